Context: an optimization exercise on an open-source flow, tuned for small area, a short achievable clock period and few clock cycles. The choices shown serve that exercise and are no tape-out recipe.
RTL that was checked went through simulation tests only; none was proved equivalent to the original.
The runs stand in the order in which they began. Some may have run side by side, so a run need not build on the results above it, and the first need not be the original design.
Some runs may be left out. An edit can pass the tests and still lose a function that they never use.
No functional check of the RTL was part of runs 1, 6 to 16 and 18.
No activity file was given, so power comes from the tool's default toggle rates.

===== design/flow/design.v =====
module peak_detector (
    input  wire        clk,
    input  wire        rst,         
    input  wire        in_valid,
    output wire        in_ready,
    input  wire [63:0] in_data,
    input  wire        in_last,
    output reg         done,
    output wire [4:0]  peak_count,
    input  wire [4:0]  rd_idx,
    output wire [14:0] rd_bin,
    output wire [63:0] rd_amp,
    output reg  [14:0] absmax_bin,
    output wire [63:0] absmax_amp
);
    localparam CAP = 20;
    localparam PW  = 24;             
    localparam LW  = 63 - PW;        
    function automatic [1:0] ucmp(input [63:0] x, input [63:0] y);
        reg [63:0] g, p;
        integer i, w;
        begin
            for (i = 0; i < 64; i = i + 1) begin
                g[i] = x[i] & ~y[i];
                p[i] = x[i] | ~y[i];
            end
            for (w = 64; w > 1; w = w / 2)
                for (i = 0; i < w / 2; i = i + 1) begin
                    g[i] = g[2*i+1] | (p[2*i+1] & g[2*i]);
                    p[i] = p[2*i+1] & p[2*i];
                end
            ucmp = {g[0], p[0]};
        end
    endfunction
    function automatic is_nan(input [63:0] x);
        is_nan = (&x[62:52]) && (|x[51:0]);
    endfunction
    reg  [14:0]    cnt;          
    reg  [63:0]    prev1;        
    reg            rising_r;     
    reg  [CAP-1:0] ger;          
    reg  [CAP-1:0] eqr;          
    reg            rdy;
    reg  [4:0]     count;
    reg  [62:0]    amax;
    reg  [62:0]    amp  [0:CAP-1];
    reg  [14:0]    bin  [0:CAP-1];
    reg  [4:0]     rank [0:CAP-1];
    assign in_ready   = rdy;
    assign peak_count = count;
    assign absmax_amp = {1'b0, amax};
    wire beat  = in_valid & rdy;
    wire first = (cnt == 15'd0);
    wire full  = (count == CAP[4:0]);
    reg [CAP-1:0] valid, wr19, wfill, gtp, eqp, pick, sel;
    reg [1:0]     c;
    integer k;
    always @(*) begin
        for (k = 0; k < CAP; k = k + 1) begin
            valid[k] = (count > k);
            wr19[k]  = (rank[k] == 5'd19);
            wfill[k] = (count == k);
            c        = ucmp({{(64-PW){1'b0}}, amp[k][62:LW]},
                            {{(64-PW){1'b0}}, in_data[62:LW]});
            gtp[k]   = valid[k] & c[1];
            eqp[k]   = valid[k] & c[0] & ~c[1];
        end
    end
    wire [CAP-1:0] wsel = full ? wr19 : wfill;
    reg found;
    always @(*) begin
        found = 1'b0;
        for (k = 0; k < CAP; k = k + 1) begin
            pick[k] = eqr[k] & ~found;
            found   = found | eqr[k];
        end
    end
    reg [62:0] mux_amp;
    reg [14:0] mux_bin;
    always @(*) begin
        mux_amp = 63'd0;
        mux_bin = 15'd0;
        for (k = 0; k < CAP; k = k + 1) begin
            sel[k]  = (done & valid[k] & (rank[k] == rd_idx)) | pick[k];
            mux_amp = mux_amp | (amp[k] & {63{sel[k]}});
            mux_bin = mux_bin | (bin[k] & {15{sel[k]}});
        end
    end
    assign rd_amp = {1'b0, mux_amp};
    assign rd_bin = mux_bin;
    wire [1:0] clow    = ucmp({{(64-LW){1'b0}}, mux_amp[LW-1:0]},
                              {{(64-LW){1'b0}}, prev1[LW-1:0]});
    wire       ge_low  = clow[1] | clow[0];
    wire [1:0] cnb     = ucmp({1'b0, in_data[62:0]}, {1'b0, prev1[62:0]});
    wire       in_gt_p = cnb[1];                   
    wire       in_lt_p = ~(cnb[1] | cnb[0]);       
    wire       in_nan  = is_nan(in_data);
    wire       in_pos  = ~in_data[63] & ~in_nan & (|in_data[62:0]);
    wire       rising  = prev1[63] ? ~is_nan(prev1) : in_gt_p;
    wire       falling = in_data[63] ? ~in_nan : in_lt_p;
    wire [1:0] cmx     = ucmp({1'b0, in_data[62:0]}, {1'b0, amax});
    wire       abs_gt  = ~in_data[63] & ~in_nan & cmx[1];
    wire       cand_pot = in_pos & rising & ~first & ~in_last;
    wire       need_res = cand_pot & (|eqp) & ~(full & (|(gtp & wr19)));
    wire       admit    = rising_r & falling & (~full | ~(|(ger & wr19)));
    reg  [4:0] t;
    always @(*) begin
        t = 5'd0;
        for (k = 0; k < CAP; k = k + 1)
            t = t + {4'd0, ger[k]};
    end
    wire [14:0] cand_bin = cnt - 15'd1;
    always @(posedge clk) begin
        if (rst) begin
            cnt      <= 15'd0;
            done     <= 1'b0;
            rdy      <= 1'b1;
            rising_r <= 1'b0;
            eqr      <= {CAP{1'b0}};
        end else if (!rdy) begin
            for (k = 0; k < CAP; k = k + 1)
                if (pick[k]) ger[k] <= ge_low;
            eqr <= eqr & ~pick;
            rdy <= ((eqr & ~pick) == {CAP{1'b0}});
        end else if (beat) begin
            done  <= in_last;
            cnt   <= in_last ? 15'd0 : cnt + 15'd1;
            prev1 <= in_data;
            if (first) begin
                amax       <= 63'd0;
                absmax_bin <= 15'd0;
            end else if (abs_gt) begin
                amax       <= in_data[62:0];
                absmax_bin <= cnt;
            end
            rising_r <= cand_pot;
            ger      <= gtp;
            eqr      <= need_res ? eqp : {CAP{1'b0}};
            rdy      <= ~need_res;
            if (first)
                count <= 5'd0;
            else if (admit) begin
                if (!full) count <= count + 5'd1;
                for (k = 0; k < CAP; k = k + 1) begin
                    if (wsel[k]) begin
                        amp[k]  <= prev1[62:0];
                        bin[k]  <= cand_bin;
                        rank[k] <= t;
                    end else if (valid[k] & ~ger[k])
                        rank[k] <= rank[k] + 5'd1;
                end
            end
        end
    end
endmodule

===== design/flow/run.sh =====
#!/bin/bash
# synth_recipe.tcl (not shown) runs the flow's synth.tcl, then flattens the netlist and writes it again
# the make line also repeats each setting of config.mk as NAME=value (left out here)
make -C /OpenROAD-flow-scripts/flow DESIGN_CONFIG=/design/flow/config.mk WORK_HOME=/design/flow/orfs CLKGATE_MAP_FILE= SYNTH_SCRIPT=/design/flow/synth_recipe.tcl finish

===== design/flow/config.mk =====
export PLATFORM = sky130hd
export DESIGN_NAME = peak_detector
export DESIGN_NICKNAME = peak_detector
export VERILOG_FILES = /design/flow/design.v
export SDC_FILE = /design/flow/constraint.sdc
export NUM_CORES = 8
export LEC_CHECK = 0
export CAP_MARGIN = 40
export CORE_MARGIN = 2
export CORE_UTILIZATION = 30
export SLEW_MARGIN = 40

===== design/flow/constraint.sdc =====
create_clock -name core_clock -period 7.5 [get_ports {clk}]
set_input_delay 1.5000 -clock core_clock [delete_from_list [all_inputs] [get_ports {clk}]]
set_output_delay 1.5000 -clock core_clock [all_outputs]
set_load 0.01 [all_outputs]

==> results of run 1 <==
-- final cells by class --
| cell class | instances | share of cell area (%) |
|---|---|---|
| Clock inverter | 103 | 0.967 |
| Timing Repair Buffer | 708 | 7.48 |
| Clock buffer | 248 | 5.08 |
| Antenna cell | 10 | 0.0248 |
| Sequential cell | 1865 | 55.1 |
| Multi-Input combinational cell | 3726 | 25.8 |
| Inverter | 280 | 1.04 |
| Tap cell | 3705 | 4.59 |
-- critical path: stages (launching register included) --
cell             delay, ps
edfxtp_1               640
inv_1                  210
ha_1                   370
nor4b_1                710
or4_1                  320
nor2_1                 100
buf_4                  170
buf_4                  200
a222oi_1               360
nand3_1                240
a221oi_1               400
and3_1                 370
inv_1                   70
clkdlybuf4s50_1        480
-- power groups by stage --
stage,registers [mW],logic [mW],clock network (mW)
after floorplan,11.8,0.855,0
after global placement,11.8,1.85,0
after detailed placement,11.8,1.90,0
after CTS,11.6,1.91,9.59
after global routing,11.6,2.02,9.95
final,11.6,1.96,9.52
-- routing by layer --
layer  vias to the layer above  part of all wire, %
met5                         -                0.023
met3                       757                   11
met1                     32200                   38
met2                      4481                   44
met4                        12                  7.0
li1                      26200                    -
-- placed cells by master (no fill, tap or decap), types with 127 or more instances in the layout --
cell type and n:
o21ai_0 189, a222oi_1 184, a22oi_1 286, nor2_1 304, buf_4 326, nand3_1 198, nand4_1 136, inv_1 271
edfxtp_1 1827, a21oi_1 157, a221oi_1 210, xnor2_1 127, maj3_1 167, nand2_1 406, clkdlybuf4s50_1 230, clkbuf_16 196
-- sequential cells by signal, indices dropped and copies added, names as in the netlist --
name / flops
cnt: 15
count: 5
absmax_bin: 15
rank: 100
rdy: 1
amax: 63
eqr: 20
amp: 1260
prev1: 64
done: 1
rising_r: 1
ger: 20
bin: 300
-- cells by family after synthesis --
kind of cell	count (synthesis)	share of synthesized area (%)
xor gates and xnor gates	189	1.98
DFF	1865	66.6
AOI/OAI and AO/OA	1713	15.6
buffers and inverters	673	3.25
and+or+nand+nor	1581	9.40
adders and majority gates	223	2.95
other	1	0.00449
muxes	18	0.216
-- final timing paths --
| kind | from | end | slack (ps) | cells past startpoint |
|---|---|---|---|---|
| worst max register to register | count[1]$_SDFFCE_PP0P_ | ger[4]$_DFFE_PP_ | 1280 | 18 |
| worst max-delay path | count[1]$_SDFFCE_PP0P_ | rd_amp[29] | 480 | 13 |
| worst min-delay path | done$_SDFFE_PP0P_ | done$_SDFFE_PP0P_ | 470 | 2 |
| worst min register to register | done$_SDFFE_PP0P_ | done$_SDFFE_PP0P_ | 470 | 2 |
-- through the flow --
step                utilization (%)  instances  area (um^2)  power [mW]  setup TNS [ps]
global placement               34.1      10300        94300        13.7               0
floorplan                         -       6264        83600        12.7        -1140190
global route                   36.5      10600       101000        23.5               0
CTS                            36.4      10600       101000        23.1               0
finish                         36.5      10600       101000        23.0               0
detailed placement             34.2      10300        94700        13.7               0
==> run summary, run 1 <==
detailed placer's ending HPWL=244000 um; Clock Skews=45.5 ps; CP Capture Type=output port; post-route minimum period=7020 ps; Crit Path Category=reg -> out; CTS-repair resized insts=0; Worst Setup Slack, final=476 ps; CP max FO=17; Via density=5.98; clock group share of total power=41.3%; Syn-to-layout area delta=20.9%; Mapped Cells=6263; DR iter-0 viols=10.6k; Synth cell types=96; worst slack, placed=594 ps; routing usage on met1=31.0%; Power per Cell Area=228 nW/um^2; Worst IR Drop VDD=0.000272 V; Ports=238; Yosys top cell by area=edfxtp_1; Vias=63.6k; Sequential Area=55600 um^2; combinational fraction of design power=8.5%; EDFF count, synth=1827; Achievable Freq=0.142 GHz; Psw=5.68 mW; grt met2 use=36.2%; top cells by count, synth=edfxtp_1 (1827), nand2_1 (408), nor2_1 (320); H-tree levels=4; critical path data arrival time=5520 ps; clock root cell=clkbuf_16; Post-Syn Area per Cell=13.3 um^2; post-route ant nets=0; CTS tree=done; layout cell share with drive strength beyond 1=13.1%; die area=283000 um^2; Post-Syn Area=83600 um^2; WL final=348000 um; Final Hold Fails=0; antenna violations before repair=16; most common cell in the netlist=edfxtp_1; CTS sink count=1865; sw frac=24.7%; Worst-Skew Late Latency=870 ps; Yosys Warn Count=4; internal power=17.4 mW; Worst EP required=6000 ps; CTS buffer count=194; Synth async-reset ratio=0%; dominant synthesized flop cell=edfxtp_1; Startpoint Class=flip-flop; hold_ws=465 ps; drc violations=0; fill cell count=26.4k; global route overflow=0; Lkg Pwr=32.9 nW; final layout net count=6896; ratio of final minimum period to clock period=93.7%; synthesized flop and latch total=1865; Max Cap Viol=0; CTS clk-pin slew, worst paths=70 ps; Final Wtd Congestion=1.04; Slew @ Worst Pin=987 ps; post-cts hold buffer count=0; status=finished clean; chip height=532 um; final-report max-slew violation count=0; IO Port Bufs=235; Pre-Repair DR Iteration Count=9; vias in the first global route=60.4k; die extent in x=532 um; busiest grt layer=met2; pin count of the biggest net entering global routing=51; Initial Utilization=30.2%; Site Rows=193; clk buf depth=3; RSZ-0062 raised after global routing=no; Routed WL per cell=32.7 um; sequential power share=50.2%; footprint of the multi-input gates=26000 um^2; Core Footprint=277000 um^2; worst min path class=reg -> reg; Synth top area share=65.6%; Synth area leaders=edfxtp_1 (66%), a22oi_1 (2.6%), a222oi_1 (2.2%); met3 Use GR=4.93%; setup repair bufs after CTS=0; final setup vio count=0; global-route wire length before repair=481000 um; GRT Util Overall=23.7%; post-synthesis sequential area ratio=66.6%; Rel. slew slack=34.2%
==> run 2: changes to the inputs <==
--- a/design/flow/design.v
+++ b/design/flow/design.v
@@ -44,2 +44,6 @@
     reg  [4:0]     count;
+    reg  [CAP-1:0] vmask;        
+    reg  [CAP-1:0] rden;         
+    reg  [CAP-1:0] pick;         
+    reg            first;        
     reg  [62:0]    amax;
@@ -52,5 +56,4 @@
     wire beat  = in_valid & rdy;
-    wire first = (cnt == 15'd0);
-    wire full  = (count == CAP[4:0]);
-    reg [CAP-1:0] valid, wr19, wfill, gtp, eqp, pick, sel;
+    wire full  = vmask[CAP-1];
+    reg [CAP-1:0] valid, wr19, wfill, gtp, eqp, sel;
     reg [1:0]     c;
@@ -59,5 +62,5 @@
         for (k = 0; k < CAP; k = k + 1) begin
-            valid[k] = (count > k);
+            valid[k] = vmask[k];
             wr19[k]  = (rank[k] == 5'd19);
-            wfill[k] = (count == k);
+            wfill[k] = ~vmask[k] & ((k == 0) ? 1'b1 : vmask[(k == 0) ? 0 : k-1]);
             c        = ucmp({{(64-PW){1'b0}}, amp[k][62:LW]},
@@ -69,10 +72,13 @@
     wire [CAP-1:0] wsel = full ? wr19 : wfill;
-    reg found;
-    always @(*) begin
-        found = 1'b0;
-        for (k = 0; k < CAP; k = k + 1) begin
-            pick[k] = eqr[k] & ~found;
-            found   = found | eqr[k];
+    function automatic [CAP-1:0] lowest(input [CAP-1:0] x);
+        reg f;
+        integer i;
+        begin
+            f = 1'b0;
+            for (i = 0; i < CAP; i = i + 1) begin
+                lowest[i] = x[i] & ~f;
+                f = f | x[i];
+            end
         end
-    end
+    endfunction
     reg [62:0] mux_amp;
@@ -83,3 +89,3 @@
         for (k = 0; k < CAP; k = k + 1) begin
-            sel[k]  = (done & valid[k] & (rank[k] == rd_idx)) | pick[k];
+            sel[k]  = (rden[k] & (rank[k] == rd_idx)) | pick[k];
             mux_amp = mux_amp | (amp[k] & {63{sel[k]}});
@@ -103,4 +109,7 @@
     wire       cand_pot = in_pos & rising & ~first & ~in_last;
+    wire [CAP-1:0] eqr_left = eqr & ~pick;
     wire       need_res = cand_pot & (|eqp) & ~(full & (|(gtp & wr19)));
     wire       admit    = rising_r & falling & (~full | ~(|(ger & wr19)));
+    wire [CAP-1:0] vmask_nx = first ? {CAP{1'b0}} :
+                              (admit & ~full) ? {vmask[CAP-2:0], 1'b1} : vmask;
     reg  [4:0] t;
@@ -119,2 +128,5 @@
             eqr      <= {CAP{1'b0}};
+            pick     <= {CAP{1'b0}};
+            rden     <= {CAP{1'b0}};
+            first    <= 1'b1;
         end else if (!rdy) begin
@@ -122,6 +134,10 @@
                 if (pick[k]) ger[k] <= ge_low;
-            eqr <= eqr & ~pick;
-            rdy <= ((eqr & ~pick) == {CAP{1'b0}});
+            eqr  <= eqr_left;
+            pick <= lowest(eqr_left);
+            rdy  <= (eqr_left == {CAP{1'b0}});
         end else if (beat) begin
             done  <= in_last;
+            first <= in_last;
+            rden  <= in_last ? vmask_nx : {CAP{1'b0}};
+            vmask <= vmask_nx;
             cnt   <= in_last ? 15'd0 : cnt + 15'd1;
@@ -138,2 +154,3 @@
             eqr      <= need_res ? eqp : {CAP{1'b0}};
+            pick     <= need_res ? lowest(eqp) : {CAP{1'b0}};
             rdy      <= ~need_res;
--- a/design/flow/config.mk
+++ b/design/flow/config.mk
@@ -7,5 +7,7 @@
 export LEC_CHECK = 0
-export CAP_MARGIN = 40
+export CAP_MARGIN = 20
 export CORE_MARGIN = 2
-export CORE_UTILIZATION = 30
-export SLEW_MARGIN = 40
+export CORE_UTILIZATION = 50
+export CTS_BUF_LIST = sky130_fd_sc_hd__clkbuf_4 sky130_fd_sc_hd__clkbuf_8
+export SETUP_SLACK_MARGIN = 3.0
+export SLEW_MARGIN = 20
==> run 2 against run 1 <==
  * Critical path depth decreased by 1
  * Register-to-register slack improved by 1500 ps
  * Setup slack improved by 1400 ps
  * Sequential power increased by 3%
  * Critical path type is now in -> out
  * Critical endpoint is now rd_amp[39]
  * Largest cell class unchanged
  * Largest power group unchanged
==> run summary, run 2 <==
status=finished clean; dominant synthesized flop cell=edfxtp_1; hold_ws=451 ps (-14.4 ps); Hold Crit Endpoint=eqr[6]$_SDFFE_PP0P_; CTS buffer count=343 (+77%); Slew @ Worst Pin=1320 ps (+338 ps); vias in the first global route=74.7k (+24%); WP depth=12 (-1); Overall Power=25.9 mW (+13%); pin count of the biggest net entering global routing=60 (+18%); Critical Path Max Stage Delay=420 ps (-290 ps); final instance area=117000 um^2 (+16%); clock root cell=clkbuf_8; Mapped Cells=6978 (+11%); sw frac=27.9% (+3.2 points); ratio of final minimum period to clock period=75.3% (-18 points); Achievable Freq=0.177 GHz (+24%); Worst Setup Slack, final=1860 ps (+1380 ps); post-synthesis sequential area ratio=63.4% (-3.2 points); H-tree levels=5 (+1); die extent in x=428 um (-19%); worst min path class=reg -> reg; Synth area leaders=edfxtp_1 (62%), a22oi_1 (4.5%), a221oi_1 (2.6%); IO Port Bufs=235 (unchanged); CTS clk-pin slew, worst paths=60 ps (about the same); GRT Util Overall=49.7% (+26 points); final layout net count=8283 (+20%); Biggest register=amp; post-route minimum period=5640 ps (-1380 ps); Yosys top cell by area=edfxtp_1; layout cell share with drive strength beyond 1=28.7% (+16 points); CP max FO=6 (-11); chip height=428 um (-19%); Via density=7.51 (+26%); DR iter-0 viols=16.2k (+53%); Yosys Warn Count=4 (unchanged); most frequent cells in the layout=edfxtp_1 (1847), buf_4 (605), a22oi_1 (485), clkbuf_8 (356), nor2_1 (287); Worst-Skew Late Latency=1130 ps (+260 ps); worst slack, placed=289 ps (-306 ps); Power per Cell Area=221 nW/um^2 (-2.9%); r2r startpoint=pick[12]$_SDFFE_PP0P_; combinational fraction of design power=15.9% (+7.4 points); die area=183000 um^2 (-35%); Final Wtd Congestion=1.06 (+2.0%); detailed placer's ending HPWL=283000 um (+16%); Crit Path Category=in -> out; drc violations=0 (unchanged); Worst IR Drop VDD=0.000304 V (+12%); Critical path buffers and inverters=5 (unchanged); final-report max-slew violation count=0 (unchanged); Post-Syn Area per Cell=12.9 um^2 (-3.4%); hold path depth=2 (unchanged); Ports=238 (unchanged); global route overflow=0 (unchanged); Post-Place Cell Area=97700 um^2 (+3.2%); setup TNS=0 ps (unchanged); Site Rows=155 (-20%); sequential power share=46.4% (-3.8 points); Rel. slew slack=11.7% (-23 points); most common cell after layout, fill and taps aside=edfxtp_1; flop2flop setup slack=2780 ps (+1500 ps); Core Footprint=179000 um^2 (-35%); cell with the largest stage delay on the worst path=a221oi_4; CTS sink count=1925 (+3.2%); Syn-to-layout area delta=30.2%; CP Launch Point=rd_idx[0]; Worst EP required=6000 ps (about the same); clk buf depth=4 (+1); EDFF count, synth=1847 (+1.1%); Pre-Repair DR Iteration Count=14 (+5); CP Capture Type=output port; WL final=479000 um (+38%); Max Cap Viol=0 (unchanged); Routed WL per cell=44.3 um (+36%); top cells by count, synth=edfxtp_1 (1847), a22oi_1 (535), nor2_1 (323); critical path's top delay family=compound AO/OA/AOI/OAI gates; RSZ-0062 raised after global routing=yes; Synth async-reset ratio=0% (unchanged); Lkg Pwr=40.3 nW (+23%); Psw=7.22 mW (+27%); Startpoint Class=input pin; synthesized flop and latch total=1925 (+3.2%); final setup vio count=0 (unchanged); Largest register FFs=1260 (unchanged); post-cts hold buffer count=0 (unchanged); Initial Utilization=50.4% (+20 points); internal power=18.7 mW (+7.8%); Synth top area share=61.6% (-4.0 points); Worst R2R Path Depth=17 (-1); antenna violations before repair=38 (+22); Vias=81.2k (+28%); clock group share of total power=37.7% (-3.6 points); crit-path cells=buf_16, buf_12, buf_4, xnor2_2, and2_4, a21o_4, buf_6, a22o_1, a221oi_4, and3_1, nand4_1, buf_2; Synth cell types=101 (+5.2%); most common cell in the netlist=edfxtp_1; critical path data arrival time=4140 ps (-1380 ps); post-route ant nets=0 (unchanged); CTS tree=done; biggest regs=amp: 1260 flops, bin: 300 flops, rank: 100 flops; Clock Skews=64.1 ps (+18.7 ps); Post-Syn Area=90000 um^2 (+7.7%); min-delay src=eqr[6]$_SDFFE_PP0P_; r2r endpoint=ger[17]$_DFFE_PP_; global-route wire length before repair=628000 um (+30%); Final Hold Fails=0 (unchanged)
==> run 2: power by group through the flow <==
stage	Clock [mW]	Sequential (mW)	Combinational, mW
2_1_floorplan	0	12.2	1.20
3_3_place_gp	0	12.2	2.44
3_5_place_dp	0	12.2	2.46
4_1_cts	9.72	12.0	3.20
5_1_grt	10.2	12.0	4.15
6_report	9.79	12.0	4.12
==> run 2: area by class of cell <==
type | instances | area, um^2
Inverter | 272 | 1120
Tap cell | 2355 | 2950
Clock inverter | 144 | 888
Clock buffer | 450 | 5590
Sequential cell | 1925 | 57100
Antenna cell | 34 | 85.1
Fill cell | 13200 | 61500
Timing Repair Buffer | 1289 | 15000
Timing Repair inverter | 1 | 8.76
Multi-Input combinational cell | 4334 | 34400
==> run 2: logic make-up after synthesis <==
group                      count (synthesis)  synth area share [%]
DFF                                     1925                  63.4
muxes                                     49                 0.545
and+or+nand+nor                         1791                  10.8
AOI/OAI and AO/OA                       2104                  17.6
xor gates and xnor gates                 188                  1.83
other                                      1               0.00417
buffers and inverters                    727                  3.45
adders and majority gates                193                  2.41
==> run 2: worst max path at each step <==
stage / end / slack (ps)
3_3_place_gp: rd_amp[20] / 160
5_1_grt: rd_amp[33] / 1970
3_5_place_dp: rd_amp[23] / 290
6_report: rd_amp[39] / 1860
2_1_floorplan: absmax_bin[0]$_SDFFCE_PP0P_ / 1550
4_1_cts: rd_amp[49] / 2060
==> run 2: metrics by stage <==
stage | std cells | utilization [%]
floorplan | 6979 | -
global placement | 9534 | 54.7
detailed placement | 9536 | 54.7
CTS | 10600 | 63.3
global route | 10800 | 65.6
finish | 10800 | 65.6
==> run 2: layer usage <==
layer | routed length [um] | GRT usage [%] | part of all wire [%]
met1 | 156000 | 60.9 | 33
met3 | 73900 | 17.3 | 15
met2 | 194000 | 70.0 | 41
met5 | 191 | 0.494 | 0.040
met4 | 54600 | 42.7 | 11
==> run 2: worst reg2reg max path, cell delays in order, from the launching register on <==
cell	delay [ps]
dfxtp_2	560
buf_4	470
a22o_1	400
a221oi_1	230
and3_1	210
nand4_1	100
a221oi_1	330
nand4_1	330
buf_4	250
buf_4	120
nor2_1	300
a2111oi_0	140
a31oi_1	310
o21ai_4	130
buf_12	170
o21ai_4	180
buf_12	150
nand3_1	80
==> run 2: what timing repair did <==
item / CTS / global route
gates cloned: 52 / 26
setup buffers: 389 / 173
endpoints found under the setup margin: 2015 / 1445
resized for setup: 1221 / 472
pin swaps: 251 / 254
endpoints found under the hold margin: 0 / 0
Testbench counts for the RTL of run 2, summed over its fixed seeds: cycles 59,226.
==> run 3: changes to the inputs <==
==> design/flow/config.mk (replaced) <==
export PLATFORM = sky130hd
export DESIGN_NAME = peak_detector
export DESIGN_NICKNAME = peak_detector
export VERILOG_FILES = /design/flow/design.v
export SDC_FILE = /design/flow/constraint.sdc
export NUM_CORES = 8
export LEC_CHECK = 0
export CAP_MARGIN = 40
export CORE_MARGIN = 2
export CORE_UTILIZATION = 30
export SETUP_SLACK_MARGIN = 3.0
export SLEW_MARGIN = 40
==> run 3 against run 2 <==
  * Count of clock-buffer cells in the layout decreased by 208
  * Worst hold slack improved by 2.2 ps
  * Via count decreased by 0.24%
  * Sequential share of layout area decreased by 0.93 points
  * Die area increased by 66%
  * First-iteration DRC count increased by 2.0%
  * Largest cell class unchanged
  * Largest power group unchanged
  * Highest routed layer unchanged
==> run summary, run 3 <==
vias in the first global route=74.2k (-0.64%); Post-Syn Area=90000 um^2 (unchanged); Synth async-reset ratio=0% (unchanged); clock root cell=clkbuf_16; biggest regs=amp: 1260 flops, bin: 300 flops, rank: 100 flops; most common cell after layout, fill and taps aside=edfxtp_1; GRT Util Overall=29.9% (-20 points); WL final=480000 um (+0.22%); Yosys top cell by area=edfxtp_1; final layout net count=8129 (-1.9%); antenna violations before repair=32 (-16%); Core Footprint=299000 um^2 (+67%); H-tree levels=4 (-1); critical path data arrival time=4230 ps (+90 ps); synthesized flop and latch total=1925 (unchanged); global-route wire length before repair=629000 um (+0.18%); EDFF count, synth=1847 (unchanged); Ports=238 (unchanged); global route overflow=0 (unchanged); Yosys Warn Count=4 (unchanged); Mapped Cells=6978 (unchanged); post-route minimum period=5730 ps (+89.6 ps); Largest register FFs=1260 (unchanged); fill cell count=27.4k (+110%); status=finished clean; Initial Utilization=30.1% (-20 points); die extent in x=552 um (+29%); drc violations=0 (unchanged); CTS clk-pin slew, worst paths=60 ps (about the same); CTS tree=done; Power per Cell Area=223 nW/um^2 (+0.94%); Clock Skews=93.2 ps (+29.1 ps); Synth area leaders=edfxtp_1 (62%), a22oi_1 (4.5%), a221oi_1 (2.6%); DR iter-0 viols=16.5k (+2.0%); Synth top area share=61.6% (unchanged); Lkg Pwr=40.2 nW (-0.34%); chip height=552 um (+29%); CTS buffer count=205 (-40%); top cells by count, synth=edfxtp_1 (1847), a22oi_1 (535), nor2_1 (323); Worst EP required=6000 ps (about the same); most frequent cells in the layout=edfxtp_1 (1847), buf_4 (581), a22oi_1 (496), nor2_1 (292), nand2_1 (281); CP Capture Type=output port; Max Cap Viol=0 (unchanged); pin count of the biggest net entering global routing=66 (+10%); Crit Path Category=in -> out; layout cell share with drive strength beyond 1=26.6% (-2.2 points); worst min path class=reg -> reg; RSZ-0062 raised after global routing=yes; Syn-to-layout area delta=32.7%; post-synthesis sequential area ratio=63.4% (unchanged); Synth cell types=101 (unchanged); Biggest register=amp; Final Wtd Congestion=1.01 (-4.1%); Slew @ Worst Pin=1190 ps (-131 ps); CP max FO=7 (+1); final-report max-slew violation count=0 (unchanged); Final Hold Fails=0 (unchanged); Pre-Repair DR Iteration Count=10 (-4); Site Rows=201 (+30%); die area=304000 um^2 (+66%); post-route ant nets=0 (unchanged); detailed placer's ending HPWL=280000 um (-0.88%); clk buf depth=4 (unchanged); most common cell in the netlist=edfxtp_1; hold_ws=453 ps (+2.15 ps); final setup vio count=0 (unchanged); Worst IR Drop VDD=0.000237 V (-22%); setup TNS=0 ps (unchanged); Via density=6.66 (-11%); Routed WL per cell=39.5 um (-11%); Rel. slew slack=19.8% (+8.2 points); Final Util=39.9% (-26 points); Vias=81.0k (-0.24%); Post-Syn Area per Cell=12.9 um^2 (unchanged); dominant synthesized flop cell=edfxtp_1; CTS sink count=1925 (unchanged); Worst-Skew Late Latency=950 ps (-180 ps); IO Port Bufs=235 (unchanged); ratio of final minimum period to clock period=76.4% (+1.2 points); Achievable Freq=0.174 GHz (-1.6%); Startpoint Class=input pin
==> run 3: cell counts after synthesis <==
Identical to the previous run, type by type.
==> run 3: critical path: stages <==
cell and delay, ps:
buf_12 120, buf_12 170, buf_12 120, xor2_4 160, nor4_4 40, buf_4 160
a21o_4 250, buf_6 130, buf_12 140, buf_16 150, a221oi_2 330, and3_4 280
nand4_1 340, buf_2 280
==> run 3: final timing paths <==
path	from	endpoint	slack [ps]	depth (start not counted)
worst max-delay path	rd_idx[0]	rd_amp[52]	1770	14
worst min-delay path	eqr[6]$_SDFFE_PP0P_	eqr[6]$_SDFFE_PP0P_	450	2
worst max register to register	ger[0]$_DFFE_PP_	rank[0][2]$_DFFE_PP_	2730	14
worst min register to register	eqr[6]$_SDFFE_PP0P_	eqr[6]$_SDFFE_PP0P_	450	2
==> run 3: kinds of logic after synthesis <==
group | Yosys count | synth area share (%)
AOI/OAI and AO/OA | 2104 | 17.6
xor gates and xnor gates | 188 | 1.83
adders and majority gates | 193 | 2.41
buffers and inverters | 727 | 3.45
DFF | 1925 | 63.4
muxes | 49 | 0.545
other | 1 | 0.00417
and+or+nand+nor | 1791 | 10.8
==> run 3: cell type report <==
cell class | count | area (um^2) | area share, %
tap | 3958 | 4950 | 4.15
sequential | 1925 | 57100 | 47.8
timing repair buffer | 1276 | 15400 | 12.9
clock buffer | 242 | 5350 | 4.48
inverter | 272 | 1120 | 0.938
antenna | 22 | 55.1 | 0.0461
clock inverter | 123 | 1290 | 1.08
multi-input combinational | 4332 | 34100 | 28.6
==> run 3: through the flow <==
step,power (mW),cells,worst slack [ps],instance area [um^2]
after floorplan,13.4,6979,1550,90300
final,26.7,12200,1770,119000
after global routing,27.0,12100,1800,119000
after detailed placement,14.8,11100,250,100000
after global placement,14.7,11100,127,99600
after CTS,25.6,12000,1920,116000
==> run 3: metal layers <==
layer / track usage (%) / vias to the layer above / share of wire, %
li1: - / 30200 / -
met1: 36.3 / 39600 / 33
met2: 41.9 / 8643 / 40
met3: 12.8 / 2427 / 17
met4: 22.0 / 28 / 9.9
met5: 0 / - / 0.066
==> run 3: what timing repair did <==
action                                 4_1_cts  5_1_grt
pin swaps                                  259      218
hold buffers                                 0        0
setup endpoints to repair                 2002     1239
endpoints found under the hold margin        0        0
resized for setup                         1285      373
setup buffers                              388      113
gates cloned                                71       33
==> run 3: power by group <==
part / switching (mW) / leakage (nW) / internal [mW]
sequential: 0.116 / 17.3 / 11.9
clock: 4.57 / 3.25 / 5.94
combinational: 2.58 / 19.7 / 1.61
total: 7.26 / 40.2 / 19.4
==> run 4: changes to the inputs <==
--- a/design/flow/config.mk
+++ b/design/flow/config.mk
@@ -7,6 +7,8 @@
 export LEC_CHECK = 0
-export CAP_MARGIN = 40
+export CAP_MARGIN = 20
 export CORE_MARGIN = 2
-export CORE_UTILIZATION = 30
-export SETUP_SLACK_MARGIN = 3.0
-export SLEW_MARGIN = 40
+export CORE_UTILIZATION = 60
+export CTS_CLUSTER_DIAMETER = 60
+export CTS_CLUSTER_SIZE = 30
+export SETUP_SLACK_MARGIN = 2.0
+export SLEW_MARGIN = 20
==> run 4 against run 3 <==
  * Sequential power hardly changed
  * Combinational power is 32% lower
  * Wire length is 9.3% lower
  * Clock power is 17% lower
  * Die area is 50% lower
  * Sequential cell count stayed put
  * Utilization is 33 points higher
  * Critical endpoint is now rd_amp[36]
  * Still clean on timing, DRC and antenna
  * Worst hold slack better by 3.9 ps
==> run summary, run 4 <==
status=finished clean; Final Util=73.0% (+33 points); simple-gate portion of the synthesized area=10.8% (unchanged); Via density=8.08 (+21%); fill cell count=9667 (-65%); Initial Utilization=60.2% (+30 points); WL final=435000 um (-9.3%); Sequential Area=57100 um^2 (about the same); Final Hold Fails=0 (unchanged); Synth cell types=101 (unchanged); CTS tree=done; Rel. slew slack=8.59% (-11 points); post-synthesis sequential area ratio=63.4% (unchanged); CTS sink count=1925 (unchanged); crit-path cells=buf_12, buf_12, buf_12, buf_8, xnor2_4, buf_6, and2_4, buf_12, buf_4, and3_4, a2111oi_4, and3_1, nand4_1, buf_6, dlygate4sd2_1; top cells by count, synth=edfxtp_1 (1847), a22oi_1 (535), nor2_1 (323); Crit Path Category=in -> out; clk buf depth=3 (-1); antenna violations before repair=32 (unchanged); post-route minimum period=5770 ps (+33.9 ps); Core Footprint=149000 um^2 (-50%); Post-Syn Area=90000 um^2 (unchanged); EDFF count, synth=1847 (unchanged); post-route ant nets=0 (unchanged); Synth async-reset ratio=0% (unchanged); drc violations=0 (unchanged); final layout net count=7778 (-4.3%); xor/xnor cell area share of the yosys netlist=1.83% (unchanged); worst min path class=reg -> reg; Yosys top cell by area=edfxtp_1; chip height=391 um (-29%); most frequent cells in the layout=edfxtp_1 (1847), a22oi_1 (503), buf_4 (501), nor2_1 (296), nand2_1 (287); Worst Setup Slack, final=1730 ps (-33.9 ps); IO Port Bufs=235 (unchanged); largest family of logic cells by synthesized area=compound AO/OA/AOI/OAI gates; die extent in x=391 um (-29%); Synth top area share=61.6% (unchanged); Max Cap Viol=0 (unchanged); Vias=79.3k (-2.0%); multiplexer area fraction after synthesis=0.545% (unchanged); Site Rows=142 (-29%); post-cts hold buffer count=0 (unchanged); Worst-Skew Late Latency=850 ps (-100 ps); Post-Syn Area per Cell=12.9 um^2 (unchanged); Critical Path Max Stage Delay=380 ps (+40 ps); footprint of the multi-input gates=32600 um^2 (-4.5%); Slew @ Worst Pin=1370 ps (+177 ps); biggest regs=amp: 1260 flops, bin: 300 flops, rank: 100 flops; setup TNS=0 ps (unchanged); RSZ-0062 raised after global routing=yes; layout cell share with drive strength beyond 1=20.0% (-6.6 points); Yosys Warn Count=4 (unchanged); Final Wtd Congestion=1.12 (+10%); ratio of final minimum period to clock period=76.9% (+0.45 points); pin count of the biggest net entering global routing=79 (+20%); DR iter-0 viols=18.1k (+9.4%); Achievable Freq=0.173 GHz (-0.59%); complex-gate fraction of the synthesized area=17.6% (unchanged); GRT Util Overall=55.0% (+25 points); cell with the largest stage delay on the worst path=a2111oi_4; Biggest register=amp; Largest register FFs=1260 (unchanged); vias in the first global route=72.4k (-2.5%); critical path data arrival time=4270 ps (+40 ps); detailed placer's ending HPWL=262000 um (-6.6%); Worst EP required=6000 ps (about the same); CP max FO=6 (-1); Syn-to-layout area delta=21.3%; global route overflow=0 (unchanged); most common cell in the netlist=edfxtp_1; Startpoint Class=input pin; CTS clk-pin slew, worst paths=70 ps (about the same); Lkg Pwr=36.8 nW (-8.6%); global-route wire length before repair=578000 um (-8.1%); CTS buffer count=143 (-30%); worst slack, placed=463 ps (+213 ps); Clock Skews=77.5 ps (-15.7 ps); most common cell after layout, fill and taps aside=edfxtp_1; Adder-Cell Fraction of Synth Area=2.41% (unchanged); dominant synthesized flop cell=edfxtp_1; most used cell along the critical path=buf_12; final-report max-slew violation count=0 (unchanged); Mapped Cells=6978 (unchanged); H-tree levels=4 (unchanged); Routed WL per cell=44.3 um (+12%); Worst IR Drop VDD=0.000269 V (+14%); Power per Cell Area=216 nW/um^2 (-3.3%); Pre-Repair DR Iteration Count=13 (+3); Ports=238 (unchanged); final setup vio count=0 (unchanged); die area=153000 um^2 (-50%); clock root cell=clkbuf_16; Synth area leaders=edfxtp_1 (62%), a22oi_1 (4.5%), a221oi_1 (2.6%); synthesized flop and latch total=1925 (unchanged); CP Capture Type=output port
==> run 4: cell counts after synthesis <==
Identical to the previous run, type by type.
==> run 4: worst max-delay path, delay by kind of cell <==
kind	cells	cell delay, ps
AO/OA/AOI/OAI	1	380
XOR/XNOR	1	120
buffers and inverters	9	1470
AND/OR/NAND/NOR	4	780
==> run 4: what timing repair did <==
item	4_1_cts	5_1_grt
pin swaps	110	146
setup endpoints to repair	1198	1419
gates cloned	35	11
gates resized for setup	599	305
setup buffers	198	108
==> run 4: kinds of logic after synthesis <==
kind of cell	after synthesis
AOI/OAI and AO/OA	2104
DFF	1925
and+or+nand+nor	1791
buffers and inverters	727
adders and majority gates	193
xor gates and xnor gates	188
muxes	49
other	1
==> run 4: cell type report <==
class	instances	share of cell area (%)
Antenna cell	22	0.0505
Clock buffer	158	3.54
Clock inverter	102	1.19
Inverter	272	0.941
Multi-Input combinational cell	4332	29.9
Sequential cell	1925	52.3
Tap cell	2016	2.31
Timing Repair Buffer	987	9.79
==> run 4: final timing paths <==
check	from	to	slack (ps)	cells after the start
worst max register to register	prev1[24]$_DFFE_PP_	amp[10][59]$_DFFE_PP_	1950	13
worst min register to register	eqr[5]$_SDFFE_PP0P_	eqr[5]$_SDFFE_PP0P_	460	2
worst min-delay path	eqr[5]$_SDFFE_PP0P_	eqr[5]$_SDFFE_PP0P_	460	2
worst max-delay path	rd_idx[2]	rd_amp[36]	1730	15
==> run 4: where the power goes <==
group,internal (mW),switching [mW],total [mW]
Combinational,0.932,1.94,2.87
Sequential,11.9,0.176,12.0
Clock,4.31,4.36,8.67
Total,17.1,6.48,23.6
==> run 4: per-stage QoR <==
step                      instances  power [mW]  hold WS [ps]  cell area (um^2)
after floorplan                6979        13.4           417             90200
after global placement         9180        14.6           426             96900
after detailed placement       9180        14.7           441             97000
after CTS                      9673        23.2           451            107000
after global routing           9793        23.8           471            109000
final                          9814        23.6           457            109000
==> run 4: per-layer routing <==
metal  GRT usage [%]  vias up  wire, um
li1                -    29400         -
met1            67.1    38000    135000
met2            72.9     9151    166000
met3            29.5     2745     87100
met4            40.7       52     46700
met5           0.606        -       858
==> run 5: changes to the inputs <==
==> design/flow/flow/run.sh (new file) <==
#!/bin/bash
# Own flow: the standard layout, except that the synthesis maps the
# combinational logic with an area-oriented ABC script (flow/area.script).
# Registers are mapped exactly as in the standard synthesis (ABC only sees
# combinational logic). Each tool's output goes to its own log here.
set -euo pipefail
W=$PWD
{
  echo 'proc abc {args} {'
  echo '  set i [lsearch $args -script]'
  echo "  set args [lreplace \$args [expr {\$i+1}] [expr {\$i+1}] $W/flow/area.script]"
  echo '  yosys abc {*}$args'
  echo '}'
  cat synth_recipe.tcl
} > my_synth.tcl
sed "s#SYNTH_SCRIPT=[^ ]*#SYNTH_SCRIPT=$W/my_synth.tcl#" standard.sh > my_standard.sh
bash my_standard.sh synth > synth.log 2>&1
bash my_standard.sh finish > layout.log 2>&1
==> design/flow/flow/area.script (new file) <==
&get -n
&st
&dch
&nf -R 1000 -a
&put
topo
stime -c
==> design/flow/standard.sh (new file) <==
#!/bin/bash
# synth_recipe.tcl (not shown) runs the flow's synth.tcl, then flattens the netlist and writes it again
# the make line also repeats each setting of config.mk as NAME=value (left out here)
make -C /OpenROAD-flow-scripts/flow DESIGN_CONFIG=/design/flow/config.mk WORK_HOME=/design/flow/orfs CLKGATE_MAP_FILE= SYNTH_SCRIPT=/design/flow/synth_recipe.tcl "${@:-finish}"
--- a/design/flow/config.mk
+++ b/design/flow/config.mk
@@ -9,6 +9,4 @@
 export CORE_MARGIN = 2
-export CORE_UTILIZATION = 60
-export CTS_CLUSTER_DIAMETER = 60
-export CTS_CLUSTER_SIZE = 30
-export SETUP_SLACK_MARGIN = 2.0
+export CORE_UTILIZATION = 50
+export SETUP_SLACK_MARGIN = 2.5
 export SLEW_MARGIN = 20
removed: design/flow/run.sh
==> run 5 against run 4 <==
  * Global-route usage fell by 16 points
  * Largest power group unchanged
  * Sequential share of layout area rose by 0.43 points
  * Critical endpoint is now rd_amp[19]
  * Cell area fell by 0.87%
  * Utilization fell by 6.5 points
==> run summary, run 5 <==
status=finished clean; Synth cell types=70 (-31%); most frequent cells in the layout=edfxtp_1 (1847), nand2_1 (565), buf_4 (480), nor2_1 (465), a222oi_1 (348); layout cell share with drive strength beyond 1=23.7% (+3.7 points); Max Cap Viol=0 (unchanged); Initial Utilization=50.3% (-9.9 points); CTS buffer count=200 (+40%); Synth top area share=67.8% (+6.2 points); CP Launch Point=rd_idx[1]; DR iter-0 viols=11.5k (-37%); critical path data arrival time=4490 ps (+220 ps); Crit Path Category=in -> out; Clock Skews=55.6 ps (-21.9 ps); Slew @ Worst Pin=1100 ps (-273 ps); Vias=66.2k (-17%); Worst R2R Path Depth=22 (+9); Synth area leaders=edfxtp_1 (68%), a222oi_1 (4.3%), nand2_1 (2.6%); antenna violations before repair=10 (-69%); clk buf depth=3 (unchanged); grt met2 use=57.3% (-16 points); die extent in x=408 um (+4.4%); global route overflow=0 (unchanged); met3 Use GR=10.1% (-19 points); synthesized flop and latch total=1925 (unchanged); Post-Syn Area=81800 um^2 (-9.1%); IO Port Bufs=235 (unchanged); Pre-Repair DR Iteration Count=14 (+1); CP max FO=7 (+1); post-cts hold buffer count=0 (unchanged); fill cell count=11.7k (+21%); CTS tree=done; Overall Power=25.4 mW (+7.9%); H-tree levels=4 (unchanged); Mapped Cells=5963 (-15%); Routed WL per cell=35.3 um (-20%); routing usage on met1=52.4% (-15 points); most common cell after layout, fill and taps aside=edfxtp_1; non-filler cells, final=9632 (-1.9%); drc violations=0 (unchanged); pin count of the biggest net entering global routing=79 (unchanged); post-synthesis sequential area ratio=69.7% (+6.4 points); final setup vio count=0 (unchanged); Synth async-reset ratio=0% (unchanged); Core Footprint=163000 um^2 (+8.8%); GRT Util Overall=38.8% (-16 points); cell count after placement=8698 (-5.3%); final-report max-slew violation count=0 (unchanged); most common cell in the netlist=edfxtp_1; Final Wtd Congestion=0.990 (-11%); Site Rows=148 (+4.2%); Syn-to-layout area delta=32.3%; RSZ-0062 raised after global routing=yes; post-route minimum period=5990 ps (+220 ps); Final Hold Fails=0 (unchanged); worst min path class=reg -> reg; crit path to=rd_amp[19]; Rel. slew slack=26.8% (+18 points); EDFF count, synth=1847 (unchanged); Final Util=66.5% (-6.5 points); CTS sink count=1925 (unchanged); dominant synthesized flop cell=edfxtp_1; CP Capture Type=output port; biggest regs=amp: 1260 flops, bin: 300 flops, rank: 100 flops; final layout net count=7398 (-4.9%); Post-Syn Area per Cell=13.7 um^2 (+6.4%); CTS clk-pin slew, worst paths=50 ps (-20 ps); ratio of final minimum period to clock period=79.8% (+2.9 points); Biggest register=amp; Yosys Warn Count=4 (unchanged); Via density=6.87 (-15%); busiest grt layer=met2; r2r endpoint=ger[11]$_DFFE_PP_; top cells by count, synth=edfxtp_1 (1847), nand2_1 (574), nor2_1 (500); detailed placer's ending HPWL=201000 um (-23%); flop2flop setup slack=2170 ps (+220 ps); WL final=340000 um (-22%); Yosys top cell by area=edfxtp_1; chip height=408 um (+4.4%); Lkg Pwr=37.2 nW (+1.1%); setup TNS=0 ps (unchanged); clock root cell=clkbuf_16; vias in the first global route=60.4k (-17%); post-route ant nets=0 (unchanged); Worst EP required=6000 ps (about the same); Ports=238 (unchanged); Achievable Freq=0.167 GHz (-3.7%); Power per Cell Area=235 nW/um^2 (+8.8%); global-route wire length before repair=459000 um (-20%); r2r startpoint=rank[2][2]$_DFFE_PP_; Worst-Skew Late Latency=890 ps (+40 ps); Largest register FFs=1260 (unchanged); die area=167000 um^2 (+9.0%); Startpoint Class=input pin; Worst IR Drop VDD=0.000275 V (+2.1%)
[run 5: power by group]
part           leakage (nW)  switching (mW)  total (mW)  internal (mW)
clock                  3.24            4.44        10.2           5.79
combinational          16.6            2.07        3.25           1.19
sequential             17.3          0.0857        12.0           11.9
[run 5: area by class of cell]
| class | instances | area (um^2) | share of cell area [%] |
|---|---|---|---|
| clock buffers | 241 | 5220 | 4.83 |
| well taps | 2175 | 2720 | 2.52 |
| repair inverters | 1 | 5.00 | 0.00463 |
| repair buffers | 1112 | 13500 | 12.5 |
| clock inverters | 128 | 1470 | 1.36 |
| flip-flops and latches | 1925 | 57000 | 52.7 |
| inverters | 265 | 1150 | 1.06 |
| diodes | 9 | 22.5 | 0.0208 |
| multi-input cells | 3776 | 27000 | 25.0 |
[run 5: per-layer routing]
metal  vias to the layer above  share of wire, %
met3                       979                14
met5                         -             0.015
met2                      5243                43
li1                      27100                 -
met1                     32900                36
met4                         8               7.2
[run 5: what timing repair did]
item | CTS | global route
setup buffers | 301 | 162
hold endpoints to repair | 0 | 0
pin swaps | 342 | 308
endpoints found under the setup margin | 1948 | 1727
cloned | 67 | 23
resized for setup | 1087 | 425
[run 5: worst min-delay path by stage]
stage,startpoint,to,slack (ps),cells past startpoint
4_1_cts,eqr[1]$_SDFFE_PP0P_,eqr[1]$_SDFFE_PP0P_,480,2
2_1_floorplan,eqr[1]$_SDFFE_PP0P_,eqr[1]$_SDFFE_PP0P_,440,2
3_3_place_gp,eqr[1]$_SDFFE_PP0P_,eqr[1]$_SDFFE_PP0P_,460,2
5_1_grt,eqr[1]$_SDFFE_PP0P_,eqr[1]$_SDFFE_PP0P_,500,2
3_5_place_dp,eqr[1]$_SDFFE_PP0P_,eqr[1]$_SDFFE_PP0P_,470,2
6_report,eqr[1]$_SDFFE_PP0P_,eqr[1]$_SDFFE_PP0P_,500,2
[run 5: worst max-delay path: stages]
cell      delay (ps)
buf_12           130
buf_12           140
buf_4            140
xor2_2           140
nor4_2            70
a31o_4           290
buf_12           140
buf_16           150
buf_8            140
a222oi_1         530
nand4_1          370
nor3_1           310
buf_4            230
clkinv_4          60
buf_6            110
[run 5: logic make-up (layout without fill, tap and decap cells)]
| logic type | count (synthesis) | count (layout) | share of synthesized area (%) |
|---|---|---|---|
| flip-flops | 1925 | 1925 | 69.7 |
| AND/OR/NAND/NOR | 1898 | 1899 | 10.9 |
| buffers and inverters | 267 | 1747 | 1.23 |
| adder cells (fa/ha/maj) | 59 | 59 | 0.985 |
| XOR/XNOR | 179 | 179 | 1.92 |
| AO/OA/AOI/OAI | 1616 | 1619 | 15.0 |
| multiplexers | 18 | 18 | 0.220 |
| other | 1 | 11 | 0.00459 |
[run 5: stage by stage]
stage / hold slack, ps / worst slack [ps] / area [um^2]
after CTS: 481 / 1640 / 105000
after detailed placement: 474 / -93.2 / 90500
after global placement: 459 / -499 / 90400
final: 496 / 1510 / 108000
after global routing: 500 / 1590 / 108000
after floorplan: 444 / 181 / 81900
==> run 6: changes to the inputs <==
--- a/design/flow/design.v
+++ b/design/flow/design.v
@@ -45,5 +45,6 @@
     reg  [CAP-1:0] vmask;        
-    reg  [CAP-1:0] rden;         
     reg  [CAP-1:0] pick;         
     reg            first;        
+    reg  [LW-1:0]  tlow;         
+    reg            tph;          
     reg  [62:0]    amax;
@@ -89,3 +90,3 @@
         for (k = 0; k < CAP; k = k + 1) begin
-            sel[k]  = (rden[k] & (rank[k] == rd_idx)) | pick[k];
+            sel[k]  = (done & vmask[k] & (rank[k] == rd_idx)) | pick[k];
             mux_amp = mux_amp | (amp[k] & {63{sel[k]}});
@@ -96,3 +97,3 @@
     assign rd_bin = mux_bin;
-    wire [1:0] clow    = ucmp({{(64-LW){1'b0}}, mux_amp[LW-1:0]},
+    wire [1:0] clow    = ucmp({{(64-LW){1'b0}}, tlow},
                               {{(64-LW){1'b0}}, prev1[LW-1:0]});
@@ -121,2 +122,4 @@
     wire [14:0] cand_bin = cnt - 15'd1;
+    always @(posedge clk)
+        tlow <= mux_amp[LW-1:0];
     always @(posedge clk) begin
@@ -129,10 +132,12 @@
             pick     <= {CAP{1'b0}};
-            rden     <= {CAP{1'b0}};
             first    <= 1'b1;
         end else if (!rdy) begin
-            for (k = 0; k < CAP; k = k + 1)
-                if (pick[k]) ger[k] <= ge_low;
-            eqr  <= eqr_left;
-            pick <= lowest(eqr_left);
-            rdy  <= (eqr_left == {CAP{1'b0}});
+            tph <= ~tph;
+            if (tph) begin
+                for (k = 0; k < CAP; k = k + 1)
+                    if (pick[k]) ger[k] <= ge_low;
+                eqr  <= eqr_left;
+                pick <= lowest(eqr_left);
+                rdy  <= (eqr_left == {CAP{1'b0}});
+            end
         end else if (beat) begin
@@ -140,3 +145,2 @@
             first <= in_last;
-            rden  <= in_last ? vmask_nx : {CAP{1'b0}};
             vmask <= vmask_nx;
@@ -156,2 +160,3 @@
             rdy      <= ~need_res;
+            tph      <= 1'b0;
             if (first)
==> run 6 against run 5 <==
  * Via count down 0.57%
  * Largest power group unchanged
  * Synthesized cell count down 0.18%
  * Combinational power down 1%
  * Largest cell class unchanged
==> run summary, run 6 <==
status=finished clean; Syn-to-layout area delta=32.9%; Final Wtd Congestion=0.975 (-1.5%); CP Launch Point=rd_idx[0]; Achievable Freq=0.170 GHz (+1.9%); Final Hold Fails=0 (unchanged); WL final=343000 um (+1.0%); most common cell in the netlist=edfxtp_1; Clock Skews=63.9 ps (+8.37 ps); Startpoint Class=input pin; drc violations=0 (unchanged); Synth area leaders=edfxtp_1 (68%), a222oi_1 (3.8%), nand2_1 (2.8%); sw frac=25.9% (-0.049 points); Initial Utilization=50.3% (about the same); worst slack, placed=124 ps (+217 ps); biggest regs=amp: 1260 flops, bin: 300 flops, rank: 100 flops; die area=167000 um^2 (+0.11%); final instance area=109000 um^2 (+0.61%); Final Util=66.9% (+0.33 points); Vias=65.8k (-0.57%); ratio of final minimum period to clock period=78.3% (-1.5 points); Worst IR Drop VDD=0.000256 V (-6.8%); Rel. slew slack=19.1% (-7.7 points); global-route wire length before repair=456000 um (-0.75%); die extent in x=409 um (about the same); Largest register FFs=1260 (unchanged); Synth async-reset ratio=0% (unchanged); post-cts hold buffer count=0 (unchanged); CTS tree=done; Synth cell types=68 (-2.9%); global route overflow=0 (unchanged); post-synthesis sequential area ratio=70.2% (+0.42 points); Site Rows=148 (unchanged); combinational fraction of design power=12.6% (-0.2 points); Overall Power=25.4 mW (-0.14%); final setup vio count=0 (unchanged); Via density=6.82 (-0.69%); CTS buffer count=199 (-0.50%); EDFF count, synth=1848 (+0.054%); non-filler cells, final=9644 (+0.12%); CP max FO=6 (-1); Biggest register=amp; DR iter-0 viols=12.1k (+5.8%); Worst-Skew Late Latency=880 ps (about the same); CP Capture Type=output port; dominant synthesized flop cell=edfxtp_1; Lkg Pwr=37.1 nW (-0.23%); vias in the first global route=61.0k (+1.1%); most common cell after layout, fill and taps aside=edfxtp_1; Max Cap Viol=0 (unchanged); Psw=6.57 mW (-0.33%); most frequent cells in the layout=edfxtp_1 (1848), nand2_1 (595), buf_4 (467), nor2_1 (442), a222oi_1 (311); Slew @ Worst Pin=1200 ps (+99.4 ps); clock root cell=clkbuf_16; Post-Syn Area per Cell=13.8 um^2 (+0.30%); cell count after placement=8716 (+0.21%); IO Port Bufs=235 (unchanged); top cells by count, synth=edfxtp_1 (1848), nand2_1 (616), nor2_1 (486); final-report max-slew violation count=0 (unchanged); CTS clk-pin slew, worst paths=60 ps (about the same); GRT Util Overall=38.4% (-0.38 points); Power per Cell Area=233 nW/um^2 (-0.75%); Yosys Warn Count=4 (unchanged); antenna violations before repair=16 (+6); synthesized flop and latch total=1945 (+1.0%); sequential power share=47.8% (+0.8 points); Yosys top cell by area=edfxtp_1; clk buf depth=3 (unchanged); CTS sink count=1945 (+1.0%); post-route ant nets=0 (unchanged); Core Footprint=163000 um^2 (+0.11%); Pre-Repair DR Iteration Count=17 (+3); final layout net count=7406 (+0.11%); Mapped Cells=5952 (-0.18%); setup TNS=0 ps (unchanged); Worst EP required=6000 ps (about the same); RSZ-0062 raised after global routing=yes; Worst Setup Slack, final=1620 ps (+112 ps); Routed WL per cell=35.6 um (+0.87%); Crit Path Category=in -> out; r2r startpoint=ger[1]$_DFFE_PP_; clock group share of total power=39.6% (-0.6 points); Ports=238 (unchanged); layout cell share with drive strength beyond 1=23.5% (-0.21 points); Post-Place Cell Area=91100 um^2 (+0.70%); H-tree levels=4 (unchanged); pin count of the biggest net entering global routing=62 (-22%); internal power=18.8 mW (about the same); chip height=409 um (about the same); worst min path class=reg -> reg; detailed placer's ending HPWL=194000 um (-3.2%); Post-Syn Area=81900 um^2 (+0.11%); min-delay src=eqr[17]$_SDFFE_PP0P_; critical path data arrival time=4380 ps (-110 ps); post-route minimum period=5880 ps (-112 ps); Synth top area share=67.8% (about the same); hold_ws=493 ps (-3.43 ps)
-- run 6: power groups by stage --
stage          sequential [mW]  combinational, mW  clock (mW)
6_report                  12.1               3.21        10.1
2_1_floorplan             12.3               1.04           0
4_1_cts                   12.1               2.88        10.0
3_3_place_gp              12.3               2.36           0
5_1_grt                   12.1               3.29        10.5
3_5_place_dp              12.3               2.37           0
-- run 6: path summary, 6_finish.rpt --
path | end | slack, ps | depth (start not counted)
setup / recovery | rd_amp[47] | 1620 | 13
hold / removal | eqr[17]$_SDFFE_PP0P_ | 490 | 2
setup reg to reg | rank[1][4]$_DFFE_PP_ | 2490 | 14
hold reg to reg | eqr[17]$_SDFFE_PP0P_ | 490 | 2
-- run 6: timing repair --
| item | in CTS | in global routing |
|---|---|---|
| resized for setup | 1000 | 335 |
| setup buffers | 306 | 133 |
| pin swaps | 380 | 328 |
| setup endpoints to repair | 1940 | 1925 |
| cloned | 54 | 51 |
| endpoints found under the hold margin | 0 | 0 |
-- run 6: logic make-up (layout without fill, tap and decap cells) --
group                      count (synthesis)  count (layout)  synth area share [%]
and+or+nand+nor                         1972            1973                  11.3
DFF                                     1945            1945                  70.2
AOI/OAI and AO/OA                       1547            1564                  14.5
buffers and inverters                    249            1741                  1.15
xor gates and xnor gates                 181             181                  1.94
adders and majority gates                 55              55                 0.935
muxes                                      2               2                0.0245
other                                      1               8               0.00458
-- run 6: worst max-delay path, stage by stage --
cell	delay (ps)
buf_12	110
buf_16	140
buf_4	140
buf_8	120
xor2_4	150
nor4_4	60
a41o_4	330
buf_12	170
buf_4	140
a222oi_1	490
nand4_1	410
or3_4	450
buf_6	130
-- run 6: final cells by class --
cell class	count	area, um^2
repair buffers	1116	13900
fillers	11500	53900
clock buffers	263	5360
inverters	247	1050
flip-flops and latches	1945	57400
diodes	6	15.0
clock inverters	112	1220
repair inverters	3	22.5
multi-input cells	3777	27100
well taps	2175	2720
-- run 6: per-layer routing --
layer / up-vias / global-route usage, % / routed length (um)
li1: 27100 / - / -
met4: 10 / 22.4 / 26100
met5: - / 0 / 107
met3: 1073 / 10.1 / 43900
met2: 4978 / 58.2 / 152000
met1: 32700 / 50.2 / 121000
==> run 7: changes to the inputs <==
--- a/design/flow/config.mk
+++ b/design/flow/config.mk
@@ -9,4 +9,6 @@
 export CORE_MARGIN = 2
-export CORE_UTILIZATION = 50
-export SETUP_SLACK_MARGIN = 2.5
+export CORE_UTILIZATION = 65
+export CTS_CLUSTER_DIAMETER = 60
+export CTS_CLUSTER_SIZE = 30
+export SETUP_SLACK_MARGIN = 2.0
 export SLEW_MARGIN = 20
==> run 7 against run 6 <==
  * Still clean
  * Power shrank 9.0%
  * Non-clock buffer count decreased by 265
  * First-iteration DRC count grew 20%
  * Global-route usage grew 9.4 points
  * Cell count is 9.3% lower
  * Utilization increased by 14 points
  * Clock skew fell by 4.2 ps
  * Clock power is 19% lower
  * Critical endpoint is now rd_amp[52]
==> run summary, run 7 <==
status=finished clean; Site Rows=130 (-12%); most common cell after layout, fill and taps aside=edfxtp_1; post-cts hold buffer count=0 (unchanged); Worst R2R Path Depth=18 (+4); final-report max-slew violation count=0 (unchanged); Syn-to-layout area delta=24.4%; Mapped Cells=5952 (unchanged); Lkg Pwr=34.1 nW (-8.0%); IO Port Bufs=235 (unchanged); r2r endpoint=amp[4][0]$_DFFE_PP_; post-synthesis sequential area ratio=70.2% (unchanged); biggest regs=amp: 1260 flops, bin: 300 flops, rank: 100 flops; setup TNS=0 ps (unchanged); antenna violations before repair=16 (unchanged); final layout net count=7092 (-4.2%); EDFF count, synth=1848 (unchanged); CP Capture Type=output port; Critical path buffers and inverters=7 (unchanged); Achievable Freq=0.166 GHz (-2.3%); final setup vio count=0 (unchanged); most used cell along the critical path=buf_12; cell with the largest stage delay on the worst path=a222oi_1; Hold Crit Endpoint=eqr[1]$_SDFFE_PP0P_; DR iter-0 viols=14.5k (+20%); Biggest register=amp; drc violations=0 (unchanged); Final Hold Fails=0 (unchanged); Routed WL per cell=37.2 um (+4.5%); Worst EP required=6000 ps (about the same); Pre-Repair DR Iteration Count=13 (-4); Yosys Warn Count=4 (unchanged); Core Footprint=125000 um^2 (-23%); die area=129000 um^2 (-23%); CTS tree=done; global-route wire length before repair=439000 um (-3.8%); CTS buffer count=135 (-32%); Synth async-reset ratio=0% (unchanged); pin count of the biggest net entering global routing=79 (+27%); Worst IR Drop VDD=0.000317 V (+24%); most common cell in the netlist=edfxtp_1; chip height=359 um (-12%); Crit Path Category=in -> out; Yosys top cell by area=edfxtp_1; detailed placer's ending HPWL=172000 um (-12%); post-route minimum period=6010 ps (+139 ps); Initial Utilization=65.4% (+15 points); vias in the first global route=62.1k (+1.7%); Clock Skews=59.7 ps (-4.24 ps); dominant synthesized flop cell=edfxtp_1; Critical Path Max Stage Delay=700 ps (+210 ps); Synth area leaders=edfxtp_1 (68%), a222oi_1 (3.8%), nand2_1 (2.8%); Slew @ Worst Pin=1360 ps (+164 ps); flop2flop setup slack=1850 ps (-640 ps); r2r startpoint=prev1[36]$_DFFE_PP_; Post-Syn Area per Cell=13.8 um^2 (unchanged); clk buf depth=3 (unchanged); Max Cap Viol=0 (unchanged); die extent in x=359 um (-12%); crit-path cells=buf_12, buf_12, buf_12, buf_8, xor2_4, nor4_4, buf_12, a41o_4, buf_6, a222oi_1, nand4_1, or3_4, buf_6; layout cell share with drive strength beyond 1=18.5% (-5.0 points); clock root cell=clkbuf_16; ratio of final minimum period to clock period=80.2% (+1.9 points); CTS sink count=1945 (unchanged); top cells by count, synth=edfxtp_1 (1848), nand2_1 (616), nor2_1 (486); critical path's top delay family=compound AO/OA/AOI/OAI gates; GRT Util Overall=47.9% (+9.4 points); Rel. slew slack=8.84% (-10 points); Largest register FFs=1260 (unchanged); critical path data arrival time=4510 ps (+130 ps); RSZ-0062 raised after global routing=yes; Vias=67.0k (+1.8%); Via density=7.66 (+12%); Synth top area share=67.8% (unchanged); hold path depth=2 (unchanged); min-delay src=eqr[1]$_SDFFE_PP0P_; WL final=325000 um (-5.2%); Worst-Skew Late Latency=860 ps (-20 ps); CP max FO=6 (unchanged); Final Wtd Congestion=0.964 (-1.1%); Ports=238 (unchanged); CTS clk-pin slew, worst paths=80 ps (+20 ps); synthesized flop and latch total=1945 (unchanged); global route overflow=0 (unchanged); Post-Syn Area=81900 um^2 (unchanged); most frequent cells in the layout=edfxtp_1 (1848), nand2_1 (605), nor2_1 (459), buf_4 (347), a222oi_1 (311); Power per Cell Area=227 nW/um^2 (-2.8%); Synth cell types=68 (unchanged); post-route ant nets=0 (unchanged); H-tree levels=4 (unchanged); hold_ws=500 ps (+7.27 ps); worst min path class=reg -> reg; Startpoint Class=input pin
[run 7: cell counts after synthesis]
Identical to the previous run, type by type.
[run 7: cell type report]
type,count,area [um^2]
antenna,18,45.0
timing repair inverter,1,5.00
timing repair buffer,851,9800
inverter,247,993
tap,1650,2060
clock buffer,146,3550
sequential,1945,57400
clock inverter,96,1210
multi-input combinational,3794,26700
fill,6668,23400
[run 7: repair_timing]
action	4_1_cts	5_1_grt
setup endpoints to repair	1543	1409
pin swaps	269	227
setup buffers	207	95
gates resized for setup	721	255
cloned	53	18
[run 7: per-layer routing]
| metal | vias to the layer above | share of wire [%] | global-route usage, % |
|---|---|---|---|
| met3 | 1788 | 17 | 16.9 |
| met1 | 32000 | 31 | 59.3 |
| met4 | 6 | 10 | 36.6 |
| met5 | - | 0.010 | 0 |
| li1 | 26400 | - | - |
| met2 | 6788 | 42 | 69.6 |
[run 7: logic make-up (layout without fill, tap and decap cells)]
logic type	count (synthesis)	count (layout)	synth area share, %
buffers and inverters	249	1341	1.15
XOR/XNOR	181	181	1.94
AND/OR/NAND/NOR	1972	1973	11.3
other	1	20	0.00458
AO/OA/AOI/OAI	1547	1581	14.5
flip-flops	1945	1945	70.2
adder cells (fa/ha/maj)	55	55	0.935
multiplexers	2	2	0.0245
[run 7: how the worst max path moves through the flow]
stage / from / to / cells past startpoint
detailed placement: in_data[42] / pick[3]$_SDFFE_PP0P_ / 19
floorplan: in_valid / amp[3][0]$_DFFE_PP_ / 4
finish: rd_idx[0] / rd_amp[52] / 13
global route: rd_idx[0] / rd_bin[8] / 14
global placement: in_data[61] / pick[1]$_SDFFE_PP0P_ / 20
CTS: rd_idx[0] / rd_amp[47] / 13
[run 7: tightest hold or removal path, stage by stage (launching register included)]
cell and delay (ps):
dfxtp_1 340, nand2_1 60, a21oi_1 60
[run 7: power by group]
group | switching (mW) | internal (mW)
clock | 4.08 | 4.08
sequential | 0.158 | 12.0
combinational | 1.84 | 0.962
[run 7: metrics by stage]
stage | utilization, % | cells | total power, mW | instance area [um^2] | worst slack [ps]
2_1_floorplan | - | 5953 | 13.4 | 82000 | -791
3_3_place_gp | 71.5 | 8111 | 14.6 | 89600 | 339
3_5_place_dp | 71.5 | 8112 | 14.6 | 89600 | 353
4_1_cts | 79.5 | 8614 | 22.7 | 99500 | 1750
5_1_grt | 81.3 | 8730 | 23.5 | 102000 | 1470
6_report | 81.3 | 8748 | 23.1 | 102000 | 1490
==> run 8: changes to the inputs <==
--- a/design/flow/config.mk
+++ b/design/flow/config.mk
@@ -10,4 +10,3 @@
 export CORE_UTILIZATION = 65
-export CTS_CLUSTER_DIAMETER = 60
-export CTS_CLUSTER_SIZE = 30
+export GPL_TIMING_DRIVEN = 1
 export SETUP_SLACK_MARGIN = 2.0
==> run 8 against run 7 <==
  * Cell area up 0.87%
  * Setup slack gained 82 ps
  * Synthesized area unchanged
  * Sequential power hardly changed
  * Combinational power about the same
  * Power is 7.3% higher
  * Utilization rose by 0.71 points
  * Highest routed layer unchanged
==> run summary, run 8 <==
critical path data arrival time=4430 ps (-80 ps); most frequent cells in the layout=edfxtp_1 (1848), nand2_1 (607), nor2_1 (459), buf_4 (330), a222oi_1 (311); Biggest register=amp; most common cell in the netlist=edfxtp_1; detailed placer's ending HPWL=172000 um (unchanged); drc violations=0 (unchanged); min-delay src=eqr[1]$_SDFFE_PP0P_; layout cell share with drive strength beyond 1=18.2% (-0.35 points); post-synthesis sequential area ratio=70.2% (unchanged); CTS buffer count=189 (+40%); fill cell count=6564 (-1.6%); chip height=359 um (unchanged); Largest register FFs=1260 (unchanged); pin count of the biggest net entering global routing=79 (unchanged); H-tree levels=4 (unchanged); CP Launch Point=rd_idx[1]; WL final=325000 um (-0.13%); Final Wtd Congestion=0.964 (unchanged); Initial Utilization=65.4% (unchanged); top cells by count, synth=edfxtp_1 (1848), nand2_1 (616), nor2_1 (486); Ports=238 (unchanged); Final Hold Fails=0 (unchanged); worst min path class=reg -> reg; Via density=7.65 (-0.16%); CTS clk-pin slew, worst paths=60 ps (-20 ps); Worst-Skew Late Latency=860 ps (about the same); CTS sink count=1945 (unchanged); EDFF count, synth=1848 (unchanged); clock root cell=clkbuf_16; die area=129000 um^2 (unchanged); Post-Syn Area per Cell=13.8 um^2 (unchanged); vias in the first global route=63.0k (+1.5%); setup TNS=0 ps (unchanged); Vias=67.4k (+0.60%); Synth async-reset ratio=0% (unchanged); final instance area=103000 um^2 (+0.87%); Worst EP required=6000 ps (about the same); Synth cell types=68 (unchanged); Synth area leaders=edfxtp_1 (68%), a222oi_1 (3.8%), nand2_1 (2.8%); synthesized flop and latch total=1945 (unchanged); die extent in x=359 um (unchanged); CP max FO=5 (-1); GRT Util Overall=48.6% (+0.73 points); CP Capture Type=output port; Yosys Warn Count=4 (unchanged); final layout net count=7102 (+0.14%); Clock Skews=43.4 ps (-16.3 ps); global route overflow=0 (unchanged); post-route ant nets=0 (unchanged); post-cts hold buffer count=0 (unchanged); non-filler cells, final=8814 (+0.75%); Lkg Pwr=34.5 nW (+1.2%); Site Rows=130 (unchanged); global-route wire length before repair=446000 um (+1.7%); Core Footprint=125000 um^2 (unchanged); biggest regs=amp: 1260 flops, bin: 300 flops, rank: 100 flops; Achievable Freq=0.169 GHz (+1.4%); Syn-to-layout area delta=25.5%; Worst IR Drop VDD=0.000289 V (-8.6%); Pre-Repair DR Iteration Count=14 (+1); Post-Place Cell Area=89600 um^2 (unchanged); most common cell after layout, fill and taps aside=edfxtp_1; ratio of final minimum period to clock period=79.1% (-1.1 points); Rel. slew slack=13.5% (+4.7 points); antenna violations before repair=10 (-6); DR iter-0 viols=13.9k (-4.2%); IO Port Bufs=235 (unchanged); Synth top area share=67.8% (unchanged); dominant synthesized flop cell=edfxtp_1; Post-Syn Area=81900 um^2 (unchanged); RSZ-0062 raised after global routing=yes; post-route minimum period=5930 ps (-81.8 ps); Slew @ Worst Pin=1300 ps (-63.2 ps); hold_ws=491 ps (-8.98 ps); Crit Path Category=in -> out; final setup vio count=0 (unchanged); Routed WL per cell=36.8 um (-0.87%); Yosys top cell by area=edfxtp_1; final-report max-slew violation count=0 (unchanged); status=finished clean; Overall Power=24.8 mW (+7.3%); Power per Cell Area=241 nW/um^2 (+6.4%); Mapped Cells=5952 (unchanged); cell count after placement=8112 (unchanged); Startpoint Class=input pin; r2r startpoint=prev1[31]$_DFFE_PP_; CTS tree=done; Max Cap Viol=0 (unchanged); clk buf depth=3 (unchanged)
-- run 8: critical path, stage by stage --
cell      delay, ps
buf_12          120
buf_12          150
buf_12          130
xor2_1          120
nor4_1           60
buf_4           150
a41o_4          350
buf_12          190
buf_12          140
a222oi_1        540
nand3_1         320
or3_4           480
buf_6           130
-- run 8: final timing paths --
path	endpoint	slack (ps)	cells after the start
setup / recovery	rd_amp[28]	1570	13
hold reg to reg	eqr[1]$_SDFFE_PP0P_	490	2
hold / removal	eqr[1]$_SDFFE_PP0P_	490	2
setup reg to reg	amp[7][3]$_DFFE_PP_	2100	17
-- run 8: routing by layer --
layer,share of wire [%],vias to the layer above,routed length [um],global-route usage (%)
li1,-,26500,-,-
met1,30,32300,99000,60.1
met2,43,6838,140000,70.5
met3,17,1739,54500,18.1
met4,9.7,16,31400,35.9
met5,0.070,-,228,0.740
-- run 8: layout make-up --
type,instances,area [um^2],share of cell area [%]
well taps,1650,2060,2.01
clock buffers,246,5040,4.91
inverters,247,993,0.967
diodes,10,25.0,0.0244
clock inverters,114,1240,1.21
multi-input cells,3791,26600,25.9
flip-flops and latches,1945,57400,55.9
repair buffers,810,9340,9.09
repair inverters,1,5.00,0.00487
-- run 8: stage by stage --
| stage | util [%] | setup slack (ps) |
|---|---|---|
| after floorplan | - | -791 |
| after global placement | 71.5 | 339 |
| after detailed placement | 71.5 | 353 |
| after CTS | 80.6 | 1830 |
| after global routing | 82.0 | 1600 |
| final | 82.0 | 1570 |
-- run 8: logic make-up after synthesis --
group / synth area share [%]
simple gates: 11.3
xor+xnor: 1.94
other cells: 0.00458
compound gates: 14.5
buf+inv: 1.15
flops: 70.2
fa+ha+maj: 0.935
mux: 0.0245
-- run 8: power breakdown --
group	total (mW)	switching (mW)	internal, mW
Clock	9.80	4.33	5.47
Sequential	12.1	0.157	12.0
Combinational	2.84	1.88	0.966
-- run 8: what timing repair did --
item | in CTS | in global routing
gates cloned | 58 | 7
setup endpoints to repair | 1313 | 879
pin swaps | 270 | 254
setup buffers | 189 | 76
gates resized for setup | 661 | 243
==> run 9: changes to the inputs <==
==> design/flow/flow/run.sh (replaced) <==
#!/bin/bash
# Own flow: the standard layout, except that synthesis maps the
# combinational logic with ABC in two parts: the read port's logic (the
# input cone of rd_amp and rd_bin, up to the registers) with the standard
# speed script (flow/speed.script), the rest with an area-oriented script
# (flow/area.script). Registers are mapped exactly as in the standard
# synthesis (ABC only sees combinational logic). Each tool's output goes to
# its own log here.
set -euo pipefail
W=$PWD
{
  echo 'proc abc {args} {'
  echo '  set i [lsearch $args -script]'
  echo "  set sargs [lreplace \$args [expr {\$i+1}] [expr {\$i+1}] $W/flow/speed.script]"
  echo "  set aargs [lreplace \$args [expr {\$i+1}] [expr {\$i+1}] $W/flow/area.script]"
  echo '  yosys select -set rdc o:rd_amp o:rd_bin %cie*'
  echo '  yosys abc {*}$sargs @rdc'
  echo '  yosys abc {*}$aargs'
  echo '}'
  cat synth_recipe.tcl
} > my_synth.tcl
sed "s#SYNTH_SCRIPT=[^ ]*#SYNTH_SCRIPT=$W/my_synth.tcl#" standard.sh > my_standard.sh
bash my_standard.sh synth > synth.log 2>&1
bash my_standard.sh finish > layout.log 2>&1
==> design/flow/flow/speed.script (new file) <==
&get -n
&st
&dch
&nf
&st
&syn2
&if -g -K 6
&synch2
&nf
&st
&syn2
&if -g -K 6
&synch2
&nf
&st
&syn2
&if -g -K 6
&synch2
&nf
&st
&syn2
&if -g -K 6
&synch2
&nf
&st
&syn2
&if -g -K 6
&synch2
&nf
&put
buffer -c
topo
stime -c
upsize -c
dnsize -c
--- a/design/flow/config.mk
+++ b/design/flow/config.mk
@@ -9,5 +9,4 @@
 export CORE_MARGIN = 2
-export CORE_UTILIZATION = 65
-export GPL_TIMING_DRIVEN = 1
-export SETUP_SLACK_MARGIN = 2.0
+export CORE_UTILIZATION = 55
+export SETUP_SLACK_MARGIN = 2.5
 export SLEW_MARGIN = 20
==> run 9 against run 8 <==
  * Worst hold slack lost 17 ps
  * Clock skew grew 30 ps
  * Largest power group unchanged
  * Synthesized cell count grew 7.2%
  * Count of clock-buffer cells in the layout fell by 19
  * Critical endpoint is now rd_amp[53]
==> run summary, run 9 <==
Biggest register=amp; Max Cap Viol=0 (unchanged); chip height=397 um (+10%); post-route ant nets=0 (unchanged); post-cts hold buffer count=0 (unchanged); Routed WL per cell=38.3 um (+3.9%); flop2flop setup slack=2440 ps (+340 ps); final setup vio count=0 (unchanged); Synth area leaders=edfxtp_1 (65%), a222oi_1 (3.7%), dfxtp_1 (2.3%); r2r startpoint=amax[1]$_SDFFCE_PP0P_; Overall Power=25.8 mW (+4.2%); DR iter-0 viols=14.2k (+1.9%); Final Util=71.8% (-10 points); met3 Use GR=13.9% (-4.2 points); Final Wtd Congestion=1.02 (+6.2%); worst slack, placed=-382 ps (-734 ps); sequential power share=47.1% (-1.9 points); Synth top area share=65.5% (-2.3 points); clock group share of total power=40.9% (+1.4 points); Post-Syn Area=84700 um^2 (+3.5%); EDFF count, synth=1848 (unchanged); worst min path class=reg -> reg; Post-Syn Area per Cell=13.3 um^2 (-3.4%); Startpoint Class=input pin; combinational fraction of design power=12.0% (+0.5 points); fill cell count=10.4k (+58%); die area=157000 um^2 (+22%); internal power=19.1 mW (+3.7%); grt met2 use=64.7% (-5.8 points); global-route wire length before repair=492000 um (+10%); Synth cell types=82 (+21%); Worst Setup Slack, final=1310 ps (-254 ps); Slew @ Worst Pin=1210 ps (-85.7 ps); die extent in x=397 um (+10%); ratio of final minimum period to clock period=82.5% (+3.4 points); CP Capture Type=output port; vias in the first global route=65.3k (+3.7%); Worst IR Drop VDD=0.000359 V (+24%); most common cell in the netlist=edfxtp_1; CTS tree=done; CTS sink count=1945 (unchanged); Achievable Freq=0.162 GHz (-4.1%); GRT Util Overall=44.6% (-4.1 points); Worst-Skew Late Latency=890 ps (+30 ps); CTS clk-pin slew, worst paths=70 ps (about the same); most common cell after layout, fill and taps aside=edfxtp_1; Rel. slew slack=18.1% (+4.6 points); synthesized flop and latch total=1945 (unchanged); Clock Skews=73.2 ps (+29.8 ps); critical path data arrival time=4690 ps (+260 ps); drc violations=0 (unchanged); Final Hold Fails=0 (unchanged); post-synthesis sequential area ratio=67.8% (-2.4 points); Hold Crit Endpoint=tlow[24]$_DFF_P_; pin count of the biggest net entering global routing=71 (-10%); H-tree levels=4 (unchanged); layout cell share with drive strength beyond 1=23.1% (+5.0 points); hold path depth=2 (unchanged); clk buf depth=3 (unchanged); Yosys top cell by area=edfxtp_1; busiest grt layer=met2; Site Rows=144 (+11%); final instance area=110000 um^2 (+7.2%); RSZ-0062 raised after global routing=yes; Worst EP required=6000 ps (about the same); Initial Utilization=55.2% (-10 points); post-route minimum period=6190 ps (+254 ps); Mapped Cells=6381 (+7.2%); Syn-to-layout area delta=30.0%; r2r endpoint=absmax_bin[3]$_SDFFCE_PP0P_; antenna violations before repair=19 (+9); Synth async-reset ratio=0% (unchanged); status=finished clean; Psw=6.72 mW (+5.7%); Via density=7.27 (-4.9%); min-delay src=amp[7][24]$_DFFE_PP_; biggest regs=amp: 1260 flops, bin: 300 flops, rank: 100 flops; routing usage on met1=58.8% (-1.3 points); Core Footprint=154000 um^2 (+23%); global route overflow=0 (unchanged); WL final=379000 um (+17%); dominant synthesized flop cell=edfxtp_1; Crit Path Category=in -> out; CP max FO=7 (+2); footprint of the multi-input gates=27900 um^2 (+4.8%); sw frac=26.0% (+0.36 points); Yosys Warn Count=4 (unchanged); final layout net count=7789 (+9.7%); CTS buffer count=196 (+3.7%); Ports=238 (unchanged); Sequential Area=57400 um^2 (about the same); setup TNS=0 ps (unchanged); Post-Place Cell Area=95400 um^2 (+6.5%); Largest register FFs=1260 (unchanged); most frequent cells in the layout=edfxtp_1 (1848), buf_4 (583), nor2_1 (425), clkinv_1 (419), nand2_1 (414); detailed placer's ending HPWL=232000 um (+35%); IO Port Bufs=235 (unchanged); Lkg Pwr=37.4 nW (+8.3%); Vias=72.1k (+6.9%); final-report max-slew violation count=0 (unchanged); Power per Cell Area=234 nW/um^2 (-2.8%); Pre-Repair DR Iteration Count=12 (-2); top cells by count, synth=edfxtp_1 (1848), nor2_1 (494), clkinv_1 (435); Worst R2R Path Depth=22 (+5); clock root cell=clkbuf_16
==> run 9: cell types whose count changed after synthesis, sizes merged, moves of 29 or more <==
cell,before,now
buf,2,36
xor2,113,84
nand2,616,427
a21oi,211,260
a22oi,193,246
o21ai,168,278
o221ai,45,80
clkinv,247,435
clkbuf,0,40
==> run 9: cell type report <==
| cell class | count | area share (%) |
|---|---|---|
| clock buffers | 227 | 4.65 |
| repair inverters | 3 | 0.0182 |
| multi-input cells | 3915 | 25.3 |
| flip-flops and latches | 1945 | 52.1 |
| clock inverters | 143 | 1.65 |
| inverters | 446 | 1.74 |
| diodes | 19 | 0.0431 |
| well taps | 2044 | 2.32 |
| repair buffers | 1165 | 12.2 |
==> run 9: how the worst max path moves through the flow <==
stage	to	start	slack, ps	depth (start not counted)
2_1_floorplan	amp[3][0]$_DFFE_PP_	in_valid	-780	4
3_3_place_gp	amax[61]$_SDFFCE_PP0P_	in_data[1]	-360	21
3_5_place_dp	amax[62]$_SDFFCE_PP0P_	in_data[1]	-380	21
4_1_cts	rd_amp[57]	rd_idx[4]	1410	19
5_1_grt	rd_amp[57]	rd_idx[4]	1240	19
6_report	rd_amp[53]	rd_idx[1]	1310	16
==> run 9: critical path, stage by stage <==
cell	delay, ps
buf_6	100
buf_12	140
buf_8	130
buf_12	130
buf_8	120
xor2_4	170
nor4_4	100
and2_4	190
nor2_4	170
inv_8	100
buf_16	160
buf_4	210
a222oi_1	630
nand4_1	240
or3_1	430
buf_2	150
==> run 9: timing repair <==
item,CTS,global route
endpoints found under the setup margin,1930,1964
resized for setup,318,892
setup buffers,54,243
pin swaps,49,283
cloned,16,47
==> run 9: logic make-up (layout without fill, tap and decap cells) <==
logic type,count (synthesis),count (layout),share of synthesized area (%)
compound gates,1838,1838,16.1
xor+xnor,178,178,1.87
simple gates,1844,1844,10.8
buf+inv,522,1984,2.57
mux,3,3,0.0354
fa+ha+maj,50,50,0.845
flops,1945,1945,67.8
other cells,1,21,0.00443
==> run 9: power by group through the flow <==
stage,Clock (mW),Combinational (mW),Sequential (mW)
2_1_floorplan,0,1.07,12.3
3_3_place_gp,0,2.41,12.4
3_5_place_dp,0,2.44,12.4
4_1_cts,10.5,2.57,12.2
5_1_grt,10.9,3.16,12.2
6_report,10.6,3.11,12.2
==> run 9: layer usage <==
metal,vias up,share of wire (%)
met2,6830,42
met1,35100,34
met3,1553,16
met4,22,8.2
li1,28500,-
met5,-,0.075
==> run 9: stage by stage <==
stage / instances / hold WS (ps)
after floorplan: 6382 / 438
after global placement: 9155 / 472
after detailed placement: 9155 / 467
after CTS: 9595 / 477
after global routing: 9889 / 509
final: 9907 / 474
==> run 10: changes to the inputs <==
==> design/flow/flow/run.sh (replaced) <==
#!/bin/bash
# Own flow: the standard layout, except that synthesis maps the
# combinational logic with an area-oriented ABC script (flow/area.script)
# and keeps ABC off a few complex cells (flow/abc_dont_use.txt) that have no
# stronger sizes, so the resizer can still size the read port's gates.
# Registers are mapped exactly as in the standard synthesis (ABC only sees
# combinational logic). Each tool's output goes to its own log here.
set -euo pipefail
W=$PWD
{
  echo 'proc abc {args} {'
  echo '  set i [lsearch $args -script]'
  echo "  set args [lreplace \$args [expr {\$i+1}] [expr {\$i+1}] $W/flow/area.script]"
  echo "  foreach c {$(cat flow/abc_dont_use.txt | tr '\n' ' ')} { lappend args -dont_use \$c }"
  echo '  yosys abc {*}$args'
  echo '}'
  cat synth_recipe.tcl
} > my_synth.tcl
sed "s#SYNTH_SCRIPT=[^ ]*#SYNTH_SCRIPT=$W/my_synth.tcl#" standard.sh > my_standard.sh
bash my_standard.sh synth > synth.log 2>&1
bash my_standard.sh finish > layout.log 2>&1
==> design/flow/flow/abc_dont_use.txt (new file) <==
sky130_fd_sc_hd__a222oi_1
sky130_fd_sc_hd__a221o_1
sky130_fd_sc_hd__a221o_2
sky130_fd_sc_hd__a221o_4
sky130_fd_sc_hd__a221oi_1
sky130_fd_sc_hd__a221oi_2
sky130_fd_sc_hd__a221oi_4
sky130_fd_sc_hd__a211o_1
sky130_fd_sc_hd__a211o_2
sky130_fd_sc_hd__a211o_4
sky130_fd_sc_hd__a211oi_1
sky130_fd_sc_hd__a211oi_2
sky130_fd_sc_hd__a211oi_4
sky130_fd_sc_hd__a2111oi_0
sky130_fd_sc_hd__a2111o_1
--- a/design/flow/config.mk
+++ b/design/flow/config.mk
@@ -9,4 +9,5 @@
 export CORE_MARGIN = 2
-export CORE_UTILIZATION = 55
-export SETUP_SLACK_MARGIN = 2.5
+export CORE_UTILIZATION = 65
+export GPL_TIMING_DRIVEN = 1
+export SETUP_SLACK_MARGIN = 2.0
 export SLEW_MARGIN = 20
removed: design/flow/flow/speed.script
==> run 10 against run 9 <==
  * Still clean
  * Via count is 4.6% lower
  * Clock power is 9.6% lower
  * Synthesized cell count is 1.0% lower
  * Setup slack better by 380 ps
  * Wire length is 11% lower
  * Cell count is 7.5% lower
  * Sequential share of layout area is 3.5 points higher
  * Non-clock buffer count is 372 lower
  * Highest routed layer unchanged
==> run summary, run 10 <==
drc violations=0 (unchanged); pin count of the biggest net entering global routing=64 (-9.9%); Synth async-reset ratio=0% (unchanged); die area=130000 um^2 (-17%); non-filler cells, final=9166 (-7.5%); Biggest register=amp; status=finished clean; most common cell in the netlist=edfxtp_1; Sequential Area=57400 um^2 (about the same); CTS clk-pin slew, worst paths=60 ps (about the same); Worst IR Drop VDD=0.000293 V (-18%); post-route minimum period=5800 ps (-382 ps); clock root cell=clkbuf_16; vias in the first global route=63.7k (-2.5%); Max Cap Viol=0 (unchanged); Final Wtd Congestion=0.997 (-2.5%); ratio of final minimum period to clock period=77.4% (-5.1 points); Startpoint Class=input pin; Routed WL per cell=36.8 um (-3.8%); layout cell share with drive strength beyond 1=17.6% (-5.5 points); Vias=68.7k (-4.6%); top cells by count, synth=edfxtp_1 (1848), nand2_1 (686), a22oi_1 (625); Final Hold Fails=0 (unchanged); footprint of the multi-input gates=27700 um^2 (-0.61%); final-report max-slew violation count=0 (unchanged); global-route wire length before repair=454000 um (-7.6%); worst min path class=reg -> reg; H-tree levels=4 (unchanged); setup TNS=0 ps (unchanged); Power per Cell Area=238 nW/um^2 (+1.3%); final layout net count=7441 (-4.5%); Synth top area share=66.9% (+1.5 points); Slew @ Worst Pin=1270 ps (+60.9 ps); hold_ws=495 ps (+21.3 ps); RSZ-0062 raised after global routing=yes; final setup vio count=0 (unchanged); fill cell count=6523 (-37%); CP Capture Type=flip-flop; Lkg Pwr=34.8 nW (-7.1%); global route overflow=0 (unchanged); Largest register FFs=1260 (unchanged); IO Port Bufs=235 (unchanged); CTS sink count=1945 (unchanged); WL final=337000 um (-11%); Synth area leaders=edfxtp_1 (67%), a22oi_1 (5.7%), nand2_1 (3.1%); detailed placer's ending HPWL=184000 um (-21%); EDFF count, synth=1848 (unchanged); CP max FO=55 (+48); Achievable Freq=0.172 GHz (+6.6%); Worst-Skew Late Latency=880 ps (about the same); CTS buffer count=187 (-4.6%); Core Footprint=127000 um^2 (-17%); critical path data arrival time=6310 ps (+1620 ps); DR iter-0 viols=14.0k (-1.5%); Clock Skews=41.0 ps (-32.1 ps); GRT Util Overall=49.5% (+5.0 points); Pre-Repair DR Iteration Count=11 (-1); chip height=361 um (-8.9%); Yosys top cell by area=edfxtp_1; cell count after placement=8489 (-7.3%); Ports=238 (unchanged); Yosys Warn Count=4 (unchanged); Post-Syn Area=82900 um^2 (-2.2%); synthesized flop and latch total=1945 (unchanged); dominant synthesized flop cell=edfxtp_1; Initial Utilization=65.3% (+10 points); clk buf depth=3 (unchanged); die extent in x=361 um (-8.9%); Worst EP required=8000 ps (+2000 ps); Rel. slew slack=15.2% (-3.0 points); Crit Path Category=in -> reg; most common cell after layout, fill and taps aside=edfxtp_1; CTS tree=done; antenna violations before repair=23 (+4); Final Util=81.3% (+9.5 points); Via density=7.50 (+3.1%); Syn-to-layout area delta=24.5%; most frequent cells in the layout=edfxtp_1 (1848), nand2_1 (676), a22oi_1 (557), nor2_1 (439), buf_4 (350); Post-Syn Area per Cell=13.1 um^2 (-1.2%); post-route ant nets=0 (unchanged); Mapped Cells=6317 (-1.0%); Synth cell types=64 (-22%); biggest regs=amp: 1260 flops, bin: 300 flops, rank: 100 flops; Site Rows=131 (-9.0%); post-synthesis sequential area ratio=69.3% (+1.5 points)
[run 10: path summary, 6_finish.rpt]
kind / start / to / slack [ps] / cells after the start
hold / removal: amp[5][7]$_DFFE_PP_ / tlow[7]$_DFF_P_ / 500 / 2
setup reg to reg: prev1[11]$_DFFE_PP_ / amp[19][8]$_DFFE_PP_ / 1770 / 16
hold reg to reg: amp[5][7]$_DFFE_PP_ / tlow[7]$_DFF_P_ / 500 / 2
setup / recovery: in_data[59] / amp[19][8]$_DFFE_PP_ / 1700 / 16
[run 10: cells by family (layout without fill, tap and decap cells)]
logic type / Yosys count / after routing / share of synthesized area [%]
AOI/OAI and AO/OA: 1704 / 1722 / 14.2
adders and majority gates: 66 / 66 / 1.06
other: 1 / 20 / 0.00452
muxes: 1 / 1 / 0.0121
xor gates and xnor gates: 181 / 181 / 1.91
DFF: 1945 / 1945 / 69.3
and+or+nand+nor: 2166 / 2172 / 12.4
buffers and inverters: 253 / 1397 / 1.15
[run 10: where the power goes]
| group | switching [mW] | internal, mW | leakage (nW) | total, mW |
|---|---|---|---|---|
| registers | 0.185 | 12.0 | 17.5 | 12.2 |
| clock network | 4.32 | 5.26 | 2.96 | 9.58 |
| logic | 1.88 | 0.897 | 14.3 | 2.78 |
| total | 6.38 | 18.2 | 34.8 | 24.5 |
[run 10: through the flow]
stage	worst slack, ps	area [um^2]	total power [mW]
final	1700	103000	24.5
after global routing	1800	103000	24.9
after CTS	1710	101000	24.1
after detailed placement	437	90500	14.6
after global placement	509	90500	14.6
after floorplan	1700	83100	13.4
[run 10: critical path: stages]
cell and delay [ps]:
clkdlybuf4s50_1 450, clkinv_1 90, buf_4 270, buf_4 330, o22ai_1 160, nand2b_1 150
o2111ai_1 120, a2bb2oi_1 700, nand4_1 240, nor2_1 150, o211ai_1 420, a21oi_2 370
nand3_4 170, buf_4 290, nor2_4 360, buf_12 380
[run 10: area by class of cell]
cell class | instances | area share [%]
repair inverters | 2 | 0.00969
flip-flops and latches | 1945 | 55.6
diodes | 18 | 0.0436
well taps | 1662 | 2.01
multi-input cells | 4144 | 26.8
clock inverters | 98 | 1.01
inverters | 251 | 0.988
clock buffers | 253 | 4.90
repair buffers | 793 | 8.57
[run 10: layer usage]
| layer | vias up | wire (um) | track usage [%] |
|---|---|---|---|
| li1 | 27000 | - | - |
| met1 | 32700 | 103000 | 61.2 |
| met2 | 7113 | 142000 | 71.1 |
| met3 | 1870 | 57200 | 18.8 |
| met4 | 20 | 34600 | 37.3 |
| met5 | - | 454 | 1.44 |
[run 10: repair_timing]
action / in CTS / in global routing
endpoints found under the setup margin: 1547 / 1846
gates cloned: 44 / 14
hold buffers: 0 / 0
setup buffers: 170 / 72
pin swaps: 96 / 108
gates resized for setup: 461 / 360
==> run 11: changes to the inputs <==
--- a/design/flow/config.mk
+++ b/design/flow/config.mk
@@ -13 +13,2 @@
 export SLEW_MARGIN = 20
+export TNS_END_PERCENT = 0
==> run 11 against run 10 <==
  * Sequential share of layout area increased by 1.6 points
  * Critical path depth decreased by 7
  * Clock power increased by 2%
  * Largest power group unchanged
  * Clock skew increased by 16 ps
  * Sequential power about the same
  * Maximum frequency decreased by 0.44%
==> run summary, run 11 <==
worst min path class=reg -> reg; layout cell share with drive strength beyond 1=12.7% (-4.9 points); global route overflow=0 (unchanged); detailed placer's ending HPWL=177000 um (-3.5%); Final Util=79.0% (-2.3 points); critical path's top delay family=buffers and inverters; post-route minimum period=5830 ps (+25.8 ps); clk buf depth=3 (unchanged); Worst IR Drop VDD=0.000317 V (+8.0%); sequential power share=49.7% (about the same); Yosys Warn Count=4 (unchanged); Ports=238 (unchanged); antenna violations before repair=17 (-26%); cell with the largest stage delay on the worst path=xnor2_2; Sequential Area=57400 um^2 (unchanged); Critical Path Max Stage Delay=720 ps (+20 ps); Worst-Skew Late Latency=880 ps (about the same); Pre-Repair DR Iteration Count=8 (-3); clock root cell=clkbuf_16; Synth async-reset ratio=0% (unchanged); die extent in x=361 um (unchanged); Routed WL per cell=34.1 um (-7.5%); die area=130000 um^2 (unchanged); Final Wtd Congestion=0.989 (-0.86%); CTS sink count=1945 (unchanged); Via density=7.25 (-3.4%); Final Hold Fails=0 (unchanged); CP max FO=25 (-55%); Synth area leaders=edfxtp_1 (67%), a22oi_1 (5.7%), nand2_1 (3.1%); drc violations=0 (unchanged); critical path data arrival time=4330 ps (-1980 ps); vias in the first global route=61.5k (-3.4%); Overall Power=24.5 mW (-0.31%); sw frac=25.1% (-0.93 points); crit path to=rd_amp[37]; setup TNS=0 ps (unchanged); global-route wire length before repair=431000 um (-5.0%); Syn-to-layout area delta=21.0%; Site Rows=131 (unchanged); Yosys top cell by area=edfxtp_1; footprint of the multi-input gates=26500 um^2 (-4.5%); RSZ-0062 raised after global routing=yes; Initial Utilization=65.3% (unchanged); Achievable Freq=0.172 GHz (-0.44%); clock group share of total power=39.8% (+0.8 points); Lkg Pwr=33.6 nW (-3.4%); Crit Path Category=in -> out; EDFF count, synth=1848 (unchanged); internal power=18.3 mW (+0.94%); status=finished clean; crit-path cells=buf_6, xnor2_2, a41o_4, buf_12, a22o_1, a21oi_1, nand4_1, or3_4, clkdlybuf4s50_1; final setup vio count=0 (unchanged); r2r endpoint=amp[10][41]$_DFFE_PP_; Synth cell types=64 (unchanged); CTS clk-pin slew, worst paths=60 ps (about the same); Worst EP required=6000 ps (-2000 ps); Critical path buffers and inverters=3 (-3); CTS tree=done; dominant synthesized flop cell=edfxtp_1; most common cell in the netlist=edfxtp_1; WP depth=9 (-7); DR iter-0 viols=11.4k (-18%); Vias=65.3k (-4.9%); Slew @ Worst Pin=1140 ps (-133 ps); post-cts hold buffer count=0 (unchanged); final-report max-slew violation count=0 (unchanged); IO Port Bufs=235 (unchanged); flop2flop setup slack=2100 ps (+330 ps); combinational fraction of design power=10.5% (-0.8 points); top cells by count, synth=edfxtp_1 (1848), nand2_1 (686), a22oi_1 (625); synthesized flop and latch total=1945 (unchanged); Max Cap Viol=0 (unchanged); Post-Syn Area per Cell=13.1 um^2 (unchanged); most frequent cells in the layout=edfxtp_1 (1848), nand2_1 (680), a22oi_1 (606), nor2_1 (445), a21oi_1 (325); ratio of final minimum period to clock period=77.7% (+0.34 points); GRT Util Overall=46.7% (-2.8 points); biggest regs=amp: 1260 flops, bin: 300 flops, rank: 100 flops; chip height=361 um (unchanged); CP Capture Type=output port; post-synthesis sequential area ratio=69.3% (unchanged); Synth top area share=66.9% (unchanged); Post-Syn Area=82900 um^2 (unchanged); post-route ant nets=0 (unchanged); pin count of the biggest net entering global routing=79 (+23%); CTS buffer count=192 (+2.7%); Largest register FFs=1260 (unchanged); most common cell after layout, fill and taps aside=edfxtp_1; Startpoint Class=input pin; Rel. slew slack=24.0% (+8.8 points); Mapped Cells=6317 (unchanged); Clock Skews=57.0 ps (+16.0 ps); fill cell count=7428 (+14%); final layout net count=7304 (-1.8%); CP Launch Point=rd_idx[4]; H-tree levels=4 (unchanged); hold_ws=452 ps (-43.1 ps); Psw=6.13 mW (-3.9%); Biggest register=amp; Core Footprint=127000 um^2 (unchanged); Power per Cell Area=244 nW/um^2 (+2.6%); WL final=307000 um (-8.9%); Worst R2R Path Depth=15 (-1); r2r startpoint=prev1[27]$_DFFE_PP_
==> run 11: cell counts after synthesis <==
Identical to the previous run, type by type.
==> run 11: what timing repair did <==
| action | in CTS | in global routing |
|---|---|---|
| pin swaps | 65 | 37 |
| hold endpoints to repair | 0 | 0 |
| setup buffers | 85 | 34 |
| cloned | 37 | 1 |
| gates resized for setup | 253 | 84 |
| endpoints found under the setup margin | 1343 | 1850 |
==> run 11: worst min-delay path, stage by stage (launching register included) <==
cell and delay, ps:
edfxtp_1 320, nand2_1 50, nand3_1 70
==> run 11: how the worst min path moves through the flow <==
| stage | start | end | cells past startpoint |
|---|---|---|---|
| final | amp[5][7]$_DFFE_PP_ | tlow[7]$_DFF_P_ | 2 |
| after detailed placement | amp[5][7]$_DFFE_PP_ | tlow[7]$_DFF_P_ | 2 |
| after global routing | amp[5][7]$_DFFE_PP_ | tlow[7]$_DFF_P_ | 2 |
| after global placement | eqr[1]$_SDFFE_PP0P_ | eqr[1]$_SDFFE_PP0P_ | 2 |
| after floorplan | eqr[1]$_SDFFE_PP0P_ | eqr[1]$_SDFFE_PP0P_ | 2 |
| after CTS | amp[5][7]$_DFFE_PP_ | tlow[7]$_DFF_P_ | 2 |
==> run 11: power groups by stage <==
stage / sequential [mW] / clock (mW) / combinational (mW)
after CTS: 12.1 / 9.68 / 2.43
after detailed placement: 12.4 / 0 / 2.26
after global routing: 12.1 / 10.1 / 2.64
after global placement: 12.3 / 0 / 2.22
after floorplan: 12.3 / 0 / 1.06
final: 12.2 / 9.74 / 2.56
==> run 11: metal layers <==
metal | vias up | routed length [um] | global-route usage (%) | share of wire, %
met5 | - | 284 | 0 | 0.092
met3 | 1246 | 49100 | 15.8 | 16
li1 | 26800 | - | - | -
met4 | 30 | 25300 | 31.2 | 8.2
met1 | 31400 | 100000 | 60.2 | 33
met2 | 5899 | 132000 | 67.6 | 43
==> run 11: metrics by stage <==
| stage | area [um^2] | worst slack, ps | cells |
|---|---|---|---|
| final | 100000 | 1670 | 9018 |
| after detailed placement | 90600 | 643 | 8495 |
| after floorplan | 83100 | 1700 | 6318 |
| after CTS | 99500 | 1670 | 8974 |
| after global placement | 90600 | 671 | 8495 |
| after global routing | 100000 | 1670 | 9012 |
==> run 11: layout make-up <==
class | instances | share of cell area [%]
inverter | 251 | 0.966
clock buffer | 260 | 5.22
clock inverter | 97 | 1.08
timing repair buffer | 650 | 7.00
multi-input combinational | 4147 | 26.4
tap | 1662 | 2.07
antenna | 6 | 0.0150
sequential | 1945 | 57.3
==> run 11: cells by family (layout without fill, tap and decap cells) <==
family	Yosys count	count (layout)	share of synthesized area, %
simple gates	2166	2177	12.4
flops	1945	1945	69.3
compound gates	1704	1720	14.2
buf+inv	253	1258	1.15
xor+xnor	181	181	1.91
fa+ha+maj	66	66	1.06
other cells	1	8	0.00452
mux	1	1	0.0121
==> run 12: changes to the inputs <==
--- a/design/flow/config.mk
+++ b/design/flow/config.mk
@@ -13,2 +13,2 @@
 export SLEW_MARGIN = 20
-export TNS_END_PERCENT = 0
+export TNS_END_PERCENT = 10
==> run 12 against run 11 <==
  * Count of clock-buffer cells in the layout shrank 7
  * Register-to-register slack got worse by 300 ps
  * Clock skew decreased by 16 ps
  * Non-clock buffer count grew 85
  * Cell count up 0.83%
  * Cell area is 1.5% higher
  * Sequential share of layout area decreased by 0.83 points
  * Synthesized cell count is the same
  * Worst hold slack better by 31 ps
  * Combinational power increased by 4%
  * Wire length up 6.9%
  * Maximum frequency shrank 0.57%
  * Critical path type is now in -> reg
  * Highest routed layer unchanged
==> run summary, run 12 <==
clock root cell=clkbuf_16; fill cell count=6838 (-7.9%); Final Util=80.1% (+1.2 points); Post-Syn Area per Cell=13.1 um^2 (unchanged); final-report max-slew violation count=0 (unchanged); Vias=67.2k (+2.8%); Rel. slew slack=17.6% (-6.4 points); post-route ant nets=0 (unchanged); CTS tree=done; EDFF count, synth=1848 (unchanged); combinational fraction of design power=10.9% (+0.4 points); post-synthesis sequential area ratio=69.3% (unchanged); post-route minimum period=5860 ps (+33.7 ps); Synth cell types=64 (unchanged); pin count of the biggest net entering global routing=64 (-19%); CTS sink count=1945 (unchanged); Largest register FFs=1260 (unchanged); synthesized flop and latch total=1945 (unchanged); Slew @ Worst Pin=1240 ps (+96.6 ps); Synth area leaders=edfxtp_1 (67%), a22oi_1 (5.7%), nand2_1 (3.1%); Crit Path Category=in -> reg; top cells by count, synth=edfxtp_1 (1848), nand2_1 (686), a22oi_1 (625); setup TNS=0 ps (unchanged); critical path data arrival time=6430 ps (+2100 ps); r2r startpoint=prev1[33]$_DFFE_PP_; DR iter-0 viols=14.1k (+24%); min-delay src=amp[5][7]$_DFFE_PP_; Site Rows=131 (unchanged); hold_ws=483 ps (+30.5 ps); non-filler cells, final=9093 (+0.83%); Initial Utilization=65.3% (unchanged); Routed WL per cell=36.1 um (+6.0%); Synth top area share=66.9% (unchanged); Yosys Warn Count=4 (unchanged); CTS clk-pin slew, worst paths=60 ps (about the same); Power per Cell Area=240 nW/um^2 (-1.7%); die extent in x=361 um (unchanged); Synth async-reset ratio=0% (unchanged); antenna violations before repair=16 (-1); Pre-Repair DR Iteration Count=10 (+2); Syn-to-layout area delta=22.8%; Core Footprint=127000 um^2 (unchanged); CP max FO=15 (-40%); global-route wire length before repair=450000 um (+4.4%); Biggest register=amp; Startpoint Class=input pin; ratio of final minimum period to clock period=78.2% (+0.45 points); GRT Util Overall=49.1% (+2.4 points); Sequential Area=57400 um^2 (unchanged); cell count after placement=8489 (-0.071%); H-tree levels=4 (unchanged); Yosys top cell by area=edfxtp_1; footprint of the multi-input gates=27000 um^2 (+2.1%); Worst EP required=8060 ps (+2060 ps); vias in the first global route=63.0k (+2.5%); final instance area=102000 um^2 (+1.5%); Final Hold Fails=0 (unchanged); CTS buffer count=187 (-2.6%); dominant synthesized flop cell=edfxtp_1; chip height=361 um (unchanged); post-cts hold buffer count=0 (unchanged); IO Port Bufs=235 (unchanged); Lkg Pwr=34.2 nW (+1.7%); Final Wtd Congestion=0.997 (+0.87%); most common cell in the netlist=edfxtp_1; drc violations=0 (unchanged); CP Launch Point=in_data[31]; biggest regs=amp: 1260 flops, bin: 300 flops, rank: 100 flops; most frequent cells in the layout=edfxtp_1 (1848), nand2_1 (679), a22oi_1 (609), nor2_1 (444), buf_4 (322); clk buf depth=3 (unchanged); clock group share of total power=39.2% (-0.6 points); Via density=7.39 (+1.9%); RSZ-0062 raised after global routing=yes; layout cell share with drive strength beyond 1=14.7% (+2.0 points); Clock Skews=40.7 ps (-16.4 ps); Max Cap Viol=0 (unchanged); Worst IR Drop VDD=0.000344 V (+8.7%); internal power=18.1 mW (-1.2%); sequential power share=49.9% (+0.2 points); Post-Syn Area=82900 um^2 (unchanged); WL final=328000 um (+6.9%); Mapped Cells=6317 (unchanged); global route overflow=0 (unchanged); detailed placer's ending HPWL=184000 um (+3.6%); Ports=238 (unchanged); Post-Place Cell Area=90500 um^2 (-0.12%); Worst-Skew Late Latency=870 ps (about the same); Psw=6.28 mW (+2.4%); final setup vio count=0 (unchanged); sw frac=25.8% (+0.68 points); die area=130000 um^2 (unchanged); Achievable Freq=0.171 GHz (-0.57%); final layout net count=7382 (+1.1%); worst min path class=reg -> reg; CP Capture Type=flip-flop; most common cell after layout, fill and taps aside=edfxtp_1; status=finished clean
## run 12: changes by cell type in the layout (fill, tap and decap cells not counted), moves of 8 or more
cell	previous run	this run
buf_4	292	322
dlygate4sd2_1	40	65
dlymetal6s2s_1	23	3
clkdlybuf4s50_1	164	145
buf_6	19	37
a21oi_1	325	310
buf_12	89	102
a21oi_2	13	25
clkinv_1	270	259
buf_8	4	14
xor2_4	3	13
buf_16	10	19
nor3_1	159	151
## run 12: final timing paths
path | endpoint | slack [ps] | depth (start not counted)
max reg2reg | amp[9][19]$_DFFE_PP_ | 1800 | 21
max | amp[9][19]$_DFFE_PP_ | 1640 | 19
min reg2reg | tlow[7]$_DFF_P_ | 480 | 2
min | tlow[7]$_DFF_P_ | 480 | 2
## run 12: area by class of cell
cell class	count	area share, %
multi-input combinational	4143	26.5
antenna	4	0.00984
sequential	1945	56.4
timing repair inverter	2	0.00984
clock inverter	98	1.03
timing repair buffer	735	7.98
inverter	251	0.992
clock buffer	253	4.97
tap	1662	2.04
## run 12: power groups by stage
stage | Sequential [mW] | Combinational, mW | Clock (mW)
2_1_floorplan | 12.3 | 1.06 | 0
3_3_place_gp | 12.4 | 2.20 | 0
3_5_place_dp | 12.4 | 2.24 | 0
4_1_cts | 12.2 | 2.47 | 9.42
5_1_grt | 12.2 | 2.70 | 9.86
6_report | 12.2 | 2.65 | 9.56
## run 12: kinds of logic (layout without fill, tap and decap cells)
family | count (synthesis) | count (layout) | synth area share, %
simple gates | 2166 | 2172 | 12.4
compound gates | 1704 | 1721 | 14.2
xor+xnor | 181 | 181 | 1.91
other cells | 1 | 6 | 0.00452
buf+inv | 253 | 1339 | 1.15
fa+ha+maj | 66 | 66 | 1.06
flops | 1945 | 1945 | 69.3
mux | 1 | 1 | 0.0121
## run 12: worst max-delay path, stage by stage
cell and delay, ps:
clkdlybuf4s50_1 660, nor2_1 110, a21oi_1 220, o211ai_1 360
nor2_1 300, nand3_1 300, a31oi_4 300, o21bai_1 100
nand4_1 110, nor2_1 60, o211ai_1 720, buf_4 350
a21oi_4 60, nand3_4 140, buf_12 250, buf_4 290
nor2_4 60, buf_12 200, clkbuf_16 220
## run 12: through the flow
| step | setup WS, ps | power (mW) |
|---|---|---|
| 6_report | 1640 | 24.4 |
| 5_1_grt | 1680 | 24.7 |
| 4_1_cts | 1620 | 24.0 |
| 3_5_place_dp | 437 | 14.6 |
| 3_3_place_gp | 509 | 14.6 |
| 2_1_floorplan | 1700 | 13.4 |
## run 12: metal layers
metal	routed length (um)	vias up	track usage, %
met5	325	-	0.888
met4	31000	20	36.9
met3	55000	1584	17.5
met2	140000	6523	70.5
met1	103000	32200	61.3
li1	-	26900	-
## run 12: repair_timing
item                       in CTS  in global routing
setup endpoints to repair    1547               1877
setup buffers                 144                 50
pin swaps                      85                 27
gates resized for setup       451                 91
gates cloned                   41                  9
hold endpoints to repair        0                  0
==> run 13: changes to the inputs <==
==> design/flow/flow/area.script (replaced) <==
&get -n
&st
&dch
&nf -R 10 -a
&put
topo
stime -c
--- a/design/flow/config.mk
+++ b/design/flow/config.mk
@@ -10,2 +10,4 @@
 export CORE_UTILIZATION = 65
+export CTS_CLUSTER_DIAMETER = 60
+export CTS_CLUSTER_SIZE = 30
 export GPL_TIMING_DRIVEN = 1
@@ -13,2 +15,2 @@
 export SLEW_MARGIN = 20
-export TNS_END_PERCENT = 10
+export TNS_END_PERCENT = 0
==> run 13 against run 12 <==
  * Sequential power is essentially flat
  * Still clean on timing, DRC and antenna
  * Critical path type is now reg -> reg
  * Critical path depth down 5
  * Sequential share of layout area rose by 1.4 points
  * Register-to-register slack worse by 200 ps
  * Global-route usage decreased by 0.086 points
  * Cell count decreased by 1.5%
==> run summary, run 13 <==
synthesized flop and latch total=1945 (unchanged); clock root cell=clkbuf_16; drc violations=0 (unchanged); post-cts hold buffer count=0 (unchanged); Worst EP required=7930 ps (-130 ps); GRT Util Overall=49.0% (-0.086 points); clk buf depth=3 (unchanged); Synth async-reset ratio=0% (unchanged); final layout net count=7284 (-1.3%); Max Cap Viol=0 (unchanged); most frequent cells in the layout=edfxtp_1 (1848), nand2_1 (621), a22oi_1 (618), nor2_1 (387), a21oi_1 (321); ratio of final minimum period to clock period=78.6% (+0.42 points); CP max FO=22 (+7); Lkg Pwr=33.1 nW (-3.2%); Worst-Skew Late Latency=840 ps (-30 ps); Mapped Cells=6351 (+0.54%); busiest grt layer=met2; most common cell after layout, fill and taps aside=edfxtp_1; post-route minimum period=5900 ps (+31.5 ps); Power per Cell Area=231 nW/um^2 (-3.7%); antenna violations before repair=19 (+3); grt met2 use=69.4% (-1.1 points); die extent in x=362 um (+0.37%); CP Capture Type=flip-flop; EDFF count, synth=1848 (unchanged); sequential power share=52.9% (+3.0 points); internal power=16.8 mW (-7.2%); Startpoint Class=flip-flop; post-route ant nets=0 (unchanged); Slew @ Worst Pin=1300 ps (+66.1 ps); detailed placer's ending HPWL=191000 um (+4.1%); Overall Power=22.9 mW (-5.9%); CTS buffer count=138 (-26%); CTS tree=done; die area=131000 um^2 (+0.75%); Core Footprint=128000 um^2 (+0.39%); global-route wire length before repair=452000 um (+0.44%); Yosys Warn Count=4 (unchanged); dominant synthesized flop cell=edfxtp_1; Critical Path Max Stage Delay=1030 ps (+310 ps); status=finished clean; WL final=325000 um (-1.1%); critical path data arrival time=6320 ps (-110 ps); layout cell share with drive strength beyond 1=12.3% (-2.4 points); Via density=7.44 (+0.73%); Rel. slew slack=12.4% (-5.2 points); worst min path class=reg -> reg; Final Hold Fails=0 (unchanged); top cells by count, synth=edfxtp_1 (1848), a22oi_1 (633), nand2_1 (623); Yosys top cell by area=edfxtp_1; vias in the first global route=62.0k (-1.6%); Largest register FFs=1260 (unchanged); most common cell in the netlist=edfxtp_1; crit-path cells=clkinv_1, nor2_1, nor3_1, o2111ai_1, a21oi_1, o31ai_2, a31oi_1, buf_4, or2_0, a21oi_1, o211a_1, nand4_1, buf_4, nor2_2; Vias=66.6k (-0.80%); Pre-Repair DR Iteration Count=9 (-1); sw frac=26.8% (+1.0 points); H-tree levels=4 (unchanged); chip height=362 um (+0.37%); pin count of the biggest net entering global routing=79 (+23%); Biggest register=amp; cell with the largest stage delay on the worst path=nor2_2; final setup vio count=0 (unchanged); Synth top area share=66.4% (-0.50 points); Initial Utilization=65.5% (+0.24 points); Worst IR Drop VDD=0.000320 V (-7.0%); final-report max-slew violation count=0 (unchanged); worst slack, placed=502 ps (+65.2 ps); Synth cell types=64 (unchanged); Post-Syn Area=83500 um^2 (+0.76%); Worst Setup Slack, final=1600 ps (-31.5 ps); Clock Skews=60.2 ps (+19.6 ps); CTS clk-pin slew, worst paths=100 ps (+40 ps); Final Wtd Congestion=1.06 (+6.7%); met3 Use GR=18.9% (+1.4 points); post-synthesis sequential area ratio=68.8% (-0.52 points); Psw=6.14 mW (-2.2%); IO Port Bufs=235 (unchanged); DR iter-0 viols=13.0k (-7.7%); non-filler cells, final=8955 (-1.5%); cell count after placement=8509 (+0.24%); Syn-to-layout area delta=19.0%; Synth area leaders=edfxtp_1 (66%), a22oi_1 (5.7%), nand2_1 (2.8%); Achievable Freq=0.170 GHz (-0.53%); CTS sink count=1945 (unchanged); biggest regs=amp: 1260 flops, bin: 300 flops, rank: 100 flops; Site Rows=131 (unchanged); Post-Syn Area per Cell=13.2 um^2 (+0.22%); Ports=238 (unchanged); Crit Path Category=reg -> reg; routing usage on met1=63.6% (+2.2 points); Routed WL per cell=36.3 um (+0.46%); clock group share of total power=35.5% (-3.7 points); RSZ-0062 raised after global routing=yes; global route overflow=0 (unchanged); combinational fraction of design power=11.6% (+0.7 points)
==> run 13: routing by layer <==
layer	share of wire [%]	wire [um]
met5	0.078	253
met4	8.0	26000
met3	17	56000
met2	42	136000
met1	33	107000
==> run 13: repair_timing <==
item / 4_1_cts / 5_1_grt
pin swaps: 67 / 17
resized for setup: 319 / 43
cloned: 34 / 0
endpoints found under the setup margin: 1795 / 1861
setup buffers: 123 / 20
endpoints found under the hold margin: 0 / 0
==> run 13: power by group through the flow <==
stage / sequential [mW] / clock (mW) / combinational [mW]
6_report: 12.1 / 8.14 / 2.65
5_1_grt: 12.1 / 8.42 / 2.71
4_1_cts: 12.1 / 8.07 / 2.50
3_5_place_dp: 12.4 / 0 / 2.30
3_3_place_gp: 12.4 / 0 / 2.26
2_1_floorplan: 12.3 / 0 / 1.06
==> run 13: worst max-delay path: cells and delay by family, from the launching register on <==
family | cells | cell delay, ps
AOI/OAI and AO/OA | 6 | 1670
buffers and inverters | 3 | 990
DFF | 1 | 940
and+or+nand+nor | 5 | 1880
==> run 13: through the flow <==
stage	TNS [ps]	instance area, um^2	hold slack [ps]	utilization [%]
floorplan	-1053520	83500	431	-
global placement	0	90900	448	71.3
detailed placement	0	91000	455	71.4
CTS	0	98900	464	77.6
global route	0	99300	500	77.9
finish	0	99400	468	77.9
==> run 13: final cells by class <==
type | count | area, um^2
Inverter | 239 | 908
Multi-Input combinational cell | 4180 | 27000
Timing Repair Buffer | 663 | 7150
Sequential cell | 1945 | 57400
Clock buffer | 159 | 3720
Tap cell | 1662 | 2080
Clock inverter | 93 | 1070
Antenna cell | 14 | 35.0
Fill cell | 7494 | 28100
==> run 13: cell families (layout without fill, tap and decap cells) <==
| kind of cell | after synthesis | in the layout | share of synthesized area, % |
|---|---|---|---|
| other | 1 | 16 | 0.00449 |
| AND/OR/NAND/NOR | 2196 | 2200 | 12.9 |
| multiplexers | 1 | 1 | 0.0120 |
| buffers and inverters | 241 | 1154 | 1.09 |
| AO/OA/AOI/OAI | 1719 | 1729 | 14.2 |
| flip-flops | 1945 | 1945 | 68.8 |
| XOR/XNOR | 181 | 181 | 1.90 |
| adder cells (fa/ha/maj) | 67 | 67 | 1.06 |
==> run 13: path summary, 6_finish.rpt <==
check | startpoint | to | cells after the start | slack (ps)
max | prev1[15]$_DFFE_PP_ | amp[1][54]$_DFFE_PP_ | 14 | 1600
min | done$_SDFFE_PP0P_ | done$_SDFFE_PP0P_ | 2 | 470
max reg2reg | prev1[15]$_DFFE_PP_ | amp[1][54]$_DFFE_PP_ | 14 | 1600
min reg2reg | done$_SDFFE_PP0P_ | done$_SDFFE_PP0P_ | 2 | 470
==> run 14: changes to the inputs <==
--- a/design/flow/flow/run.sh
+++ b/design/flow/flow/run.sh
@@ -18,3 +18,3 @@
 } > my_synth.tcl
-sed "s#SYNTH_SCRIPT=[^ ]*#SYNTH_SCRIPT=$W/my_synth.tcl#" standard.sh > my_standard.sh
+sed -e "s#SYNTH_SCRIPT=[^ ]*#SYNTH_SCRIPT=$W/my_synth.tcl#" -e "s#\"\${@:-finish}\"#BUFFER_PORTS_ARGS=\"-buffer_cell sky130_fd_sc_hd__buf_2\" \"\${@:-finish}\"#" standard.sh > my_standard.sh
 bash my_standard.sh synth > synth.log 2>&1
==> run 14 against run 13 <==
  * Still clean
  * Non-clock buffer count decreased by 141
  * Sequential cell count unchanged
  * Via count increased by 0.52%
  * Utilization decreased by 2.5 points
  * Register-to-register slack improved by 60 ps
  * Sequential power about the same
  * Maximum frequency decreased by 3.2%
  * Critical path depth increased by 1
  * Setup slack got worse by 190 ps
  * Worst hold slack got worse by 7.9 ps
  * Critical path type is now in -> reg
==> run summary, run 14 <==
CP Capture Type=flip-flop; biggest regs=amp: 1260 flops, bin: 300 flops, rank: 100 flops; top layer in use=met5; Pre-Repair DR Iteration Count=11 (+2); RSZ-0062 raised after global routing=yes; setup TNS=0 ps (unchanged); final instance area=96200 um^2 (-3.2%); Synth top area share=66.4% (unchanged); Yosys Warn Count=4 (unchanged); dominant synthesized flop cell=edfxtp_1; CTS clk-pin slew, worst paths=70 ps (-30 ps); Site Rows=131 (unchanged); EDFF count, synth=1848 (unchanged); Synth async-reset ratio=0% (unchanged); status=finished clean; Mapped Cells=6351 (unchanged); Post-Syn Area=83500 um^2 (unchanged); metal1 wirelength=109000 um (+2.2%); CP max FO=37 (+68%); GRT Util Overall=49.7% (+0.69 points); detailed placer's ending HPWL=185000 um (-3.1%); Syn-to-layout area delta=15.2%; die area=131000 um^2 (unchanged); drc violations=0 (unchanged); Biggest register=amp; Synth area leaders=edfxtp_1 (66%), a22oi_1 (5.7%), nand2_1 (2.8%); pin count of the biggest net entering global routing=79 (unchanged); Lkg Pwr=32.0 nW (-3.1%); Via density=7.56 (+1.6%); critical path data arrival time=6800 ps (+480 ps); Largest register FFs=1260 (unchanged); Slew @ Worst Pin=1360 ps (+57.7 ps); Worst-Skew Late Latency=820 ps (-20 ps); Worst IR Drop VDD=0.000316 V (-1.2%); WL final=329000 um (+1.2%); CTS buffer count=140 (+1.4%); layout cell share with drive strength beyond 1=12.9% (+0.60 points); vias in the first global route=60.4k (-2.6%); worst slack, placed=1000 ps (+498 ps); top cells by count, synth=edfxtp_1 (1848), a22oi_1 (633), nand2_1 (623); chip height=362 um (unchanged); clock root cell=clkbuf_16; Initial Utilization=65.5% (unchanged); H-tree levels=4 (unchanged); post-route minimum period=6090 ps (+193 ps); hold_ws=460 ps (-7.88 ps); CTS tree=done; Post-Place Cell Area=89300 um^2 (-1.9%); DR iter-0 viols=12.6k (-3.3%); Clock Skews=52.1 ps (-8.12 ps); most common cell in the netlist=edfxtp_1; final-report max-slew violation count=0 (unchanged); ratio of final minimum period to clock period=81.2% (+2.6 points); Vias=67.0k (+0.52%); most frequent cells in the layout=edfxtp_1 (1848), a22oi_1 (631), nand2_1 (623), nor2_1 (386), a21oi_1 (334); Routed WL per cell=37.1 um (+2.2%); Synth cell types=64 (unchanged); post-cts hold buffer count=0 (unchanged); post-route ant nets=0 (unchanged); Worst Setup Slack, final=1410 ps (-193 ps); final layout net count=7173 (-1.5%); Startpoint Class=input pin; Ports=238 (unchanged); synthesized flop and latch total=1945 (unchanged); antenna violations before repair=51 (+32); post-synthesis sequential area ratio=68.8% (unchanged); Max Cap Viol=0 (unchanged); worst min path class=reg -> reg; fill cell count=8082 (+7.8%); Rel. slew slack=8.65% (-3.7 points); Worst EP required=8210 ps (+280 ps); most common cell after layout, fill and taps aside=edfxtp_1; Crit Path Category=in -> reg; global route overflow=0 (unchanged); die extent in x=362 um (unchanged); WL met3=59300 um (+5.8%); Power per Cell Area=237 nW/um^2 (+2.8%); Yosys top cell by area=edfxtp_1; Core Footprint=128000 um^2 (unchanged); global-route wire length before repair=453000 um (about the same); clk buf depth=3 (unchanged); Post-Syn Area per Cell=13.2 um^2 (unchanged); CTS sink count=1945 (unchanged); Final Wtd Congestion=1.06 (-0.26%); Achievable Freq=0.164 GHz (-3.2%); IO Port Bufs=235 (unchanged); met2 WL post-DR=133000 um (-2.1%); Final Hold Fails=0 (unchanged); final setup vio count=0 (unchanged)
==> run 14: area by class of cell <==
class / count / area, um^2 / area share (%)
clock buffer: 152 / 3660 / 3.81
multi-input combinational: 4208 / 27000 / 28.0
clock inverter: 93 / 1170 / 1.21
antenna: 42 / 105 / 0.109
tap: 1662 / 2080 / 2.16
sequential: 1945 / 57400 / 59.7
inverter: 239 / 897 / 0.932
timing repair buffer: 522 / 3900 / 4.05
==> run 14: where the power goes <==
group	internal (mW)	switching, mW
sequential	12.0	0.153
combinational	0.679	1.88
clock	3.92	4.22
==> run 14: path summary, 6_finish.rpt <==
kind                                          start                    to  slack (ps)  depth (start not counted)
worst max-delay path                    in_data[42]  pick[5]$_SDFFE_PP0P_        1410                         15
worst min register to register  eqr[1]$_SDFFE_PP0P_   eqr[1]$_SDFFE_PP0P_         460                          2
worst min-delay path            eqr[1]$_SDFFE_PP0P_   eqr[1]$_SDFFE_PP0P_         460                          2
worst max register to register  prev1[32]$_DFFE_PP_  amp[8][33]$_DFFE_PP_        1660                         14
==> run 14: what timing repair did <==
| item | CTS | global route |
|---|---|---|
| setup endpoints to repair | 719 | 1428 |
| resized for setup | 122 | 1 |
| pin swaps | 55 | 3 |
| setup buffers | 56 | 8 |
| cloned | 42 | 0 |
==> run 14: layer usage <==
layer	vias up	global-route usage (%)
met5	-	3.77
met3	1504	24.1
li1	26600	-
met1	32300	63.9
met4	62	30.8
met2	6474	67.2
==> run 14: kinds of logic after synthesis <==
logic type	Yosys count	synth area share, %
other	1	0.00449
muxes	1	0.0120
adders and majority gates	67	1.06
xor gates and xnor gates	181	1.90
and+or+nand+nor	2196	12.9
buffers and inverters	241	1.09
DFF	1945	68.8
AOI/OAI and AO/OA	1719	14.2
==> run 14: stage by stage <==
stage	total power, mW	instances	utilization [%]
detailed placement	14.6	8466	70.0
finish	22.8	8863	75.5
global route	23.1	8832	75.4
global placement	14.5	8464	70.0
floorplan	13.4	6352	-
CTS	22.6	8809	75.2
==> run 14: critical path, stage by stage <==
cell and delay (ps):
buf_2 480, clkinv_1 500, a21boi_0 630, o31ai_1 250, a21boi_0 980, o211ai_1 340, nand2_1 210, o21ai_0 140
a311oi_1 430, a41oi_1 230, nand4b_1 220, buf_4 260, or2_0 260, o22a_1 180, nor3_1 160
==> run 15: changes to the inputs <==
--- a/design/flow/design.v
+++ b/design/flow/design.v
@@ -48,3 +48,3 @@
     reg  [LW-1:0]  tlow;         
-    reg            tph;          
+    reg  [1:0]     tph;          
     reg  [62:0]    amax;
@@ -134,10 +134,18 @@
         end else if (!rdy) begin
-            tph <= ~tph;
-            if (tph) begin
-                for (k = 0; k < CAP; k = k + 1)
-                    if (pick[k]) ger[k] <= ge_low;
-                eqr  <= eqr_left;
-                pick <= lowest(eqr_left);
-                rdy  <= (eqr_left == {CAP{1'b0}});
-            end
+            case (tph)
+                2'd0: begin
+                    pick <= lowest(eqr);
+                    tph  <= 2'd1;
+                end
+                2'd1:
+                    tph  <= 2'd2;
+                default: begin
+                    for (k = 0; k < CAP; k = k + 1)
+                        if (pick[k]) ger[k] <= ge_low;
+                    eqr  <= eqr_left;
+                    pick <= lowest(eqr_left);
+                    tph  <= 2'd1;
+                    rdy  <= (eqr_left == {CAP{1'b0}});
+                end
+            endcase
         end else if (beat) begin
@@ -157,6 +165,6 @@
             ger      <= gtp;
-            eqr      <= need_res ? eqp : {CAP{1'b0}};
-            pick     <= need_res ? lowest(eqp) : {CAP{1'b0}};
+            eqr      <= eqp;
+            pick     <= {CAP{1'b0}};
             rdy      <= ~need_res;
-            tph      <= 1'b0;
+            tph      <= 2'd0;
             if (first)
==> design/flow/flow/run.sh (replaced) <==
#!/bin/bash
# Own flow: the standard layout (standard.sh) with three changes:
#  * synthesis maps the combinational logic with an area-oriented ABC script
#    (flow/area.script) and keeps ABC off the complex cells listed in
#    flow/abc_dont_use.txt; registers are mapped exactly as in the standard
#    synthesis (ABC only sees combinational logic);
#  * every port still gets a buffer, but a buf_2 (BUFFER_PORTS_ARGS) that the
#    resizer may size up or down;
#  * the resizer may change a cell's footprint (MATCH_CELL_FOOTPRINT=0), so it
#    can size gates up on critical paths.
# Each tool's output goes to its own log here (synth.log, layout.log and the
# ORFS logs under orfs/logs).
set -euo pipefail
W=$PWD
{
  echo 'proc abc {args} {'
  echo '  set i [lsearch $args -script]'
  echo "  set args [lreplace \$args [expr {\$i+1}] [expr {\$i+1}] $W/flow/area.script]"
  echo "  foreach c {$(cat flow/abc_dont_use.txt | tr '\n' ' ')} { lappend args -dont_use \$c }"
  echo '  yosys abc {*}$args'
  echo '}'
  cat synth_recipe.tcl
} > my_synth.tcl
EXTRA="BUFFER_PORTS_ARGS=\"-buffer_cell sky130_fd_sc_hd__buf_2\" MATCH_CELL_FOOTPRINT=0"
sed -e "s#SYNTH_SCRIPT=[^ ]*#SYNTH_SCRIPT=$W/my_synth.tcl#" \
    -e "s#\"\${@:-finish}\"#$EXTRA \"\${@:-finish}\"#" standard.sh > my_standard.sh
bash my_standard.sh synth > synth.log 2>&1
bash my_standard.sh finish > layout.log 2>&1
==> run 15 against run 14 <==
  * Setup slack better by 250 ps
  * Global-route usage is 0.48 points higher
  * Largest power group unchanged
  * Critical path depth is 7 lower
  * Still clean
  * Count of clock-buffer cells in the layout is 17 higher
  * Critical path type is now in -> out
  * Largest cell class unchanged
  * Non-clock buffer count is 12 higher
  * Sequential share of layout area is 0.090 points higher
  * Cell area hardly changed
  * Synthesized area hardly changed
  * Die area hardly changed
  * Combinational power is 35% lower
  * Worst hold slack better by 6.5 ps
==> run summary, run 15 <==
most common cell after layout, fill and taps aside=edfxtp_1; worst slack, placed=782 ps (-218 ps); Power per Cell Area=227 nW/um^2 (-4.4%); WL final=335000 um (+2.0%); fill cell count=8082 (unchanged); RSZ-0062 raised after global routing=yes; H-tree levels=4 (unchanged); final-report max-slew violation count=0 (unchanged); hold_ws=467 ps (+6.50 ps); post-cts hold buffer count=0 (unchanged); r2r startpoint=prev1[22]$_DFFE_PP_; synthesized flop and latch total=1947 (+0.10%); Startpoint Class=input pin; critical path data arrival time=4340 ps (-2460 ps); Worst EP required=6000 ps (-2210 ps); clock root cell=clkbuf_16; clk buf depth=3 (unchanged); global route overflow=0 (unchanged); worst min path class=reg -> reg; cell count after placement=8475 (+0.11%); detailed placer's ending HPWL=193000 um (+4.4%); crit-path cells=buf_8, xor2_1, nor4_4, a41o_2, a22oi_1, nand3_1, or3_1, buf_2; pin count of the biggest net entering global routing=79 (unchanged); biggest regs=amp: 1260 flops, bin: 300 flops, rank: 100 flops; post-synthesis sequential area ratio=68.8% (about the same); Critical Path Max Stage Delay=900 ps (-80 ps); global-route wire length before repair=458000 um (+1.1%); min-delay src=rising_r$_SDFFE_PP0P_; final setup vio count=0 (unchanged); Crit Path Category=in -> out; Max Cap Viol=0 (unchanged); CTS buffer count=141 (+0.71%); Worst Setup Slack, final=1660 ps (+252 ps); Worst-Skew Late Latency=830 ps (about the same); Site Rows=131 (unchanged); Hold Crit Endpoint=rising_r$_SDFFE_PP0P_; antenna violations before repair=30 (-41%); Yosys top cell by area=edfxtp_1; most frequent cells in the layout=edfxtp_1 (1849), a22oi_1 (771), nand2_1 (654), nor2_1 (398), a21oi_1 (327); Worst IR Drop VDD=0.000319 V (+0.93%); DR iter-0 viols=13.5k (+6.8%); flop2flop setup slack=1830 ps (+170 ps); Syn-to-layout area delta=15.1% (about the same); top cells by count, synth=edfxtp_1 (1849), a22oi_1 (771), nand2_1 (656); Pre-Repair DR Iteration Count=14 (+3); CP max FO=20 (-46%); Clock Skews=40.9 ps (-11.2 ps); Achievable Freq=0.171 GHz (+4.3%); Synth area leaders=edfxtp_1 (66%), a22oi_1 (6.9%), nand2_1 (2.9%); Largest register FFs=1260 (unchanged); Rel. slew slack=3.33% (-5.3 points); IO Port Bufs=235 (unchanged); CTS tree=done; cell with the largest stage delay on the worst path=a41o_2; chip height=363 um (about the same); Sequential Area=57500 um^2 (about the same); CTS clk-pin slew, worst paths=80 ps (about the same); Yosys Warn Count=4 (unchanged); Vias=67.3k (+0.44%); Synth top area share=66.5% (about the same); Synth cell types=64 (unchanged); setup TNS=0 ps (unchanged); final layout net count=7157 (-0.22%); post-route ant nets=0 (unchanged); GRT Util Overall=50.1% (+0.48 points); Mapped Cells=6341 (-0.16%); Initial Utilization=65.5% (about the same); EDFF count, synth=1849 (+0.054%); ratio of final minimum period to clock period=77.8% (-3.4 points); Post-Syn Area per Cell=13.2 um^2 (+0.17%); Biggest register=amp; most common cell in the netlist=edfxtp_1; Ports=238 (unchanged); vias in the first global route=61.6k (+2.1%); Synth async-reset ratio=0% (unchanged); status=finished clean; dominant synthesized flop cell=edfxtp_1; layout cell share with drive strength beyond 1=12.7% (-0.28 points); r2r endpoint=amp[7][32]$_DFFE_PP_; post-route minimum period=5840 ps (-252 ps); Post-Syn Area=83500 um^2 (about the same); Final Wtd Congestion=1.07 (+0.81%); CTS sink count=1947 (+0.10%); Slew @ Worst Pin=1430 ps (+71.5 ps); drc violations=0 (unchanged); Final Hold Fails=0 (unchanged); hold path depth=2 (unchanged); die area=131000 um^2 (about the same); Lkg Pwr=32.7 nW (+2.1%); Routed WL per cell=37.9 um (+2.2%); Core Footprint=128000 um^2 (unchanged); CP Capture Type=output port; Worst R2R Path Depth=13 (-1); Via density=7.61 (+0.65%); footprint of the multi-input gates=26600 um^2 (-1.5%); non-filler cells, final=8844 (-0.21%); die extent in x=363 um (about the same)
[run 15: changes by cell type after synthesis, moves of 27 or more]
cell / previous run / this run
nand3_1: 287 / 191
nand2b_1: 197 / 102
a31oi_1: 64 / 37
nor3_1: 138 / 183
a22o_1: 139 / 84
o31ai_1: 38 / 9
nand2_1: 623 / 656
a22oi_1: 633 / 771
[run 15: where the power goes]
part	switching, mW	internal, mW	leakage (nW)
registers	0.118	11.9	17.5
clock network	4.02	4.05	2.30
logic	1.26	0.409	12.9
[run 15: repair_timing]
action	CTS	global route
pin swaps	23	6
gates cloned	20	3
setup buffers	41	19
gates resized for setup	68	28
setup endpoints to repair	1635	1532
[run 15: metrics by stage]
step                      util (%)  instance area, um^2  total power [mW]
after detailed placement      70.3                89700              13.8
after global placement        70.3                89700              13.8
after CTS                     74.9                95600              21.6
after floorplan                  -                83800              13.0
after global routing          75.4                96100              22.2
final                         75.4                96200              21.8
[run 15: cell families after synthesis]
family,share of synthesized area [%]
compound gates,14.9
xor+xnor,1.89
fa+ha+maj,1.13
buf+inv,1.15
flops,68.8
mux,0.0240
other cells,0.00449
simple gates,12.1
[run 15: area by class of cell]
class / count / area share, %
well taps: 1662 / 2.16
multi-input cells: 4165 / 27.6
inverters: 251 / 0.983
flip-flops and latches: 1947 / 59.8
repair buffers: 534 / 4.40
diodes: 33 / 0.0859
clock buffers: 169 / 3.97
clock inverters: 83 / 0.974
[run 15: worst max path at each step]
stage / startpoint / cells past startpoint / to
floorplan: in_valid / 4 / amp[7][0]$_DFFE_PP_
global placement: in_data[42] / 15 / amp[17][17]$_DFFE_PP_
detailed placement: in_data[42] / 15 / amp[17][17]$_DFFE_PP_
CTS: rd_idx[3] / 12 / rd_amp[20]
global route: rd_idx[0] / 10 / rd_amp[51]
finish: rd_idx[3] / 8 / rd_amp[45]
[run 15: metal layers]
metal  track usage (%)  part of all wire, %
met3              20.8                   17
met4              39.2                   10
met1              62.7                   31
met2              69.1                   41
met5             0.888                 0.12
[run 15: worst max-delay path, delay by kind of cell]
| family | cells | cell delay, ps |
|---|---|---|
| AOI/OAI and AO/OA | 2 | 1100 |
| and+or+nand+nor | 3 | 1120 |
| xor gates and xnor gates | 1 | 160 |
| buffers and inverters | 2 | 420 |
==> run 16: changes to the inputs <==
--- a/design/flow/config.mk
+++ b/design/flow/config.mk
@@ -15,2 +15,2 @@
 export SLEW_MARGIN = 20
-export TNS_END_PERCENT = 0
+export TNS_END_PERCENT = 100
==> run 16 against run 15 <==
  * Still clean on timing, DRC and antenna
  * Via count is 0.36% lower
  * Critical endpoint is now rd_amp[47]
  * Sequential power hardly changed
  * Non-clock buffer count up 25
==> run summary, run 16 <==
H-tree levels=4 (unchanged); post-route ant nets=0 (unchanged); Crit Path Category=in -> out; critical path data arrival time=4080 ps (-260 ps); fill cell count=8012 (-0.87%); CTS tree=done; drc violations=0 (unchanged); CTS sink count=1947 (unchanged); antenna violations before repair=29 (-3.3%); WL final=330000 um (-1.5%); final-report max-slew violation count=0 (unchanged); EDFF count, synth=1849 (unchanged); post-synthesis sequential area ratio=68.8% (unchanged); Post-Syn Area=83500 um^2 (unchanged); Startpoint Class=input pin; final layout net count=7176 (+0.27%); Achievable Freq=0.179 GHz (+4.5%); post-cts hold buffer count=0 (unchanged); Synth area leaders=edfxtp_1 (66%), a22oi_1 (6.9%), nand2_1 (2.9%); global-route wire length before repair=455000 um (-0.63%); most frequent cells in the layout=edfxtp_1 (1849), a22oi_1 (769), nand2_1 (653), nor2_1 (398), a21oi_1 (331); Power per Cell Area=227 nW/um^2 (about the same); ratio of final minimum period to clock period=74.5% (-3.4 points); Final Wtd Congestion=1.04 (-3.0%); Yosys top cell by area=edfxtp_1; most common cell in the netlist=edfxtp_1; post-route minimum period=5580 ps (-252 ps); layout cell share with drive strength beyond 1=13.2% (+0.55 points); CTS clk-pin slew, worst paths=60 ps (-20 ps); Final Hold Fails=0 (unchanged); Clock Skews=55.4 ps (+14.5 ps); global route overflow=0 (unchanged); Initial Utilization=65.5% (unchanged); hold_ws=479 ps (+12.8 ps); cell count after placement=8455 (-0.24%); IO Port Bufs=235 (unchanged); worst min path class=reg -> reg; clock root cell=clkbuf_16; pin count of the biggest net entering global routing=79 (unchanged); CP max FO=17 (-15%); Critical Path Max Stage Delay=590 ps (-310 ps); Synth async-reset ratio=0% (unchanged); most common cell after layout, fill and taps aside=edfxtp_1; Synth cell types=64 (unchanged); top cells by count, synth=edfxtp_1 (1849), a22oi_1 (771), nand2_1 (656); status=finished clean; Worst IR Drop VDD=0.000292 V (-8.7%); dominant synthesized flop cell=edfxtp_1; vias in the first global route=61.3k (-0.47%); Slew @ Worst Pin=1320 ps (-112 ps); Rel. slew slack=11.1% (+7.8 points); Worst EP required=6000 ps (about the same); Mapped Cells=6341 (unchanged); clk buf depth=3 (unchanged); Post-Syn Area per Cell=13.2 um^2 (unchanged); Lkg Pwr=32.8 nW (+0.40%); RSZ-0062 raised after global routing=yes; Ports=238 (unchanged); die area=131000 um^2 (unchanged); cell with the largest stage delay on the worst path=a22oi_1; Yosys Warn Count=4 (unchanged); Largest register FFs=1260 (unchanged); CP Capture Type=output port; CTS buffer count=140 (-0.71%); Via density=7.57 (-0.43%); setup TNS=0 ps (unchanged); Syn-to-layout area delta=15.5%; Vias=67.0k (-0.36%); Sequential Area=57500 um^2 (unchanged); Biggest register=amp; Core Footprint=128000 um^2 (unchanged); DR iter-0 viols=12.9k (-4.3%); Site Rows=131 (unchanged); chip height=363 um (unchanged); Worst-Skew Late Latency=840 ps (about the same); footprint of the multi-input gates=26600 um^2 (+0.11%); GRT Util Overall=49.6% (-0.58 points); final setup vio count=0 (unchanged); Synth top area share=66.5% (unchanged); non-filler cells, final=8850 (+0.068%); biggest regs=amp: 1260 flops, bin: 300 flops, rank: 100 flops; die extent in x=363 um (unchanged); Overall Power=21.9 mW (+0.41%); Pre-Repair DR Iteration Count=9 (-5); Routed WL per cell=37.3 um (-1.6%); Max Cap Viol=0 (unchanged); crit-path cells=buf_16, buf_6, xnor2_4, a41o_4, buf_12, buf_4, a22oi_1, and4_1, nand2_1, buf_2; synthesized flop and latch total=1947 (unchanged); detailed placer's ending HPWL=191000 um (-1.5%)
[run 16: cell count changes in the layout (fill, tap and decap cells not counted), moves of 5 or more]
| cell | previous run | this run |
|---|---|---|
| inv_6 | 17 | 23 |
| clkbuf_1 | 16 | 9 |
| clkinv_8 | 8 | 15 |
| buf_4 | 236 | 249 |
| xor2_2 | 8 | 17 |
| clkinv_1 | 256 | 251 |
| diode_2 | 33 | 20 |
| xor2_1 | 103 | 94 |
| buf_6 | 4 | 16 |
| a41o_2 | 17 | 12 |
[run 16: layout make-up]
| cell class | instances | area share, % |
|---|---|---|
| clock inverters | 95 | 1.19 |
| repair buffers | 559 | 4.62 |
| well taps | 1662 | 2.15 |
| inverters | 251 | 0.996 |
| flip-flops and latches | 1947 | 59.6 |
| multi-input cells | 4160 | 27.6 |
| diodes | 20 | 0.0519 |
| clock buffers | 156 | 3.82 |
[run 16: logic make-up (layout without fill, tap and decap cells)]
group,count (synthesis),after routing,share of synthesized area [%]
compound gates,1800,1818,14.9
xor+xnor,180,180,1.89
fa+ha+maj,73,73,1.13
buf+inv,253,1061,1.15
flops,1947,1947,68.8
mux,2,2,0.0240
other cells,1,22,0.00449
simple gates,2085,2085,12.1
[run 16: report_power, final]
group / leakage, nW / internal, mW / switching, mW / total [mW]
sequential: 17.5 / 11.9 / 0.141 / 12.1
clock: 2.34 / 4.07 / 4.12 / 8.19
combinational: 13.0 / 0.415 / 1.20 / 1.62
[run 16: final timing paths]
check                                         start               endpoint  slack, ps  depth (start not counted)
worst max-delay path                      rd_idx[4]             rd_amp[47]       1920                         10
worst min-delay path            eqr[7]$_SDFFE_PP0P_    eqr[7]$_SDFFE_PP0P_        480                          2
worst max register to register  prev1[13]$_DFFE_PP_  amp[14][42]$_DFFE_PP_       1980                         14
worst min register to register  eqr[7]$_SDFFE_PP0P_    eqr[7]$_SDFFE_PP0P_        480                          2
[run 16: what timing repair did]
action / in CTS / in global routing
pin swaps: 37 / 1
cloned: 17 / 1
setup buffers: 74 / 29
resized for setup: 87 / 41
endpoints found under the setup margin: 1745 / 1750
[run 16: critical path, delay by kind of cell]
| family | cells | cell delay [ps] |
|---|---|---|
| XOR/XNOR | 1 | 240 |
| AND/OR/NAND/NOR | 2 | 470 |
| AO/OA/AOI/OAI | 2 | 950 |
| buffers and inverters | 5 | 870 |
[run 16: stage by stage]
step	instance area, um^2	setup WS [ps]	utilization (%)
after floorplan	83900	1420	-
after global placement	89500	423	70.2
after detailed placement	89500	434	70.2
after CTS	95800	1940	75.2
after global routing	96500	1940	75.6
final	96500	1920	75.7
[run 16: per-layer routing]
layer | share of wire, % | track usage, % | wire (um) | vias to the layer above
li1 | - | - | - | 26700
met1 | 32 | 64.0 | 106000 | 32100
met2 | 41 | 68.9 | 135000 | 6611
met3 | 17 | 18.7 | 57800 | 1591
met4 | 9.5 | 36.0 | 31300 | 32
met5 | 0.057 | 0 | 188 | -
==> run 17: changes to the inputs <==
--- a/design/flow/design.v
+++ b/design/flow/design.v
@@ -16,3 +16,3 @@
     localparam CAP = 20;
-    localparam PW  = 24;             
+    localparam PW  = 22;             
     localparam LW  = 63 - PW;        
@@ -48,3 +48,3 @@
     reg  [LW-1:0]  tlow;         
-    reg  [1:0]     tph;          
+    reg            tph;          
     reg  [62:0]    amax;
@@ -134,18 +134,10 @@
         end else if (!rdy) begin
-            case (tph)
-                2'd0: begin
-                    pick <= lowest(eqr);
-                    tph  <= 2'd1;
-                end
-                2'd1:
-                    tph  <= 2'd2;
-                default: begin
-                    for (k = 0; k < CAP; k = k + 1)
-                        if (pick[k]) ger[k] <= ge_low;
-                    eqr  <= eqr_left;
-                    pick <= lowest(eqr_left);
-                    tph  <= 2'd1;
-                    rdy  <= (eqr_left == {CAP{1'b0}});
-                end
-            endcase
+            tph <= ~tph;
+            if (tph) begin
+                for (k = 0; k < CAP; k = k + 1)
+                    if (pick[k]) ger[k] <= ge_low;
+                eqr  <= eqr_left;
+                pick <= lowest(eqr_left);
+                rdy  <= (eqr_left == {CAP{1'b0}});
+            end
         end else if (beat) begin
@@ -165,6 +157,6 @@
             ger      <= gtp;
-            eqr      <= eqp;
-            pick     <= {CAP{1'b0}};
+            eqr      <= need_res ? eqp : {CAP{1'b0}};
+            pick     <= need_res ? lowest(eqp) : {CAP{1'b0}};
             rdy      <= ~need_res;
-            tph      <= 2'd0;
+            tph      <= 1'b0;
             if (first)
==> design/flow/flow/run.sh (replaced) <==
#!/bin/bash
# Own flow: the standard layout, except that synthesis maps the
# combinational logic with an area-oriented ABC script (flow/area.script)
# and keeps ABC off a few complex cells (flow/abc_dont_use.txt) that have no
# stronger sizes, so the resizer can still size the read port's gates.
# Registers are mapped exactly as in the standard synthesis (ABC only sees
# combinational logic). Each tool's output goes to its own log here.
set -euo pipefail
W=$PWD
{
  echo 'proc abc {args} {'
  echo '  set i [lsearch $args -script]'
  echo "  set args [lreplace \$args [expr {\$i+1}] [expr {\$i+1}] $W/flow/area.script]"
  echo "  foreach c {$(cat flow/abc_dont_use.txt | tr '\n' ' ')} { lappend args -dont_use \$c }"
  echo '  yosys abc {*}$args'
  echo '}'
  cat synth_recipe.tcl
} > my_synth.tcl
sed -e "s#SYNTH_SCRIPT=[^ ]*#SYNTH_SCRIPT=$W/my_synth.tcl#" -e "s#\"\${@:-finish}\"#BUFFER_PORTS_ARGS=\"-buffer_cell sky130_fd_sc_hd__buf_2\" \"\${@:-finish}\"#" standard.sh > my_standard.sh
bash my_standard.sh synth > synth.log 2>&1
bash my_standard.sh finish > layout.log 2>&1
--- a/design/flow/config.mk
+++ b/design/flow/config.mk
@@ -15,2 +15,2 @@
 export SLEW_MARGIN = 20
-export TNS_END_PERCENT = 100
+export TNS_END_PERCENT = 0
==> run 17 against run 16 <==
  * Utilization down 1.0 points
  * Sequential share of layout area up 1.0 points
  * Synthesized area down 0.72%
  * Cell count down 2.0%
  * Sequential cell count unchanged
  * Still clean on timing, DRC and antenna
  * Die area down 0.71%
  * Maximum frequency down 5.1%
  * Critical path type unchanged
  * Highest routed layer unchanged
  * Cell area down 1.7%
==> run summary, run 17 <==
EDFF count, synth=1848 (-0.054%); clk buf depth=3 (unchanged); Vias=64.3k (-4.1%); status=finished clean; Mapped Cells=6223 (-1.9%); H-tree levels=4 (unchanged); Via density=7.41 (-2.2%); vias in the first global route=58.7k (-4.2%); GRT Util Overall=47.1% (-2.5 points); Startpoint Class=input pin; Synth async-reset ratio=0% (unchanged); non-filler cells, final=8676 (-2.0%); cell count after placement=8324 (-1.5%); Pre-Repair DR Iteration Count=15 (+6); Slew @ Worst Pin=1360 ps (+37.7 ps); Worst-Skew Late Latency=830 ps (about the same); ratio of final minimum period to clock period=78.4% (+4.0 points); critical path data arrival time=4380 ps (+300 ps); final-report max-slew violation count=0 (unchanged); CP Capture Type=output port; Initial Utilization=65.3% (-0.22 points); WL final=313000 um (-5.4%); synthesized flop and latch total=1947 (unchanged); Post-Syn Area=83000 um^2 (-0.72%); Ports=238 (unchanged); die area=130000 um^2 (-0.71%); Biggest register=amp; Core Footprint=127000 um^2 (-0.39%); Synth area leaders=edfxtp_1 (67%), a22oi_1 (5.7%), nand2_1 (2.8%); Clock Skews=41.6 ps (-13.8 ps); Power per Cell Area=239 nW/um^2 (+5.5%); Yosys top cell by area=edfxtp_1; CTS tree=done; CTS sink count=1947 (unchanged); CTS buffer count=139 (-0.71%); Final Hold Fails=0 (unchanged); most common cell after layout, fill and taps aside=edfxtp_1; Lkg Pwr=31.6 nW (-3.7%); Crit Path Category=in -> out; top cells by count, synth=edfxtp_1 (1848), a22oi_1 (625), nand2_1 (614); Rel. slew slack=8.55% (-2.5 points); Post-Syn Area per Cell=13.3 um^2 (+1.2%); r2r endpoint=amp[15][49]$_DFFE_PP_; die extent in x=361 um (-0.35%); Routed WL per cell=36.0 um (-3.5%); chip height=361 um (-0.35%); Largest register FFs=1260 (unchanged); CP Launch Point=rd_idx[4]; post-route minimum period=5880 ps (+297 ps); clock root cell=clkbuf_16; post-route ant nets=0 (unchanged); biggest regs=amp: 1260 flops, bin: 300 flops, rank: 100 flops; min-delay src=eqr[1]$_SDFFE_PP0P_; detailed placer's ending HPWL=184000 um (-3.3%); antenna violations before repair=21 (-28%); Worst EP required=6000 ps (about the same); most frequent cells in the layout=edfxtp_1 (1848), a22oi_1 (622), nand2_1 (613), a21oi_1 (365), nor2_1 (331); RSZ-0062 raised after global routing=yes; Synth cell types=68 (+6.3%); drc violations=0 (unchanged); dominant synthesized flop cell=edfxtp_1; final setup vio count=0 (unchanged); IO Port Bufs=235 (unchanged); Worst R2R Path Depth=14 (unchanged); Site Rows=131 (unchanged); global route overflow=0 (unchanged); most common cell in the netlist=edfxtp_1; Synth top area share=66.9% (+0.44 points); Yosys Warn Count=4 (unchanged); Max Cap Viol=0 (unchanged); met3 Use GR=17.8% (-0.87 points); Hold Crit Endpoint=eqr[1]$_SDFFE_PP0P_; worst min path class=reg -> reg; Overall Power=22.7 mW (+3.7%); Achievable Freq=0.170 GHz (-5.1%); final layout net count=7004 (-2.4%); post-synthesis sequential area ratio=69.3% (+0.48 points); CTS clk-pin slew, worst paths=60 ps (about the same); hold path depth=2 (unchanged); Worst IR Drop VDD=0.000294 V (+0.87%); Final Wtd Congestion=1.10 (+6.0%); routing usage on met1=61.7% (-2.2 points); global-route wire length before repair=430000 um (-5.4%); busiest grt layer=met2; grt met2 use=65.9% (-3.0 points); flop2flop setup slack=1890 ps (-90 ps); CP max FO=24 (+7); layout cell share with drive strength beyond 1=12.4% (-0.81 points); r2r startpoint=prev1[33]$_DFFE_PP_; DR iter-0 viols=11.7k (-9.3%); Syn-to-layout area delta=14.3%; pin count of the biggest net entering global routing=79 (unchanged); post-cts hold buffer count=0 (unchanged)
## run 17: cell families (layout without fill, tap and decap cells)
| family | Yosys count | count (layout) | share of synthesized area, % |
|---|---|---|---|
| mux | 2 | 2 | 0.0241 |
| flops | 1947 | 1947 | 69.3 |
| simple gates | 2031 | 2032 | 12.0 |
| buf+inv | 243 | 994 | 1.11 |
| xor+xnor | 179 | 179 | 1.89 |
| compound gates | 1752 | 1768 | 14.6 |
| fa+ha+maj | 68 | 68 | 1.08 |
| other cells | 1 | 24 | 0.00452 |
## run 17: repair_timing
action	CTS	global route
setup buffers	51	16
endpoints found under the setup margin	299	1623
gates cloned	16	1
pin swaps	30	7
gates resized for setup	64	27
## run 17: area by class of cell
cell class	instances	area, um^2
Clock buffer	148	3520
Clock inverter	98	1240
Sequential cell	1947	57500
Fill cell	8042	32200
Antenna cell	22	55.1
Inverter	241	916
Timing Repair Buffer	507	3790
Multi-Input combinational cell	4051	25800
Tap cell	1662	2080
## run 17: worst max-delay path by stage
stage | endpoint | cells after the start
after floorplan | amp[2][0]$_DFFE_PP_ | 4
after global placement | amp[7][14]$_DFFE_PP_ | 14
after detailed placement | pick[17]$_SDFFE_PP0P_ | 17
after CTS | rd_amp[14] | 11
after global routing | rd_amp[58] | 8
final | rd_amp[58] | 8
## run 17: worst max-delay path, stage by stage
cell and delay [ps]:
buf_8 200, xnor2_2 870, a41o_4 810, buf_12 280, a22oi_1 90, and4_1 210
nand2_1 180, buf_2 170
## run 17: metal layers
layer / up-vias / routed length (um)
met5: - / 478
met2: 5925 / 130000
met3: 1336 / 52300
met1: 31000 / 104000
li1: 26000 / -
met4: 18 / 25700
## run 17: metrics by stage
step / hold slack [ps] / setup slack [ps] / TNS [ps] / instance area (um^2) / utilization, %
final: 473 / 1620 / 0 / 94800 / 74.7
after detailed placement: 456 / 936 / 0 / 88600 / 69.8
after global routing: 499 / 1770 / 0 / 94800 / 74.6
after global placement: 455 / 967 / 0 / 88500 / 69.7
after floorplan: 431 / -805 / -557540 / 83000 / -
after CTS: 466 / 1870 / 0 / 94500 / 74.4
## run 17: power by group
part	leakage (nW)	internal, mW	switching [mW]
clock network	2.29	3.97	4.15
registers	17.5	12.0	0.187
logic	11.9	0.667	1.73
Testbench counts for the RTL of run 17, summed over its fixed seeds: cycles 59,402.
==> run 18: changes to the inputs <==
--- a/design/flow/design.v
+++ b/design/flow/design.v
@@ -16,3 +16,3 @@
     localparam CAP = 20;
-    localparam PW  = 22;             
+    localparam PW  = 24;             
     localparam LW  = 63 - PW;        
@@ -48,3 +48,3 @@
     reg  [LW-1:0]  tlow;         
-    reg            tph;          
+    reg  [1:0]     tph;          
     reg  [62:0]    amax;
@@ -111,3 +111,4 @@
     wire [CAP-1:0] eqr_left = eqr & ~pick;
-    wire       need_res = cand_pot & (|eqp) & ~(full & (|(gtp & wr19)));
+    wire       need_res = cand_pot & (|eqp);
+    wire       hopeless = full & (|(ger & wr19));
     wire       admit    = rising_r & falling & (~full | ~(|(ger & wr19)));
@@ -134,10 +135,20 @@
         end else if (!rdy) begin
-            tph <= ~tph;
-            if (tph) begin
-                for (k = 0; k < CAP; k = k + 1)
-                    if (pick[k]) ger[k] <= ge_low;
-                eqr  <= eqr_left;
-                pick <= lowest(eqr_left);
-                rdy  <= (eqr_left == {CAP{1'b0}});
-            end
+            case (tph)
+                2'd0: begin
+                    pick <= hopeless ? {CAP{1'b0}} : lowest(eqr);
+                    eqr  <= hopeless ? {CAP{1'b0}} : eqr;
+                    rdy  <= hopeless;
+                    tph  <= 2'd1;
+                end
+                2'd1:
+                    tph  <= 2'd2;
+                default: begin
+                    for (k = 0; k < CAP; k = k + 1)
+                        if (pick[k]) ger[k] <= ge_low;
+                    eqr  <= eqr_left;
+                    pick <= lowest(eqr_left);
+                    tph  <= 2'd1;
+                    rdy  <= (eqr_left == {CAP{1'b0}});
+                end
+            endcase
         end else if (beat) begin
@@ -157,6 +168,6 @@
             ger      <= gtp;
-            eqr      <= need_res ? eqp : {CAP{1'b0}};
-            pick     <= need_res ? lowest(eqp) : {CAP{1'b0}};
+            eqr      <= eqp;
+            pick     <= {CAP{1'b0}};
             rdy      <= ~need_res;
-            tph      <= 1'b0;
+            tph      <= 2'd0;
             if (first)
==> design/flow/flow/run.sh (replaced) <==
#!/bin/bash
# Own flow: the standard layout (standard.sh) with three changes:
#  * synthesis maps the combinational logic with an area-oriented ABC script
#    (flow/area.script) and keeps ABC off the complex cells listed in
#    flow/abc_dont_use.txt; registers are mapped exactly as in the standard
#    synthesis (ABC only sees combinational logic);
#  * every port still gets a buffer, but a buf_2 (BUFFER_PORTS_ARGS) that the
#    resizer may size up or down;
#  * the resizer may change a cell's footprint (MATCH_CELL_FOOTPRINT=0), so it
#    can size gates up on critical paths.
# Each tool's output goes to its own log here (synth.log, layout.log and the
# ORFS logs under orfs/logs).
set -euo pipefail
W=$PWD
{
  echo 'proc abc {args} {'
  echo '  set i [lsearch $args -script]'
  echo "  set args [lreplace \$args [expr {\$i+1}] [expr {\$i+1}] $W/flow/area.script]"
  echo "  foreach c {$(cat flow/abc_dont_use.txt | tr '\n' ' ')} { lappend args -dont_use \$c }"
  echo '  yosys abc {*}$args'
  echo '}'
  cat synth_recipe.tcl
} > my_synth.tcl
EXTRA="BUFFER_PORTS_ARGS=\"-buffer_cell sky130_fd_sc_hd__buf_2\" MATCH_CELL_FOOTPRINT=0"
sed -e "s#SYNTH_SCRIPT=[^ ]*#SYNTH_SCRIPT=$W/my_synth.tcl#" \
    -e "s#\"\${@:-finish}\"#$EXTRA \"\${@:-finish}\"#" standard.sh > my_standard.sh
bash my_standard.sh synth > synth.log 2>&1
bash my_standard.sh finish > layout.log 2>&1
--- a/design/flow/config.mk
+++ b/design/flow/config.mk
@@ -13,4 +13,4 @@
 export GPL_TIMING_DRIVEN = 1
-export SETUP_SLACK_MARGIN = 2.0
+export SETUP_SLACK_MARGIN = 2.3
 export SLEW_MARGIN = 20
-export TNS_END_PERCENT = 0
+export TNS_END_PERCENT = 100
==> run 18 against run 17 <==
  * Still clean on timing, DRC and antenna
  * Sequential share of layout area decreased by 3.2 points
  * Worst hold slack better by 1.1 ps
  * Count of clock-buffer cells in the layout fell by 3
  * Via count is 5.8% higher
  * First-iteration DRC count increased by 16%
  * Synthesized area rose by 0.55%
  * Critical path type is now in -> reg
  * Largest cell class unchanged
==> run summary, run 18 <==
IO Port Bufs=235 (unchanged); critical path data arrival time=5980 ps (+1600 ps); most used cell along the critical path=buf_12; Crit Path Category=in -> reg; CTS buffer count=137 (-1.4%); Startpoint Class=input pin; Largest register FFs=1260 (unchanged); Power per Cell Area=221 nW/um^2 (-7.7%); Final Wtd Congestion=1.06 (-3.3%); Post-Syn Area=83400 um^2 (+0.55%); Site Rows=131 (unchanged); crit-path cells=buf_2, clkinvlp_4, nand2_1, o21ai_0, nor3_1, nor2b_1, o21bai_1, a31o_1, o2111a_1, a31oi_1, nor3_2, nand3_4, buf_12, nor2_4, buf_12; Worst IR Drop VDD=0.000303 V (+3.0%); H-tree levels=4 (unchanged); post-synthesis sequential area ratio=68.9% (-0.37 points); die area=131000 um^2 (+0.54%); most frequent cells in the layout=edfxtp_1 (1849), nand2_1 (624), a22oi_1 (575), nor2_1 (414), a21oi_1 (315); clock root cell=clkbuf_16; die extent in x=362 um (+0.27%); post-route ant nets=0 (unchanged); Overall Power=22.1 mW (-2.5%); Rel. slew slack=7.75% (-0.80 points); Synth top area share=66.6% (-0.33 points); clk buf depth=3 (unchanged); Routed WL per cell=38.2 um (+6.0%); Lkg Pwr=33.4 nW (+5.5%); EDFF count, synth=1849 (+0.054%); post-route minimum period=5710 ps (-176 ps); Final Hold Fails=0 (unchanged); dominant synthesized flop cell=edfxtp_1; global-route wire length before repair=457000 um (+6.2%); Synth area leaders=edfxtp_1 (67%), a22oi_1 (5.7%), nand2_1 (2.9%); non-filler cells, final=8933 (+3.0%); Achievable Freq=0.175 GHz (+3.1%); synthesized flop and latch total=1947 (unchanged); final layout net count=7263 (+3.7%); Worst EP required=7770 ps (+1770 ps); Yosys Warn Count=4 (unchanged); top cells by count, synth=edfxtp_1 (1849), nand2_1 (635), a22oi_1 (633); Critical Path Max Stage Delay=760 ps (-110 ps); antenna violations before repair=26 (+24%); Post-Syn Area per Cell=13.2 um^2 (-1.1%); Pre-Repair DR Iteration Count=13 (-2); detailed placer's ending HPWL=181000 um (-1.8%); Ports=238 (unchanged); Mapped Cells=6327 (+1.7%); Synth cell types=66 (-2.9%); DR iter-0 viols=13.6k (+16%); Synth async-reset ratio=0% (unchanged); drc violations=0 (unchanged); Syn-to-layout area delta=20.1%; chip height=362 um (+0.27%); Biggest register=amp; Max Cap Viol=0 (unchanged); final setup vio count=0 (unchanged); Worst-Skew Late Latency=850 ps (+20 ps); global route overflow=0 (unchanged); CTS tree=done; Yosys top cell by area=edfxtp_1; cell with the largest stage delay on the worst path=nor2b_1; layout cell share with drive strength beyond 1=18.0% (+5.6 points); Vias=68.0k (+5.8%); pin count of the biggest net entering global routing=79 (unchanged); Clock Skews=54.4 ps (+12.8 ps); GRT Util Overall=50.0% (+3.0 points); most common cell after layout, fill and taps aside=edfxtp_1; RSZ-0062 raised after global routing=yes; most common cell in the netlist=edfxtp_1; WL final=341000 um (+9.1%); setup TNS=0 ps (unchanged); worst min path class=reg -> reg; Via density=7.61 (+2.8%); CP Capture Type=flip-flop; cell count after placement=8424 (+1.2%); flop2flop setup slack=2160 ps (+270 ps); final-report max-slew violation count=0 (unchanged); CTS clk-pin slew, worst paths=90 ps (+30 ps); status=finished clean; Slew @ Worst Pin=1370 ps (+14.9 ps); CP max FO=78 (+230%); biggest regs=amp: 1260 flops, bin: 300 flops, rank: 100 flops; vias in the first global route=61.4k (+4.6%); Core Footprint=128000 um^2 (+0.39%); CTS sink count=1947 (unchanged); Initial Utilization=65.4% (+0.11 points); ratio of final minimum period to clock period=76.1% (-2.3 points)
## run 18: cell count changes in the layout (fill, tap and decap cells not counted), sizes merged, moves of 27 or more
cell	before	now
buf	507	613
nor2	354	439
nor3	97	140
o22ai	52	94
nand2b	159	120
o211ai	63	36
## run 18: stage by stage
stage	worst slack (ps)	util, %	hold WS (ps)	area, um^2
floorplan	1970	-	426	83700
finish	1790	78.6	474	100000
CTS	2180	76.7	467	97800
detailed placement	341	70.0	449	89300
global placement	248	70.0	441	89300
global route	2080	78.6	498	100000
## run 18: worst paths after layout
| path | start | end | depth (start not counted) |
|---|---|---|---|
| worst max register to register | prev1[19]$_DFFE_PP_ | amp[9][60]$_DFFE_PP_ | 13 |
| worst min-delay path | done$_SDFFE_PP0P_ | done$_SDFFE_PP0P_ | 2 |
| worst max-delay path | in_data[39] | amp[9][60]$_DFFE_PP_ | 15 |
| worst min register to register | done$_SDFFE_PP0P_ | done$_SDFFE_PP0P_ | 2 |
## run 18: kinds of logic (layout without fill, tap and decap cells)
logic type               after synthesis  after routing  share of synthesized area (%)
AND/OR/NAND/NOR                     2146           2149                           12.5
flip-flops                          1947           1947                           68.9
AO/OA/AOI/OAI                       1746           1780                           14.5
buffers and inverters                234           1121                           1.06
XOR/XNOR                             181            181                           1.90
adder cells (fa/ha/maj)               71             71                           1.11
other                                  1             21                        0.00450
multiplexers                           1              1                         0.0120
## run 18: area by class of cell
cell class              count  area [um^2]
fillers                  7431        27300
repair buffers            642         6230
clock inverters           100         1260
repair inverters            2         10.0
inverters                 232          916
well taps                1662         2080
multi-input cells        4184        28600
clock buffers             145         3530
diodes                     19         47.5
flip-flops and latches   1947        57500
## run 18: timing repair
action / in CTS / in global routing
gates resized for setup: 275 / 239
pin swaps: 89 / 137
setup buffers: 119 / 54
hold buffers: 0 / 0
cloned: 49 / 20
setup endpoints to repair: 1792 / 1747
## run 18: worst max-delay path, delay by kind of cell
kind	cells	cell delay, ps
simple gates	6	1650
compound gates	5	1150
buf+inv	4	1190
## run 18: where the power goes
group	internal, mW	total [mW]	switching [mW]
sequential	12.0	12.1	0.104
clock	4.01	8.20	4.19
combinational	0.505	1.89	1.38
total	16.5	22.1	5.68
## run 18: metal layers
metal | share of wire, % | GRT usage, % | vias to the layer above | wire length, um
li1 | - | - | 26800 | -
met1 | 31 | 62.0 | 32700 | 107000
met2 | 41 | 70.1 | 6663 | 140000
met3 | 18 | 22.4 | 1804 | 61600
met4 | 9.4 | 35.0 | 38 | 32000
met5 | 0.25 | 1.66 | - | 839
==> run 19: changes to the inputs <==
--- a/design/flow/design.v
+++ b/design/flow/design.v
@@ -47,4 +47,3 @@
     reg            first;        
-    reg  [LW-1:0]  tlow;         
-    reg  [1:0]     tph;          
+    reg            tph;          
     reg  [62:0]    amax;
@@ -97,3 +96,3 @@
     assign rd_bin = mux_bin;
-    wire [1:0] clow    = ucmp({{(64-LW){1'b0}}, tlow},
+    wire [1:0] clow    = ucmp({{(64-LW){1'b0}}, mux_amp[LW-1:0]},
                               {{(64-LW){1'b0}}, prev1[LW-1:0]});
@@ -123,4 +122,2 @@
     wire [14:0] cand_bin = cnt - 15'd1;
-    always @(posedge clk)
-        tlow <= mux_amp[LW-1:0];
     always @(posedge clk) begin
@@ -135,20 +132,14 @@
         end else if (!rdy) begin
-            case (tph)
-                2'd0: begin
-                    pick <= hopeless ? {CAP{1'b0}} : lowest(eqr);
-                    eqr  <= hopeless ? {CAP{1'b0}} : eqr;
-                    rdy  <= hopeless;
-                    tph  <= 2'd1;
-                end
-                2'd1:
-                    tph  <= 2'd2;
-                default: begin
-                    for (k = 0; k < CAP; k = k + 1)
-                        if (pick[k]) ger[k] <= ge_low;
-                    eqr  <= eqr_left;
-                    pick <= lowest(eqr_left);
-                    tph  <= 2'd1;
-                    rdy  <= (eqr_left == {CAP{1'b0}});
-                end
-            endcase
+            if (!tph) begin
+                pick <= hopeless ? {CAP{1'b0}} : lowest(eqr);
+                eqr  <= hopeless ? {CAP{1'b0}} : eqr;
+                rdy  <= hopeless;
+                tph  <= 1'b1;
+            end else begin
+                for (k = 0; k < CAP; k = k + 1)
+                    if (pick[k]) ger[k] <= ge_low;
+                eqr  <= eqr_left;
+                pick <= lowest(eqr_left);
+                rdy  <= (eqr_left == {CAP{1'b0}});
+            end
         end else if (beat) begin
@@ -171,3 +162,3 @@
             rdy      <= ~need_res;
-            tph      <= 2'd0;
+            tph      <= 1'b0;
             if (first)
==> run 19 against run 18 <==
  * Still clean on timing, DRC and antenna
  * First-iteration DRC count increased by 18%
  * Clock power decreased by 2%
  * Power decreased by 1.5%
  * Die area decreased by 1.1%
  * Register-to-register slack improved by 40 ps
  * Setup slack improved by 240 ps
  * Cell count increased by 0.50%
  * Critical endpoint is now rdy$_SDFF_PP1_
==> run summary, run 19 <==
Biggest register=amp; final layout net count=7299 (+0.50%); Synth area leaders=edfxtp_1 (67%), a22oi_1 (6.4%), nand2_1 (3.2%); pin count of the biggest net entering global routing=79 (unchanged); CP max FO=38 (-51%); final setup vio count=0 (unchanged); vias in the first global route=61.7k (+0.39%); chip height=360 um (-0.56%); Mapped Cells=6306 (-0.33%); global-route wire length before repair=467000 um (+2.2%); most common cell in the netlist=edfxtp_1; Final Hold Fails=0 (unchanged); CP Capture Type=flip-flop; internal power=16.2 mW (-1.6%); combinational fraction of design power=8.6% (about the same); clock group share of total power=37.0% (about the same); Via density=7.73 (+1.5%); Slew @ Worst Pin=1370 ps (-5.11 ps); IO Port Bufs=235 (unchanged); Worst R2R Path Depth=15 (+2); Worst IR Drop VDD=0.000277 V (-8.5%); dominant synthesized flop cell=edfxtp_1; Site Rows=130 (-0.76%); setup TNS=0 ps (unchanged); Post-Syn Area per Cell=13.1 um^2 (-0.80%); Ports=238 (unchanged); antenna violations before repair=39 (+50%); Power per Cell Area=219 nW/um^2 (-0.73%); r2r endpoint=amp[19][33]$_DFFE_PP_; Pre-Repair DR Iteration Count=11 (-2); Crit Path Category=in -> reg; CTS clk-pin slew, worst paths=70 ps (-20 ps); biggest regs=amp: 1260 flops, bin: 300 flops, rank: 100 flops; Startpoint Class=input pin; sequential power share=54.4% (about the same); CTS buffer count=138 (+0.73%); status=finished clean; Routed WL per cell=39.5 um (+3.4%); Clock Skews=38.1 ps (-16.3 ps); Achievable Freq=0.183 GHz (+4.3%); GRT Util Overall=51.9% (+1.9 points); Lkg Pwr=33.5 nW (+0.31%); Vias=69.4k (+2.0%); RSZ-0062 raised after global routing=yes; die area=130000 um^2 (-1.1%); synthesized flop and latch total=1907 (-2.1%); most common cell after layout, fill and taps aside=edfxtp_1; most frequent cells in the layout=edfxtp_1 (1848), nand2_1 (691), a22oi_1 (651), nor2_1 (486), buf_4 (290); post-cts hold buffer count=0 (unchanged); CTS sink count=1907 (-2.1%); hold_ws=454 ps (-20.0 ps); Rel. slew slack=8.86% (+1.1 points); sw frac=25.7% (+0.052 points); r2r startpoint=prev1[12]$_DFFE_PP_; flop2flop setup slack=2200 ps (+40 ps); Initial Utilization=65.6% (+0.18 points); post-route ant nets=0 (unchanged); WL final=354000 um (+3.9%); worst min path class=reg -> reg; CP Launch Point=in_data[50]; ratio of final minimum period to clock period=72.9% (-3.1 points); global route overflow=0 (unchanged); top cells by count, synth=edfxtp_1 (1848), nand2_1 (704), a22oi_1 (698); post-route minimum period=5470 ps (-235 ps); Max Cap Viol=0 (unchanged); CTS tree=done; DR iter-0 viols=16.0k (+18%); clock root cell=clkbuf_16; layout cell share with drive strength beyond 1=17.7% (-0.27 points); Synth top area share=67.3% (+0.73 points); final-report max-slew violation count=0 (unchanged); Psw=5.60 mW (-1.3%); Worst-Skew Late Latency=840 ps (about the same); Synth async-reset ratio=0% (unchanged); EDFF count, synth=1848 (-0.054%); drc violations=0 (unchanged); Core Footprint=126000 um^2 (-1.4%); Largest register FFs=1260 (unchanged); post-synthesis sequential area ratio=68.7% (-0.19 points); Post-Syn Area=82500 um^2 (-1.1%); crit path to=rdy$_SDFF_PP1_; Worst EP required=8200 ps (+430 ps); H-tree levels=4 (unchanged); detailed placer's ending HPWL=191000 um (+5.2%); die extent in x=360 um (-0.56%); Yosys Warn Count=4 (unchanged); Final Wtd Congestion=1.06 (-0.21%); critical path data arrival time=6180 ps (+200 ps); clk buf depth=3 (unchanged); Syn-to-layout area delta=20.5%; Synth cell types=69 (+4.5%); Yosys top cell by area=edfxtp_1
-- run 19: worst max-delay path, stage by stage --
cell and delay [ps]:
buf_2 230, clkinvlp_4 260, buf_4 440, nor2_1 150, nor2_1 130, o2111ai_1 470, a311oi_1 980, o21bai_1 240
o211ai_1 460, nor4_1 210, a2111o_2 460, nor4_1 240, o21ai_0 170, o311ai_0 160
-- run 19: final cells by class --
type / count / area [um^2]
Antenna cell: 38 / 95.1
Fill cell: 7153 / 26300
Sequential cell: 1907 / 56700
Timing Repair Buffer: 716 / 7150
Clock buffer: 148 / 3610
Inverter: 238 / 912
Clock inverter: 100 / 1090
Tap cell: 1650 / 2060
Multi-Input combinational cell: 4181 / 27800
-- run 19: cell families (layout without fill, tap and decap cells) --
kind of cell	count (synthesis)	after routing	share of synthesized area [%]
compound gates	1740	1759	14.6
xor+xnor	178	178	1.89
fa+ha+maj	70	70	1.11
buf+inv	240	1202	1.10
flops	1907	1907	68.7
mux	2	2	0.0243
other cells	1	40	0.00455
simple gates	2168	2170	12.5
-- run 19: metal layers --
layer / track usage [%] / part of all wire (%) / up-vias / routed length (um)
li1: - / - / 26800 / -
met1: 65.1 / 31 / 32900 / 110000
met2: 70.0 / 40 / 7588 / 141000
met3: 24.9 / 19 / 2003 / 68000
met4: 37.6 / 10 / 20 / 35500
met5: 0.888 / 0.16 / - / 562
-- run 19: worst min path at each step --
stage / startpoint / endpoint / cells after the start
2_1_floorplan: rising_r$_SDFFE_PP0P_ / rising_r$_SDFFE_PP0P_ / 2
3_3_place_gp: prev1[55]$_DFFE_PP_ / amp[10][55]$_DFFE_PP_ / 0
3_5_place_dp: prev1[55]$_DFFE_PP_ / amp[10][55]$_DFFE_PP_ / 0
4_1_cts: prev1[55]$_DFFE_PP_ / amp[10][55]$_DFFE_PP_ / 0
5_1_grt: prev1[55]$_DFFE_PP_ / amp[10][55]$_DFFE_PP_ / 0
6_report: prev1[55]$_DFFE_PP_ / amp[10][55]$_DFFE_PP_ / 0
-- run 19: stage by stage --
stage | util [%] | worst slack, ps | std cells | power, mW | cell area, um^2
after detailed placement | 70.3 | -118 | 8413 | 13.6 | 88300
after global routing | 79.0 | 2090 | 8945 | 22.1 | 99300
final | 79.1 | 2030 | 8978 | 21.8 | 99400
after global placement | 70.2 | -50.5 | 8413 | 13.6 | 88300
after floorplan | - | 1830 | 6307 | 12.8 | 82700
after CTS | 77.1 | 2200 | 8830 | 21.4 | 96900
-- run 19: power by group through the flow --
| stage | logic, mW | registers, mW | clock network [mW] |
|---|---|---|---|
| detailed placement | 1.52 | 12.1 | 0 |
| global placement | 1.48 | 12.1 | 0 |
| global route | 1.87 | 11.9 | 8.32 |
| finish | 1.87 | 11.9 | 8.07 |
| floorplan | 0.705 | 12.1 | 0 |
| CTS | 1.65 | 11.9 | 7.93 |
-- run 19: what timing repair did --
item                       4_1_cts  5_1_grt
setup buffers                  130       88
gates cloned                    39       21
pin swaps                       82       76
setup endpoints to repair     1610     1289
resized for setup              321      191
Testbench counts for the RTL of run 19, summed over its fixed seeds: cycles 59,252.
==> run 20: changes to the inputs <==
--- a/design/flow/flow/run.sh
+++ b/design/flow/flow/run.sh
@@ -9,3 +9,5 @@
 #  * the resizer may change a cell's footprint (MATCH_CELL_FOOTPRINT=0), so it
-#    can size gates up on critical paths.
+#    can size gates up on critical paths;
+#  * the flow's parasitic estimates use flow/layer_rc.tcl (the platform's
+#    layer RC with the wire capacitance scaled up to match extraction).
 # Each tool's output goes to its own log here (synth.log, layout.log and the
@@ -23,3 +25,3 @@
 } > my_synth.tcl
-EXTRA="BUFFER_PORTS_ARGS=\"-buffer_cell sky130_fd_sc_hd__buf_2\" MATCH_CELL_FOOTPRINT=0"
+EXTRA="BUFFER_PORTS_ARGS=\"-buffer_cell sky130_fd_sc_hd__buf_2\" MATCH_CELL_FOOTPRINT=0 LAYER_PARASITICS_FILE=$W/flow/layer_rc.tcl"
 sed -e "s#SYNTH_SCRIPT=[^ ]*#SYNTH_SCRIPT=$W/my_synth.tcl#" \
==> design/flow/flow/layer_rc.tcl (new file) <==
set cs 1.25
set_layer_rc -layer li1 -capacitance [expr {1.499e-04 * $cs}] -resistance 7.176e-02
set_layer_rc -layer met1 -capacitance [expr {1.72375E-04 * $cs}] -resistance 8.929e-04
set_layer_rc -layer met2 -capacitance [expr {1.36233E-04 * $cs}] -resistance 8.929e-04
set_layer_rc -layer met3 -capacitance [expr {2.14962E-04 * $cs}] -resistance 1.567e-04
set_layer_rc -layer met4 -capacitance [expr {1.48128E-04 * $cs}] -resistance 1.567e-04
set_layer_rc -layer met5 -capacitance [expr {1.54087E-04 * $cs}] -resistance 1.781e-05
set_layer_rc -via mcon -resistance 9.249146E-3
set_layer_rc -via via -resistance 4.5E-3
set_layer_rc -via via2 -resistance 3.368786E-3
set_layer_rc -via via3 -resistance 0.376635E-3
set_layer_rc -via via4 -resistance 0.00580E-3
set_wire_rc -signal -layer met1
set_wire_rc -clock -layer met3
--- a/design/flow/config.mk
+++ b/design/flow/config.mk
@@ -13,3 +13,3 @@
 export GPL_TIMING_DRIVEN = 1
-export SETUP_SLACK_MARGIN = 2.3
+export SETUP_SLACK_MARGIN = 2.0
 export SLEW_MARGIN = 20
==> run 20 against run 19 <==
  * Synthesized area stayed put
  * Critical endpoint is now ger[12]$_DFFE_PP_
  * Non-clock buffer count is 144 higher
  * Wire length is 1.4% higher
  * Global-route usage is 0.12 points lower
  * Register-to-register slack worse by 120 ps
  * Combinational power hardly changed
  * Count of clock-buffer cells in the layout is 2 lower
  * Via count is 1.3% higher
  * Clock power is 0.7% higher
  * Die area stayed put
  * Highest routed layer unchanged
  * Clock skew is 17 ps higher
==> run summary, run 20 <==
worst min path class=reg -> reg; chip height=360 um (unchanged); Syn-to-layout area delta=22.0%; Synth async-reset ratio=0% (unchanged); Clock Skews=55.0 ps (+16.9 ps); CTS buffer count=138 (unchanged); ratio of final minimum period to clock period=75.4% (+2.5 points); Final Hold Fails=0 (unchanged); vias in the first global route=63.6k (+3.2%); Biggest register=amp; Synth area leaders=edfxtp_1 (67%), a22oi_1 (6.4%), nand2_1 (3.2%); top cells by count, synth=edfxtp_1 (1848), nand2_1 (704), a22oi_1 (698); CTS tree=done; Worst IR Drop VDD=0.000265 V (-4.3%); Synth cell types=69 (unchanged); die extent in x=360 um (unchanged); final setup vio count=0 (unchanged); synthesized flop and latch total=1907 (unchanged); Yosys top cell by area=edfxtp_1; Largest register FFs=1260 (unchanged); post-synthesis sequential area ratio=68.7% (unchanged); clock root cell=clkbuf_16; Rel. slew slack=15.4% (+6.5 points); biggest regs=amp: 1260 flops, bin: 300 flops, rank: 100 flops; Initial Utilization=65.6% (unchanged); Overall Power=21.9 mW (+0.25%); critical path data arrival time=6170 ps (about the same); Routed WL per cell=39.5 um (about the same); Vias=70.3k (+1.3%); dominant synthesized flop cell=edfxtp_1; Ports=238 (unchanged); Max Cap Viol=0 (unchanged); final-report max-slew violation count=0 (unchanged); CP max FO=10 (-74%); Startpoint Class=input pin; setup TNS=0 ps (unchanged); post-cts hold buffer count=0 (unchanged); Core Footprint=126000 um^2 (unchanged); pin count of the biggest net entering global routing=51 (-35%); post-route ant nets=0 (unchanged); CTS sink count=1907 (unchanged); Worst EP required=8020 ps (-180 ps); clk buf depth=3 (unchanged); status=finished clean; GRT Util Overall=51.8% (-0.12 points); EDFF count, synth=1848 (unchanged); WL final=359000 um (+1.4%); Lkg Pwr=34.3 nW (+2.4%); Post-Syn Area=82500 um^2 (unchanged); Final Wtd Congestion=1.04 (-2.0%); post-route minimum period=5660 ps (+187 ps); die area=130000 um^2 (unchanged); layout cell share with drive strength beyond 1=18.7% (+1.0 points); CP Capture Type=flip-flop; antenna violations before repair=47 (+21%); RSZ-0062 raised after global routing=yes; most common cell after layout, fill and taps aside=edfxtp_1; final layout net count=7434 (+1.8%); most common cell in the netlist=edfxtp_1; Power per Cell Area=217 nW/um^2 (-0.95%); Achievable Freq=0.177 GHz (-3.3%); IO Port Bufs=235 (unchanged); most frequent cells in the layout=edfxtp_1 (1848), nand2_1 (694), a22oi_1 (652), nor2_1 (482), buf_4 (381); DR iter-0 viols=16.3k (+2.2%); H-tree levels=4 (unchanged); global-route wire length before repair=470000 um (+0.72%); CTS clk-pin slew, worst paths=80 ps (about the same); drc violations=0 (unchanged); Post-Syn Area per Cell=13.1 um^2 (unchanged); Crit Path Category=in -> reg; Mapped Cells=6306 (unchanged); Via density=7.73 (about the same); Worst-Skew Late Latency=840 ps (about the same); Pre-Repair DR Iteration Count=10 (-1); Slew @ Worst Pin=1270 ps (-98.2 ps); detailed placer's ending HPWL=209000 um (+9.5%); Yosys Warn Count=4 (unchanged); Site Rows=130 (unchanged); Synth top area share=67.3% (unchanged); global route overflow=0 (unchanged)
[run 20: kinds of logic (layout without fill, tap and decap cells)]
family | after synthesis | in the layout | synth area share (%)
compound gates | 1740 | 1752 | 14.6
fa+ha+maj | 70 | 70 | 1.11
simple gates | 2168 | 2168 | 12.5
xor+xnor | 178 | 178 | 1.89
other cells | 1 | 31 | 0.00455
flops | 1907 | 1907 | 68.7
mux | 2 | 2 | 0.0243
buf+inv | 240 | 1342 | 1.10
[run 20: timing repair]
item / CTS / global route
setup buffers: 93 / 55
setup endpoints to repair: 1754 / 1279
resized for setup: 189 / 206
endpoints found under the hold margin: 0 / 0
pin swaps: 44 / 69
gates cloned: 27 / 22
[run 20: path summary, 6_finish.rpt]
kind / from / to / slack [ps] / cells after the start
worst min-delay path: done$_SDFFE_PP0P_ / done$_SDFFE_PP0P_ / 470 / 2
worst max-delay path: rd_idx[1] / ger[12]$_DFFE_PP_ / 1840 / 19
worst max register to register: vmask[4]$_SDFFCE_PP0P_ / ger[12]$_DFFE_PP_ / 2080 / 17
worst min register to register: done$_SDFFE_PP0P_ / done$_SDFFE_PP0P_ / 470 / 2
[run 20: report_power, final]
part | total [mW] | internal [mW] | switching (mW)
registers | 11.8 | 11.7 | 0.0921
clock network | 8.13 | 4.03 | 4.10
logic | 1.89 | 0.505 | 1.38
total | 21.9 | 16.3 | 5.58
[run 20: routing by layer]
metal / GRT usage (%) / up-vias / wire length (um)
li1: - / 27000 / -
met1: 65.9 / 33400 / 110000
met2: 70.9 / 7933 / 145000
met3: 22.2 / 1917 / 68700
met4: 37.2 / 54 / 34100
met5: 1.29 / - / 595
[run 20: cell type report]
class	count	area (um^2)
Sequential cell	1907	56700
Multi-Input combinational cell	4172	27200
Fill cell	6848	25100
Timing Repair Buffer	860	8970
Clock buffer	146	3530
Tap cell	1650	2060
Clock inverter	98	1200
Inverter	238	897
Antenna cell	29	72.6
[run 20: per-stage QoR]
step,hold slack (ps),setup WS [ps],util [%],cell area (um^2),instances
5_1_grt,495,1650,80.0,101000,9078
3_5_place_dp,453,903,72.5,91100,8627
6_report,467,1840,80.0,101000,9100
2_1_floorplan,430,1660,-,82600,6307
3_3_place_gp,444,826,72.5,91100,8627
4_1_cts,472,1920,78.2,98300,8991
[run 20: critical path, cell delays in order]
cell and delay (ps):
buf_16 130, buf_4 140, xor2_1 270, nor4_4 100, buf_4 140, buf_4 230
a41o_2 450, a22oi_1 240, nand2_1 70, or3_4 400, maj3_1 370, a31oi_2 180
nor3_1 80, o31a_1 380, o41a_1 600, o31ai_4 300, a31o_4 250, clkbuf_16 180
o21ai_0 150
==> run 21: changes to the inputs <==
--- a/design/flow/flow/run.sh
+++ b/design/flow/flow/run.sh
@@ -9,5 +9,3 @@
 #  * the resizer may change a cell's footprint (MATCH_CELL_FOOTPRINT=0), so it
-#    can size gates up on critical paths;
-#  * the flow's parasitic estimates use flow/layer_rc.tcl (the platform's
-#    layer RC with the wire capacitance scaled up to match extraction).
+#    can size gates up on critical paths.
 # Each tool's output goes to its own log here (synth.log, layout.log and the
@@ -25,3 +23,3 @@
 } > my_synth.tcl
-EXTRA="BUFFER_PORTS_ARGS=\"-buffer_cell sky130_fd_sc_hd__buf_2\" MATCH_CELL_FOOTPRINT=0 LAYER_PARASITICS_FILE=$W/flow/layer_rc.tcl"
+EXTRA="BUFFER_PORTS_ARGS=\"-buffer_cell sky130_fd_sc_hd__buf_2\" MATCH_CELL_FOOTPRINT=0"
 sed -e "s#SYNTH_SCRIPT=[^ ]*#SYNTH_SCRIPT=$W/my_synth.tcl#" \
--- a/design/flow/config.mk
+++ b/design/flow/config.mk
@@ -14,3 +14,3 @@
 export SETUP_SLACK_MARGIN = 2.0
-export SLEW_MARGIN = 20
+export SLEW_MARGIN = 45
 export TNS_END_PERCENT = 100
removed: design/flow/flow/layer_rc.tcl
==> run 21 against run 20 <==
  * Still clean
  * First-iteration DRC count shrank 16%
  * Sequential cell count stayed put
  * Synthesized area unchanged
  * Worst hold slack gained 14 ps
  * Global-route usage fell by 2.8 points
  * Maximum frequency decreased by 0.54%
  * Via count decreased by 5.6%
  * Highest routed layer unchanged
==> run summary, run 21 <==
Largest register FFs=1260 (unchanged); CTS tree=done; post-route ant nets=0 (unchanged); Pre-Repair DR Iteration Count=8 (-2); worst min path class=reg -> reg; pin count of the biggest net entering global routing=79 (+55%); Vias=66.4k (-5.6%); dominant synthesized flop cell=edfxtp_1; Synth top area share=67.3% (unchanged); Crit Path Category=in -> reg; Worst IR Drop VDD=0.000268 V (+0.95%); Achievable Freq=0.176 GHz (-0.54%); clock root cell=clkbuf_16; CP Capture Type=flip-flop; critical path's top delay family=simple AND/OR/NAND/NOR gates; critical path data arrival time=6100 ps (-70 ps); layout cell share with drive strength beyond 1=14.4% (-4.4 points); die extent in x=360 um (unchanged); Startpoint Class=input pin; Core Footprint=126000 um^2 (unchanged); Site Rows=130 (unchanged); biggest regs=amp: 1260 flops, bin: 300 flops, rank: 100 flops; Critical path buffers and inverters=5 (unchanged); global route overflow=0 (unchanged); hold_ws=480 ps (+13.6 ps); most common cell in the netlist=edfxtp_1; Max Cap Viol=0 (unchanged); Final Hold Fails=0 (unchanged); Post-Syn Area=82500 um^2 (unchanged); H-tree levels=4 (unchanged); most common cell after layout, fill and taps aside=edfxtp_1; vias in the first global route=61.0k (-4.2%); clk buf depth=3 (unchanged); Worst EP required=7920 ps (-100 ps); RSZ-0062 raised after global routing=yes; Clock Skews=37.1 ps (-17.9 ps); cell with the largest stage delay on the worst path=a31oi_2; crit-path cells=buf_2, clkinv_1, nand2_1, o221ai_1, a21oi_1, o21ai_0, a31oi_2, nor3_2, nor2_1, nor3_1, a21oi_1, nand4b_1, nor2_1, nand2_4, buf_12, nor2_4, buf_12, buf_16; final-report max-slew violation count=0 (unchanged); final setup vio count=0 (unchanged); global-route wire length before repair=447000 um (-5.0%); Synth cell types=69 (unchanged); Final Wtd Congestion=1.05 (+1.0%); Post-Syn Area per Cell=13.1 um^2 (unchanged); Mapped Cells=6306 (unchanged); final layout net count=7151 (-3.8%); CTS buffer count=136 (-1.4%); Power per Cell Area=226 nW/um^2 (+4.1%); synthesized flop and latch total=1907 (unchanged); Via density=7.53 (-2.5%); EDFF count, synth=1848 (unchanged); IO Port Bufs=235 (unchanged); setup TNS=0 ps (unchanged); DR iter-0 viols=13.8k (-16%); Slew @ Worst Pin=1080 ps (-185 ps); GRT Util Overall=49.0% (-2.8 points); WL final=326000 um (-9.3%); drc violations=0 (unchanged); CP max FO=53 (+43); CTS clk-pin slew, worst paths=80 ps (about the same); Rel. slew slack=27.7% (+12 points); CTS sink count=1907 (unchanged); Initial Utilization=65.6% (unchanged); post-route minimum period=5690 ps (+31.0 ps); antenna violations before repair=36 (-23%); Yosys Warn Count=4 (unchanged); Routed WL per cell=36.9 um (-6.4%); most frequent cells in the layout=edfxtp_1 (1848), nand2_1 (701), a22oi_1 (690), nor2_1 (486), a21oi_1 (300); Yosys top cell by area=edfxtp_1; Biggest register=amp; Ports=238 (unchanged); ratio of final minimum period to clock period=75.8% (+0.41 points); post-synthesis sequential area ratio=68.7% (unchanged); Lkg Pwr=32.3 nW (-5.8%); top cells by count, synth=edfxtp_1 (1848), nand2_1 (704), a22oi_1 (698); Worst-Skew Late Latency=820 ps (-20 ps); Critical Path Max Stage Delay=420 ps (-180 ps); chip height=360 um (unchanged); Synth async-reset ratio=0% (unchanged); detailed placer's ending HPWL=191000 um (-8.2%); Syn-to-layout area delta=16.5%; die area=130000 um^2 (unchanged); Synth area leaders=edfxtp_1 (67%), a22oi_1 (6.4%), nand2_1 (3.2%); status=finished clean
run 21: cell counts after synthesis:
No cell type changed its count.
run 21: kinds of logic after synthesis:
family          synth area share, %
simple gates                   12.5
flops                          68.7
compound gates                 14.6
buf+inv                        1.10
xor+xnor                       1.89
fa+ha+maj                      1.11
mux                          0.0243
other cells                 0.00455
run 21: routing by layer:
metal / global-route usage, % / share of wire (%)
met1: 63.6 / 32
met2: 67.8 / 41
met3: 20.2 / 18
met4: 32.3 / 8.1
met5: 0 / 0.15
run 21: per-stage QoR:
stage	total power, mW	worst slack [ps]	area [um^2]	instances	utilization [%]
2_1_floorplan	12.8	1660	82600	6307	-
3_3_place_gp	13.6	626	88200	8394	70.2
3_5_place_dp	13.6	587	88700	8406	70.5
4_1_cts	21.5	1980	95000	8737	75.5
5_1_grt	22.0	1920	96000	8796	76.4
6_report	21.7	1810	96100	8816	76.4
run 21: power breakdown:
| part | switching [mW] | leakage (nW) | internal, mW | total, mW |
|---|---|---|---|---|
| Clock | 4.03 | 2.30 | 4.09 | 8.12 |
| Sequential | 0.0960 | 17.2 | 11.7 | 11.8 |
| Combinational | 1.30 | 12.9 | 0.471 | 1.77 |
run 21: area by class of cell:
class | instances | area [um^2]
antenna | 27 | 67.6
clock buffer | 149 | 3530
clock inverter | 94 | 1200
fill | 7712 | 29600
inverter | 238 | 897
multi-input combinational | 4175 | 26800
sequential | 1907 | 56700
tap | 1650 | 2060
timing repair buffer | 576 | 4880
run 21: final timing paths:
check,slack (ps),from,end,cells past startpoint
worst min-delay path,480,eqr[8]$_SDFFE_PP0P_,eqr[8]$_SDFFE_PP0P_,2
worst max register to register,1870,prev1[14]$_DFFE_PP_,amp[17][46]$_DFFE_PP_,17
worst max-delay path,1810,in_data[39],amp[17][46]$_DFFE_PP_,18
worst min register to register,480,eqr[8]$_SDFFE_PP0P_,eqr[8]$_SDFFE_PP0P_,2
run 21: what timing repair did:
item / 4_1_cts / 5_1_grt
endpoints found under the hold margin: 0 / 0
endpoints found under the setup margin: 729 / 1425
hold buffers: 0 / 0
gates resized for setup: 113 / 70
pin swaps: 33 / 11
setup buffers: 74 / 24
cloned: 14 / 4
run 21: worst register-to-register path, stage by stage (launching register included):
cell	delay, ps
edfxtp_1	680
clkinv_1	320
o21ai_0	340
nor3_1	110
a21oi_1	440
o211ai_1	180
buf_4	210
and3_1	170
o21a_1	180
nor3_1	260
a21oi_1	150
nand4b_1	360
nor2_1	300
nand2_4	270
buf_12	280
nor2_4	160
buf_12	230
buf_16	400
==> run 22: changes to the inputs <==
--- a/design/flow/config.mk
+++ b/design/flow/config.mk
@@ -13,3 +13,3 @@
 export GPL_TIMING_DRIVEN = 1
-export SETUP_SLACK_MARGIN = 2.0
+export SETUP_SLACK_MARGIN = 1.6
 export SLEW_MARGIN = 45
==> run 22 against run 21 <==
  * Largest power group unchanged
  * Via count is 0.20% lower
  * Sequential power hardly changed
  * Largest cell class unchanged
  * Highest routed layer unchanged
  * Still clean on timing, DRC and antenna
  * Utilization fell by 0.52 points
  * Wire length grew 0.53%
==> run summary, run 22 <==
status=finished clean; Synth area leaders=edfxtp_1 (67%), a22oi_1 (6.4%), nand2_1 (3.2%); final instance area=95400 um^2 (-0.68%); post-cts hold buffer count=0 (unchanged); fill cell count=7746 (+0.44%); layout cell share with drive strength beyond 1=13.5% (-0.86 points); Slew @ Worst Pin=956 ps (-128 ps); top cells by count, synth=edfxtp_1 (1848), nand2_1 (704), a22oi_1 (698); min-delay src=rising_r$_SDFFE_PP0P_; die extent in x=360 um (unchanged); post-route ant nets=0 (unchanged); cell count after placement=8458 (+0.62%); most common cell after layout, fill and taps aside=edfxtp_1; CTS sink count=1907 (unchanged); post-route minimum period=6100 ps (+415 ps); synthesized flop and latch total=1907 (unchanged); global-route wire length before repair=453000 um (+1.4%); Yosys Warn Count=4 (unchanged); Pre-Repair DR Iteration Count=9 (+1); most frequent cells in the layout=edfxtp_1 (1848), nand2_1 (702), a22oi_1 (695), nor2_1 (487), a21oi_1 (304); r2r endpoint=amp[10][47]$_DFFE_PP_; drc violations=0 (unchanged); Routed WL per cell=37.2 um (+0.60%); Via density=7.52 (-0.14%); Startpoint Class=input pin; clock group share of total power=37.5% (about the same); clk buf depth=3 (unchanged); Hold Crit Endpoint=rising_r$_SDFFE_PP0P_; final setup vio count=0 (unchanged); Worst EP required=6000 ps (-1920 ps); sequential power share=54.5% (about the same); Syn-to-layout area delta=15.7%; sw frac=25.2% (+0.18 points); Achievable Freq=0.164 GHz (-6.8%); final layout net count=7147 (-0.056%); die area=130000 um^2 (unchanged); WL final=327000 um (+0.53%); CTS clk-pin slew, worst paths=50 ps (-30 ps); crit-path cells=buf_6, xnor2_2, a41o_4, buf_4, buf_4, a22oi_1, and4_1, nand3_1, or3_1, buf_2; most used cell along the critical path=buf_4; Vias=66.2k (-0.20%); Site Rows=130 (unchanged); final-report max-slew violation count=0 (unchanged); non-filler cells, final=8810 (-0.068%); flop2flop setup slack=1630 ps (-240 ps); vias in the first global route=61.1k (+0.31%); H-tree levels=4 (unchanged); Largest register FFs=1260 (unchanged); Biggest register=amp; setup TNS=0 ps (unchanged); Synth cell types=69 (unchanged); Rel. slew slack=35.5% (+7.7 points); biggest regs=amp: 1260 flops, bin: 300 flops, rank: 100 flops; CP max FO=20 (-62%); CTS buffer count=138 (+1.5%); GRT Util Overall=49.7% (+0.73 points); Psw=5.47 mW (+0.74%); worst slack, placed=494 ps (-93.3 ps); clock root cell=clkbuf_16; dominant synthesized flop cell=edfxtp_1; detailed placer's ending HPWL=203000 um (+6.0%); chip height=360 um (unchanged); Post-Place Cell Area=89200 um^2 (+0.64%); Overall Power=21.7 mW (about the same); Crit Path Category=in -> out; Worst IR Drop VDD=0.000259 V (-3.3%); Worst-Skew Late Latency=830 ps (about the same); critical path data arrival time=4600 ps (-1500 ps); Lkg Pwr=32.2 nW (-0.30%); most common cell in the netlist=edfxtp_1; r2r startpoint=prev1[37]$_DFFE_PP_; Clock Skews=58.2 ps (+21.1 ps); cell with the largest stage delay on the worst path=xnor2_2; IO Port Bufs=235 (unchanged); global route overflow=0 (unchanged); Synth top area share=67.3% (unchanged); Max Cap Viol=0 (unchanged); Synth async-reset ratio=0% (unchanged); antenna violations before repair=33 (-8.3%); pin count of the biggest net entering global routing=79 (unchanged); ratio of final minimum period to clock period=81.4% (+5.5 points); Mapped Cells=6306 (unchanged); Worst Setup Slack, final=1400 ps (-415 ps); Power per Cell Area=228 nW/um^2 (+0.72%); internal power=16.3 mW (-0.20%); Worst R2R Path Depth=15 (-2); Post-Syn Area per Cell=13.1 um^2 (unchanged); CTS tree=done; Final Hold Fails=0 (unchanged); Initial Utilization=65.6% (unchanged); Critical Path Max Stage Delay=720 ps (+300 ps); RSZ-0062 raised after global routing=yes; worst min path class=reg -> reg; Yosys top cell by area=edfxtp_1; combinational fraction of design power=8.0% (about the same); CP Capture Type=output port; EDFF count, synth=1848 (unchanged); Post-Syn Area=82500 um^2 (unchanged); Ports=238 (unchanged); Final Wtd Congestion=1.02 (-2.6%); post-synthesis sequential area ratio=68.7% (unchanged); hold path depth=2 (unchanged); Core Footprint=126000 um^2 (unchanged); DR iter-0 viols=13.1k (-4.9%)
[run 22: cell count changes in the layout (fill, tap and decap cells not counted), moves of 10 or more]
cell and delta:
buf_12 -14, nor4_1 +10, xor2_2 -24, xor2_1 +25
clkinv_8 +11, or3_1 +12, or3_4 -12
[run 22: through the flow]
stage          util, %  hold WS [ps]
2_1_floorplan        -           430
3_3_place_gp      70.4           446
3_5_place_dp      71.0           451
4_1_cts           75.3           459
5_1_grt           75.9           483
6_report          75.9           464
[run 22: metal layers]
metal	GRT usage, %	wire, um
met3	19.9	56700
met4	35.4	28200
met2	68.9	136000
met1	63.7	106000
met5	1.15	767
[run 22: layout make-up]
type                       instances  area, um^2  area share, %
sequential                      1907       56700           59.4
multi-input combinational       4171       26200           27.4
timing repair buffer             574        4730           4.96
clock buffer                     155        3660           3.84
tap                             1650        2060           2.16
clock inverter                    91        1150           1.21
inverter                         238         893          0.936
antenna                           24        60.1         0.0629
[run 22: how the worst max path moves through the flow]
stage	startpoint	endpoint	slack, ps	depth (start not counted)
finish	rd_idx[4]	rd_amp[52]	1400	10
global route	rd_idx[4]	rd_amp[52]	1550	10
CTS	rd_idx[1]	rd_amp[52]	1600	11
detailed placement	rd_idx[3]	ger[17]$_DFFE_PP_	490	17
global placement	rd_idx[3]	ger[3]$_DFFE_PP_	320	17
floorplan	in_data[50]	amp[19][0]$_DFFE_PP_	800	13
[run 22: cells by family (layout without fill, tap and decap cells)]
logic type | Yosys count | after routing | share of synthesized area [%]
and+or+nand+nor | 2168 | 2168 | 12.5
DFF | 1907 | 1907 | 68.7
AOI/OAI and AO/OA | 1740 | 1751 | 14.6
buffers and inverters | 240 | 1058 | 1.10
xor gates and xnor gates | 178 | 178 | 1.89
adders and majority gates | 70 | 70 | 1.11
muxes | 2 | 2 | 0.0243
other | 1 | 26 | 0.00455
[run 22: worst max-delay path, delay by kind of cell]
family,cells,cell delay [ps]
compound gates,2,560
xor+xnor,1,720
buf+inv,4,1150
simple gates,3,600
[run 22: timing repair]
| action | in CTS | in global routing |
|---|---|---|
| pin swaps | 24 | 4 |
| setup buffers | 35 | 3 |
| gates cloned | 10 | 1 |
| resized for setup | 55 | 16 |
| endpoints found under the setup margin | 75 | 40 |
[run 22: power by group through the flow]
stage	Combinational, mW	Sequential, mW	Clock [mW]
final	1.74	11.8	8.16
after CTS	1.61	11.9	8.09
after detailed placement	1.57	12.1	0
after global placement	1.49	12.1	0
after global routing	1.77	11.8	8.46
after floorplan	0.703	12.1	0
==> run 23: changes to the inputs <==
--- a/design/flow/config.mk
+++ b/design/flow/config.mk
@@ -13,3 +13,4 @@
 export GPL_TIMING_DRIVEN = 1
-export SETUP_SLACK_MARGIN = 1.6
+export PLACE_DENSITY = 0.75
+export SETUP_SLACK_MARGIN = 2.0
 export SLEW_MARGIN = 45
==> run 23 against run 22 <==
  * Count of clock-buffer cells in the layout did not move
  * Sequential cell count did not move
  * Via count rose by 1.6%
  * Setup slack improved by 400 ps
  * Critical path type is now in -> reg
  * Still clean
==> run summary, run 23 <==
status=finished clean; Worst IR Drop VDD=0.000395 V (+53%); Site Rows=130 (unchanged); Rel. slew slack=34.9% (-0.60 points); most common cell in the netlist=edfxtp_1; Synth async-reset ratio=0% (unchanged); post-route minimum period=5710 ps (-395 ps); WL final=336000 um (+2.7%); post-cts hold buffer count=0 (unchanged); cell count after placement=8468 (+0.12%); fill cell count=7385 (-4.7%); pin count of the biggest net entering global routing=82 (+3.8%); Biggest register=amp; Worst-Skew Late Latency=850 ps (+20 ps); DR iter-0 viols=13.9k (+6.1%); final-report max-slew violation count=0 (unchanged); CTS tree=done; Worst EP required=8050 ps (+2050 ps); Post-Syn Area per Cell=13.1 um^2 (unchanged); post-route ant nets=0 (unchanged); Vias=67.3k (+1.6%); flop2flop setup slack=1970 ps (+340 ps); Critical Path Max Stage Delay=460 ps (-260 ps); cell with the largest stage delay on the worst path=o41a_1; synthesized flop and latch total=1907 (unchanged); global-route wire length before repair=457000 um (+1.0%); Crit Path Category=in -> reg; H-tree levels=4 (unchanged); CP max FO=10 (-50%); Final Hold Fails=0 (unchanged); non-filler cells, final=8896 (+0.98%); Lkg Pwr=32.9 nW (+2.3%); CTS buffer count=137 (-0.72%); Yosys Warn Count=4 (unchanged); Max Cap Viol=0 (unchanged); Pre-Repair DR Iteration Count=9 (unchanged); dominant synthesized flop cell=edfxtp_1; Sequential Area=56700 um^2 (about the same); die area=130000 um^2 (unchanged); die extent in x=360 um (unchanged); layout cell share with drive strength beyond 1=15.9% (+2.3 points); Ports=238 (unchanged); Post-Syn Area=82500 um^2 (unchanged); Routed WL per cell=37.8 um (+1.7%); Final Util=77.8% (+1.8 points); most common cell after layout, fill and taps aside=edfxtp_1; Via density=7.57 (+0.64%); Synth cell types=69 (unchanged); clock root cell=clkbuf_16; post-synthesis sequential area ratio=68.7% (unchanged); ratio of final minimum period to clock period=76.1% (-5.3 points); IO Port Bufs=235 (unchanged); final layout net count=7227 (+1.1%); top cells by count, synth=edfxtp_1 (1848), nand2_1 (704), a22oi_1 (698); Achievable Freq=0.175 GHz (+6.9%); CTS sink count=1907 (unchanged); drc violations=0 (unchanged); Clock Skews=54.8 ps (-3.42 ps); final setup vio count=0 (unchanged); Startpoint Class=input pin; most frequent cells in the layout=edfxtp_1 (1848), nand2_1 (701), a22oi_1 (678), nor2_1 (485), a21oi_1 (298); Synth area leaders=edfxtp_1 (67%), a22oi_1 (6.4%), nand2_1 (3.2%); Largest register FFs=1260 (unchanged); antenna violations before repair=29 (-12%); Core Footprint=126000 um^2 (unchanged); Final Wtd Congestion=1.03 (+1.0%); biggest regs=amp: 1260 flops, bin: 300 flops, rank: 100 flops; Slew @ Worst Pin=971 ps (+14.6 ps); CTS clk-pin slew, worst paths=70 ps (+20 ps); Worst Setup Slack, final=1790 ps (+395 ps); global route overflow=0 (unchanged); vias in the first global route=62.8k (+2.8%); critical path data arrival time=6250 ps (+1650 ps); RSZ-0062 raised after global routing=yes; Mapped Cells=6306 (unchanged); EDFF count, synth=1848 (unchanged); Initial Utilization=65.6% (unchanged); CP Capture Type=flip-flop; GRT Util Overall=50.4% (+0.65 points); setup TNS=0 ps (unchanged); Yosys top cell by area=edfxtp_1; crit-path cells=buf_16, buf_12, xor2_4, nor4_4, a41o_4, buf_6, a22oi_1, and4_1, nand3_1, or3_4, maj3_1, a31oi_2, nor3_2, o31a_1, o41a_1, o31ai_4, buf_4, a31o_4, clkbuf_16, o21ai_0; Synth top area share=67.3% (unchanged); detailed placer's ending HPWL=203000 um (+0.14%); footprint of the multi-input gates=27300 um^2 (+4.1%); chip height=360 um (unchanged); worst slack, placed=525 ps (+31.0 ps); Syn-to-layout area delta=18.6%; clk buf depth=3 (unchanged); Power per Cell Area=221 nW/um^2 (-2.9%); worst min path class=reg -> reg
## run 23: cell counts after synthesis
Identical to the previous run, type by type.
## run 23: through the flow
stage	power (mW)	area [um^2]	hold slack (ps)
final	21.6	97800	492
after global routing	21.9	97700	504
after detailed placement	13.7	89500	474
after floorplan	12.8	82600	430
after global placement	13.6	88800	461
after CTS	21.4	96000	481
## run 23: cell families after synthesis
family | Yosys count | synth area share, %
mux | 2 | 0.0243
other cells | 1 | 0.00455
flops | 1907 | 68.7
compound gates | 1740 | 14.6
simple gates | 2168 | 12.5
buf+inv | 240 | 1.10
fa+ha+maj | 70 | 1.11
xor+xnor | 178 | 1.89
## run 23: layer usage
metal	part of all wire (%)	track usage, %	vias to the layer above	routed length (um)
met5	0.20	1.26	-	676
met4	8.9	36.1	32	29900
met3	18	21.7	1615	60800
met2	41	70.3	6815	139000
met1	32	63.0	32200	106000
li1	-	-	26600	-
## run 23: final cells by class
type	count	area share (%)
diodes	30	0.0768
well taps	1650	2.11
clock inverters	90	1.14
multi-input cells	4176	27.9
flip-flops and latches	1907	58.0
inverters	238	0.914
clock buffers	155	3.66
repair buffers	650	6.22
## run 23: path summary, 6_finish.rpt
kind                       startpoint  cells past startpoint                   to
setup / recovery            rd_idx[1]                     20     ger[9]$_DFFE_PP_
hold / removal    eqr[3]$_SDFFE_PP0P_                      2  eqr[3]$_SDFFE_PP0P_
setup reg to reg    done$_SDFFE_PP0P_                     19     ger[9]$_DFFE_PP_
hold reg to reg   eqr[3]$_SDFFE_PP0P_                      2  eqr[3]$_SDFFE_PP0P_
## run 23: what timing repair did
action / in CTS / in global routing
resized for setup: 170 / 121
cloned: 18 / 9
setup endpoints to repair: 98 / 81
pin swaps: 51 / 28
setup buffers: 61 / 33
## run 23: power by group
part | total [mW] | switching (mW) | internal [mW]
Clock | 7.99 | 4.05 | 3.94
Combinational | 1.80 | 1.33 | 0.476
Sequential | 11.8 | 0.0933 | 11.7
Total | 21.6 | 5.47 | 16.2
## run 23: critical path, delay by kind of cell
family	cells	cell delay [ps]
buffers and inverters	5	860
AOI/OAI and AO/OA	8	2440
xor gates and xnor gates	1	190
and+or+nand+nor	5	820
adders and majority gates	1	380
==> run 24: changes to the inputs <==
--- a/design/flow/config.mk
+++ b/design/flow/config.mk
@@ -13,4 +13,3 @@
 export GPL_TIMING_DRIVEN = 1
-export PLACE_DENSITY = 0.75
-export SETUP_SLACK_MARGIN = 2.0
+export SETUP_SLACK_MARGIN = 2.2
 export SLEW_MARGIN = 45
==> run 24 against run 23 <==
  * Worst hold slack lost 24 ps
  * Largest power group unchanged
  * Wire length rose by 0.13%
  * Maximum frequency is 4.3% higher
  * Sequential power about the same
  * Synthesized area is the same
  * Power grew 1.6%
  * Via count barely moved
  * Critical path depth is 5 lower
  * Critical path type unchanged
  * Clock skew down 10 ps
  * Global-route usage about the same
  * The layout now fails its checks (max-capacitance violations, max-slew violations)
  * Highest routed layer unchanged
  * Die area stayed put
  * Non-clock buffer count shrank 12
==> run summary, run 24 <==
Crit Path Category=in -> reg; post-cts hold buffer count=0 (unchanged); Worst IR Drop VDD=0.000273 V (-31%); Power per Cell Area=223 nW/um^2 (+0.87%); WL final=337000 um (+0.13%); worst slack, placed=302 ps (-222 ps); Post-Syn Area=82500 um^2 (unchanged); DR iter-0 viols=14.3k (+3.3%); post-route ant nets=0 (unchanged); setup TNS=0 ps (unchanged); Core Footprint=126000 um^2 (unchanged); Yosys Warn Count=4 (unchanged); most common cell after layout, fill and taps aside=edfxtp_1; Hold Crit Endpoint=rising_r$_SDFFE_PP0P_; detailed placer's ending HPWL=193000 um (-5.1%); r2r endpoint=amp[8][44]$_DFFE_PP_; most frequent cells in the layout=edfxtp_1 (1848), nand2_1 (689), a22oi_1 (643), nor2_1 (484), a21oi_1 (270); flop2flop setup slack=2270 ps (+300 ps); r2r startpoint=prev1[38]$_DFFE_PP_; hold_ws=468 ps (-24.3 ps); worst min path class=reg -> reg; CTS buffer count=140 (+2.2%); Final Hold Fails=0 (unchanged); Worst-Skew Late Latency=830 ps (-20 ps); Via density=7.57 (about the same); dominant synthesized flop cell=edfxtp_1; Vias=67.4k (+0.083%); Synth async-reset ratio=0% (unchanged); CP max FO=29 (+19); Synth cell types=69 (unchanged); chip height=360 um (unchanged); final setup vio count=0 (unchanged); Largest register FFs=1260 (unchanged); EDFF count, synth=1848 (unchanged); Synth top area share=67.3% (unchanged); ratio of final minimum period to clock period=73.0% (-3.1 points); Worst Setup Slack, final=2030 ps (+236 ps); critical path data arrival time=6140 ps (-110 ps); Site Rows=130 (unchanged); fill cell count=7295 (-1.2%); die area=130000 um^2 (unchanged); Syn-to-layout area delta=19.5%; Yosys top cell by area=edfxtp_1; pin count of the biggest net entering global routing=82 (unchanged); status=finished with violations; Max Cap Viol=1 (+1); clock root cell=clkbuf_16; clk buf depth=3 (unchanged); Overall Power=22.0 mW (+1.6%); hold path depth=2 (unchanged); vias in the first global route=61.2k (-2.6%); H-tree levels=4 (unchanged); global route overflow=0 (unchanged); Mapped Cells=6306 (unchanged); CTS tree=done; Startpoint Class=input pin; most common cell in the netlist=edfxtp_1; biggest regs=amp: 1260 flops, bin: 300 flops, rank: 100 flops; Final Util=78.4% (+0.60 points); Failed Checks=max-capacitance violations, max-slew violations; CP Capture Type=flip-flop; Slew @ Worst Pin=1680 ps (+708 ps); Post-Place Cell Area=88700 um^2 (-0.89%); Clock Skews=44.4 ps (-10.4 ps); antenna violations before repair=34 (+17%); drc violations=0 (unchanged); Final Wtd Congestion=1.06 (+2.2%); cell count after placement=8412 (-0.66%); final layout net count=7221 (-0.083%); Ports=238 (unchanged); final instance area=98500 um^2 (+0.78%); Achievable Freq=0.183 GHz (+4.3%); Pre-Repair DR Iteration Count=10 (+1); post-route minimum period=5470 ps (-236 ps); RSZ-0062 raised after global routing=yes; top cells by count, synth=edfxtp_1 (1848), nand2_1 (704), a22oi_1 (698); Synth area leaders=edfxtp_1 (67%), a22oi_1 (6.4%), nand2_1 (3.2%); post-synthesis sequential area ratio=68.7% (unchanged); Rel. slew slack=-12.7% (-48 points); Worst R2R Path Depth=15 (-4); IO Port Bufs=235 (unchanged); global-route wire length before repair=457000 um (about the same); synthesized flop and latch total=1907 (unchanged); Post-Syn Area per Cell=13.1 um^2 (unchanged); layout cell share with drive strength beyond 1=17.4% (+1.6 points); min-delay src=rising_r$_SDFFE_PP0P_; Biggest register=amp; non-filler cells, final=8900 (+0.045%); CP Launch Point=in_data[40]; CTS sink count=1907 (unchanged); GRT Util Overall=50.4% (about the same); Routed WL per cell=37.8 um (about the same); final-report max-slew violation count=4 (+4); CTS clk-pin slew, worst paths=80 ps (about the same); Initial Utilization=65.6% (unchanged); Lkg Pwr=33.1 nW (+0.43%); Worst EP required=8170 ps (+120 ps); die extent in x=360 um (unchanged)
run 24: cell families (layout without fill, tap and decap cells):
kind of cell	after synthesis	count (layout)	share of synthesized area, %
AOI/OAI and AO/OA	1740	1758	14.6
xor gates and xnor gates	178	178	1.89
adders and majority gates	70	70	1.11
buffers and inverters	240	1135	1.10
DFF	1907	1907	68.7
muxes	2	2	0.0243
other	1	31	0.00455
and+or+nand+nor	2168	2169	12.5
run 24: repair_timing:
item,4_1_cts,5_1_grt
resized for setup,283,166
setup endpoints to repair,1590,1634
gates cloned,28,15
pin swaps,85,102
setup buffers,88,48
run 24: power by group:
group | internal [mW] | switching (mW) | leakage, nW | total, mW
Combinational | 0.481 | 1.34 | 13.5 | 1.82
Clock | 4.15 | 4.18 | 2.42 | 8.33
Sequential | 11.7 | 0.0875 | 17.1 | 11.8
Total | 16.4 | 5.61 | 33.1 | 22.0
run 24: cell type report:
cell class / count / area [um^2] / area share [%]
well taps: 1650 / 2060 / 2.10
inverters: 238 / 916 / 0.930
diodes: 29 / 72.6 / 0.0737
repair buffers: 638 / 6020 / 6.11
clock inverters: 105 / 1240 / 1.26
flip-flops and latches: 1907 / 56700 / 57.5
clock buffers: 154 / 3770 / 3.83
multi-input cells: 4179 / 27800 / 28.2
run 24: layer usage:
layer  GRT usage [%]  wire, um  share of wire, %  up-vias
met4            35.2     29800               8.8       42
met2            69.1    137000                41     7000
li1                -         -                 -    26700
met5            1.22       815              0.24        -
met1            65.2    107000                32    32200
met3            20.8     62300                18     1529
run 24: worst max-delay path, stage by stage:
cell and delay, ps:
buf_2 350, clkinv_1 330, buf_4 340, nor2_1 220
nor3_1 90, o21ai_0 600, a311oi_1 270, o21ai_0 530
a31o_1 350, o211ai_1 400, nor4_1 510, or4_1 240
nor4_1 70, o21ai_0 160, o311ai_0 150
run 24: worst max-delay path by stage:
stage,endpoint,slack (ps),depth (start not counted)
3_3_place_gp,ger[13]$_DFFE_PP_,280,16
3_5_place_dp,ger[11]$_DFFE_PP_,300,16
2_1_floorplan,ger[3]$_DFFE_PP_,1660,15
4_1_cts,rd_amp[29],2120,11
5_1_grt,rd_bin[9],2050,12
6_report,rdy$_SDFF_PP1_,2030,15
==> run 25: changes to the inputs <==
--- a/design/flow/config.mk
+++ b/design/flow/config.mk
@@ -11,5 +11,5 @@
 export CTS_CLUSTER_DIAMETER = 60
-export CTS_CLUSTER_SIZE = 30
+export CTS_CLUSTER_SIZE = 40
 export GPL_TIMING_DRIVEN = 1
-export SETUP_SLACK_MARGIN = 2.2
+export SETUP_SLACK_MARGIN = 2.0
 export SLEW_MARGIN = 45
==> run 25 against run 24 <==
  * Clock skew shrank 5.1 ps
  * Now clean on timing, DRC and antenna
  * Critical endpoint is now rd_amp[60]
  * Clock power shrank 3.0%
  * Critical path depth shrank 6
  * Die area is the same
  * Register-to-register slack lost 350 ps
  * Non-clock buffer count shrank 60
  * Cell count shrank 0.99%
  * Cell area shrank 2.5%
==> run summary, run 25 <==
status=finished clean; CTS sink count=1907 (unchanged); biggest regs=amp: 1260 flops, bin: 300 flops, rank: 100 flops; synthesized flop and latch total=1907 (unchanged); Post-Syn Area=82500 um^2 (unchanged); post-route minimum period=5630 ps (+162 ps); EDFF count, synth=1848 (unchanged); dominant synthesized flop cell=edfxtp_1; Startpoint Class=input pin; post-cts hold buffer count=0 (unchanged); final instance area=96100 um^2 (-2.5%); DR iter-0 viols=13.7k (-4.5%); Pre-Repair DR Iteration Count=11 (+1); Largest register FFs=1260 (unchanged); most frequent cells in the layout=edfxtp_1 (1848), nand2_1 (701), a22oi_1 (689), nor2_1 (485), a21oi_1 (300); cell count after placement=8406 (-0.071%); chip height=360 um (unchanged); Synth async-reset ratio=0% (unchanged); Clock Skews=39.3 ps (-5.13 ps); Syn-to-layout area delta=16.5%; critical path data arrival time=4130 ps (-2010 ps); setup TNS=0 ps (unchanged); Yosys Warn Count=4 (unchanged); Final Util=76.4% (-1.9 points); Core Footprint=126000 um^2 (unchanged); top cells by count, synth=edfxtp_1 (1848), nand2_1 (704), a22oi_1 (698); Synth cell types=69 (unchanged); IO Port Bufs=235 (unchanged); Mapped Cells=6306 (unchanged); Worst Setup Slack, final=1870 ps (-162 ps); drc violations=0 (unchanged); detailed placer's ending HPWL=191000 um (-0.78%); pin count of the biggest net entering global routing=79 (-3.7%); final layout net count=7153 (-0.94%); CTS tree=done; CTS buffer count=136 (-2.9%); CP max FO=10 (-66%); layout cell share with drive strength beyond 1=14.4% (-3.0 points); CP Capture Type=output port; Vias=66.0k (-2.0%); Worst IR Drop VDD=0.000273 V (about the same); Synth top area share=67.3% (unchanged); Via density=7.49 (-1.0%); Ports=238 (unchanged); global-route wire length before repair=447000 um (-2.2%); Rel. slew slack=21.5% (+34 points); die area=130000 um^2 (unchanged); CTS clk-pin slew, worst paths=80 ps (about the same); RSZ-0062 raised after global routing=yes; Synth area leaders=edfxtp_1 (67%), a22oi_1 (6.4%), nand2_1 (3.2%); post-synthesis sequential area ratio=68.7% (unchanged); non-filler cells, final=8812 (-0.99%); antenna violations before repair=40 (+18%); Yosys top cell by area=edfxtp_1; flop2flop setup slack=1920 ps (-350 ps); Lkg Pwr=32.3 nW (-2.4%); post-route ant nets=0 (unchanged); Achievable Freq=0.178 GHz (-2.9%); most common cell in the netlist=edfxtp_1; worst min path class=reg -> reg; Power per Cell Area=226 nW/um^2 (+1.2%); Post-Syn Area per Cell=13.1 um^2 (unchanged); WL final=326000 um (-3.3%); Final Wtd Congestion=1.05 (-0.58%); most common cell after layout, fill and taps aside=edfxtp_1; final setup vio count=0 (unchanged); Final Hold Fails=0 (unchanged); final-report max-slew violation count=0 (-4); clock root cell=clkbuf_16; H-tree levels=4 (unchanged); Overall Power=21.7 mW (-1.3%); Slew @ Worst Pin=1180 ps (-501 ps); die extent in x=360 um (unchanged); cell with the largest stage delay on the worst path=a22oi_1; Critical Path Max Stage Delay=530 ps (-70 ps); Site Rows=130 (unchanged); global route overflow=0 (unchanged); hold_ws=481 ps (+13.4 ps); crit-path cells=buf_16, xnor2_4, a41o_4, buf_4, a22oi_1, and4_1, nand3_1, or3_1, buf_2; Post-Place Cell Area=88700 um^2 (about the same); clk buf depth=3 (unchanged); Max Cap Viol=0 (-1); Routed WL per cell=36.9 um (-2.4%); ratio of final minimum period to clock period=75.1% (+2.2 points); Crit Path Category=in -> out; Worst-Skew Late Latency=820 ps (about the same); Initial Utilization=65.6% (unchanged); worst slack, placed=587 ps (+285 ps); vias in the first global route=60.8k (-0.56%); Biggest register=amp; GRT Util Overall=49.0% (-1.4 points); Worst EP required=6000 ps (-2170 ps)
## run 25: kinds of logic (layout without fill, tap and decap cells)
group | Yosys count | count (layout) | share of synthesized area [%]
AND/OR/NAND/NOR | 2168 | 2168 | 12.5
flip-flops | 1907 | 1907 | 68.7
AO/OA/AOI/OAI | 1740 | 1755 | 14.6
buffers and inverters | 240 | 1059 | 1.10
XOR/XNOR | 178 | 178 | 1.89
adder cells (fa/ha/maj) | 70 | 70 | 1.11
multiplexers | 2 | 2 | 0.0243
other | 1 | 23 | 0.00455
## run 25: path summary, 6_finish.rpt
path              depth (start not counted)                    end                start
setup reg to reg                         17  amp[17][46]$_DFFE_PP_   prev1[3]$_DFFE_PP_
hold / removal                            2    eqr[8]$_SDFFE_PP0P_  eqr[8]$_SDFFE_PP0P_
hold reg to reg                           2    eqr[8]$_SDFFE_PP0P_  eqr[8]$_SDFFE_PP0P_
setup / recovery                          9             rd_amp[60]            rd_idx[4]
## run 25: final cells by class
cell class / count / area, um^2
inverter: 238 / 897
fill: 7702 / 29700
clock buffer: 149 / 3530
clock inverter: 94 / 1180
timing repair buffer: 578 / 4910
tap: 1650 / 2060
antenna: 21 / 52.6
sequential: 1907 / 56700
multi-input combinational: 4175 / 26800
## run 25: power by group
part | internal [mW] | total [mW] | switching (mW)
logic | 0.475 | 1.77 | 1.29
registers | 11.7 | 11.8 | 0.0954
clock network | 4.05 | 8.08 | 4.03
total | 16.3 | 21.7 | 5.42
## run 25: timing repair
| item | 4_1_cts | 5_1_grt |
|---|---|---|
| pin swaps | 33 | 11 |
| cloned | 14 | 6 |
| gates resized for setup | 111 | 70 |
| setup buffers | 71 | 26 |
| endpoints found under the setup margin | 729 | 1434 |
## run 25: metal layers
layer  track usage [%]  wire [um]  part of all wire [%]
met1              63.9     106000                    32
met2              67.8     134000                    41
met3              20.5      58600                    18
met4              31.9      26800                   8.2
met5                 0        675                  0.21
## run 25: critical path, delay by kind of cell
| kind | cells | cell delay [ps] |
|---|---|---|
| buf+inv | 3 | 530 |
| simple gates | 3 | 800 |
| xor+xnor | 1 | 300 |
| compound gates | 2 | 980 |
==> run 26: changes to the inputs <==
--- a/design/flow/config.mk
+++ b/design/flow/config.mk
@@ -10,4 +10,4 @@
 export CORE_UTILIZATION = 65
-export CTS_CLUSTER_DIAMETER = 60
-export CTS_CLUSTER_SIZE = 40
+export CTS_CLUSTER_DIAMETER = 100
+export CTS_CLUSTER_SIZE = 22
 export GPL_TIMING_DRIVEN = 1
==> run 26 against run 25 <==
  * Power down 10%
  * Critical path depth increased by 7
  * Non-clock buffer count shrank 5
  * Global-route usage fell by 0.16 points
  * Still clean
  * Sequential share of layout area increased by 1.2 points
  * Utilization down 1.6 points
  * Sequential power is essentially flat
  * Maximum frequency shrank 1.0%
  * Wire length is 0.20% lower
  * Via count shrank 0.54%
  * Cell count shrank 1.3%
==> run summary, run 26 <==
status=finished clean; post-cts hold buffer count=0 (unchanged); ratio of final minimum period to clock period=75.9% (+0.77 points); chip height=360 um (unchanged); Initial Utilization=65.6% (unchanged); global-route wire length before repair=446000 um (-0.29%); RSZ-0062 raised after global routing=yes; CTS sink count=1907 (unchanged); pin count of the biggest net entering global routing=79 (unchanged); CP max FO=39 (+29); Worst Setup Slack, final=1810 ps (-57.9 ps); worst min path class=reg -> reg; Core Footprint=126000 um^2 (unchanged); Site Rows=130 (unchanged); r2r startpoint=prev1[3]$_DFFE_PP_; Ports=238 (unchanged); sw frac=24.7% (-0.32 points); biggest regs=amp: 1260 flops, bin: 300 flops, rank: 100 flops; drc violations=0 (unchanged); Hold Crit Endpoint=eqr[8]$_SDFFE_PP0P_; final setup vio count=0 (unchanged); top cells by count, synth=edfxtp_1 (1848), nand2_1 (704), a22oi_1 (698); Synth cell types=69 (unchanged); Startpoint Class=flip-flop; Max Cap Viol=0 (unchanged); Pre-Repair DR Iteration Count=12 (+1); Post-Syn Area per Cell=13.1 um^2 (unchanged); Final Hold Fails=0 (unchanged); synthesized flop and latch total=1907 (unchanged); Post-Syn Area=82500 um^2 (unchanged); Final Wtd Congestion=1.05 (unchanged); Rel. slew slack=31.7% (+10 points); WL final=325000 um (-0.20%); detailed placer's ending HPWL=191000 um (unchanged); min-delay src=eqr[8]$_SDFFE_PP0P_; Synth async-reset ratio=0% (unchanged); Largest register FFs=1260 (unchanged); post-route ant nets=0 (unchanged); footprint of the multi-input gates=26800 um^2 (+0.29%); CTS clk-pin slew, worst paths=110 ps (+30 ps); post-synthesis sequential area ratio=68.7% (unchanged); r2r endpoint=bin[17][4]$_DFFE_PP_; final-report max-slew violation count=0 (unchanged); layout cell share with drive strength beyond 1=12.8% (-1.6 points); internal power=14.6 mW (-10%); CP Capture Type=flip-flop; Sequential Area=56700 um^2 (unchanged); most frequent cells in the layout=edfxtp_1 (1848), nand2_1 (702), a22oi_1 (687), nor2_1 (486), a21oi_1 (299); fill cell count=7967 (+3.4%); post-route minimum period=5690 ps (+57.9 ps); flop2flop setup slack=1810 ps (-110 ps); clock group share of total power=29.9% (-7.4 points); Routed WL per cell=37.4 um (+1.2%); clk buf depth=3 (unchanged); Via density=7.55 (+0.81%); Synth area leaders=edfxtp_1 (67%), a22oi_1 (6.4%), nand2_1 (3.2%); Crit Path Category=reg -> reg; Mapped Cells=6306 (unchanged); most common cell in the netlist=edfxtp_1; Syn-to-layout area delta=14.1%; die extent in x=360 um (unchanged); Power per Cell Area=206 nW/um^2 (-8.6%); DR iter-0 viols=13.0k (-4.9%); Yosys top cell by area=edfxtp_1; H-tree levels=3 (-1); clock root cell=clkbuf_16; Yosys Warn Count=4 (unchanged); CTS buffer count=97 (-29%); hold path depth=2 (unchanged); Achievable Freq=0.176 GHz (-1.0%); Vias=65.7k (-0.54%); sequential power share=60.9% (+6.3 points); dominant synthesized flop cell=edfxtp_1; Slew @ Worst Pin=1020 ps (-153 ps); non-filler cells, final=8694 (-1.3%); Overall Power=19.4 mW (-10%); setup TNS=0 ps (unchanged); Synth top area share=67.3% (unchanged); antenna violations before repair=29 (-28%); Biggest register=amp; global route overflow=0 (unchanged); Worst R2R Path Depth=16 (-1); Lkg Pwr=31.3 nW (-3.1%); cell count after placement=8406 (unchanged); Worst EP required=7900 ps (+1900 ps); Psw=4.79 mW (-12%); worst slack, placed=587 ps (unchanged); most common cell after layout, fill and taps aside=edfxtp_1; critical path data arrival time=6090 ps (+1960 ps); Worst-Skew Late Latency=780 ps (-40 ps); vias in the first global route=60.2k (-1.1%); combinational fraction of design power=9.2% (+1.0 points); EDFF count, synth=1848 (unchanged); Worst IR Drop VDD=0.000276 V (+1.2%); GRT Util Overall=48.9% (-0.16 points); Clock Skews=43.7 ps (+4.41 ps); CTS tree=done; die area=130000 um^2 (unchanged); IO Port Bufs=235 (unchanged); final layout net count=7109 (-0.62%)
run 26: cell counts after synthesis:
No cell type changed its count.
run 26: critical path: stages, from the launching register on:
cell	delay, ps
edfxtp_1	540
clkinv_1	310
o22ai_1	450
o21ai_0	380
a21oi_1	450
o211ai_1	150
buf_4	200
and3_1	170
o21a_1	180
nor3_1	260
a21oi_1	150
nand4b_1	340
nor2_1	290
nand2_4	270
buf_12	280
nor2_4	340
clkbuf_16	370
run 26: area by class of cell:
| type | count | share of cell area [%] |
|---|---|---|
| Antenna cell | 21 | 0.0558 |
| Clock buffer | 122 | 2.70 |
| Clock inverter | 8 | 0.164 |
| Inverter | 238 | 0.949 |
| Multi-Input combinational cell | 4175 | 28.5 |
| Sequential cell | 1907 | 60.2 |
| Tap cell | 1650 | 2.19 |
| Timing Repair Buffer | 573 | 5.20 |
run 26: routing by layer:
| layer | GRT usage [%] | part of all wire, % |
|---|---|---|
| met4 | 30.2 | 8.0 |
| met1 | 64.2 | 33 |
| met3 | 20.4 | 18 |
| met2 | 67.6 | 41 |
| met5 | 0.666 | 0.26 |
run 26: cells by family (layout without fill, tap and decap cells):
family	after synthesis	count (layout)	share of synthesized area [%]
and+or+nand+nor	2168	2168	12.5
xor gates and xnor gates	178	178	1.89
DFF	1907	1907	68.7
buffers and inverters	240	941	1.10
adders and majority gates	70	70	1.11
other	1	23	0.00455
muxes	2	2	0.0243
AOI/OAI and AO/OA	1740	1755	14.6
run 26: worst max-delay path by stage:
stage	start	endpoint	slack, ps	cells past startpoint
floorplan	rd_idx[3]	ger[3]$_DFFE_PP_	1660	15
global placement	rd_idx[3]	ger[3]$_DFFE_PP_	630	18
detailed placement	rd_idx[3]	ger[3]$_DFFE_PP_	590	18
CTS	rd_idx[3]	rd_amp[40]	1900	13
global route	rd_idx[3]	ger[17]$_DFFE_PP_	1970	19
finish	prev1[3]$_DFFE_PP_	bin[17][4]$_DFFE_PP_	1810	16
run 26: power by group through the flow:
stage	Sequential [mW]	Combinational (mW)	Clock [mW]
6_report	11.8	1.79	5.80
5_1_grt	11.8	1.82	6.08
4_1_cts	11.9	1.61	5.74
3_5_place_dp	12.1	1.54	0
3_3_place_gp	12.1	1.48	0
2_1_floorplan	12.1	0.704	0
run 26: stage by stage:
step                hold WS (ps)  area [um^2]  utilization (%)
CTS                          482        93000             74.0
detailed placement           468        88700             70.5
finish                       484        94100             74.9
global route                 519        94100             74.8
global placement             458        88200             70.2
floorplan                    430        82600                -
run 26: timing repair:
item	4_1_cts	5_1_grt
pin swaps	33	19
setup endpoints to repair	732	1445
gates resized for setup	125	69
hold endpoints to repair	0	0
cloned	18	4
setup buffers	69	21
==> run 27: changes to the inputs <==
--- a/design/flow/config.mk
+++ b/design/flow/config.mk
@@ -7,3 +7,3 @@
 export LEC_CHECK = 0
-export CAP_MARGIN = 20
+export CAP_MARGIN = 10
 export CORE_MARGIN = 2
==> run 27 against run 26 <==
  * Wire length unchanged
  * Largest cell class unchanged
  * Worst hold slack unchanged
  * Cell area unchanged
==> run summary, run 27 <==
post-cts hold buffer count=0 (unchanged); drc violations=0 (unchanged); hold path depth=2 (unchanged); Synth async-reset ratio=0% (unchanged); flop2flop setup slack=1810 ps (about the same); clk buf depth=3 (unchanged); IO Port Bufs=235 (unchanged); status=finished clean; DR iter-0 viols=13.0k (unchanged); Synth cell types=69 (unchanged); global route overflow=0 (unchanged); Mapped Cells=6306 (unchanged); setup TNS=0 ps (unchanged); Biggest register=amp; vias in the first global route=60.2k (unchanged); biggest regs=amp: 1260 flops, bin: 300 flops, rank: 100 flops; Worst IR Drop VDD=0.000276 V (unchanged); CTS buffer count=97 (unchanged); top cells by count, synth=edfxtp_1 (1848), nand2_1 (704), a22oi_1 (698); post-synthesis sequential area ratio=68.7% (unchanged); Site Rows=130 (unchanged); die area=130000 um^2 (unchanged); H-tree levels=3 (unchanged); ratio of final minimum period to clock period=75.9% (unchanged); Rel. slew slack=31.7% (unchanged); Core Footprint=126000 um^2 (unchanged); Synth top area share=67.3% (unchanged); Lkg Pwr=31.3 nW (unchanged); Overall Power=19.4 mW (unchanged); Yosys top cell by area=edfxtp_1; post-route ant nets=0 (unchanged); RSZ-0062 raised after global routing=yes; Post-Syn Area per Cell=13.1 um^2 (unchanged); min-delay src=eqr[8]$_SDFFE_PP0P_; detailed placer's ending HPWL=191000 um (unchanged); most common cell after layout, fill and taps aside=edfxtp_1; dominant synthesized flop cell=edfxtp_1; Initial Utilization=65.6% (unchanged); Power per Cell Area=206 nW/um^2 (unchanged); Worst R2R Path Depth=16 (unchanged); Slew @ Worst Pin=1020 ps (unchanged); Startpoint Class=flip-flop; Post-Syn Area=82500 um^2 (unchanged); clock root cell=clkbuf_16; Synth area leaders=edfxtp_1 (67%), a22oi_1 (6.4%), nand2_1 (3.2%); CP Capture Type=flip-flop; CTS clk-pin slew, worst paths=110 ps (about the same); final instance area=94100 um^2 (unchanged); layout cell share with drive strength beyond 1=12.8% (unchanged); EDFF count, synth=1848 (unchanged); synthesized flop and latch total=1907 (unchanged); Worst EP required=7900 ps (about the same); final-report max-slew violation count=0 (unchanged); Worst-Skew Late Latency=780 ps (about the same); global-route wire length before repair=446000 um (unchanged); r2r endpoint=bin[17][4]$_DFFE_PP_; Post-Place Cell Area=88700 um^2 (unchanged); CTS sink count=1907 (unchanged); antenna violations before repair=29 (unchanged); critical path data arrival time=6090 ps (about the same); die extent in x=360 um (unchanged); Yosys Warn Count=4 (unchanged); CTS tree=done; WL final=325000 um (unchanged); Largest register FFs=1260 (unchanged); CP max FO=39 (unchanged); r2r startpoint=prev1[3]$_DFFE_PP_; Achievable Freq=0.176 GHz (unchanged); worst min path class=reg -> reg; GRT Util Overall=48.9% (unchanged); Max Cap Viol=0 (unchanged); Via density=7.55 (unchanged); Hold Crit Endpoint=eqr[8]$_SDFFE_PP0P_; final setup vio count=0 (unchanged); most common cell in the netlist=edfxtp_1; Pre-Repair DR Iteration Count=12 (unchanged); Vias=65.7k (unchanged); chip height=360 um (unchanged); Crit Path Category=reg -> reg; post-route minimum period=5690 ps (unchanged); Final Wtd Congestion=1.05 (unchanged); Clock Skews=43.7 ps (unchanged); Final Hold Fails=0 (unchanged); Syn-to-layout area delta=14.1% (unchanged); pin count of the biggest net entering global routing=79 (unchanged); most frequent cells in the layout=edfxtp_1 (1848), nand2_1 (702), a22oi_1 (687), nor2_1 (486), a21oi_1 (299); Routed WL per cell=37.4 um (unchanged); final layout net count=7109 (unchanged); Ports=238 (unchanged)
run 27: cell counts in the layout (fill, tap and decap cells not counted):
No cell type changed its count.
run 27: cell type report:
cell class | instances | area, um^2
Sequential cell | 1907 | 56700
Fill cell | 7967 | 31600
Multi-Input combinational cell | 4175 | 26800
Timing Repair Buffer | 573 | 4890
Clock buffer | 122 | 2540
Tap cell | 1650 | 2060
Inverter | 238 | 893
Clock inverter | 8 | 154
Antenna cell | 21 | 52.6
run 27: what timing repair did:
action / in CTS / in global routing
setup buffers: 69 / 21
setup endpoints to repair: 732 / 1445
pin swaps: 33 / 19
gates cloned: 18 / 4
gates resized for setup: 125 / 69
endpoints found under the hold margin: 0 / 0
run 27: worst max path at each step:
| stage | start | to | depth (start not counted) |
|---|---|---|---|
| floorplan | rd_idx[3] | ger[3]$_DFFE_PP_ | 15 |
| finish | prev1[3]$_DFFE_PP_ | bin[17][4]$_DFFE_PP_ | 16 |
| CTS | rd_idx[3] | rd_amp[40] | 13 |
| global placement | rd_idx[3] | ger[3]$_DFFE_PP_ | 18 |
| detailed placement | rd_idx[3] | ger[3]$_DFFE_PP_ | 18 |
| global route | rd_idx[3] | ger[17]$_DFFE_PP_ | 19 |
run 27: critical path, cell delays in order (launching register included):
cell and delay, ps:
edfxtp_1 540, clkinv_1 310, o22ai_1 450, o21ai_0 380
a21oi_1 450, o211ai_1 150, buf_4 200, and3_1 170
o21a_1 180, nor3_1 260, a21oi_1 150, nand4b_1 340
nor2_1 290, nand2_4 270, buf_12 280, nor2_4 340
clkbuf_16 370
run 27: through the flow:
stage | hold WS, ps | std cells | util [%] | setup WS (ps)
3_5_place_dp | 468 | 8406 | 70.5 | 587
3_3_place_gp | 458 | 8394 | 70.2 | 626
4_1_cts | 482 | 8623 | 74.0 | 1900
6_report | 484 | 8694 | 74.9 | 1810
2_1_floorplan | 430 | 6307 | - | 1660
5_1_grt | 519 | 8679 | 74.8 | 1970
run 27: kinds of logic (layout without fill, tap and decap cells):
kind of cell | count (synthesis) | after routing | share of synthesized area [%]
XOR/XNOR | 178 | 178 | 1.89
multiplexers | 2 | 2 | 0.0243
other | 1 | 23 | 0.00455
flip-flops | 1907 | 1907 | 68.7
AO/OA/AOI/OAI | 1740 | 1755 | 14.6
adder cells (fa/ha/maj) | 70 | 70 | 1.11
AND/OR/NAND/NOR | 2168 | 2168 | 12.5
buffers and inverters | 240 | 941 | 1.10
run 27: metal layers:
layer	up-vias	share of wire (%)	global-route usage [%]
li1	26300	-	-
met1	31800	33	64.2
met2	6233	41	67.6
met3	1335	18	20.4
met4	46	8.0	30.2
met5	-	0.26	0.666
run 27: power by group:
part	total (mW)	switching [mW]	internal, mW
Clock	5.80	3.38	2.42
Sequential	11.8	0.0969	11.7
Combinational	1.79	1.31	0.474
Total	19.4	4.79	14.6

afterwards: timing with drivers on the ports:
The results above use ideal ports. As a check the final layouts listed here were re-extracted and re-timed, cells and wires unchanged. Step 1 (the two cells are an assumption about what drives the block):
set clk [get_ports {clk}]
set_driving_cell -lib_cell sky130_fd_sc_hd__clkbuf_16 $clk
set_driving_cell -lib_cell sky130_fd_sc_hd__buf_2 [delete_from_list [all_inputs] $clk]
Step 2, shift: input delay + t, output delay - t, t = (earliest + latest rising clock arrival at the registers) / 2. This alone moves slack from input paths to output paths. Slacks: ideal / step 1 / step 2; pairs: ideal / step 1.
run | t, ns | setup slack, ns | hold WS [ns]
run 1 | 0.944 | 0.476 / 0.383 / 0.490 | 0.465 / 0.465 / 0.465
run 2 | 1.187 | 1.856 / 1.791 / 1.633 | 0.451 / 0.451 / 0.451
run 3 | 1.006 | 1.767 / 1.568 / 1.309 | 0.453 / 0.453 / 0.453
run 4 | 0.902 | 1.733 / 1.687 / 0.932 | 0.457 / 0.457 / 0.457
run 5 | 0.943 | 1.512 / 1.460 / 0.802 | 0.496 / 0.496 / 0.496
run 6 | 0.937 | 1.625 / 1.574 / 1.501 | 0.493 / 0.493 / 0.493
run 7 | 0.914 | 1.486 / 1.419 / 0.915 | 0.500 / 0.500 / 0.500
run 8 | 0.928 | 1.568 / 1.475 / 1.121 | 0.491 / 0.491 / 0.491
run 9 | 0.950 | 1.314 / 1.280 / 1.261 | 0.474 / 0.474 / 0.474
run 10 | 0.941 | 1.695 / 1.756 / 0.816 | 0.495 / 0.495 / 0.495
run 11 | 0.930 | 1.670 / 1.637 / 0.882 | 0.452 / 0.452 / 0.452
run 12 | 0.929 | 1.636 / 1.651 / 0.764 | 0.483 / 0.483 / 0.483
run 13 | 0.897 | 1.604 / 1.581 / 0.768 | 0.468 / 0.468 / 0.468
run 14 | 0.881 | 1.412 / 1.433 / 0.591 | 0.460 / 0.460 / 0.460
run 15 | 0.895 | 1.664 / 1.612 / 0.893 | 0.467 / 0.467 / 0.467
run 16 | 0.895 | 1.916 / 1.852 / 1.120 | 0.479 / 0.479 / 0.479
run 17 | 0.891 | 1.619 / 1.579 / 0.921 | 0.473 / 0.473 / 0.473
run 18 | 0.911 | 1.794 / 1.827 / 0.946 | 0.474 / 0.474 / 0.474
run 19 | 0.905 | 2.030 / 1.754 / 1.100 | 0.454 / 0.454 / 0.454
run 20 | 0.895 | 1.843 / 1.841 / 0.958 | 0.467 / 0.467 / 0.467
run 21 | 0.881 | 1.812 / 1.729 / 0.987 | 0.480 / 0.480 / 0.480
run 22 | 0.893 | 1.397 / 1.365 / 0.725 | 0.464 / 0.464 / 0.464
run 23 | 0.904 | 1.792 / 1.699 / 0.811 | 0.492 / 0.492 / 0.492
run 24 | 0.899 | 2.029 / 1.808 / 1.155 | 0.468 / 0.468 / 0.468
run 25 | 0.884 | 1.867 / 1.724 / 1.059 | 0.481 / 0.481 / 0.481
run 26 | 0.845 | 1.809 / 1.750 / 1.049 | 0.484 / 0.484 / 0.484
run 27 | 0.845 | 1.809 / 1.750 / 1.049 | 0.484 / 0.484 / 0.484
The setup slack of run 23, which loses most, moves by -0.093 ns with the drivers and by -0.981 ns with both steps.
